Context: an optimization exercise on an open-source flow, tuned for small area, a short achievable clock period and few clock cycles per item. The choices shown serve that exercise and are no tape-out recipe. Where RTL was checked, it was by simulation tests only, not by an equivalence proof against the original. Order is by start time. A run may have started before the one above it ended, and the first run may already hold edits. The series may have gaps, and a smaller design here may also do less where the tests do not look. For runs 1 to 5, 8 to 12 and 15, only the layout was checked, not whether the RTL still works. No activity file was given, so power comes from the tool's default toggle rates.

==> design/flow/design.v <==
module bm_select (
    input  wire        clk,
    input  wire        rst,
    input  wire [11:0] cfg_dmin,    
    input  wire [31:0] cfg_tex,     
    input  wire [31:0] cfg_uniq,    
    input  wire        cfg_sp,      
    input  wire        s_valid,
    output wire        s_ready,
    input  wire [32:0] s_cost,      
    input  wire        s_eval,      
    input  wire        s_last,      
    input  wire [32:0] s_text,      
    output wire        m_valid,
    input  wire        m_ready,
    output wire [15:0] m_disp
);
    localparam MAXD = 64;
    localparam KW   = 6;            
    localparam [2:0] S_LOAD = 3'd0,
                     S_SCAN = 3'd1,
                     S_PREP = 3'd2,
                     S_DIV  = 3'd3,
                     S_CALC = 3'd4,
                     S_OUT  = 3'd5;
    reg  [2:0]    state;
    reg  [32:0]   cost_mem [0:MAXD-1];
    reg           eval_mem [0:MAXD-1];
    reg  [KW-1:0] cnt;              
    reg  [KW-1:0] last_idx;         
    reg  [KW-1:0] idx;              
    reg           found;
    reg  [32:0]   smin;
    reg  [KW-1:0] kbest;
    reg           has2;
    reg  [32:0]   second;
    reg           a_ok, b_ok;
    reg  [32:0]   cost_a, cost_b;
    reg  signed [11:0] dmin_r;
    reg  [31:0]   tex_r;
    reg  [31:0]   uniq_r;
    reg           sp_r;
    reg  [32:0]   text_r;
    reg           uok_r;            
    reg           xneg_r;           
    reg           zoff_r;           
    reg  [39:0]   rem;              
    reg  [39:0]   dsh;              
    reg  [3:0]    qbits;            
    reg  [1:0]    dstep;
    reg  [15:0]   disp_r;
    assign s_ready = (state == S_LOAD);
    assign m_valid = (state == S_OUT);
    assign m_disp  = disp_r;
    wire s_fire = s_valid && s_ready;
    wire [32:0]   scan_cost = cost_mem[idx];
    wire          scan_eval = eval_mem[idx];
    wire [KW:0]   kdist      = (idx > kbest) ? ({1'b0, idx} - {1'b0, kbest})
                                            : ({1'b0, kbest} - {1'b0, idx});
    wire          scan_far  = scan_eval && (kdist >= 2);
    wire [39:0] lhs   = second * 40'd100;
    wire [32:0] u100  = {1'b0, uniq_r} + 33'd100;
    wire [65:0] rhs   = u100 * smin;
    wire unique_ok    = !has2 || ({26'd0, lhs} > rhs);
    wire        sub_ok = sp_r && a_ok && b_ok;
    wire signed [34:0] num = $signed({2'b00, cost_a}) - $signed({2'b00, cost_b});
    wire        [34:0] den = {2'b00, cost_a} + {2'b00, cost_b} - {1'b0, smin, 1'b0};
    wire signed [39:0] xnum = ($signed({{5{num[34]}}, num}) <<< 4) + $signed({5'd0, den});
    wire        [39:0] dvs  = {4'd0, den, 1'b0};           
    wire        [39:0] pnum = xnum[39] ? (dvs - 40'd1 - xnum) : xnum;
    wire        dge  = (rem >= dsh);
    wire signed [12:0] dmin_x  = {dmin_r[11], dmin_r};
    wire signed [12:0] dstar   = dmin_x + $signed({7'd0, kbest});
    wire texture_ok = (text_r >= {1'b0, tex_r});
    wire [4:0]  qmag = {1'b0, qbits};
    wire signed [4:0] off = zoff_r ? 5'sd0
                          : (xneg_r ? -$signed(qmag) : $signed(qmag));
    wire        pix_valid = found && texture_ok && uok_r;
    wire signed [15:0] dstar_w = {{3{dstar[12]}}, dstar};
    wire signed [15:0] sent_w  = {{3{dmin_x[12]}}, dmin_x} - 16'sd1;
    wire signed [15:0] value   = pix_valid
        ? (sp_r ? ((dstar_w <<< 4) + {{11{off[4]}}, off}) : dstar_w)
        : (sp_r ? (sent_w <<< 4) : sent_w);
    always @(posedge clk) begin
        if (s_fire) begin
            cost_mem[cnt] <= s_cost;
            eval_mem[cnt] <= s_eval;
        end
    end
    always @(posedge clk) begin
        if (rst) begin
            state <= S_LOAD;
            cnt   <= {KW{1'b0}};
            found <= 1'b0;
        end else begin
            case (state)
                S_LOAD: begin
                    if (s_fire) begin
                        cnt <= cnt + 1'b1;
                        if (s_eval && (!found || s_cost < smin)) begin
                            found <= 1'b1;
                            smin  <= s_cost;
                            kbest <= cnt;
                        end
                        if (s_last) begin
                            last_idx <= cnt;
                            dmin_r   <= cfg_dmin;
                            tex_r    <= cfg_tex;
                            uniq_r   <= cfg_uniq;
                            sp_r     <= cfg_sp;
                            text_r   <= s_text;
                            idx      <= {KW{1'b0}};
                            has2     <= 1'b0;
                            a_ok     <= 1'b0;
                            b_ok     <= 1'b0;
                            state    <= S_SCAN;
                        end
                    end
                end
                S_SCAN: begin
                    if (scan_far && (!has2 || scan_cost < second)) begin
                        has2   <= 1'b1;
                        second <= scan_cost;
                    end
                    if ({1'b0, idx} + 1'b1 == {1'b0, kbest}) begin
                        a_ok   <= scan_eval;
                        cost_a <= scan_cost;
                    end
                    if ({1'b0, idx} == {1'b0, kbest} + 1'b1) begin
                        b_ok   <= scan_eval;
                        cost_b <= scan_cost;
                    end
                    idx <= idx + 1'b1;
                    if (idx == last_idx)
                        state <= S_PREP;
                end
                S_PREP: begin
                    uok_r  <= unique_ok;
                    xneg_r <= xnum[39];
                    zoff_r <= !sub_ok || (den == 35'd0);
                    rem    <= pnum;
                    dsh    <= dvs << 3;
                    qbits  <= 4'd0;
                    dstep  <= 2'd0;
                    state  <= S_DIV;
                end
                S_DIV: begin
                    if (dge)
                        rem <= rem - dsh;
                    qbits <= {qbits[2:0], dge};
                    dsh   <= dsh >> 1;
                    dstep <= dstep + 1'b1;
                    if (dstep == 2'd3)
                        state <= S_CALC;
                end
                S_CALC: begin
                    disp_r <= value;
                    state  <= S_OUT;
                end
                S_OUT: begin
                    if (m_ready) begin
                        cnt   <= {KW{1'b0}};
                        found <= 1'b0;
                        state <= S_LOAD;
                    end
                end
                default: begin
                    cnt   <= {KW{1'b0}};
                    found <= 1'b0;
                    state <= S_LOAD;
                end
            endcase
        end
    end
endmodule
==> design/flow/run.sh <==
#!/bin/bash
# synth_recipe.tcl (not shown) runs the flow's synth.tcl, then flattens the netlist and writes it again
# the make line also repeats each setting of config.mk as NAME=value (left out here)
make -C /OpenROAD-flow-scripts/flow DESIGN_CONFIG=/design/flow/config.mk WORK_HOME=/design/flow/orfs CLKGATE_MAP_FILE= SYNTH_SCRIPT=/design/flow/synth_recipe.tcl finish
==> design/flow/config.mk <==
export PLATFORM = sky130hd
export DESIGN_NAME = bm_select
export DESIGN_NICKNAME = bm_select
export VERILOG_FILES = /design/flow/design.v
export SDC_FILE = /design/flow/constraint.sdc
export NUM_CORES = 4
export LEC_CHECK = 0
export CAP_MARGIN = 20
export CORE_MARGIN = 2
export CORE_UTILIZATION = 40
export SLEW_MARGIN = 20
==> design/flow/constraint.sdc <==
create_clock -name core_clock -period 12.0 [get_ports {clk}]
set_input_delay 2.4000 -clock core_clock [delete_from_list [all_inputs] [get_ports {clk}]]
set_output_delay 2.4000 -clock core_clock [all_outputs]
set_load 0.01 [all_outputs]
==> results of run 1 <==
-- cells in the mapped netlist (17+ instances only) --
master,number,area (µm²)
xor2_1,130,1139
a211oi_1,45,337.8
a31oi_1,32,200.2
inv_1,1444,5420
nand3_1,97,485.5
o21a_1,57,427.9
ha_1,714,8934
nor2b_1,39,244.0
or3_1,37,231.5
nand2b_1,69,431.7
mux4_2,712,16040
nand4_1,71,444.2
nor3_1,70,350.3
a21o_1,138,1036
xnor2_1,225,1971
nor2_1,821,3082
buf_2,17,85.08
o31ai_1,25,187.7
mux2i_1,20,200.2
buf_1,53,198.9
fa_1,1025,20520
o21ai_0,240,1201
clkbuf_1,365,1370
edfxtp_1,2543,76360
nor4_1,21,131.4
o211ai_1,26,195.2
and2_1,209,1308
and3_1,39,244.0
o21bai_1,48,360.4
nand2_1,719,2699
a21oi_1,382,1912
-- final cells by class --
class,instances,area [µm²]
clock buffer,344,7311
antenna,19,47.55
clock inverter,141,1318
timing repair buffer,504,4238
inverter,1453,5455
fill,33110,206100
sequential,2559,76700
multi-input combinational,6270,67540
tap,4994,6248
-- repair_timing --
action	4_1_cts	5_1_grt
cloned	0	0
gates resized for setup	2	36
pin swaps	0	1
setup buffers	0	16
setup endpoints to repair	1	1
-- cell families (layout without fill, tap and decap cells) --
| family | after synthesis | after routing | synth area share, % |
|---|---|---|---|
| AOI/OAI and AO/OA | 1164 | 1164 | 4.906 |
| muxes | 748 | 748 | 10.91 |
| xor gates and xnor gates | 357 | 357 | 2.088 |
| and+or+nand+nor | 2262 | 2262 | 6.791 |
| other | 0 | 19 | 0 |
| adders and majority gates | 1739 | 1739 | 19.58 |
| DFF | 2559 | 2559 | 50.97 |
| buffers and inverters | 1894 | 2442 | 4.763 |
-- worst min path at each step --
| stage | slack (ns) | depth (start not counted) | to | from |
|---|---|---|---|---|
| finish | 0.51 | 1 | state[1] | state[2] |
| global placement | 0.48 | 1 | state[1] | state[2] |
| global route | 0.55 | 1 | state[1] | state[2] |
| detailed placement | 0.50 | 1 | state[1] | state[2] |
| floorplan | 0.42 | 0 | kbest[3] | cnt[3] |
| CTS | 0.51 | 1 | state[1] | state[2] |
-- placed cells by master, fill, tap and decap left out, types with 39 or more instances in the layout --
cell,synthesis,final
a211oi_1,45,44
a21o_1,138,138
a21oi_1,382,377
and2_1,209,209
buf_4,0,319
clkbuf_1,365,61
clkbuf_16,0,283
clkdlybuf4s50_1,0,132
clkinv_1,8,56
edfxtp_1,2543,2543
fa_1,1025,1025
ha_1,714,713
inv_1,1444,1442
mux4_2,712,712
nand2_1,719,719
nand2b_1,69,69
nand3_1,97,95
nand4_1,71,71
nor2_1,821,751
nor2_4,0,67
nor2b_1,39,39
nor3_1,70,65
o21a_1,57,57
o21ai_0,240,235
o21bai_1,48,48
xnor2_1,225,203
xor2_1,130,122
-- flip-flops by register name, indices dropped and copies added, names as in the netlist, 16 cells and up, named ones only --
name	count
second	33
cost_a	33
tex_r	32
rem	40
text_r	33
cost_mem	2112
disp_r	16
smin	33
dsh	39
cost_b	33
eval_mem	64
uniq_r	32
-- critical path: cells and delay by family (launching register included) --
family / cells / cell delay, ns
compound gates: 6 / 1.56
xor+xnor: 2 / 0.42
fa+ha+maj: 10 / 4.83
buf+inv: 6 / 0.47
flops: 1 / 0.46
simple gates: 16 / 3.54
-- layer usage --
layer	global-route usage, %	vias up	share of wire [%]
li1	-	38950	-
met1	31.92	48380	42
met2	37.52	3532	47
met3	4.150	638	7.7
met4	6.275	4	2.9
met5	0	-	0.0057
-- stage by stage --
step           hold slack [ns]  cell area (µm²)  setup TNS, ns
4_1_cts                 0.5111           168500              0
3_5_place_dp            0.5017           159900              0
6_report                0.5147           168900              0
2_1_floorplan           0.4237           150500              0
5_1_grt                 0.5458           168800       -0.02607
3_3_place_gp            0.4774           159800              0
==> flow_metrics.tcl, run 1 <==
set metrics [dict create \
    max_stage_delay_ns 0.57 \
    r2r-start "uniq_r[15]" \
    drt_iter0_drc 9379 \
    cts_tree "built" \
    synth_edf_count 2543 \
    route.final.wire_length_um 440700 \
    max-cap-violations 0 \
    worst_pin_slew_ns 1.243 \
    synth_area_mm2 0.1505 \
    cp_max_fo 8 \
    r2r-end "uok_r" \
    synthFlopType "edfxtp_1" \
    fin_crit_ns 11.55 \
    reg2reg_depth 40 \
    synth.ff_latch_count 2559 \
    nNetsFinal 12950 \
    async_flop_share_pct 0 \
    synth_warnings 1 \
    cp.arrival_ns 12.24 \
    area_delta_synth_final_pct 12.23 \
    crit_end "uok_r" \
    hpwl_um 309200 \
    die_height_um 617.3 \
    final_core_util_pct 45.03 \
    ant_nets 0 \
    dp_cells 15760 \
    syn_nets 12610 \
    dp_slack_ns 0.1301 \
    final_cells 16280 \
    drt_pass1_iterations 8 \
    crit_top_cell "fa_1" \
    worstSetupPathType "reg -> reg" \
    vias 91500 \
    gp_congestion 0.9414 \
    core_area_mm2 0.3750 \
    die_width_um 617.3 \
    clk_pin_slew_ns 0.06 \
    antenna_found_initial 44 \
    drive_gt1_share_pct 14.72 \
    clockRootBuffer "clkbuf_16" \
    rows 225 \
    hp-class "reg -> reg" \
    grt_pass1_wl_um 646400 \
    clkLatencyLatePin_ns 0.95 \
    syn_area_per_cell_um2 14.03 \
    timing.slew.headroom_pct 17.07 \
    grt_overflow 0 \
    hold_viol 0 \
    io_pins 167 \
    cts_made_buffers 276 \
    crit_required_ns 12.68 \
    crit_path_end_kind "flip-flop" \
    finalSetupViolCount 0 \
    crit_path_start_kind "flip-flop" \
    status "complete, no violations" \
    skew_ns 0.1001 \
    io_buffers 166 \
    report.final.slew_viol_count 0 \
    htree_levels 5 \
    cp_slowest_cell "fa_1" \
    seq_area_frac_synth_pct 50.97 \
    worstSetupStartpoint "uniq_r[15]" \
    avgRoutedWirePerCell_um 27.06 \
    yosysUniqueCellTypes 106 \
    fmax_mhz 86.56 \
    fin_crit_sh_pct 96.27 \
    clock_path_buffers 4 \
    viasPerCell 5.619 \
    grtUsageTotal_pct 23.07 \
    synth_cells 10720 \
    cts.sinks 2559 \
    hold_buffers 0 \
    die_area_mm2 0.3811 \
    first_global_vias 94440 \
    grt_max_degree 112 \
    regToRegSetupSlack_ns 0.45 \
    drc_errors 0 \
    start_util_pct 40.12 \
    setup_ws_ns 0.4471 \
]
Power of run 1 is not shown: the default activity estimate is doubtful for this run.
==> inputs of run 2 (changes only) <==
==> design/flow/design.v (replaced) <==
module bm_select (
    input  wire        clk,
    input  wire        rst,
    input  wire [11:0] cfg_dmin,
    input  wire [31:0] cfg_tex,
    input  wire [31:0] cfg_uniq,
    input  wire        cfg_sp,
    input  wire        s_valid,
    output wire        s_ready,
    input  wire [32:0] s_cost,
    input  wire        s_eval,
    input  wire        s_last,
    input  wire [32:0] s_text,
    output wire        m_valid,
    input  wire        m_ready,
    output wire [15:0] m_disp
);
    reg  [5:0]  k;           
    reg         pend;        
    reg         mv;
    reg  [15:0] disp;
    reg         found;
    reg  [32:0] B;
    reg  [5:0]  p;
    reg         d2;          
    reg         hasF;
    reg  [32:0] F;
    reg         aok;
    reg  [33:0] A;           
    reg  [34:0] bS;          
    reg  [32:0] prev;
    reg         pe;
    reg         dvo;         
    reg  [2:0]  dcnt;
    reg  [4:0]  q;
    reg  [31:0] vsh;         
    reg  [39:0] acc;
    reg         sat;
    reg  [5:0]  mcnt;        
    reg  [11:0] dmin_r;
    reg         sp_r;
    reg         t_gt, t_eq, t_ge;
    wire bg_done = (!found || !hasF || mcnt == 6'd0) && (!dvo || dcnt == 3'd0);
    wire fin     = pend && bg_done && !mv;
    assign s_ready = !pend || fin;
    assign m_valid = mv;
    assign m_disp  = disp;
    wire fire = s_valid && s_ready;
    wire k0   = (k == 6'd0);
    wire [32:0] c    = s_cost;
    wire        fnd  = found && !k0;
    wire        nb   = s_eval && (!fnd || c < B);
    wire        isb  = fnd && !nb && !d2;
    wire        fupd = fnd && !nb && d2 && s_eval && (!hasF || c < F);
    wire        a_lt_f = A[32:0] < F;
    wire        hbit = (mcnt == 6'd7) || (mcnt == 6'd6) || (mcnt == 6'd3);   
    wire [1:0]  mdig = {1'b0, vsh[31]} + {1'b0, hbit};
    wire [41:0] madd = {1'b0, acc, 1'b0} + (mdig[1] ? {8'd0, B, 1'b0} :
                                            mdig[0] ? {9'd0, B} : 42'd0);
    wire        askip = (acc == 40'd0) && !sat && (vsh[31:24] == 8'd0) && (mcnt >= 6'd15);
    wire [33:0] alpha = A - {1'b0, B};
    wire [34:0] S     = {1'b0, A} + bS - {1'b0, B, 1'b0};
    wire [35:0] r2    = {1'b0, A, 1'b0};
    wire [35:0] rt    = r2 - {1'b0, bS};
    wire        qb    = !rt[35];
    wire [39:0] f100   = {1'b0, F, 6'd0} + {2'b0, F, 5'd0} + {5'b0, F, 2'd0};
    wire        uq     = !hasF || (!sat && (f100 > acc));
    wire        tex_ok = t_gt || (t_eq && t_ge);
    wire        pvalid = found && tex_ok && uq;
    wire [5:0]  qm     = {1'b0, q} - 6'd15;
    wire [4:0]  off    = (pvalid && dvo) ? qm[5:1] : 5'd0;
    wire [11:0] v      = dmin_r + (pvalid ? {6'd0, p} : 12'hFFF);
    wire [15:0] value  = sp_r ? ({v, 4'd0} + {{11{off[4]}}, off}) : {{4{v[11]}}, v};
    always @(posedge clk) begin
        if (rst) begin
            pend <= 1'b0;
            mv   <= 1'b0;
            k    <= 6'd0;
            mcnt <= 6'd0;
            dcnt <= 3'd0;
        end else begin
            if (fin) begin
                mv   <= 1'b1;
                disp <= value;
            end else if (m_ready)
                mv   <= 1'b0;
            if (fire && s_last)
                pend <= 1'b1;
            else if (fin)
                pend <= 1'b0;
            if (mcnt != 6'd0) begin
                if (askip) begin
                    vsh  <= {vsh[23:0], 8'd0};
                    mcnt <= mcnt - 6'd8;
                end else begin
                    vsh  <= {vsh[30:0], 1'b0};
                    mcnt <= mcnt - 6'd1;
                    acc  <= madd[39:0];
                    sat  <= sat || (madd[41:40] != 2'd0);
                end
            end
            if (dcnt == 3'd6) begin
                A    <= alpha;
                bS   <= S;
                dcnt <= 3'd5;
            end else if (dcnt != 3'd0) begin
                if (qb) A <= rt[33:0];
                else    A <= r2[33:0];
                q    <= {q[3:0], qb};
                dcnt <= dcnt - 3'd1;
            end
            if (fire) begin
                prev   <= c;
                pe     <= s_eval;
                k      <= s_last ? 6'd0 : k + 6'd1;
                dmin_r <= cfg_dmin;
                sp_r   <= cfg_sp;
                t_gt   <= s_text[32:16] >  {1'b0, cfg_tex[31:16]};
                t_eq   <= s_text[32:16] == {1'b0, cfg_tex[31:16]};
                t_ge   <= s_text[15:0]  >= cfg_tex[15:0];
                if (nb) begin
                    found <= 1'b1;
                    B     <= c;
                    p     <= k;
                    d2    <= 1'b0;
                    if (!fnd)
                        hasF <= 1'b0;
                    else if (d2) begin
                        F    <= B;
                        hasF <= 1'b1;
                    end else begin
                        if (aok && (!hasF || a_lt_f))
                            F <= A[32:0];
                        hasF <= hasF || aok;
                    end
                    A    <= {1'b0, prev};
                    aok  <= pe && !k0;
                    dvo  <= 1'b0;
                    dcnt <= 3'd0;
                    vsh  <= cfg_uniq;
                    acc  <= 40'd0;
                    sat  <= 1'b0;
                    mcnt <= 6'd32;
                end else begin
                    if (k0) begin
                        found <= 1'b0;
                        hasF  <= 1'b0;
                        aok   <= 1'b0;
                        dvo   <= 1'b0;
                        dcnt  <= 3'd0;
                    end
                    if (fnd)
                        d2 <= 1'b1;
                    if (isb) begin
                        bS <= {2'b0, c};
                        if (s_eval && aok && cfg_sp) begin
                            dvo  <= 1'b1;
                            dcnt <= 3'd6;
                        end
                    end
                    if (fupd) begin
                        F    <= c;
                        hasF <= 1'b1;
                    end
                end
            end
        end
    end
endmodule
==> run 2 against run 1 <==
  * Still clean
  * Critical path type unchanged
  * Via count shrank 73%
  * Maximum frequency grew 29%
  * Utilization grew 0.65 points
  * Cell count shrank 72%
  * First-iteration DRC count shrank 82%
  * Global-route usage shrank 1.5 points
  * Synthesized cell count shrank 68%
  * Worst setup slack gained 2.6 ns
  * Non-clock buffer count shrank 316
  * Area after synthesis shrank 80%
==> flow_metrics.tcl, run 2 <==
set metrics [dict create \
    hp-class "reg -> reg" \
    area_delta_synth_final_pct 13.43 \
    syn_area_per_cell_um2 8.789 \
    die_width_um 277.3 \
    synth.area.top_cells "edfxtp_1 29%, ha_1 16%, a21oi_1 5.4%, fa_1 4.6%, nand2_1 4.3%" \
    clock_path_buffers 3 \
    synthMostInstantiatedCell "ha_1" \
    start_util_pct 40.27 \
    power.density_mw_per_mm2 169.8 \
    cp_slowest_cell "fa_1" \
    crit_path_start_kind "flip-flop" \
    core_area_mm2 0.07420 \
    rows 100 \
    crit_path_end_kind "flip-flop" \
    setup_tns_ns 0 \
    io_buffers 166 \
    fin_crit_ns 8.971 \
    crit_required_ns 12.30 \
    drc_errors 0 \
    report.final.slew_viol_count 0 \
    finalSetupViolCount 0 \
    p_leak_nw 14.64 \
    fin_crit_sh_pct 74.76 \
    clk_pin_slew_ns 0.06 \
    skew_ns 0.02174 \
    cts-resized-gates 0 \
    die_height_um 277.3 \
    synthFlopType "edfxtp_1" \
    cp.arrival_ns 9.27 \
    yosysUniqueCellTypes 88 \
    clkLatencyLatePin_ns 0.57 \
    synth_common_cells "373 x ha_1, 345 x nand2_1, 341 x inv_1" \
    post-cts-setup-buffers 0 \
    cp_max_fo 8 \
    viasPerCell 5.525 \
    top_register "acc" \
    status "complete, no violations" \
    antenna_cells 0 \
    final_core_util_pct 45.68 \
    max-cap-violations 0 \
    hold_buffers 0 \
    syn_nets 3990 \
    ant_nets 0 \
    io_pins 167 \
    cts_made_buffers 41 \
    worstSetupPathType "reg -> reg" \
    hpwl_um 66280 \
    grt_overflow 0 \
    htree_levels 2 \
    cts.sinks 307 \
    synth.ff_latch_count 307 \
    first_global_vias 24150 \
    worst_pin_slew_ns 1.002 \
    drive_gt1_share_pct 3.808 \
    grt_max_degree 84 \
    async_flop_share_pct 0 \
    largest_reg_flops 40 \
    fmax_mhz 111.5 \
    multi_input_area_mm2 0.01913 \
    gp_congestion 0.9037 \
    max_stage_delay_ns 0.51 \
    grtUsageTotal_pct 21.62 \
    fillers 7222 \
    clockRootBuffer "clkbuf_16" \
    vias 24940 \
    regArea_mm2 0.009049 \
    rsz0062_at_grt "no" \
    layout_common_cells "371 x ha_1, 344 x nand2_1, 340 x inv_1, 323 x a21oi_1, 290 x edfxtp_1" \
    avgRoutedWirePerCell_um 18.70 \
    grt_pass1_wl_um 133300 \
    route.final.wire_length_um 84410 \
    peakVddDrop_mv 0.1304 \
    antenna_found_initial 0 \
    final_common_cell "ha_1" \
    top_regs "acc (40), bS (35), A (34)" \
    synth_top_area_cell "edfxtp_1" \
    drt_pass1_iterations 5 \
    seq_area_frac_synth_pct 30.28 \
    synth_top_area_share_pct 29.14 \
    drt_iter0_drc 1668 \
    die_area_mm2 0.07691 \
    hold_viol 0 \
    synth_edf_count 290 \
    cts_tree "built" \
    timing.slew.headroom_pct 32.31 \
    synth_area_mm2 0.02988 \
    synth_cells 3400 \
    nNetsFinal 4106 \
    synth_warnings 1 \
]
## run 2: cell types whose count changed in the layout (fill, tap and decap cells not counted), sizes merged, moves of 58 or more
cell,delta
edfxtp,-2253
xor2,-68
nand2,-374
xnor2,-126
ha,-341
mux2i,+58
clkbuf,-297
mux4,-712
fa,-957
clkinv,-90
nor2,-601
buf,-350
inv,-1115
and2,-196
## run 2: final timing paths
| path | startpoint | to | slack [ns] | cells after the start |
|---|---|---|---|---|
| setup / recovery | F[0] | disp[15] | 3.03 | 40 |
| hold / removal | k[5] | p[5] | 0.48 | 0 |
| setup reg to reg | F[0] | disp[15] | 3.03 | 40 |
| hold reg to reg | k[5] | p[5] | 0.48 | 0 |
## run 2: per-stage QoR
step                setup WS [ns]  instances  cell area, µm²  hold slack [ns]  total power, mW
global placement            3.215       4441           32500           0.4761            4.421
CTS                         2.983       4513           33870           0.4886            5.754
finish                      3.029       4514           33890           0.4768            5.757
global route                2.248       4514           33890           0.5187            6.209
detailed placement          3.062       4441           32500           0.4736            4.446
floorplan                   1.880       3400           29880           0.4411            3.749
## run 2: layout make-up
type	instances	area share (%)
Multi-Input combinational cell	2636	56.45
Clock inverter	25	0.9229
Timing Repair Buffer	188	5.427
Clock buffer	47	3.123
Tap cell	969	3.577
Sequential cell	307	26.70
Inverter	342	3.802
## run 2: layer usage
metal / wire, µm / share of wire [%] / global-route usage (%) / vias to the layer above
met5: 0 / 0 / 0 / -
met4: 2553 / 3.0 / 6.828 / 0
met3: 3765 / 4.5 / 2.106 / 109
met2: 37960 / 45 / 35.11 / 577
met1: 40140 / 48 / 30.27 / 11740
li1: - / - / - / 12520
## run 2: power breakdown
part / switching, mW / leakage, nW / internal, mW
combinational: 1.61 / 11.1 / 1.17
sequential: 0.245 / 2.91 / 1.45
clock: 0.504 / 0.668 / 0.782
total: 2.36 / 14.6 / 3.40
## run 2: cells by family (layout without fill, tap and decap cells)
family | after synthesis | after routing | synth area share, %
flip-flops | 307 | 307 | 30.28
XOR/XNOR | 163 | 163 | 4.778
AO/OA/AOI/OAI | 1012 | 1012 | 21.24
adder cells (fa/ha/maj) | 441 | 441 | 20.17
multiplexers | 84 | 84 | 2.839
AND/OR/NAND/NOR | 936 | 936 | 14.75
buffers and inverters | 457 | 602 | 5.938
## run 2: worst max-delay path: cells and delay by family (launching register included)
kind                       cells  cell delay (ns)
DFF                            1             0.48
AOI/OAI and AO/OA             22             4.29
adders and majority gates      7             2.33
buffers and inverters          1             0.05
and+or+nand+nor                8             1.35
xor gates and xnor gates       2             0.20
==> inputs of run 3 (changes only) <==
==> design/flow/design.v (replaced) <==
module bm_select (
    input  wire        clk,
    input  wire        rst,
    input  wire [11:0] cfg_dmin,
    input  wire [31:0] cfg_tex,
    input  wire [31:0] cfg_uniq,
    input  wire        cfg_sp,
    input  wire        s_valid,
    output wire        s_ready,
    input  wire [32:0] s_cost,
    input  wire        s_eval,
    input  wire        s_last,
    input  wire [32:0] s_text,
    output wire        m_valid,
    input  wire        m_ready,
    output wire [15:0] m_disp
);
    reg  [5:0]  k;           
    reg         pend;        
    reg         mv;
    reg         srdy;
    reg  [15:0] disp;
    reg         found;
    reg  [32:0] B;
    reg  [5:0]  p;
    reg         d2;          
    reg         hasF;
    reg  [32:0] F;
    reg         aok;
    reg  [33:0] A;           
    reg  [34:0] bS;          
    reg  [32:0] prev;
    reg         pe;
    reg         dvo;         
    reg  [2:0]  dcnt;
    reg  [4:0]  q;
    reg  [32:0] V;           
    reg         rs;          
    reg  [39:0] acc;
    reg         sat;
    reg  [4:0]  mc;          
    reg  [11:0] dmin_r;
    reg         sp_r;
    reg         t_gt, t_eq, t_ge;
    assign s_ready = srdy;
    assign m_valid = mv;
    assign m_disp  = disp;
    wire        fire = s_valid && srdy;
    wire [32:0] c    = s_cost;
    wire        k0   = (k == 6'd0);
    wire        fnd  = found && !k0;
    wire        nb   = s_eval && (!fnd || c < B);
    wire        isb  = fnd && !nb && !d2;
    wire        fupd = fnd && !nb && d2 && s_eval && (!hasF || c < F);
    wire        a_lt_f = A[32:0] < F;
    wire        dstart = isb && s_eval && aok && cfg_sp;
    wire mdone   = !rs && (mc == 5'd0);
    wire bg_done = (!found || !hasF || mdone) && (!dvo || dcnt == 3'd0);
    wire fin     = pend && bg_done && !mv;
    reg  [5:0] k_n;
    reg        pend_n, mv_n, found_n, d2_n, hasF_n, aok_n, pe_n, dvo_n, rs_n;
    reg  [2:0] dcnt_n;
    reg  [4:0] mc_n;
    wire [4:0] mstart = V[32]           ? 5'd17 :
                        |V[31:24]       ? 5'd16 :
                        |V[23:16]       ? 5'd12 :
                        |V[15:8]        ? 5'd8  : 5'd4;
    always @* begin
        k_n = k; pend_n = pend; found_n = found; d2_n = d2; hasF_n = hasF;
        aok_n = aok; pe_n = pe; dvo_n = dvo; dcnt_n = dcnt; rs_n = 1'b0; mc_n = mc;
        mv_n = fin || (mv && !m_ready);
        if (fire && s_last) pend_n = 1'b1;
        else if (fin)       pend_n = 1'b0;
        if (rs)              mc_n = mstart;
        else if (mc != 5'd0) mc_n = mc - 5'd1;
        if (dcnt != 3'd0) dcnt_n = dcnt - 3'd1;
        if (fire) begin
            k_n  = s_last ? 6'd0 : k + 6'd1;
            pe_n = s_eval;
            if (nb) begin
                found_n = 1'b1;
                d2_n    = 1'b0;
                hasF_n  = fnd && (d2 || hasF || aok);
                aok_n   = pe && !k0;
                dvo_n   = 1'b0;
                dcnt_n  = 3'd0;
                rs_n    = 1'b1;
            end else begin
                if (k0) begin
                    found_n = 1'b0;
                    hasF_n  = 1'b0;
                    aok_n   = 1'b0;
                    dvo_n   = 1'b0;
                    dcnt_n  = 3'd0;
                end
                if (fnd)  d2_n   = 1'b1;
                if (fupd) hasF_n = 1'b1;
                if (dstart) begin
                    dvo_n  = 1'b1;
                    dcnt_n = 3'd6;
                end
            end
        end
    end
    wire mdone_n   = !rs_n && (mc_n == 5'd0);
    wire bg_done_n = (!found_n || !hasF_n || mdone_n) && (!dvo_n || dcnt_n == 3'd0);
    wire srdy_n    = !pend_n || (bg_done_n && !mv_n);
    wire [33:0] Vx   = {1'b0, V};
    wire [3:0]  mj   = mc - 5'd1;
    wire        v_hi = Vx[{mj, 1'b1}];
    wire        v_lo = Vx[{mj, 1'b0}];
    wire [42:0] madd = {1'b0, acc, 2'b00} + (v_hi ? {9'd0, B, 1'b0} : 43'd0)
                                          + (v_lo ? {10'd0, B} : 43'd0);
    wire [33:0] alpha = A - {1'b0, B};
    wire [34:0] S     = {1'b0, A} + bS - {1'b0, B, 1'b0};
    wire [35:0] r2    = {1'b0, A, 1'b0};
    wire [35:0] rt    = r2 - {1'b0, bS};
    wire        qb    = !rt[35];
    wire [39:0] f100   = {1'b0, F, 6'd0} + {2'b0, F, 5'd0} + {5'b0, F, 2'd0};
    wire        uq     = !hasF || (!sat && (f100 > acc));
    wire        tex_ok = t_gt || (t_eq && t_ge);
    wire        pre_ok = found && tex_ok;
    wire [5:0]  qm     = {1'b0, q} - 6'd15;
    wire [4:0]  off    = dvo ? qm[5:1] : 5'd0;
    wire [11:0] d_ok   = dmin_r + {6'd0, p} - {11'd0, off[4]};
    wire [11:0] d_bad  = dmin_r - 12'd1;
    wire [15:0] val_ok  = sp_r ? {d_ok, off[3:0]} : {{4{d_ok[11]}}, d_ok};
    wire [15:0] val_bad = sp_r ? {d_bad, 4'd0}    : {{4{d_bad[11]}}, d_bad};
    always @(posedge clk) begin
        if (rst) begin
            k     <= 6'd0;
            pend  <= 1'b0;
            mv    <= 1'b0;
            srdy  <= 1'b1;
            found <= 1'b0;
            d2    <= 1'b0;
            hasF  <= 1'b0;
            aok   <= 1'b0;
            pe    <= 1'b0;
            dvo   <= 1'b0;
            dcnt  <= 3'd0;
            rs    <= 1'b0;
            mc    <= 5'd0;
        end else begin
            k     <= k_n;
            pend  <= pend_n;
            mv    <= mv_n;
            srdy  <= srdy_n;
            found <= found_n;
            d2    <= d2_n;
            hasF  <= hasF_n;
            aok   <= aok_n;
            pe    <= pe_n;
            dvo   <= dvo_n;
            dcnt  <= dcnt_n;
            rs    <= rs_n;
            mc    <= mc_n;
        end
    end
    always @(posedge clk) begin
        if (fin)
            disp <= (pre_ok && uq) ? val_ok : val_bad;
        if (rs) begin
            acc <= 40'd0;
            sat <= 1'b0;
        end else if (mc != 5'd0) begin
            acc <= madd[39:0];
            sat <= sat || (madd[42:40] != 3'd0);
        end
        if (fire && nb)
            A <= {1'b0, prev};
        else if (dcnt == 3'd6)
            A <= alpha;
        else if (dcnt != 3'd0)
            A <= qb ? rt[33:0] : r2[33:0];
        if (dcnt == 3'd6)
            bS <= S;
        else if (fire && fnd && !d2)
            bS <= {2'b0, c};
        if (dcnt != 3'd0 && dcnt != 3'd6)
            q <= {q[3:0], qb};
        if (fire) begin
            prev   <= c;
            V      <= {1'b0, cfg_uniq} + 33'd100;
            dmin_r <= cfg_dmin;
            sp_r   <= cfg_sp;
            t_gt   <= s_text[32:16] >  {1'b0, cfg_tex[31:16]};
            t_eq   <= s_text[32:16] == {1'b0, cfg_tex[31:16]};
            t_ge   <= s_text[15:0]  >= cfg_tex[15:0];
            if (nb) begin
                B <= c;
                p <= k;
                if (fnd && (d2 || (aok && (!hasF || a_lt_f))))
                    F <= d2 ? B : A[32:0];
            end else if (fupd)
                F <= c;
        end
    end
endmodule
==> run 3 against run 2 <==
  * First-iteration DRC count shrank 10%
  * Combinational power increased by 63%
  * Sequential power is 12% lower
  * Critical endpoint is now disp[12]
  * Highest routed layer unchanged
==> flow_metrics.tcl, run 3 <==
set metrics [dict create \
    wl_met2_um 33640 \
    die_height_um 273.0 \
    synth_warnings 1 \
    synthMostInstantiatedCell "inv_1" \
    avgRoutedWirePerCell_um 17.56 \
    top_register "acc" \
    grt_overflow 0 \
    cp_max_fo 19 \
    fin_crit_ns 7.389 \
    yosysUniqueCellTypes 87 \
    hpwl_um 60690 \
    hp-class "reg -> reg" \
    synth_top_area_cell "edfxtp_1" \
    antenna_cells 0 \
    io_buffers 166 \
    layout_common_cells "409 x inv_1, 370 x ha_1, 326 x nand2_1, 243 x edfxtp_1, 237 x a21oi_1" \
    start_util_pct 40.42 \
    worst_pin_slew_ns 1.124 \
    clock_path_buffers 3 \
    crit_path_end_kind "flip-flop" \
    area_delta_synth_final_pct 13.81 \
    crit_top_cell "o21ai_0" \
    viasPerCell 5.350 \
    synth_common_cells "411 x inv_1, 370 x ha_1, 327 x nand2_1" \
    grt_pass1_wl_um 122900 \
    antenna_found_initial 0 \
    syn_area_per_cell_um2 9.018 \
    grt_max_degree 92 \
    regToRegSetupSlack_ns 4.61 \
    power.density_mw_per_mm2 220.1 \
    setup_tns_ns 0 \
    clockRootBuffer "clkbuf_16" \
    synth_edf_count 243 \
    cts-resized-gates 0 \
    largest_reg_flops 40 \
    io_pins 167 \
    hold_depth 2 \
    rows 98 \
    seq_area_frac_synth_pct 29.77 \
    synth.ff_latch_count 309 \
    ant_nets 0 \
    max_stage_delay_ns 0.67 \
    drt_pass1_iterations 5 \
    synth_top_area_share_pct 25.21 \
    post-cts-setup-buffers 0 \
    fin_crit_sh_pct 61.57 \
    reg2reg_depth 25 \
    synth_cells 3210 \
    max-cap-violations 0 \
    synthFlopType "edfxtp_1" \
    min_to "acc[2]" \
    nNetsFinal 3971 \
    worstSetupStartpoint "F[0]" \
    async_flop_share_pct 0 \
    cts_tree "built" \
    htree_levels 2 \
    worstHoldStart "acc[2]" \
    fillers 6974 \
    peakVddDrop_mv 0.1713 \
    wl_met1_um 37710 \
    clk_pin_slew_ns 0.05 \
    hold_viol 0 \
    report.final.slew_viol_count 0 \
    drt_iter0_drc 1493 \
    drc_errors 0 \
    gp_congestion 0.9041 \
    die_width_um 273.0 \
    synth_area_mm2 0.02895 \
    r2r-start "F[0]" \
    cts_made_buffers 41 \
    vias 23190 \
    cp.arrival_ns 7.67 \
    regArea_mm2 0.008621 \
    worstSetupPathType "reg -> reg" \
    highest_layer "met4" \
    die_area_mm2 0.07453 \
    synth.area.top_cells "edfxtp_1 25%, ha_1 16%, fa_1 6.8%, inv_1 5.3%, dfxtp_1 4.6%" \
    fmax_mhz 135.3 \
    stdcell_area_mm2 0.03294 \
    syn_nets 3827 \
    status "complete, no violations" \
    crit_path_start_kind "flip-flop" \
    route.met3.wl_um 3449 \
    finalSetupViolCount 0 \
    crit_required_ns 12.28 \
    first_global_vias 22810 \
    cp_slowest_cell "nor4_1" \
    cts.sinks 309 \
    dp_slack_ns 4.522 \
    rsz0062_at_grt "no" \
    r2r-end "disp[12]" \
    multi_input_area_mm2 0.01849 \
    clkLatencyLatePin_ns 0.58 \
    route.final.wire_length_um 76120 \
    setup_ws_ns 4.611 \
    final_common_cell "inv_1" \
    hold_buffers 0 \
    core_area_mm2 0.07161 \
    timing.slew.headroom_pct 25.08 \
    skew_ns 0.02901 \
    p_leak_nw 14.71 \
    placed_area_mm2 0.03162 \
    grtUsageTotal_pct 20.41 \
    drive_gt1_share_pct 3.663 \
    top_regs "acc (40), bS (35), A (34)" \
]
run 3: changes by cell type in the layout (fill, tap and decap cells not counted), moves of 12 or more:
cell	before	now
a21oi_1	323	237
dfxtp_1	17	64
nor2_1	217	180
o21ai_0	242	187
nand4_1	38	50
nor3b_1	18	6
xnor2_1	101	124
fa_1	68	98
nand2_1	344	326
inv_1	340	409
and3_1	29	17
edfxtp_1	290	243
mux2i_1	78	51
run 3: power by group:
group          internal (mW)  total, mW  switching (mW)
logic                   1.91       4.53            2.62
registers               1.34       1.48           0.141
clock network          0.732       1.24           0.505
total                   3.99       7.25            3.26
run 3: worst max-delay path: cells and delay by family, from the launching register on:
family | cells | cell delay (ns)
fa+ha+maj | 4 | 1.48
buf+inv | 1 | 0.32
flops | 1 | 0.51
xor+xnor | 2 | 0.32
simple gates | 6 | 1.51
mux | 1 | 0.25
compound gates | 11 | 2.73
run 3: through the flow:
step	hold WS (ns)	cells	util (%)	power (mW)
global placement	0.4340	4261	44.15	5.979
detailed placement	0.4396	4261	44.15	5.989
CTS	0.4489	4335	46.00	7.270
floorplan	0.4156	3210	-	5.033
global route	0.4675	4335	46.00	7.977
finish	0.4503	4335	46.00	7.251
run 3: cell families (layout without fill, tap and decap cells):
group,count (synthesis),count (layout),synth area share (%)
xor+xnor,192,192,5.809
compound gates,864,864,19.29
buf+inv,491,666,6.501
fa+ha+maj,468,468,22.77
flops,309,309,29.77
mux,64,64,2.658
simple gates,822,822,13.20
run 3: metal layers:
layer	track usage, %	vias up
met1	30.02	10880
li1	-	11750
met4	4.659	0
met3	2.179	74
met5	0	-
met2	32.15	493
run 3: worst max-delay path by stage:
stage,endpoint,slack (ns)
after floorplan,F[0],4.70
after global placement,disp[12],4.64
after detailed placement,A[31],4.52
after CTS,disp[13],4.54
after global routing,disp[12],3.98
final,disp[12],4.61
run 3: cell type report:
type                    instances  area share (%)
multi-input cells            2410           56.14
flip-flops and latches        309           26.17
repair buffers                180           5.363
inverters                     412           4.710
well taps                     950           3.608
clock buffers                  50           3.312
clock inverters                24          0.6989
==> inputs of run 4 (changes only) <==
==> design/flow/design.v (replaced) <==
module bm_select (
    input  wire        clk,
    input  wire        rst,
    input  wire [11:0] cfg_dmin,
    input  wire [31:0] cfg_tex,
    input  wire [31:0] cfg_uniq,
    input  wire        cfg_sp,
    input  wire        s_valid,
    output wire        s_ready,
    input  wire [32:0] s_cost,
    input  wire        s_eval,
    input  wire        s_last,
    input  wire [32:0] s_text,
    output wire        m_valid,
    input  wire        m_ready,
    output wire [15:0] m_disp
);
    reg  [5:0]  k;           
    reg         pend;        
    reg         mv;
    reg         srdy;
    reg  [15:0] disp;
    reg         found;
    reg  [32:0] B;
    reg  [5:0]  p;
    reg         d2;          
    reg         hasF;
    reg  [32:0] F;
    reg         aok;
    reg  [33:0] A;           
    reg  [34:0] bS;          
    reg  [32:0] prev;
    reg         pe;
    reg         dvo;         
    reg  [3:0]  dcnt;        
    reg  [4:0]  q;
    reg  [32:0] V;           
    reg         rs;          
    reg  [39:0] acc;
    reg         sat;
    reg         mact;        
    reg  [4:0]  mi;          
    reg  [1:0]  dig;         
    reg  [11:0] dmin_r;
    reg         sp_r;
    reg         t_ok;
    assign s_ready = srdy;
    assign m_valid = mv;
    assign m_disp  = disp;
    function automatic lt33(input [32:0] a, input [32:0] b);
        integer i;
        reg r;
        begin
            r = 1'b0;
            for (i = 0; i < 33; i = i + 1)
                r = (~a[i] & b[i]) | (~a[i] & r) | (b[i] & r);
            lt33 = r;
        end
    endfunction
    wire        fire = s_valid && srdy;
    wire [32:0] c    = s_cost;
    wire        k0   = (k == 6'd0);
    wire        fnd  = found && !k0;
    wire        nb   = s_eval && (!fnd || lt33(c, B));
    wire        isb  = fnd && !nb && !d2;
    wire        fupd = fnd && !nb && d2 && s_eval && (!hasF || lt33(c, F));
    wire        a_lt_f = lt33(A[32:0], F);
    wire        dstart = isb && s_eval && aok && cfg_sp;
    wire mdone   = !rs && !mact;
    wire bg_done = (!found || !hasF || mdone) && (!dvo || dcnt == 4'd0);
    wire fin     = pend && bg_done && !mv;
    reg  [5:0] k_n;
    reg        pend_n, mv_n, found_n, d2_n, hasF_n, aok_n, pe_n, dvo_n, rs_n;
    reg  [3:0] dcnt_n;
    reg        mact_n;
    wire [33:0] Vx    = {1'b0, V};
    wire [4:0] mstart = V[32]           ? 5'd16 :
                        |V[31:24]       ? 5'd15 :
                        |V[23:16]       ? 5'd11 :
                        |V[15:8]        ? 5'd7  : 5'd3;
    always @* begin
        k_n = k; pend_n = pend; found_n = found; d2_n = d2; hasF_n = hasF;
        aok_n = aok; pe_n = pe; dvo_n = dvo; dcnt_n = dcnt; rs_n = 1'b0; mact_n = mact;
        mv_n = fin || (mv && !m_ready);
        if (fire && s_last) pend_n = 1'b1;
        else if (fin)       pend_n = 1'b0;
        if (rs)                 mact_n = 1'b1;
        else if (mi == 5'd0)    mact_n = 1'b0;
        if (dcnt != 4'd0) dcnt_n = dcnt - 4'd1;
        if (fire) begin
            k_n  = s_last ? 6'd0 : k + 6'd1;
            pe_n = s_eval;
            if (nb) begin
                found_n = 1'b1;
                d2_n    = 1'b0;
                hasF_n  = fnd && (d2 || hasF || aok);
                aok_n   = pe && !k0;
                dvo_n   = 1'b0;
                dcnt_n  = 4'd0;
                rs_n    = 1'b1;
            end else begin
                if (k0) begin
                    found_n = 1'b0;
                    hasF_n  = 1'b0;
                    aok_n   = 1'b0;
                    dvo_n   = 1'b0;
                    dcnt_n  = 4'd0;
                end
                if (fnd)  d2_n   = 1'b1;
                if (fupd) hasF_n = 1'b1;
                if (dstart) begin
                    dvo_n  = 1'b1;
                    dcnt_n = 4'd8;
                end
            end
        end
    end
    wire mdone_n   = !rs_n && !mact_n;
    wire bg_done_n = (!found_n || !hasF_n || mdone_n) && (!dvo_n || dcnt_n == 4'd0);
    wire srdy_n    = !pend_n || (bg_done_n && !mv_n);
    wire [4:0]  mi_n = rs ? mstart : mi - 5'd1;
    wire        v_hi = dig[1];
    wire        v_lo = dig[0];
    wire [42:0] madd = {1'b0, acc, 2'b00} + (v_hi ? {9'd0, B, 1'b0} : 43'd0)
                                          + (v_lo ? {10'd0, B} : 43'd0);
    wire        dstep = (dcnt <= 4'd5);
    wire [35:0] dx    = (dcnt == 4'd8) ? {2'b0, A} : {1'b0, bS};
    wire [35:0] dy    = (dcnt == 4'd6) ? {2'b0, A} : dstep ? {1'b0, A, 1'b0} : {3'b0, B};
    wire        dsub  = (dcnt != 4'd6);
    wire        dcin  = (dcnt >= 4'd7);
    wire [35:0] dsum  = dx + (dsub ? ~dy : dy) + {35'd0, dcin};
    wire        qb    = dsum[35];
    wire [40:0] usum   = {2'b0, F, 6'd0} + {3'b0, F, 5'd0} + {6'b0, F, 2'd0} + {1'b0, ~acc};
    wire        uq     = !hasF || (!sat && usum[40]);
    wire        tex_ok = t_ok;
    wire        pre_ok = found && tex_ok;
    wire [5:0]  qm     = {1'b0, q} - 6'd15;
    wire [4:0]  off    = dvo ? qm[5:1] : 5'd0;
    wire [11:0] d_ok   = dmin_r + {6'd0, p} - {11'd0, off[4]};
    wire [11:0] d_bad  = dmin_r - 12'd1;
    wire [15:0] val_ok  = sp_r ? {d_ok, off[3:0]} : {{4{d_ok[11]}}, d_ok};
    wire [15:0] val_bad = sp_r ? {d_bad, 4'd0}    : {{4{d_bad[11]}}, d_bad};
    always @(posedge clk) begin
        if (rst) begin
            k     <= 6'd0;
            pend  <= 1'b0;
            mv    <= 1'b0;
            srdy  <= 1'b1;
            found <= 1'b0;
            d2    <= 1'b0;
            hasF  <= 1'b0;
            aok   <= 1'b0;
            pe    <= 1'b0;
            dvo   <= 1'b0;
            dcnt  <= 4'd0;
            rs    <= 1'b0;
            mact  <= 1'b0;
        end else begin
            k     <= k_n;
            pend  <= pend_n;
            mv    <= mv_n;
            srdy  <= srdy_n;
            found <= found_n;
            d2    <= d2_n;
            hasF  <= hasF_n;
            aok   <= aok_n;
            pe    <= pe_n;
            dvo   <= dvo_n;
            dcnt  <= dcnt_n;
            rs    <= rs_n;
            mact  <= mact_n;
        end
    end
    always @(posedge clk) begin
        if (fin)
            disp <= (pre_ok && uq) ? val_ok : val_bad;
        if (rs || mact) begin
            mi  <= mi_n;
            dig <= {Vx[{mi_n, 1'b1}], Vx[{mi_n, 1'b0}]};
        end
        if (rs) begin
            acc <= 40'd0;
            sat <= 1'b0;
        end else if (mact) begin
            acc <= madd[39:0];
            sat <= sat || (madd[42:40] != 3'd0);
        end
        if (fire && nb)
            A <= {1'b0, prev};
        else if (dcnt == 4'd8)
            A <= dsum[33:0];
        else if (dcnt != 4'd0 && dstep)
            A <= qb ? ~dsum[33:0] : {A[32:0], 1'b0};
        if (dcnt == 4'd7 || dcnt == 4'd6)
            bS <= dsum[34:0];
        else if (fire && fnd && !d2)
            bS <= {2'b0, c};
        if (dcnt != 4'd0 && dstep)
            q <= {q[3:0], qb};
        if (fire) begin
            prev   <= c;
            V      <= {1'b0, cfg_uniq} + 33'd100;
            dmin_r <= cfg_dmin;
            sp_r   <= cfg_sp;
            t_ok   <= !lt33(s_text, {1'b0, cfg_tex});
            if (nb) begin
                B <= c;
                p <= k;
                if (fnd && (d2 || (aok && (!hasF || a_lt_f))))
                    F <= d2 ? B : A[32:0];
            end else if (fupd)
                F <= c;
        end
    end
endmodule
--- a/design/flow/config.mk
+++ b/design/flow/config.mk
@@ -9,3 +9,4 @@
 export CORE_MARGIN = 2
 export CORE_UTILIZATION = 40
+export SETUP_SLACK_MARGIN = 5
 export SLEW_MARGIN = 20
==> run 4 against run 3 <==
  * Via count is 13% lower
  * Sequential share of layout area rose by 4.7 points
  * Critical path type unchanged
  * Still clean on timing, DRC and antenna
  * Clock skew is essentially flat
  * Largest cell class unchanged
  * Total power fell by 37%
  * Worst setup slack improved by 0.82 ns
  * Cell count shrank 17%
  * Sequential cell count is 2 higher
  * Cell area is 14% lower
  * Area after synthesis fell by 16%
  * Clock power about the same
  * Hold slack improved by 0.020 ns
  * Global-route usage increased by 1.6 points
==> flow_metrics.tcl, run 4 <==
set metrics [dict create \
    status "complete, no violations" \
    grt_use_met1_pct 28.49 \
    drc_errors 0 \
    core_area_mm2 0.06025 \
    antenna_found_initial 3 \
    max-cap-violations 0 \
    path_buf_inv 3 \
    max_stage_delay_ns 0.84 \
    cts_tree "built" \
    grt_overflow 0 \
    crit_required_ns 12.32 \
    die_width_um 250.8 \
    syn_area_per_cell_um2 9.214 \
    crit_path_end_kind "flip-flop" \
    synth_top_area_share_pct 30.56 \
    avgRoutedWirePerCell_um 19.38 \
    die_area_mm2 0.06292 \
    fmax_mhz 152.2 \
    route.final.wire_length_um 69660 \
    critical_path.top_delay_family "compound AO/OA/AOI/OAI gates" \
    setup_ws_ns 5.430 \
    io_buffers 166 \
    largest_reg_flops 40 \
    fin_crit_sh_pct 54.75 \
    gp_congestion 0.8797 \
    clockRootBuffer "clkbuf_16" \
    area_delta_synth_final_pct 15.83 \
    cp_cell_sequence "inv_1 > ha_1 > nand2b_1 > nor2_1 > nor2_4 > buf_4 > mux2i_1 > mux2_2 > ha_1 > a21o_1 > a211oi_1 > o21ai_0 > o311ai_1 > a21oi_1 > or3b_1 > a21oi_2 > xnor2_2 > buf_4 > and2_4 > a2111oi_0 > a21o_1" \
    synth_edf_count 248 \
    syn_nets 3036 \
    use_met2_pct 38.22 \
    viasPerCell 5.593 \
    hold_depth 2 \
    hold_viol 0 \
    first_global_vias 20090 \
    dp_slack_ns 5.001 \
    p_leak_nw 11.51 \
    layout_common_cells "369 x nand2_1, 255 x inv_1, 248 x edfxtp_1, 191 x nor2_1, 166 x clkdlybuf4s50_1" \
    timing.slew.headroom_pct 29.29 \
    use_met3_pct 3.148 \
    worstHoldStart "pe" \
    skew_ns 0.02906 \
    peakVddDrop_mv 0.1185 \
    synth_cells 2645 \
    rsz0062_at_grt "no" \
    final_common_cell "nand2_1" \
    io_pins 167 \
    nNetsFinal 3173 \
    worst_pin_slew_ns 1.061 \
    clkLatencyLatePin_ns 0.57 \
    r2r-end "A[20]" \
    cts_made_buffers 39 \
    crit_path_start_kind "flip-flop" \
    finalSetupViolCount 0 \
    worstSetupPathType "reg -> reg" \
    yosysUniqueCellTypes 81 \
    die_height_um 250.8 \
    ant_nets 0 \
    drive_gt1_share_pct 5.299 \
    fin_crit_ns 6.570 \
    cp_max_fo 55 \
    async_flop_share_pct 0 \
    hpwl_um 52760 \
    rows 90 \
    drt_iter0_drc 1313 \
    htree_levels 2 \
    synth.ff_latch_count 311 \
    vias 20110 \
    clk_pin_slew_ns 0.06 \
    power.density_mw_per_mm2 161.2 \
    grt_pass1_wl_um 110500 \
    cts.sinks 311 \
    synthMostInstantiatedCell "nand2_1" \
    drt_pass1_iterations 5 \
    synth.area.top_cells "edfxtp_1 31%, fa_1 8.0%, ha_1 7.4%, nand2_1 5.7%, dfxtp_1 5.2%" \
    synth_warnings 1 \
    regToRegSetupSlack_ns 5.43 \
    r2r-start "dcnt[0]" \
    fillers 5731 \
    synth_area_mm2 0.02437 \
    synth_common_cells "371 x nand2_1, 256 x inv_1, 248 x edfxtp_1" \
    power_mw 4.551 \
    seq_area_frac_synth_pct 35.73 \
    grt_max_degree 81 \
    post-cts-setup-buffers 0 \
    synthFlopType "edfxtp_1" \
    clock_path_buffers 3 \
    hold_buffers 0 \
    synth_top_area_cell "edfxtp_1" \
    gr-max-usage-layer "met2" \
    grtUsageTotal_pct 22.00 \
    setup_tns_ns 0 \
    hp-class "reg -> reg" \
    cp.arrival_ns 6.89 \
    cts-resized-gates 0 \
    cp_slowest_cell "o311ai_1" \
    report.final.slew_viol_count 0 \
    top_regs "acc (40), bS (35), A (34)" \
    top_register "acc" \
    min_to "pe" \
    reg2reg_depth 21 \
    start_util_pct 40.45 \
]
run 4: power breakdown:
| group | switching [mW] | leakage [nW] | total [mW] | internal, mW |
|---|---|---|---|---|
| combinational | 1.06 | 8.02 | 1.86 | 0.800 |
| sequential | 0.128 | 2.85 | 1.45 | 1.32 |
| clock | 0.491 | 0.642 | 1.24 | 0.752 |
| total | 1.67 | 11.5 | 4.55 | 2.88 |
run 4: area by class of cell:
type | count | area (µm²) | area share (%)
Tap cell | 782 | 978.4 | 3.466
Inverter | 258 | 970.9 | 3.439
Clock buffer | 52 | 1097 | 3.887
Timing Repair Buffer | 187 | 1827 | 6.471
Multi-Input combinational cell | 1985 | 14410 | 51.03
Antenna cell | 1 | 2.502 | 0.008864
Clock inverter | 19 | 236.5 | 0.8377
Sequential cell | 311 | 8711 | 30.86
run 4: per-stage QoR:
stage | area (µm²) | util (%) | hold WS, ns | instances
after floorplan | 24370 | - | 0.4366 | 2645
after global placement | 26870 | 44.61 | 0.4544 | 3522
after detailed placement | 26880 | 44.61 | 0.4575 | 3522
after CTS | 28210 | 46.83 | 0.4658 | 3593
after global routing | 28230 | 46.86 | 0.4940 | 3595
final | 28230 | 46.86 | 0.4702 | 3595
run 4: cell families (layout without fill, tap and decap cells):
group	Yosys count	after routing	synth area share, %
fa+ha+maj	298	298	17.71
compound gates	605	605	16.16
xor+xnor	119	119	4.277
mux	118	118	5.057
flops	311	311	35.73
simple gates	845	845	15.65
other cells	0	1	0
buf+inv	349	516	5.411
run 4: worst max-delay path by stage:
stage                     from    end  depth (start not counted)
floorplan           s_cost[23]   A[0]                         10
CTS                    dcnt[0]  A[20]                         21
finish                 dcnt[0]  A[20]                         21
global placement     s_cost[0]  A[17]                         13
global route           dcnt[0]  A[20]                         21
detailed placement   s_cost[0]  A[20]                         13
run 4: per-layer routing:
| layer | vias to the layer above | share of wire, % |
|---|---|---|
| met3 | 115 | 5.6 |
| li1 | 9661 | - |
| met5 | - | 0.037 |
| met2 | 568 | 49 |
| met1 | 9758 | 43 |
| met4 | 4 | 2.2 |
run 4: worst register-to-register path: cells and delay by family (launching register included):
family | cells | cell delay, ns
DFF | 1 | 0.45
AOI/OAI and AO/OA | 8 | 2.33
xor gates and xnor gates | 1 | 0.12
and+or+nand+nor | 5 | 1.34
buffers and inverters | 3 | 0.96
muxes | 2 | 0.52
adders and majority gates | 2 | 0.63
==> inputs of run 5 (changes only) <==
--- a/design/flow/config.mk
+++ b/design/flow/config.mk
@@ -9,4 +9,3 @@
 export CORE_MARGIN = 2
 export CORE_UTILIZATION = 40
-export SETUP_SLACK_MARGIN = 5
 export SLEW_MARGIN = 20
==> run 5 against run 4 <==
  * Sequential power barely moved
  * Count of clock-buffer cells in the layout did not move
  * Clock power barely moved
  * Die area did not move
  * Total power did not move
  * Critical path depth did not move
  * First-iteration DRC count did not move
  * Register-to-register slack barely moved
  * Worst setup slack did not move
  * Combinational power barely moved
  * Routed wire length did not move
  * Maximum frequency did not move
  * Critical endpoint unchanged
  * Highest routed layer unchanged
==> flow_metrics.tcl, run 5 <==
set metrics [dict create \
    status "complete, no violations" \
    clk_pin_slew_ns 0.06 \
    synth_top_area_share_pct 30.56 \
    drt_pass1_iterations 5 \
    cp.arrival_ns 6.89 \
    cts_tree "built" \
    core_area_mm2 0.06025 \
    io_buffers 166 \
    gp_congestion 0.8797 \
    final_common_cell "nand2_1" \
    fillers 5731 \
    synthSimpleGateAreaFrac_pct 15.65 \
    fin_hold_ws_ns 0.4702 \
    dp_cells 3522 \
    start_util_pct 40.45 \
    cts-resized-gates 0 \
    drive_gt1_share_pct 5.299 \
    power.density_mw_per_mm2 161.2 \
    synth_area_mm2 0.02437 \
    rows 90 \
    layout_common_cells "369 x nand2_1, 255 x inv_1, 248 x edfxtp_1, 191 x nor2_1, 166 x clkdlybuf4s50_1" \
    grt_overflow 0 \
    viasPerCell 5.593 \
    crit_path_end_kind "flip-flop" \
    grt_max_degree 81 \
    vias 20110 \
    pwr-share-comb_pct 40.8 \
    antenna_found_initial 3 \
    crit_required_ns 12.32 \
    clock_path_buffers 3 \
    route.final.wire_length_um 69660 \
    cts_made_buffers 39 \
    seq_area_frac_synth_pct 35.73 \
    cts.sinks 311 \
    hold_depth 2 \
    grtUsageTotal_pct 22.00 \
    stdcell_area_mm2 0.02823 \
    die_height_um 250.8 \
    fin_crit_ns 6.570 \
    timing.slew.headroom_pct 29.29 \
    hp-class "reg -> reg" \
    area_delta_synth_final_pct 15.83 \
    skew_ns 0.02906 \
    p_sw_mw 1.675 \
    synthAdderAreaFrac_pct 17.71 \
    synth_warnings 1 \
    die_area_mm2 0.06292 \
    post-cts-setup-buffers 0 \
    synthMostInstantiatedCell "nand2_1" \
    worstHoldStart "pe" \
    async_flop_share_pct 0 \
    max-cap-violations 0 \
    die_width_um 250.8 \
    clkLatencyLatePin_ns 0.57 \
    clkPwrFrac_pct 27.3 \
    final_cells 3595 \
    final_core_util_pct 46.86 \
    grt_pass1_wl_um 110500 \
    max_stage_delay_ns 0.84 \
    multi_input_area_mm2 0.01441 \
    rsz0062_at_grt "no" \
    syn_area_per_cell_um2 9.214 \
    crit_path_start_kind "flip-flop" \
    top_regs "acc (40), bS (35), A (34)" \
    synth_common_cells "371 x nand2_1, 256 x inv_1, 248 x edfxtp_1" \
    top_register "acc" \
    r2r-end "A[20]" \
    cp_cell_sequence "inv_1 > ha_1 > nand2b_1 > nor2_1 > nor2_4 > buf_4 > mux2i_1 > mux2_2 > ha_1 > a21o_1 > a211oi_1 > o21ai_0 > o311ai_1 > a21oi_1 > or3b_1 > a21oi_2 > xnor2_2 > buf_4 > and2_4 > a2111oi_0 > a21o_1" \
    drt_iter0_drc 1313 \
    htree_levels 2 \
    finalSetupViolCount 0 \
    fmax_mhz 152.2 \
    fin_crit_sh_pct 54.75 \
    ant_nets 0 \
    hold_buffers 0 \
    synth_top_area_cell "edfxtp_1" \
    regArea_mm2 0.008711 \
    hold_viol 0 \
    p_leak_nw 11.51 \
    intPower_mw 2.877 \
    placed_area_mm2 0.02688 \
    syn_nets 3036 \
    r2r-start "dcnt[0]" \
    synth_compound_area_share_pct 16.16 \
    worst_pin_slew_ns 1.061 \
    synth_edf_count 248 \
    worstSetupPathType "reg -> reg" \
    clockRootBuffer "clkbuf_16" \
    cp_slowest_cell "o311ai_1" \
    largest_reg_flops 40 \
    setup_tns_ns 0 \
    reg2reg_depth 21 \
    synth_xor_area_share_pct 4.277 \
    min_to "pe" \
    synth_cells 2645 \
    synth.area.top_cells "edfxtp_1 31%, fa_1 8.0%, ha_1 7.4%, nand2_1 5.7%, dfxtp_1 5.2%" \
    yosysUniqueCellTypes 81 \
    io_pins 167 \
    peakVddDrop_mv 0.1185 \
    synthFlopType "edfxtp_1" \
    avgRoutedWirePerCell_um 19.38 \
    cp_max_fo 55 \
    nNetsFinal 3173 \
    synth.mux.area_fraction_pct 5.057 \
    drc_errors 0 \
    hpwl_um 52760 \
    seqPwrFrac_pct 31.9 \
    synth.ff_latch_count 311 \
    switching_share_pct 36.80 \
    regToRegSetupSlack_ns 5.43 \
    synth_comb_area_leader "adder cells" \
    report.final.slew_viol_count 0 \
    first_global_vias 20090 \
]
[run 5: worst max path at each step]
| stage | startpoint | to | slack [ns] |
|---|---|---|---|
| 2_1_floorplan | s_cost[23] | A[0] | 6.11 |
| 3_3_place_gp | s_cost[0] | A[17] | 5.10 |
| 3_5_place_dp | s_cost[0] | A[20] | 5.00 |
| 4_1_cts | dcnt[0] | A[20] | 5.54 |
| 5_1_grt | dcnt[0] | A[20] | 5.15 |
| 6_report | dcnt[0] | A[20] | 5.43 |
[run 5: stage by stage]
stage	total power, mW	setup WS, ns
floorplan	2.816	6.112
global placement	3.272	5.099
detailed placement	3.319	5.001
CTS	4.573	5.542
global route	4.875	5.147
finish	4.551	5.430
[run 5: logic make-up after synthesis]
logic type / Yosys count
xor+xnor: 119
compound gates: 605
fa+ha+maj: 298
buf+inv: 349
flops: 311
mux: 118
simple gates: 845
[run 5: layer usage]
metal	wire length (µm)	vias to the layer above	track usage [%]
met5	26	-	0
met4	1566	4	6.296
met1	29910	9758	28.49
met2	34280	568	38.22
met3	3876	115	3.148
li1	-	9661	-
[run 5: power groups by stage]
stage	Combinational, mW	Sequential [mW]	Clock, mW
finish	1.86	1.45	1.24
global route	2.10	1.47	1.30
CTS	1.85	1.46	1.26
detailed placement	1.84	1.48	0
global placement	1.80	1.47	0
floorplan	1.40	1.42	0
[run 5: critical path, delay by kind of cell (launching register included)]
kind            cells  cell delay, ns
buf+inv             3            0.96
fa+ha+maj           2            0.63
simple gates        5            1.28
flops               1            0.45
xor+xnor            1            0.12
compound gates      8            2.31
mux                 2            0.48
[run 5: area by class of cell]
class,instances,area share (%)
antenna,1,0.008864
clock buffer,52,3.887
clock inverter,19,0.8377
inverter,258,3.439
multi-input combinational,1985,51.03
sequential,311,30.86
tap,782,3.466
timing repair buffer,187,6.471
==> inputs of run 6 (changes only) <==
--- a/design/flow/design.v
+++ b/design/flow/design.v
@@ -16,4 +16,6 @@
     output wire [15:0] m_disp
 );
+    reg  [32:0] c_r;         
+    reg         e_r, l_r, v_r;
     reg  [5:0]  k;           
     reg         pend;        
@@ -33,5 +35,7 @@
     reg         pe;
     reg         dvo;         
-    reg  [3:0]  dcnt;        
+    reg  [2:0]  dst;         
+    reg         ds;          
+    reg  [2:0]  dn;          
     reg  [4:0]  q;
     reg  [32:0] V;           
@@ -59,18 +63,22 @@
     endfunction
     wire        fire = s_valid && srdy;
-    wire [32:0] c    = s_cost;
+    wire        proc = v_r;
+    wire [32:0] c    = c_r;
     wire        k0   = (k == 6'd0);
     wire        fnd  = found && !k0;
-    wire        nb   = s_eval && (!fnd || lt33(c, B));
+    wire        nb   = e_r && (!fnd || lt33(c, B));
     wire        isb  = fnd && !nb && !d2;
-    wire        fupd = fnd && !nb && d2 && s_eval && (!hasF || lt33(c, F));
+    wire        fupd = fnd && !nb && d2 && e_r && (!hasF || lt33(c, F));
     wire        a_lt_f = lt33(A[32:0], F);
-    wire        dstart = isb && s_eval && aok && cfg_sp;
+    wire        dstart = isb && e_r && aok && sp_r;
     wire mdone   = !rs && !mact;
-    wire bg_done = (!found || !hasF || mdone) && (!dvo || dcnt == 4'd0);
+    wire ddone   = (dst == 3'd0) && !ds;
+    wire bg_done = (!found || !hasF || mdone) && (!dvo || ddone);
     wire fin     = pend && bg_done && !mv;
     reg  [5:0] k_n;
     reg        pend_n, mv_n, found_n, d2_n, hasF_n, aok_n, pe_n, dvo_n, rs_n;
-    reg  [3:0] dcnt_n;
+    reg  [2:0] dst_n;
+    reg        ds_n;
+    reg  [2:0] dn_n;
     reg        mact_n;
     wire [33:0] Vx    = {1'b0, V};
@@ -81,14 +89,21 @@
     always @* begin
         k_n = k; pend_n = pend; found_n = found; d2_n = d2; hasF_n = hasF;
-        aok_n = aok; pe_n = pe; dvo_n = dvo; dcnt_n = dcnt; rs_n = 1'b0; mact_n = mact;
+        aok_n = aok; pe_n = pe; dvo_n = dvo; rs_n = 1'b0; mact_n = mact;
+        dst_n = {1'b0, dst[2:1]}; ds_n = ds; dn_n = dn;
         mv_n = fin || (mv && !m_ready);
-        if (fire && s_last) pend_n = 1'b1;
+        if (proc && l_r)    pend_n = 1'b1;
         else if (fin)       pend_n = 1'b0;
         if (rs)                 mact_n = 1'b1;
         else if (mi == 5'd0)    mact_n = 1'b0;
-        if (dcnt != 4'd0) dcnt_n = dcnt - 4'd1;
-        if (fire) begin
-            k_n  = s_last ? 6'd0 : k + 6'd1;
-            pe_n = s_eval;
+        if (dst[0]) begin
+            ds_n = 1'b1;
+            dn_n = 3'd5;
+        end else if (ds) begin
+            dn_n = dn - 3'd1;
+            if (dn == 3'd1) ds_n = 1'b0;
+        end
+        if (proc) begin
+            k_n  = l_r ? 6'd0 : k + 6'd1;
+            pe_n = e_r;
             if (nb) begin
                 found_n = 1'b1;
@@ -97,5 +112,6 @@
                 aok_n   = pe && !k0;
                 dvo_n   = 1'b0;
-                dcnt_n  = 4'd0;
+                dst_n   = 3'd0;
+                ds_n    = 1'b0;
                 rs_n    = 1'b1;
             end else begin
@@ -105,5 +121,6 @@
                     aok_n   = 1'b0;
                     dvo_n   = 1'b0;
-                    dcnt_n  = 4'd0;
+                    dst_n   = 3'd0;
+                    ds_n    = 1'b0;
                 end
                 if (fnd)  d2_n   = 1'b1;
@@ -111,5 +128,6 @@
                 if (dstart) begin
                     dvo_n  = 1'b1;
-                    dcnt_n = 4'd8;
+                    dst_n  = 3'b100;
+                    ds_n   = 1'b0;
                 end
             end
@@ -117,6 +135,6 @@
     end
     wire mdone_n   = !rs_n && !mact_n;
-    wire bg_done_n = (!found_n || !hasF_n || mdone_n) && (!dvo_n || dcnt_n == 4'd0);
-    wire srdy_n    = !pend_n || (bg_done_n && !mv_n);
+    wire bg_done_n = (!found_n || !hasF_n || mdone_n) && (!dvo_n || (dst_n == 3'd0 && !ds_n));
+    wire srdy_n    = !(fire && s_last) && (!pend_n || (bg_done_n && !mv_n));
     wire [4:0]  mi_n = rs ? mstart : mi - 5'd1;
     wire        v_hi = dig[1];
@@ -124,9 +142,8 @@
     wire [42:0] madd = {1'b0, acc, 2'b00} + (v_hi ? {9'd0, B, 1'b0} : 43'd0)
                                           + (v_lo ? {10'd0, B} : 43'd0);
-    wire        dstep = (dcnt <= 4'd5);
-    wire [35:0] dx    = (dcnt == 4'd8) ? {2'b0, A} : {1'b0, bS};
-    wire [35:0] dy    = (dcnt == 4'd6) ? {2'b0, A} : dstep ? {1'b0, A, 1'b0} : {3'b0, B};
-    wire        dsub  = (dcnt != 4'd6);
-    wire        dcin  = (dcnt >= 4'd7);
+    wire [35:0] dx    = dst[2] ? {2'b0, A} : {1'b0, bS};
+    wire [35:0] dy    = dst[0] ? {2'b0, A} : ds ? {1'b0, A, 1'b0} : {3'b0, B};
+    wire        dsub  = !dst[0];
+    wire        dcin  = dst[2] || dst[1];
     wire [35:0] dsum  = dx + (dsub ? ~dy : dy) + {35'd0, dcin};
     wire        qb    = dsum[35];
@@ -143,4 +160,5 @@
     always @(posedge clk) begin
         if (rst) begin
+            v_r   <= 1'b0;
             k     <= 6'd0;
             pend  <= 1'b0;
@@ -153,8 +171,10 @@
             pe    <= 1'b0;
             dvo   <= 1'b0;
-            dcnt  <= 4'd0;
+            dst   <= 3'd0;
+            ds    <= 1'b0;
             rs    <= 1'b0;
             mact  <= 1'b0;
         end else begin
+            v_r   <= fire;
             k     <= k_n;
             pend  <= pend_n;
@@ -167,5 +187,7 @@
             pe    <= pe_n;
             dvo   <= dvo_n;
-            dcnt  <= dcnt_n;
+            dst   <= dst_n;
+            ds    <= ds_n;
+            dn    <= dn_n;
             rs    <= rs_n;
             mact  <= mact_n;
@@ -186,22 +208,27 @@
             sat <= sat || (madd[42:40] != 3'd0);
         end
-        if (fire && nb)
+        if (proc && nb)
             A <= {1'b0, prev};
-        else if (dcnt == 4'd8)
+        else if (dst[2])
             A <= dsum[33:0];
-        else if (dcnt != 4'd0 && dstep)
+        else if (ds)
             A <= qb ? ~dsum[33:0] : {A[32:0], 1'b0};
-        if (dcnt == 4'd7 || dcnt == 4'd6)
+        if (dst[1] || dst[0])
             bS <= dsum[34:0];
-        else if (fire && fnd && !d2)
+        else if (proc && fnd && !d2)
             bS <= {2'b0, c};
-        if (dcnt != 4'd0 && dstep)
+        if (ds)
             q <= {q[3:0], qb};
         if (fire) begin
-            prev   <= c;
+            c_r    <= s_cost;
+            e_r    <= s_eval;
+            l_r    <= s_last;
             V      <= {1'b0, cfg_uniq} + 33'd100;
             dmin_r <= cfg_dmin;
             sp_r   <= cfg_sp;
             t_ok   <= !lt33(s_text, {1'b0, cfg_tex});
+        end
+        if (proc) begin
+            prev   <= c;
             if (nb) begin
                 B <= c;
==> run 6 against run 5 <==
  * Synthesized cell count is 1.7% lower
  * Worst setup slack better by 0.73 ns
  * Register-to-register slack better by 0.73 ns
  * Non-clock buffer count is 3 lower
  * Count of clock-buffer cells in the layout is 1 higher
  * Utilization is 0.083 points higher
  * First-iteration DRC count is 14% higher
  * Maximum frequency is 12% higher
  * Routed wire length is 5.1% higher
  * Global-route usage is 0.10 points lower
  * Hold slack better by 0.0041 ns
  * Still clean on timing, DRC and antenna
==> flow_metrics.tcl, run 6 <==
set metrics [dict create \
    avgRoutedWirePerCell_um 20.14 \
    synth_warnings 1 \
    start_util_pct 40.57 \
    cp_cell_sequence "nor2b_1 > maj3_1 > o221ai_1 > a2111oi_0 > o31ai_1 > a21oi_4 > nand2_1 > inv_2 > nor3b_1 > a21oi_1 > o2111ai_1 > nand3_1 > buf_4" \
    skew_ns 0.03778 \
    layout_common_cells "286 x edfxtp_1, 274 x inv_1, 232 x nand2_1, 176 x nor2_1, 167 x a21oi_1" \
    die_height_um 257.2 \
    hpwl_um 54990 \
    ant_nets 0 \
    final_cells 3635 \
    fillers 5891 \
    viasPerCell 5.540 \
    top_regs "acc (40), bS (35), A (34)" \
    post-cts-setup-buffers 0 \
    gp_congestion 0.9076 \
    antenna_found_initial 4 \
    syn_area_per_cell_um2 9.856 \
    dp_cells 3554 \
    regToRegSetupSlack_ns 6.16 \
    hold_buffers 0 \
    fin_hold_ws_ns 0.4743 \
    synth.area.top_cells "edfxtp_1 34%, fa_1 7.6%, ha_1 7.0%, dfxtp_1 5.0%, mux2i_1 4.8%" \
    cts_made_buffers 44 \
    die_width_um 257.2 \
    synth.ff_latch_count 350 \
    rsz0062_at_grt "no" \
    worstSetupPathType "reg -> reg" \
    regArea_mm2 0.009877 \
    rows 92 \
    cp.depth 13 \
    synth_top_area_share_pct 33.50 \
    placed_area_mm2 0.02821 \
    power.density_mw_per_mm2 136.8 \
    largest_reg_flops 40 \
    hold_viol 0 \
    crit_path_start_kind "flip-flop" \
    grt_max_degree 71 \
    crit_required_ns 12.25 \
    report.final.slew_viol_count 0 \
    cts-resized-gates 0 \
    core_area_mm2 0.06320 \
    crit_end "F[12]" \
    path_buf_inv 2 \
    drc_errors 0 \
    drt_pass1_iterations 6 \
    r2r-end "F[12]" \
    timing.slew.headroom_pct 25.98 \
    p_leak_nw 11.46 \
    synth_cells 2601 \
    fin_crit_ns 5.841 \
    first_global_vias 20510 \
    drive_gt1_share_pct 6.385 \
    synthFlopType "edfxtp_1" \
    nNetsFinal 3143 \
    htree_levels 2 \
    final_common_cell "edfxtp_1" \
    fmax_mhz 171.2 \
    final_core_util_pct 46.94 \
    seq_area_frac_synth_pct 38.50 \
    io_pins 167 \
    clk_pin_slew_ns 0.06 \
    r2r-start "c_r[0]" \
    synthMostInstantiatedCell "edfxtp_1" \
    cts.sinks 350 \
    area_delta_synth_final_pct 15.72 \
    grt_pass1_wl_um 114200 \
    cts_tree "built" \
    clockRootBuffer "clkbuf_16" \
    grtUsageTotal_pct 21.89 \
    max_stage_delay_ns 0.89 \
    peakVddDrop_mv 0.09060 \
    synth_common_cells "286 x edfxtp_1, 274 x inv_1, 232 x nand2_1" \
    worstSetupStartpoint "c_r[0]" \
    syn_nets 2990 \
    vias 20140 \
    synth_edf_count 286 \
    dp_slack_ns 6.403 \
    multi_input_area_mm2 0.01443 \
    status "complete, no violations" \
    clkLatencyLatePin_ns 0.59 \
    worst_pin_slew_ns 1.107 \
    hp-class "reg -> reg" \
    cp_max_fo 44 \
    stdcell_area_mm2 0.02966 \
    synth_area_mm2 0.02564 \
    async_flop_share_pct 0 \
    top_register "acc" \
    crit_path_end_kind "flip-flop" \
    power_mw 4.058 \
    drt_iter0_drc 1500 \
    setup_ws_ns 6.159 \
    die_area_mm2 0.06613 \
    max-cap-violations 0 \
    clock_path_buffers 3 \
    synth_top_area_cell "edfxtp_1" \
    yosysUniqueCellTypes 85 \
    cp_slowest_cell "inv_2" \
    io_buffers 166 \
    cp.arrival_ns 6.09 \
    grt_overflow 0 \
    reg2reg_depth 13 \
    critical_path.top_delay_family "compound AO/OA/AOI/OAI gates" \
    route.final.wire_length_um 73200 \
    finalSetupViolCount 0 \
    setup_tns_ns 0 \
    fin_crit_sh_pct 48.68 \
]
-- run 6: cell types whose count changed in the layout (fill, tap and decap cells not counted), moves of 18 or more --
cell | previous run | this run
a21o_1 | 60 | 42
edfxtp_1 | 248 | 286
inv_1 | 255 | 274
maj3_1 | 56 | 37
mux2_2 | 38 | 59
mux2i_1 | 76 | 122
nand2_1 | 369 | 232
o21ai_0 | 125 | 104
-- run 6: cell families after synthesis --
logic type               Yosys count  share of synthesized area (%)
flip-flops                       350                          38.50
AND/OR/NAND/NOR                  711                          13.20
multiplexers                     192                          7.833
XOR/XNOR                         111                          3.792
AO/OA/AOI/OAI                    601                          15.22
adder cells (fa/ha/maj)          281                          16.17
buffers and inverters            355                          5.281
-- run 6: how the worst min path moves through the flow --
stage / from / end / depth (start not counted)
3_3_place_gp: acc[0] / acc[0] / 2
3_5_place_dp: acc[0] / acc[0] / 2
2_1_floorplan: acc[6] / acc[6] / 2
6_report: acc[6] / acc[6] / 2
5_1_grt: acc[6] / acc[6] / 2
4_1_cts: acc[0] / acc[0] / 2
-- run 6: final cells by class --
class                      count  share of cell area [%]
multi-input combinational   1896                   48.66
sequential                   350                   33.30
timing repair buffer         184                   6.057
clock buffer                  53                   3.969
tap                          846                   3.568
inverter                     278                   3.518
clock inverter                27                  0.9279
antenna                        1                0.008436
-- run 6: layer usage --
layer / GRT usage [%] / wire, µm / vias up
met1: 27.71 / 31310 / 9769
met4: 8.043 / 2402 / 0
li1: - / - / 9659
met2: 38.42 / 35890 / 586
met5: 0 / 0 / -
met3: 2.443 / 3602 / 125
-- run 6: worst register-to-register path: stages (launching register included) --
cell	delay, ns
edfxtp_1	0.46
nor2b_1	0.16
maj3_1	0.21
o221ai_1	0.14
a2111oi_0	0.72
o31ai_1	0.29
a21oi_4	0.19
nand2_1	0.44
inv_2	0.90
nor3b_1	0.13
a21oi_1	0.38
o2111ai_1	0.20
nand3_1	0.86
buf_4	0.43
-- run 6: report_power, final --
group,switching [mW],internal (mW),total (mW)
clock,0.551,0.807,1.36
combinational,0.674,0.522,1.20
sequential,0.0807,1.42,1.50
total,1.31,2.75,4.06
Testbench counts for the RTL of run 6, summed over its fixed seeds: cycles 53,011, pixels 1,280.
==> inputs of run 7 (changes only) <==
==> design/flow/flow/run.sh (new file) <==
#!/bin/bash
# Standard layout, with the post-placement and post-CTS/GRT timing repair asked
# to reach a larger setup slack than the default.
set -euo pipefail
bash standard.sh SETUP_SLACK_MARGIN=8 finish > standard_flow.log 2>&1
==> design/flow/standard.sh (new file) <==
#!/bin/bash
# synth_recipe.tcl (not shown) runs the flow's synth.tcl, then flattens the netlist and writes it again
# the make line also repeats each setting of config.mk as NAME=value (left out here)
make -C /OpenROAD-flow-scripts/flow DESIGN_CONFIG=/design/flow/config.mk WORK_HOME=/design/flow/orfs CLKGATE_MAP_FILE= SYNTH_SCRIPT=/design/flow/synth_recipe.tcl "${@:-finish}"
removed: design/flow/run.sh
==> run 7 against run 6 <==
  * Worst setup slack better by 1.4 ns
  * Critical endpoint is now disp[9]
  * Synthesized cell count did not move
  * Area after synthesis unchanged
  * Largest power group unchanged
  * Cell count grew 3.8%
  * First-iteration DRC count grew 23%
  * Critical path type unchanged
  * Total power increased by 4.8%
  * Die area unchanged
  * Maximum frequency up 30%
  * Via count is 6.5% higher
==> flow_metrics.tcl, run 7 <==
set metrics [dict create \
    status "complete, no violations" \
    power.density_mw_per_mm2 130.7 \
    clk_pin_slew_ns 0.06 \
    reg2reg_depth 14 \
    crit_path_start_kind "flip-flop" \
    cts_made_buffers 41 \
    clkLatencyLatePin_ns 0.59 \
    use_met3_pct 2.955 \
    crit_path_end_kind "flip-flop" \
    grt_max_degree 71 \
    synthMostInstantiatedCell "edfxtp_1" \
    p_leak_nw 12.66 \
    synth_warnings 1 \
    use_met2_pct 38.21 \
    route.final.wire_length_um 79510 \
    die_width_um 257.2 \
    hold_buffers 0 \
    fin_crit_ns 4.476 \
    clock_path_buffers 3 \
    max-cap-violations 0 \
    io_pins 167 \
    r2r-end "disp[9]" \
    nNetsFinal 3283 \
    vias 21450 \
    die_area_mm2 0.06613 \
    top_regs "acc (40), bS (35), A (34)" \
    hp-class "reg -> reg" \
    cp.arrival_ns 4.76 \
    max_stage_delay_ns 0.55 \
    clockRootBuffer "clkbuf_16" \
    drt_pass1_iterations 5 \
    rows 92 \
    cts.sinks 350 \
    first_global_vias 21200 \
    gp_congestion 0.9501 \
    skew_ns 0.02607 \
    drive_gt1_share_pct 17.12 \
    cp_max_fo 6 \
    synth_cells 2601 \
    yosysUniqueCellTypes 85 \
    syn_area_per_cell_um2 9.856 \
    seq_area_frac_synth_pct 38.50 \
    grt_use_met1_pct 29.72 \
    grt_overflow 0 \
    min_to "acc[6]" \
    synth_edf_count 286 \
    timing.slew.headroom_pct 43.07 \
    fmax_mhz 223.4 \
    synth_common_cells "286 x edfxtp_1, 274 x inv_1, 232 x nand2_1" \
    gr-max-usage-layer "met2" \
    io_buffers 166 \
    viasPerCell 5.684 \
    htree_levels 2 \
    largest_reg_flops 40 \
    fin_crit_sh_pct 37.30 \
    syn_nets 2990 \
    drt_iter0_drc 1841 \
    die_height_um 257.2 \
    start_util_pct 40.57 \
    antenna_found_initial 0 \
    avgRoutedWirePerCell_um 21.07 \
    worst_pin_slew_ns 0.8302 \
    worstSetupPathType "reg -> reg" \
    synth_top_area_share_pct 33.50 \
    synth.ff_latch_count 350 \
    drc_errors 0 \
    synthFlopType "edfxtp_1" \
    crit_required_ns 12.29 \
    top_register "acc" \
    async_flop_share_pct 0 \
    regToRegSetupSlack_ns 7.52 \
    core_area_mm2 0.06320 \
    cp_slowest_cell "fa_1" \
    hpwl_um 53710 \
    final_common_cell "edfxtp_1" \
    cp_cell_sequence "fa_1 > fa_1 > ha_4 > o21ai_0 > nand2b_1 > a21oi_2 > a2111oi_4 > a21oi_2 > o211ai_1 > mux2i_4 > nand2_4 > buf_12 > mux2i_4 > mux2i_1" \
    rsz0062_at_grt "yes" \
    area_delta_synth_final_pct 26.89 \
    grtUsageTotal_pct 22.91 \
    finalSetupViolCount 0 \
    worstHoldStart "acc[6]" \
    layout_common_cells "286 x edfxtp_1, 264 x inv_1, 220 x nand2_1, 168 x nor2_1, 149 x a21oi_1" \
    ant_nets 0 \
    cts_tree "built" \
    fillers 5598 \
    hold_depth 2 \
    peakVddDrop_mv 0.09241 \
    grt_pass1_wl_um 118800 \
    synth_area_mm2 0.02564 \
    synth_top_area_cell "edfxtp_1" \
    setup_tns_ns 0 \
    hold_viol 0 \
    power_mw 4.251 \
    synth.area.top_cells "edfxtp_1 34%, fa_1 7.6%, ha_1 7.0%, dfxtp_1 5.0%, mux2i_1 4.8%" \
    r2r-start "F[8]" \
    report.final.slew_viol_count 0 \
]
[run 7: cell counts after synthesis]
Identical to the previous run, type by type.
[run 7: per-stage QoR]
stage	std cells	setup WS, ns	cell area [µm²]	hold slack, ns	util [%]
after floorplan	2601	7.712	25670	0.4461	-
after global placement	3551	6.729	28210	0.4555	44.64
after detailed placement	3552	6.637	28210	0.4681	44.64
after CTS	3711	7.670	31270	0.4765	49.49
after global routing	3772	7.363	32530	0.5105	51.47
final	3773	7.524	32530	0.4714	51.48
[run 7: kinds of logic after synthesis]
kind of cell | synth area share, %
AO/OA/AOI/OAI | 15.22
XOR/XNOR | 3.792
adder cells (fa/ha/maj) | 16.17
buffers and inverters | 5.281
flip-flops | 38.50
multiplexers | 7.833
AND/OR/NAND/NOR | 13.20
[run 7: power by group]
group / total (mW) / switching, mW / leakage, nW / internal [mW]
clock network: 1.30 / 0.534 / 0.671 / 0.768
logic: 1.44 / 0.791 / 8.80 / 0.653
registers: 1.50 / 0.0827 / 3.19 / 1.42
[run 7: repair_timing]
action,in CTS,in global routing
endpoints found under the setup margin,191,135
setup buffers,74,54
resized for setup,189,164
gates cloned,10,7
pin swaps,58,100
endpoints found under the hold margin,0,0
[run 7: worst max-delay path, delay by kind of cell (launching register included)]
kind	cells	cell delay (ns)
AO/OA/AOI/OAI	5	1.14
adder cells (fa/ha/maj)	3	1.42
buffers and inverters	1	0.17
flip-flops	1	0.45
multiplexers	3	0.77
AND/OR/NAND/NOR	2	0.22
[run 7: worst max path at each step]
stage / cells past startpoint / from / endpoint / slack, ns
after floorplan: 10 / cfg_tex[0] / t_ok / 7.71
after global routing: 15 / F[8] / disp[1] / 7.36
after detailed placement: 15 / dig[1] / acc[38] / 6.64
after CTS: 13 / F[12] / disp[12] / 7.67
final: 14 / F[8] / disp[9] / 7.52
after global placement: 13 / F[9] / disp[11] / 6.73
[run 7: area by class of cell]
type                            instances  area (µm²)  share of cell area (%)
Multi-Input combinational cell       1898       15700                   48.26
Clock buffer                           57        1170                   3.596
Tap cell                              846        1059                   3.254
Timing Repair inverter                  1       8.758                 0.02692
Antenna cell                            1       2.502                0.007693
Timing Repair Buffer                  324        3446                   10.59
Clock inverter                         18       196.4                  0.6039
Sequential cell                       350        9884                   30.39
Inverter                              278        1064                   3.269
[run 7: layer usage]
| metal | vias to the layer above | wire, µm | part of all wire (%) |
|---|---|---|---|
| met5 | - | 0 | 0 |
| met2 | 840 | 37990 | 48 |
| met1 | 10490 | 32980 | 41 |
| met3 | 189 | 5254 | 6.6 |
| met4 | 0 | 3274 | 4.1 |
| li1 | 9927 | - | - |
==> inputs of run 8 (changes only) <==
--- a/design/flow/design.v
+++ b/design/flow/design.v
@@ -39,5 +39,7 @@
     reg  [2:0]  dn;          
     reg  [4:0]  q;
-    reg  [32:0] V;           
+    reg  [31:0] U;           
+    reg         uq_r;        
+    reg         uok;         
     reg         rs;          
     reg  [39:0] acc;
@@ -48,5 +50,5 @@
     reg  [11:0] dmin_r;
     reg         sp_r;
-    reg         t_ok;
+    reg         t_gt, t_eq, t_ge;
     assign s_ready = srdy;
     assign m_valid = mv;
@@ -60,4 +62,18 @@
                 r = (~a[i] & b[i]) | (~a[i] & r) | (b[i] & r);
             lt33 = r;
+        end
+    endfunction
+    function automatic ltt(input [32:0] a, input [32:0] b);
+        integer i, w;
+        reg [32:0] l, e;
+        begin
+            l = ~a & b;
+            e = ~(a ^ b);
+            for (w = 1; w < 33; w = w * 2)
+                for (i = 0; i + w < 33; i = i + 2 * w) begin
+                    l[i] = l[i + w] | (e[i + w] & l[i]);
+                    e[i] = e[i + w] & e[i];
+                end
+            ltt = l[0];
         end
     endfunction
@@ -74,5 +90,5 @@
     wire mdone   = !rs && !mact;
     wire ddone   = (dst == 3'd0) && !ds;
-    wire bg_done = (!found || !hasF || mdone) && (!dvo || ddone);
+    wire bg_done = (!found || !hasF || uok) && (!dvo || ddone);
     wire fin     = pend && bg_done && !mv;
     reg  [5:0] k_n;
@@ -82,4 +98,5 @@
     reg  [2:0] dn_n;
     reg        mact_n;
+    wire [32:0] V     = {1'b0, U} + 33'd100;
     wire [33:0] Vx    = {1'b0, V};
     wire [4:0] mstart = V[32]           ? 5'd16 :
@@ -134,6 +151,7 @@
         end
     end
-    wire mdone_n   = !rs_n && !mact_n;
-    wire bg_done_n = (!found_n || !hasF_n || mdone_n) && (!dvo_n || (dst_n == 3'd0 && !ds_n));
+    wire f_we      = proc && (nb ? (fnd && (d2 || (aok && (!hasF || a_lt_f)))) : fupd);
+    wire uok_n     = !f_we && !rs && !mact;
+    wire bg_done_n = (!found_n || !hasF_n || uok_n) && (!dvo_n || (dst_n == 3'd0 && !ds_n));
     wire srdy_n    = !(fire && s_last) && (!pend_n || (bg_done_n && !mv_n));
     wire [4:0]  mi_n = rs ? mstart : mi - 5'd1;
@@ -149,6 +167,6 @@
     wire        qb    = dsum[35];
     wire [40:0] usum   = {2'b0, F, 6'd0} + {3'b0, F, 5'd0} + {6'b0, F, 2'd0} + {1'b0, ~acc};
-    wire        uq     = !hasF || (!sat && usum[40]);
-    wire        tex_ok = t_ok;
+    wire        uq     = !hasF || (!sat && uq_r);
+    wire        tex_ok = t_gt || (t_eq && t_ge);
     wire        pre_ok = found && tex_ok;
     wire [5:0]  qm     = {1'b0, q} - 6'd15;
@@ -175,4 +193,5 @@
             rs    <= 1'b0;
             mact  <= 1'b0;
+            uok   <= 1'b0;
         end else begin
             v_r   <= fire;
@@ -192,7 +211,9 @@
             rs    <= rs_n;
             mact  <= mact_n;
+            uok   <= uok_n;
         end
     end
     always @(posedge clk) begin
+        uq_r <= usum[40];
         if (fin)
             disp <= (pre_ok && uq) ? val_ok : val_bad;
@@ -220,12 +241,14 @@
         if (ds)
             q <= {q[3:0], qb};
+        c_r <= s_cost;
+        e_r <= s_eval;
+        l_r <= s_last;
         if (fire) begin
-            c_r    <= s_cost;
-            e_r    <= s_eval;
-            l_r    <= s_last;
-            V      <= {1'b0, cfg_uniq} + 33'd100;
+            U      <= cfg_uniq;
             dmin_r <= cfg_dmin;
             sp_r   <= cfg_sp;
-            t_ok   <= !lt33(s_text, {1'b0, cfg_tex});
+            t_gt   <= ltt({17'd0, cfg_tex[31:16]}, {16'd0, s_text[32:16]});
+            t_eq   <= s_text[32:16] == {1'b0, cfg_tex[31:16]};
+            t_ge   <= !ltt({17'd0, s_text[15:0]}, {17'd0, cfg_tex[15:0]});
         end
         if (proc) begin
==> run 8 against run 7 <==
  * Total power shrank 5.2%
  * Utilization shrank 2.6 points
  * Register-to-register slack gained 0.54 ns
  * Global-route usage shrank 0.32 points
  * Largest cell class unchanged
  * Highest routed layer unchanged
==> flow_metrics.tcl, run 8 <==
set metrics [dict create \
    cts.sinks 353 \
    clk_pin_slew_ns 0.06 \
    p_leak_nw 12.45 \
    synth_area_mm2 0.02574 \
    top_register "acc" \
    skew_ns 0.02016 \
    avgRoutedWirePerCell_um 20.52 \
    route.final.wire_length_um 77800 \
    crit_path_end_kind "flip-flop" \
    cp.arrival_ns 4.26 \
    setup_tns_ns 0 \
    area_delta_synth_final_pct 21.45 \
    regToRegSetupSlack_ns 8.07 \
    hpwl_um 55270 \
    ant_nets 0 \
    finalSetupViolCount 0 \
    crit_path_start_kind "flip-flop" \
    first_global_vias 20860 \
    cts_tree "built" \
    die_width_um 257.7 \
    start_util_pct 40.22 \
    viasPerCell 5.586 \
    gp_congestion 0.9741 \
    crit_required_ns 12.32 \
    rows 93 \
    power.density_mw_per_mm2 129.0 \
    hold_viol 0 \
    syn_area_per_cell_um2 9.624 \
    nNetsFinal 3323 \
    clock_path_buffers 3 \
    fin_hold_ws_ns 0.4780 \
    async_flop_share_pct 0 \
    cts_made_buffers 42 \
    largest_reg_flops 40 \
    status "complete, no violations" \
    drive_gt1_share_pct 12.40 \
    antenna_found_initial 2 \
    hold_buffers 0 \
    worstHoldStart "acc[0]" \
    r2r-start "ds" \
    synthMostInstantiatedCell "inv_1" \
    synth.area.top_cells "edfxtp_1 29%, ha_1 8.5%, dfxtp_1 7.9%, fa_1 7.5%, inv_1 4.1%" \
    final_core_util_pct 48.85 \
    worstSetupStartpoint "ds" \
    synth.ff_latch_count 353 \
    report.final.slew_viol_count 0 \
    top_regs "acc (40), bS (35), A (34)" \
    max-cap-violations 0 \
    rsz0062_at_grt "yes" \
    fin_crit_ns 3.935 \
    peakVddDrop_mv 0.08663 \
    fillers 5875 \
    grt_overflow 0 \
    grt_max_degree 67 \
    synth_warnings 1 \
    final_common_cell "inv_1" \
    drc_errors 0 \
    die_height_um 257.7 \
    synth_top_area_cell "edfxtp_1" \
    fmax_mhz 254.2 \
    seq_area_frac_synth_pct 37.25 \
    synth_cells 2675 \
    timing.slew.headroom_pct 24.82 \
    power_mw 4.032 \
    worstSetupPathType "reg -> reg" \
    hp-class "reg -> reg" \
    fin_crit_sh_pct 32.79 \
    drt_pass1_iterations 6 \
    grt_pass1_wl_um 118200 \
    cp_max_fo 16 \
    syn_nets 3095 \
    clockRootBuffer "clkbuf_16" \
    crit_end "A[32]" \
    grtUsageTotal_pct 22.59 \
    synthFlopType "edfxtp_1" \
    io_buffers 166 \
    worst_pin_slew_ns 1.113 \
    synth_edf_count 252 \
    r2r-end "A[32]" \
    layout_common_cells "275 x inv_1, 252 x edfxtp_1, 232 x nand2_1, 197 x nor2_1, 175 x a21oi_1" \
    drt_iter0_drc 2062 \
    clkLatencyLatePin_ns 0.58 \
    reg2reg_depth 16 \
    core_area_mm2 0.06400 \
    die_area_mm2 0.06640 \
    synth_common_cells "278 x inv_1, 252 x edfxtp_1, 234 x nand2_1" \
    yosysUniqueCellTypes 83 \
    vias 21180 \
    htree_levels 2 \
    io_pins 167 \
    synth_top_area_share_pct 29.39 \
]
-- run 8: cell count changes after synthesis, sizes merged, moves of 21 or more --
cell,change
dfxtp,+37
edfxtp,-34
ha,+31
mux2i,-29
nand2b,-24
nor2,+24
nor3,+21
-- run 8: worst max-delay path: stages (launching register included) --
cell	delay, ns
dfxtp_4	0.41
buf_8	0.17
mux2_2	0.36
o21ai_0	0.22
ha_1	0.33
a21oi_1	0.15
o21ai_0	0.19
nand2_1	0.17
o31ai_4	0.11
o2111ai_2	0.23
nand2_1	0.10
o21a_1	0.21
o311ai_4	0.35
buf_6	0.26
nand2b_1	0.10
o211a_1	0.13
o22a_1	0.17
-- run 8: cell families (layout without fill, tap and decap cells) --
group	count (synthesis)	in the layout	share of synthesized area, %
buffers and inverters	368	628	5.526
XOR/XNOR	119	119	4.049
AO/OA/AOI/OAI	646	646	16.26
flip-flops	353	353	37.25
AND/OR/NAND/NOR	728	729	13.22
other	0	1	0
multiplexers	158	158	6.454
adder cells (fa/ha/maj)	303	303	17.24
-- run 8: routing by layer --
layer,global-route usage (%),vias up,share of wire [%]
li1,-,10010,-
met1,30.88,10220,44
met2,36.63,801,46
met3,3.907,153,7.2
met4,6.808,0,3.0
met5,0,-,0
-- run 8: power breakdown --
part | switching, mW | internal [mW] | total [mW]
clock | 0.551 | 0.767 | 1.32
combinational | 0.680 | 0.546 | 1.23
sequential | 0.0786 | 1.41 | 1.49
-- run 8: worst min path at each step --
stage / slack [ns] / endpoint / cells past startpoint
final: 0.48 / acc[0] / 2
after global placement: 0.46 / acc[0] / 2
after floorplan: 0.45 / acc[10] / 2
after detailed placement: 0.46 / acc[10] / 2
after global routing: 0.50 / p[5] / 0
after CTS: 0.48 / acc[10] / 2
-- run 8: repair_timing --
| action | 4_1_cts | 5_1_grt |
|---|---|---|
| pin swaps | 38 | 65 |
| setup buffers | 35 | 44 |
| resized for setup | 88 | 86 |
| gates cloned | 7 | 3 |
| setup endpoints to repair | 168 | 62 |
-- run 8: final cells by class --
| cell class | instances | area (µm²) | share of cell area [%] |
|---|---|---|---|
| diodes | 1 | 2.502 | 0.008004 |
| clock buffers | 54 | 1187 | 3.798 |
| clock inverters | 23 | 219.0 | 0.7003 |
| inverters | 279 | 1087 | 3.478 |
| multi-input cells | 1955 | 15320 | 49.01 |
| flip-flops and latches | 353 | 9603 | 30.71 |
| well taps | 855 | 1070 | 3.422 |
| repair buffers | 270 | 2753 | 8.804 |
| repair inverters | 2 | 20.02 | 0.06403 |
-- run 8: through the flow --
step	area [µm²]	cells	setup slack, ns
finish	31270	3792	8.065
global route	31270	3792	7.890
CTS	30490	3744	7.904
detailed placement	28300	3625	6.629
global placement	28290	3624	6.746
floorplan	25810	2675	7.753
==> inputs of run 9 (changes only) <==
--- a/design/flow/design.v
+++ b/design/flow/design.v
@@ -30,5 +30,5 @@
     reg  [32:0] F;
     reg         aok;
-    reg  [33:0] A;           
+    reg  [35:0] A;           
     reg  [34:0] bS;          
     reg  [32:0] prev;
@@ -160,10 +160,9 @@
     wire [42:0] madd = {1'b0, acc, 2'b00} + (v_hi ? {9'd0, B, 1'b0} : 43'd0)
                                           + (v_lo ? {10'd0, B} : 43'd0);
-    wire [35:0] dx    = dst[2] ? {2'b0, A} : {1'b0, bS};
-    wire [35:0] dy    = dst[0] ? {2'b0, A} : ds ? {1'b0, A, 1'b0} : {3'b0, B};
-    wire        dsub  = !dst[0];
-    wire        dcin  = dst[2] || dst[1];
-    wire [35:0] dsum  = dx + (dsub ? ~dy : dy) + {35'd0, dcin};
-    wire        qb    = dsum[35];
+    wire [35:0] dx    = dst[2] ? A : ds ? {A[34:0], 1'b0} : {1'b0, bS};
+    wire [35:0] dy    = dst[0] ? A : ds ? {1'b0, bS} : {3'b0, B};
+    wire        dsub  = !(dst[0] || (ds && A[35]));
+    wire [35:0] dsum  = dx + (dsub ? ~dy : dy) + {35'd0, dsub};
+    wire        qb    = !dsum[35];
     wire [40:0] usum   = {2'b0, F, 6'd0} + {3'b0, F, 5'd0} + {6'b0, F, 2'd0} + {1'b0, ~acc};
     wire        uq     = !hasF || (!sat && uq_r);
@@ -230,9 +229,7 @@
         end
         if (proc && nb)
-            A <= {1'b0, prev};
-        else if (dst[2])
-            A <= dsum[33:0];
-        else if (ds)
-            A <= qb ? ~dsum[33:0] : {A[32:0], 1'b0};
+            A <= {3'b0, prev};
+        else if (dst[2] || ds)
+            A <= dsum;
         if (dst[1] || dst[0])
             bS <= dsum[34:0];
@@ -244,5 +241,5 @@
         e_r <= s_eval;
         l_r <= s_last;
-        if (fire) begin
+        if (srdy) begin
             U      <= cfg_uniq;
             dmin_r <= cfg_dmin;
==> run 9 against run 8 <==
  * Routed wire length about the same
  * Area after synthesis is 1.7% higher
  * Cell count up 1.1%
  * Count of clock-buffer cells in the layout fell by 2
  * Cell area increased by 0.96%
  * Utilization is essentially flat
  * Register-to-register slack lost 0.09 ns
  * Hold slack lost 0.0046 ns
  * First-iteration DRC count is 18% lower
  * Global-route usage fell by 0.26 points
  * Critical path type unchanged
  * Largest power group unchanged
==> flow_metrics.tcl, run 9 <==
set metrics [dict create \
    grt_max_degree 73 \
    synthMostInstantiatedCell "inv_1" \
    top_regs "acc (40), A (36), bS (35)" \
    report.final.slew_viol_count 0 \
    crit_path_start_kind "flip-flop" \
    final_core_util_pct 48.88 \
    synth_warnings 1 \
    cp_max_fo 7 \
    die_area_mm2 0.06751 \
    crit_path_end_kind "flip-flop" \
    synth.ff_latch_count 355 \
    clockRootBuffer "clkbuf_16" \
    clock_path_buffers 3 \
    cp.depth 15 \
    clkLatencyLatePin_ns 0.59 \
    setup_ws_ns 7.972 \
    crit_required_ns 12.45 \
    yosysUniqueCellTypes 99 \
    crit_end "acc[32]" \
    synth_cells 2748 \
    skew_ns 0.02259 \
    worstSetupPathType "reg -> reg" \
    area_delta_synth_final_pct 20.57 \
    path_buf_inv 3 \
    cts_made_buffers 43 \
    antenna_found_initial 0 \
    cts.sinks 355 \
    max_stage_delay_ns 0.50 \
    r2r-start "dig[1]" \
    avgRoutedWirePerCell_um 20.29 \
    rsz0062_at_grt "yes" \
    dp_slack_ns 7.247 \
    cp.arrival_ns 4.48 \
    htree_levels 2 \
    fin_crit_sh_pct 33.57 \
    hold_depth 2 \
    power_mw 4.262 \
    p_leak_nw 12.47 \
    io_pins 167 \
    synthFlopType "edfxtp_1" \
    drt_pass1_iterations 5 \
    largest_reg_flops 40 \
    fmax_mhz 248.3 \
    rows 93 \
    nNetsFinal 3366 \
    setup_tns_ns 0 \
    synth_common_cells "294 x inv_1, 271 x nand2_1, 252 x edfxtp_1" \
    cp_cell_sequence "buf_12 > buf_12 > nand2_2 > fa_1 > inv_2 > ha_4 > nor2b_2 > o31a_1 > o41a_1 > o21ai_4 > o21ai_4 > a21oi_4 > nor3b_2 > or4_4 > a32o_1" \
    regToRegSetupSlack_ns 7.97 \
    finalSetupViolCount 0 \
    cts_tree "built" \
    die_width_um 259.8 \
    placed_area_mm2 0.02870 \
    layout_common_cells "289 x inv_1, 263 x nand2_1, 252 x edfxtp_1, 175 x nor2_1" \
    core_area_mm2 0.06458 \
    final_cells 3835 \
    power.density_mw_per_mm2 135.0 \
    synth_edf_count 252 \
    fillers 5997 \
    max-cap-violations 0 \
    hp-class "reg -> reg" \
    seq_area_frac_synth_pct 36.78 \
    gp_congestion 0.9403 \
    viasPerCell 5.625 \
    drive_gt1_share_pct 10.77 \
    hpwl_um 54770 \
    antenna_cells 0 \
    clk_pin_slew_ns 0.06 \
    synth_top_area_share_pct 28.90 \
    grtUsageTotal_pct 22.33 \
    worst_pin_slew_ns 0.9243 \
    regArea_mm2 0.009651 \
    io_buffers 166 \
    synth_top_area_cell "edfxtp_1" \
    first_global_vias 21830 \
    worstSetupStartpoint "dig[1]" \
    reg2reg_depth 15 \
    fin_crit_ns 4.028 \
    route.final.wire_length_um 77810 \
    async_flop_share_pct 0 \
    stdcell_area_mm2 0.03157 \
    grt_pass1_wl_um 119700 \
    synth_area_mm2 0.02618 \
    top_register "acc" \
    hold_buffers 0 \
    status "complete, no violations" \
    synth.area.top_cells "edfxtp_1 29%, ha_1 8.3%, dfxtp_1 7.9%, fa_1 7.3%, inv_1 4.2%" \
    fin_hold_ws_ns 0.4734 \
    dp_cells 3692 \
    syn_area_per_cell_um2 9.527 \
    multi_input_area_mm2 0.01557 \
    ant_nets 0 \
    syn_nets 3167 \
    critical_path.top_delay_family "compound AO/OA/AOI/OAI gates" \
    grt_overflow 0 \
    start_util_pct 40.54 \
    drc_errors 0 \
    final_common_cell "inv_1" \
    timing.slew.headroom_pct 38.31 \
    peakVddDrop_mv 0.1209 \
    die_height_um 259.8 \
    drt_iter0_drc 1696 \
    vias 21570 \
    r2r-end "acc[32]" \
    hold_viol 0 \
    cp_slowest_cell "fa_1" \
]
## run 9: worst min path at each step
stage / to / startpoint
after floorplan: pe / pe
after global placement: pe / pe
after detailed placement: pe / pe
after CTS: pe / pe
after global routing: pe / pe
final: pe / pe
## run 9: area by class of cell
| type | count | share of cell area [%] |
|---|---|---|
| Timing Repair Buffer | 249 | 8.284 |
| Clock buffer | 52 | 3.738 |
| Clock inverter | 26 | 1.169 |
| Sequential cell | 355 | 30.57 |
| Inverter | 297 | 3.532 |
| Tap cell | 855 | 3.389 |
| Multi-Input combinational cell | 2001 | 49.31 |
## run 9: what timing repair did
item                       4_1_cts  5_1_grt
pin swaps                       11       58
setup buffers                   12       45
setup endpoints to repair       57       75
hold endpoints to repair         0        0
cloned                           4        4
resized for setup               42      105
## run 9: worst register-to-register path: stages, from the launching register on
cell      delay, ns
edfxtp_1       0.45
buf_12         0.18
buf_12         0.15
nand2_2        0.06
fa_1           0.50
inv_2          0.05
ha_4           0.23
nor2b_2        0.16
o31a_1         0.35
o41a_1         0.44
o21ai_4        0.23
o21ai_4        0.11
a21oi_4        0.21
nor3b_2        0.08
or4_4          0.49
a32o_1         0.24
## run 9: layer usage
layer,vias to the layer above,GRT usage [%],routed length [µm]
met1,10610,28.81,33200
met2,641,38.77,38590
li1,10200,-,-
met4,0,7.695,2095
met5,-,0,0
met3,127,2.427,3927
## run 9: logic make-up (layout without fill, tap and decap cells)
kind of cell	after synthesis	in the layout	share of synthesized area [%]
compound gates	690	691	17.05
xor+xnor	147	147	4.918
fa+ha+maj	290	290	16.43
buf+inv	393	624	5.811
flops	355	355	36.78
mux	142	142	5.625
simple gates	731	731	13.39
## run 9: power by group
group          internal [mW]  switching [mW]  total [mW]
Combinational          0.601           0.711        1.31
Sequential              1.41          0.0877        1.50
Clock                  0.894           0.553        1.45
==> inputs of run 10 (changes only) <==
==> design/flow/flow/run.sh (replaced) <==
#!/bin/bash
# Standard layout, with the post-placement and post-CTS/GRT timing repair asked
# to reach a larger setup slack than the default.
set -euo pipefail
bash standard.sh SETUP_SLACK_MARGIN=8.6 finish > standard_flow.log 2>&1
==> run 10 against run 9 <==
  * Still clean on timing, DRC and antenna
  * First-iteration DRC count grew 13%
  * Synthesized cell count is the same
  * Cell count grew 2.6%
  * Combinational power grew 9.9%
  * Largest power group unchanged
==> flow_metrics.tcl, run 10 <==
set metrics [dict create \
    avgRoutedWirePerCell_um 20.93 \
    vias 22460 \
    setup_tns_ns 0 \
    max-cap-violations 0 \
    area_delta_synth_final_pct 27.83 \
    grt_max_degree 49 \
    synth_common_cells "294 x inv_1, 271 x nand2_1, 252 x edfxtp_1" \
    top_regs "acc (40), A (36), bS (35)" \
    die_width_um 259.8 \
    die_area_mm2 0.06751 \
    nNetsFinal 3466 \
    switching_share_pct 33.06 \
    power.density_mw_per_mm2 126.7 \
    cts_tree "built" \
    grt_pass1_wl_um 126500 \
    start_util_pct 40.54 \
    rsz0062_at_grt "yes" \
    worstSetupPathType "reg -> reg" \
    top_register "acc" \
    synthFlopType "edfxtp_1" \
    final_common_cell "inv_1" \
    synth_cells 2748 \
    finalSetupViolCount 0 \
    p_sw_mw 1.402 \
    antenna_cells 0 \
    synth_warnings 1 \
    cp_cell_sequence "buf_6 > buf_16 > nand2_1 > fa_1 > inv_1 > ha_1 > nand4_1 > o21ai_0 > o21ai_4 > o21ai_4 > a21oi_4 > buf_6 > o21ai_4 > nand2_1 > o41ai_2 > o22ai_1" \
    intPower_mw 2.839 \
    max_stage_delay_ns 0.53 \
    ant_nets 0 \
    crit_path_start_kind "flip-flop" \
    clockRootBuffer "clkbuf_16" \
    drive_gt1_share_pct 19.38 \
    layout_common_cells "275 x inv_1, 262 x nand2_1, 252 x edfxtp_1, 165 x nor2_1, 136 x ha_1" \
    synth_edf_count 252 \
    drt_pass1_iterations 5 \
    largest_reg_flops 40 \
    clkPwrFrac_pct 30.6 \
    synth_area_mm2 0.02618 \
    synthMostInstantiatedCell "inv_1" \
    synth_top_area_cell "edfxtp_1" \
    hpwl_um 53990 \
    synth_top_area_share_pct 28.90 \
    report.final.slew_viol_count 0 \
    seq_area_frac_synth_pct 36.78 \
    crit_path_end_kind "flip-flop" \
    hold_viol 0 \
    hp-class "reg -> reg" \
    io_pins 167 \
    path_buf_inv 4 \
    die_height_um 259.8 \
    multi_input_area_mm2 0.01654 \
    cts.sinks 355 \
    final_cells 3935 \
    skew_ns 0.03414 \
    viasPerCell 5.709 \
    clock_path_buffers 3 \
    p_leak_nw 13.26 \
    rows 93 \
    fmax_mhz 265.7 \
    clk_pin_slew_ns 0.06 \
    cp_max_fo 7 \
    grtUsageTotal_pct 23.79 \
    async_flop_share_pct 0 \
    pwr-share-comb_pct 34.0 \
    cts_made_buffers 43 \
    crit_top_cell "o21ai_4" \
    drc_errors 0 \
    status "complete, no violations" \
    fin_crit_sh_pct 31.36 \
    crit_required_ns 12.43 \
    synth.area.top_cells "edfxtp_1 29%, ha_1 8.3%, dfxtp_1 7.9%, fa_1 7.3%, inv_1 4.2%" \
    clkLatencyLatePin_ns 0.58 \
    first_global_vias 22480 \
    fillers 5782 \
    syn_nets 3167 \
    core_area_mm2 0.06458 \
    io_buffers 166 \
    syn_area_per_cell_um2 9.527 \
    yosysUniqueCellTypes 99 \
    route.final.wire_length_um 82360 \
    hold_buffers 0 \
    timing.slew.headroom_pct 23.22 \
    htree_levels 2 \
    fin_crit_ns 3.764 \
    antenna_found_initial 0 \
    worst_pin_slew_ns 1.150 \
    drt_iter0_drc 1909 \
    synth.ff_latch_count 355 \
    regArea_mm2 0.009654 \
    cp_slowest_cell "fa_1" \
    cp.arrival_ns 4.19 \
    gp_congestion 0.9120 \
    dp_cells 3691 \
    peakVddDrop_mv 0.1058 \
    seqPwrFrac_pct 35.4 \
    grt_overflow 0 \
    critical_path.top_delay_family "compound AO/OA/AOI/OAI gates" \
]
==> run 10: cell counts after synthesis <==
Identical to the previous run, type by type.
==> run 10: worst paths after layout <==
| path | start | to | slack, ns | cells after the start |
|---|---|---|---|---|
| max | dig[1] | sat | 8.24 | 16 |
| min | pe | pe | 0.47 | 2 |
| max reg2reg | dig[1] | sat | 8.24 | 16 |
| min reg2reg | pe | pe | 0.47 | 2 |
==> run 10: through the flow <==
stage	hold WS, ns	power (mW)	worst slack [ns]	cell area (µm²)	util, %
2_1_floorplan	0.4365	2.393	8.158	26640	-
3_3_place_gp	0.4486	2.680	7.404	28950	44.82
3_5_place_dp	0.4538	2.717	7.305	28950	44.82
4_1_cts	0.4617	4.162	8.277	32320	50.04
5_1_grt	0.4817	4.474	8.056	33470	51.82
6_report	0.4651	4.241	8.236	33470	51.82
==> run 10: layer usage <==
metal	GRT usage, %	part of all wire, %
met2	40.74	48
met5	0	0
met1	30.08	41
met4	8.940	3.6
met3	3.869	6.6
==> run 10: area by class of cell <==
cell class	count	share of cell area, %
Tap cell	855	3.197
Inverter	297	3.376
Clock buffer	60	3.649
Timing Repair Buffer	350	11.02
Clock inverter	18	0.4935
Multi-Input combinational cell	2000	49.42
Sequential cell	355	28.85
==> run 10: logic make-up (layout without fill, tap and decap cells) <==
group	Yosys count	after routing	synth area share (%)
AOI/OAI and AO/OA	690	690	17.05
xor gates and xnor gates	147	147	4.918
and+or+nand+nor	731	731	13.39
muxes	142	142	5.625
adders and majority gates	290	290	16.43
buffers and inverters	393	725	5.811
DFF	355	355	36.78
==> run 10: power by group through the flow <==
stage	registers, mW	logic [mW]	clock network (mW)
2_1_floorplan	1.49	0.900	0
3_5_place_dp	1.53	1.19	0
3_3_place_gp	1.53	1.15	0
6_report	1.50	1.44	1.30
5_1_grt	1.51	1.59	1.37
4_1_cts	1.50	1.34	1.32
==> run 10: timing repair <==
| action | in CTS | in global routing |
|---|---|---|
| pin swaps | 123 | 136 |
| setup buffers | 101 | 48 |
| gates cloned | 12 | 4 |
| gates resized for setup | 305 | 163 |
| setup endpoints to repair | 237 | 178 |
==> run 10: worst register-to-register path, cell delays in order, from the launching register on <==
cell      delay [ns]
edfxtp_1        0.45
buf_6           0.17
buf_16          0.13
nand2_1         0.07
fa_1            0.53
inv_1           0.05
ha_1            0.42
nand4_1         0.11
o21ai_0         0.35
o21ai_4         0.14
o21ai_4         0.22
a21oi_4         0.11
buf_6           0.15
o21ai_4         0.14
nand2_1         0.10
o41ai_2         0.37
o22ai_1         0.13
==> inputs of run 11 (changes only) <==
==> design/flow/flow/run.sh (replaced) <==
#!/bin/bash
# Standard layout, with the timing repair asked to reach a larger setup slack
# than the default, and plain buffers on the ports.
set -euo pipefail
bash standard.sh SETUP_SLACK_MARGIN=8 "BUFFER_PORTS_ARGS=-buffer_cell sky130_fd_sc_hd__buf_2" finish > standard_flow.log 2>&1
--- a/design/flow/config.mk
+++ b/design/flow/config.mk
@@ -8,4 +8,5 @@
 export CAP_MARGIN = 20
 export CORE_MARGIN = 2
-export CORE_UTILIZATION = 40
+export CORE_UTILIZATION = 65
+export CTS_BUF_LIST = sky130_fd_sc_hd__clkbuf_4 sky130_fd_sc_hd__clkbuf_8
 export SLEW_MARGIN = 20
==> run 11 against run 10 <==
  * Still clean
  * First-iteration DRC count grew 20%
  * Combinational power shrank 17%
  * Total power shrank 6.5%
  * Routed wire length shrank 11%
  * Critical path depth shrank 1
  * Cell area shrank 11%
  * Clock skew shrank 0.0044 ns
  * Non-clock buffer count shrank 125
  * Clock power is essentially flat
  * Area after synthesis is the same
  * Sequential power is essentially flat
  * Register-to-register slack lost 0.22 ns
==> flow_metrics.tcl, run 11 <==
set metrics [dict create \
    status "complete, no violations" \
    worstSetupPathType "reg -> reg" \
    drive_gt1_share_pct 15.75 \
    synthFlopType "edfxtp_1" \
    seq_area_frac_synth_pct 36.78 \
    crit_required_ns 12.55 \
    syn_nets 3167 \
    grt_max_degree 68 \
    nNetsFinal 3358 \
    grt_pass1_wl_um 113600 \
    vias 22060 \
    largest_reg_flops 40 \
    crit_path_end_kind "flip-flop" \
    r2r-end "acc[37]" \
    crit_path_start_kind "flip-flop" \
    synth_common_cells "294 x inv_1, 271 x nand2_1, 252 x edfxtp_1" \
    hold_buffers 0 \
    hpwl_um 51600 \
    layout_common_cells "294 x inv_1, 270 x nand2_1, 252 x edfxtp_1, 174 x nor2_1, 167 x ha_1" \
    syn_area_per_cell_um2 9.527 \
    antenna_found_initial 1 \
    synth_cells 2748 \
    clkLatencyLatePin_ns 0.69 \
    peakVddDrop_mv 0.1266 \
    max-cap-violations 0 \
    htree_levels 2 \
    synth_warnings 1 \
    skew_ns 0.02979 \
    ant_nets 0 \
    rsz0062_at_grt "yes" \
    io_buffers 166 \
    rows 73 \
    yosysUniqueCellTypes 99 \
    synth_edf_count 252 \
    drc_errors 0 \
    reg2reg_depth 15 \
    drt_iter0_drc 2286 \
    fin_crit_sh_pct 33.23 \
    cts_made_buffers 60 \
    cts.sinks 355 \
    top_register "acc" \
    finalSetupViolCount 0 \
    final_cells 3518 \
    hold_viol 0 \
    worstHoldStart "pe" \
    fmax_mhz 250.8 \
    hold_depth 2 \
    core_area_mm2 0.03973 \
    io_pins 167 \
    cp.arrival_ns 4.54 \
    async_flop_share_pct 0 \
    clk_pin_slew_ns 0.06 \
    synth_top_area_cell "edfxtp_1" \
    min_to "pe" \
    synth_area_mm2 0.02618 \
    die_width_um 204.7 \
    report.final.slew_viol_count 0 \
    area_delta_synth_final_pct 13.36 \
    synthMostInstantiatedCell "inv_1" \
    die_area_mm2 0.04190 \
    r2r-start "dig[0]" \
    grt_overflow 0 \
    power.density_mw_per_mm2 133.6 \
    regToRegSetupSlack_ns 8.01 \
    setup_tns_ns 0 \
    fin_crit_ns 3.987 \
    clock_path_buffers 3 \
    cp_max_fo 7 \
    synth_top_area_share_pct 28.90 \
    top_regs "acc (40), A (36), bS (35)" \
    final_common_cell "inv_1" \
    dp_cells 3360 \
    die_height_um 204.7 \
    timing.slew.headroom_pct 22.85 \
    cts_tree "built" \
    hp-class "reg -> reg" \
    grtUsageTotal_pct 34.49 \
    start_util_pct 65.89 \
    first_global_vias 21670 \
    worst_pin_slew_ns 1.157 \
    viasPerCell 6.271 \
    avgRoutedWirePerCell_um 20.75 \
    p_leak_nw 12.25 \
    clockRootBuffer "clkbuf_8" \
    gp_congestion 0.9575 \
    route.final.wire_length_um 72980 \
    synth.ff_latch_count 355 \
    drt_pass1_iterations 7 \
    synth.area.top_cells "edfxtp_1 29%, ha_1 8.3%, dfxtp_1 7.9%, fa_1 7.3%, inv_1 4.2%" \
]
run 11: repair_timing:
| action | 4_1_cts | 5_1_grt |
|---|---|---|
| gates cloned | 3 | 2 |
| setup endpoints to repair | 73 | 133 |
| setup buffers | 13 | 24 |
| pin swaps | 4 | 16 |
| gates resized for setup | 35 | 48 |
run 11: cell type report:
cell class	instances	area [µm²]
Multi-Input combinational cell	2000	15330
Fill cell	2902	10050
Sequential cell	355	9647
Timing Repair Buffer	225	1509
Clock buffer	95	1176
Inverter	297	1115
Tap cell	525	656.9
Clock inverter	19	239.0
Antenna cell	2	5.005
run 11: through the flow:
step                      util, %  hold WS (ns)  total power, mW  area, µm²  worst slack, ns
after global placement      69.06        0.4476            2.586      27440            7.128
after detailed placement    69.06        0.4516            2.628      27440            6.951
after floorplan                 -        0.4365            2.344      26200            8.041
after CTS                   73.56        0.4604            3.910      29230            8.001
final                       74.69        0.4632            3.965      29680            8.013
after global routing        74.69        0.4992            4.188      29670            7.932
run 11: worst max-delay path, stage by stage, from the launching register on:
cell and delay (ns):
edfxtp_1 0.43, buf_4 0.18, clkbuf_16 0.15, nand2_1 0.06, fa_1 0.49, inv_1 0.05, ha_1 0.35, and4_1 0.21
a221oi_2 0.29, o211ai_1 0.20, a311o_1 0.48, a21oi_2 0.26, o21ai_4 0.12, a211oi_1 0.28, a311oi_1 0.09, a22o_1 0.24
run 11: cell families (layout without fill, tap and decap cells):
family          count (synthesis)  in the layout  share of synthesized area [%]
mux                           142            142                          5.625
fa+ha+maj                     290            290                          16.43
compound gates                690            690                          17.05
simple gates                  731            731                          13.39
xor+xnor                      147            147                          4.918
other cells                     0              2                              0
buf+inv                       393            636                          5.811
flops                         355            355                          36.78
run 11: worst max path at each step:
stage | start | endpoint | slack (ns)
3_3_place_gp | ds | A[32] | 7.13
4_1_cts | F[19] | uq_r | 8.00
6_report | dig[0] | acc[37] | 8.01
3_5_place_dp | ds | bS[33] | 6.95
2_1_floorplan | ds | A[24] | 8.04
5_1_grt | dig[0] | acc[37] | 7.93
run 11: power breakdown:
part           switching [mW]  internal, mW
clock                   0.532         0.734
sequential             0.0868          1.42
combinational           0.681         0.516
total                    1.30          2.66
run 11: per-layer routing:
layer | GRT usage (%) | routed length, µm | vias up | part of all wire [%]
met5 | 0 | 0 | - | 0
met4 | 14.03 | 2833 | 0 | 3.9
met3 | 6.220 | 5860 | 218 | 8.0
met2 | 57.25 | 34730 | 1037 | 48
met1 | 44.62 | 29560 | 10620 | 40
li1 | - | - | 10190 | -
==> inputs of run 12 (changes only) <==
--- a/design/flow/design.v
+++ b/design/flow/design.v
@@ -43,6 +43,6 @@
     reg         uok;         
     reg         rs;          
-    reg  [39:0] acc;
-    reg         sat;
+    reg  [42:0] acc;         
+    reg         sat;         
     reg         mact;        
     reg  [4:0]  mi;          
@@ -158,6 +158,7 @@
     wire        v_hi = dig[1];
     wire        v_lo = dig[0];
-    wire [42:0] madd = {1'b0, acc, 2'b00} + (v_hi ? {9'd0, B, 1'b0} : 43'd0)
-                                          + (v_lo ? {10'd0, B} : 43'd0);
+    wire [42:0] madd = {acc[40:0], 2'b00} + (v_hi ? {9'd0, B, 1'b0} : 43'd0)
+                                         + (v_lo ? {10'd0, B} : 43'd0);
+    wire        ovf  = sat || (acc[42:40] != 3'd0);    
     wire [35:0] dx    = dst[2] ? A : ds ? {A[34:0], 1'b0} : {1'b0, bS};
     wire [35:0] dy    = dst[0] ? A : ds ? {1'b0, bS} : {3'b0, B};
@@ -165,6 +166,6 @@
     wire [35:0] dsum  = dx + (dsub ? ~dy : dy) + {35'd0, dsub};
     wire        qb    = !dsum[35];
-    wire [40:0] usum   = {2'b0, F, 6'd0} + {3'b0, F, 5'd0} + {6'b0, F, 2'd0} + {1'b0, ~acc};
-    wire        uq     = !hasF || (!sat && uq_r);
+    wire [40:0] usum   = {2'b0, F, 6'd0} + {3'b0, F, 5'd0} + {6'b0, F, 2'd0} + {1'b0, ~acc[39:0]};
+    wire        uq     = !hasF || (!ovf && uq_r);
     wire        tex_ok = t_gt || (t_eq && t_ge);
     wire        pre_ok = found && tex_ok;
@@ -222,9 +223,9 @@
         end
         if (rs) begin
-            acc <= 40'd0;
+            acc <= 43'd0;
             sat <= 1'b0;
         end else if (mact) begin
-            acc <= madd[39:0];
-            sat <= sat || (madd[42:40] != 3'd0);
+            acc <= madd;
+            sat <= ovf;
         end
         if (proc && nb)
==> design/flow/flow/run.sh (replaced) <==
#!/bin/bash
# Standard layout, with the post-placement and post-CTS/GRT timing repair asked
# to reach a larger setup slack than the default.
set -euo pipefail
bash standard.sh SETUP_SLACK_MARGIN=8 finish > standard_flow.log 2>&1
--- a/design/flow/config.mk
+++ b/design/flow/config.mk
@@ -8,5 +8,4 @@
 export CAP_MARGIN = 20
 export CORE_MARGIN = 2
-export CORE_UTILIZATION = 65
-export CTS_BUF_LIST = sky130_fd_sc_hd__clkbuf_4 sky130_fd_sc_hd__clkbuf_8
+export CORE_UTILIZATION = 40
 export SLEW_MARGIN = 20
==> run 12 against run 11 <==
  * Area after synthesis grew 1.4%
  * Die area grew 63%
  * Worst setup slack lost 0.061 ns
  * Combinational power grew about 10%
  * Cell count grew 12%
  * Largest cell class unchanged
  * Cell area grew 9.0%
  * Clock skew grew 0.0070 ns
  * Still clean on timing, DRC and antenna
==> flow_metrics.tcl, run 12 <==
set metrics [dict create \
    async_flop_share_pct 0 \
    die_height_um 261.6 \
    final_core_util_pct 49.20 \
    route.final.wire_length_um 77740 \
    gp_congestion 0.8657 \
    status "complete, no violations" \
    cp.arrival_ns 4.57 \
    regArea_mm2 0.009712 \
    fmax_mhz 247.0 \
    io_buffers 166 \
    rows 94 \
    vias 21930 \
    avgRoutedWirePerCell_um 19.82 \
    synth_cells 2796 \
    synth_warnings 1 \
    viasPerCell 5.589 \
    seq_area_frac_synth_pct 36.51 \
    rsz0062_at_grt "yes" \
    hp-class "reg -> reg" \
    worstSetupPathType "reg -> reg" \
    grt_pass1_wl_um 118000 \
    core_area_mm2 0.06575 \
    final_common_cell "inv_1" \
    synth.ff_latch_count 358 \
    syn_nets 3215 \
    clkLatencyLatePin_ns 0.60 \
    cts_tree "built" \
    synth_edf_count 252 \
    nNetsFinal 3440 \
    start_util_pct 40.36 \
    drc_errors 0 \
    drive_gt1_share_pct 11.71 \
    report.final.slew_viol_count 0 \
    synth_common_cells "302 x inv_1, 299 x nand2_1, 252 x edfxtp_1" \
    grt_overflow 0 \
    clk_pin_slew_ns 0.06 \
    hold_viol 0 \
    synth_area_mm2 0.02654 \
    synth_top_area_share_pct 28.52 \
    p_leak_nw 12.86 \
    fillers 5926 \
    synthFlopType "edfxtp_1" \
    die_area_mm2 0.06841 \
    placed_area_mm2 0.02904 \
    cp_slowest_cell "fa_1" \
    cp_cell_sequence "buf_12 > nand2_4 > fa_1 > inv_2 > ha_4 > inv_2 > fa_2 > nor2b_1 > o21a_1 > o21ai_4 > a2111oi_4 > o311ai_4 > a2111oi_4 > nor2_2 > a21oi_4 > mux2i_1 > o2111a_1" \
    grt_max_degree 67 \
    cts_made_buffers 45 \
    peakVddDrop_mv 0.09036 \
    yosysUniqueCellTypes 95 \
    area_delta_synth_final_pct 21.91 \
    skew_ns 0.03682 \
    top_register "acc" \
    die_width_um 261.6 \
    crit_path_end_kind "flip-flop" \
    finalSetupViolCount 0 \
    fin_crit_sh_pct 33.73 \
    multi_input_area_mm2 0.01587 \
    clockRootBuffer "clkbuf_16" \
    drt_iter0_drc 1792 \
    stdcell_area_mm2 0.03235 \
    max-cap-violations 0 \
    synthMostInstantiatedCell "inv_1" \
    max_stage_delay_ns 0.48 \
    crit_required_ns 12.53 \
    grtUsageTotal_pct 21.96 \
    power.density_mw_per_mm2 132.6 \
    drt_pass1_iterations 7 \
    syn_area_per_cell_um2 9.491 \
    hpwl_um 53540 \
    clock_path_buffers 3 \
    top_regs "acc (43), A (36), bS (35)" \
    htree_levels 2 \
    fin_crit_ns 4.048 \
    worst_pin_slew_ns 0.9925 \
    synth_top_area_cell "edfxtp_1" \
    setup_tns_ns 0 \
    io_pins 167 \
    layout_common_cells "295 x inv_1, 291 x nand2_1, 252 x edfxtp_1, 161 x clkdlybuf4s50_1, 160 x nor2_1" \
    hold_buffers 0 \
    cts.sinks 358 \
    timing.slew.headroom_pct 33.59 \
    crit_path_start_kind "flip-flop" \
    antenna_found_initial 3 \
    synth.area.top_cells "edfxtp_1 29%, ha_1 8.2%, dfxtp_1 8.0%, fa_1 7.2%, inv_1 4.3%" \
    largest_reg_flops 43 \
    cp_max_fo 6 \
    ant_nets 0 \
    first_global_vias 21470 \
]
[run 12: changes by cell type after synthesis, moves of 14 or more]
cell,change
a211oi_1,+17
mux2_4,+18
or3_1,+15
a21oi_1,-16
clkbuf_1,+19
nor2_1,-14
xnor2_1,-15
nand2_1,+28
[run 12: repair_timing]
item	CTS	global route
pin swaps	24	57
gates resized for setup	72	101
setup endpoints to repair	213	163
endpoints found under the hold margin	0	0
setup buffers	19	70
cloned	5	3
[run 12: cell type report]
cell class	instances	share of cell area (%)
clock inverter	13	0.4835
inverter	304	3.531
timing repair buffer	281	9.166
multi-input combinational	2031	49.04
tap	864	3.342
antenna	3	0.02321
clock buffer	69	4.390
sequential	358	30.02
[run 12: cells by family after synthesis]
kind of cell             Yosys count  share of synthesized area [%]
AND/OR/NAND/NOR                  774                          13.75
AO/OA/AOI/OAI                    700                          17.65
XOR/XNOR                         121                          3.994
buffers and inverters            407                          5.899
multiplexers                     141                          5.790
adder cells (fa/ha/maj)          295                          16.39
flip-flops                       358                          36.51
[run 12: worst max-delay path: cells and delay by family, from the launching register on]
kind / cells / cell delay [ns]
AOI/OAI and AO/OA: 7 / 1.84
adders and majority gates: 3 / 0.98
buffers and inverters: 3 / 0.27
DFF: 1 / 0.42
muxes: 1 / 0.22
and+or+nand+nor: 3 / 0.28
[run 12: final timing paths]
path / cells past startpoint / slack, ns / to / startpoint
setup / recovery: 17 / 7.95 / acc[40] / dig[0]
hold / removal: 2 / 0.46 / pe / pe
setup reg to reg: 17 / 7.95 / acc[40] / dig[0]
hold reg to reg: 2 / 0.46 / pe / pe
[run 12: routing by layer]
| layer | GRT usage, % | part of all wire [%] | vias to the layer above |
|---|---|---|---|
| met1 | 28.74 | 43 | 10630 |
| met2 | 37.34 | 48 | 676 |
| met5 | 0 | 0.017 | - |
| met4 | 6.424 | 2.7 | 2 |
| li1 | - | - | 10480 |
| met3 | 3.581 | 6.1 | 141 |
[run 12: per-stage QoR]
stage / cells / total power [mW] / setup WS (ns) / hold slack [ns]
finish: 3923 / 4.290 / 7.952 / 0.4568
global route: 3922 / 4.534 / 7.733 / 0.4964
CTS: 3847 / 4.201 / 7.955 / 0.4583
detailed placement: 3741 / 2.692 / 6.601 / 0.4507
global placement: 3741 / 2.658 / 6.764 / 0.4475
floorplan: 2796 / 2.374 / 8.004 / 0.4280
[run 12: power by group]
part | switching, mW | total (mW) | internal [mW]
sequential | 0.0931 | 1.52 | 1.43
clock | 0.568 | 1.45 | 0.879
combinational | 0.702 | 1.32 | 0.617
total | 1.36 | 4.29 | 2.93
==> inputs of run 13 (changes only) <==
--- a/design/flow/design.v
+++ b/design/flow/design.v
@@ -89,4 +89,5 @@
     wire        dstart = isb && e_r && aok && sp_r;
     wire mdone   = !rs && !mact;
+    wire ovf     = sat || (acc[42:40] != 3'd0);    
     wire ddone   = (dst == 3'd0) && !ds;
     wire bg_done = (!found || !hasF || uok) && (!dvo || ddone);
@@ -112,5 +113,5 @@
         else if (fin)       pend_n = 1'b0;
         if (rs)                 mact_n = 1'b1;
-        else if (mi == 5'd0)    mact_n = 1'b0;
+        else if (mi == 5'd0 || ovf) mact_n = 1'b0;
         if (dst[0]) begin
             ds_n = 1'b1;
@@ -160,5 +161,4 @@
     wire [42:0] madd = {acc[40:0], 2'b00} + (v_hi ? {9'd0, B, 1'b0} : 43'd0)
                                          + (v_lo ? {10'd0, B} : 43'd0);
-    wire        ovf  = sat || (acc[42:40] != 3'd0);    
     wire [35:0] dx    = dst[2] ? A : ds ? {A[34:0], 1'b0} : {1'b0, bS};
     wire [35:0] dy    = dst[0] ? A : ds ? {1'b0, bS} : {3'b0, B};
==> design/flow/flow/run.sh (replaced) <==
#!/bin/bash
# Standard layout, with the timing repair asked to reach a larger setup slack
# than the default, and plain buffers on the ports.
set -euo pipefail
bash standard.sh SETUP_SLACK_MARGIN=8.4 "BUFFER_PORTS_ARGS=-buffer_cell sky130_fd_sc_hd__buf_2" finish > standard_flow.log 2>&1
--- a/design/flow/config.mk
+++ b/design/flow/config.mk
@@ -8,4 +8,4 @@
 export CAP_MARGIN = 20
 export CORE_MARGIN = 2
-export CORE_UTILIZATION = 40
+export CORE_UTILIZATION = 65
 export SLEW_MARGIN = 20
==> run 13 against run 12 <==
  * Still clean
  * Global-route usage grew 15 points
  * Hold slack gained 0.014 ns
  * Critical path depth grew 1
  * Die area shrank 39%
  * Worst setup slack gained 0.047 ns
  * Critical path type unchanged
  * Critical endpoint is now acc[34]
==> flow_metrics.tcl, run 13 <==
set metrics [dict create \
    crit_path_end_kind "flip-flop" \
    syn_nets 3169 \
    clock_path_buffers 3 \
    async_flop_share_pct 0 \
    worstHoldStart "acc[23]" \
    setup_tns_ns 0 \
    cts_made_buffers 41 \
    clk_pin_slew_ns 0.06 \
    synth_warnings 1 \
    core_area_mm2 0.03973 \
    fmax_mhz 249.9 \
    seq_area_frac_synth_pct 37.03 \
    syn_area_per_cell_um2 9.514 \
    area_delta_synth_final_pct 19.96 \
    clockRootBuffer "clkbuf_16" \
    synth_cells 2750 \
    fillers 2582 \
    skew_ns 0.01971 \
    timing.slew.headroom_pct 28.95 \
    die_height_um 204.6 \
    rsz0062_at_grt "yes" \
    crit_required_ns 12.47 \
    grt_pass1_wl_um 119300 \
    worstSetupStartpoint "dig[1]" \
    r2r-start "dig[1]" \
    layout_common_cells "289 x nand2_1, 282 x inv_1, 252 x edfxtp_1, 165 x buf_2, 151 x nor2_1" \
    final_common_cell "nand2_1" \
    first_global_vias 22330 \
    max-cap-violations 0 \
    fin_crit_ns 4.001 \
    p_leak_nw 12.75 \
    synth_common_cells "297 x nand2_1, 292 x inv_1, 252 x edfxtp_1" \
    fin_crit_sh_pct 33.34 \
    htree_levels 2 \
    nNetsFinal 3441 \
    synth.ff_latch_count 358 \
    peakVddDrop_mv 0.1391 \
    dp_cells 3366 \
    grt_overflow 0 \
    die_area_mm2 0.04187 \
    cp_max_fo 5 \
    synth.area.top_cells "edfxtp_1 29%, ha_1 8.3%, dfxtp_1 8.1%, fa_1 7.3%, nand2_1 4.3%" \
    drt_pass1_iterations 8 \
    worstSetupPathType "reg -> reg" \
    drive_gt1_share_pct 19.71 \
    route.final.wire_length_um 79300 \
    drc_errors 0 \
    worst_pin_slew_ns 1.066 \
    grt_max_degree 67 \
    report.final.slew_viol_count 0 \
    hold_buffers 0 \
    grtUsageTotal_pct 36.55 \
    antenna_found_initial 1 \
    cts_tree "built" \
    gp_congestion 0.9659 \
    hold_depth 2 \
    vias 22890 \
    drt_iter0_drc 2567 \
    power_mw 4.063 \
    power.density_mw_per_mm2 129.5 \
    io_buffers 166 \
    status "complete, no violations" \
    viasPerCell 6.393 \
    synth_top_area_cell "edfxtp_1" \
    cts.sinks 358 \
    hpwl_um 52590 \
    final_cells 3580 \
    setup_ws_ns 7.999 \
    top_register "acc" \
    top_regs "acc (43), A (36), bS (35)" \
    finalSetupViolCount 0 \
    yosysUniqueCellTypes 93 \
    io_pins 167 \
    hold_viol 0 \
    rows 73 \
    dp_slack_ns 7.209 \
    synth_area_mm2 0.02616 \
    synth_edf_count 252 \
    antenna_cells 0 \
    hp-class "reg -> reg" \
    clkLatencyLatePin_ns 0.58 \
    avgRoutedWirePerCell_um 22.15 \
    cp.arrival_ns 4.47 \
    reg2reg_depth 18 \
    synthMostInstantiatedCell "nand2_1" \
    ant_nets 0 \
    synth_top_area_share_pct 28.92 \
    die_width_um 204.6 \
    start_util_pct 65.85 \
    crit_path_start_kind "flip-flop" \
    largest_reg_flops 43 \
    synthFlopType "edfxtp_1" \
]
==> run 13: changes by cell type after synthesis, sizes merged, moves of 9 or more <==
| cell | before | now |
|---|---|---|
| o21a | 16 | 34 |
| xnor2 | 95 | 105 |
| a21o | 76 | 61 |
| nand4 | 34 | 25 |
| xor2 | 26 | 37 |
| a211oi | 69 | 58 |
| o22ai | 35 | 23 |
| o211ai | 9 | 21 |
| inv | 302 | 293 |
| mux2 | 46 | 37 |
==> run 13: final timing paths <==
check,end,slack (ns)
max reg2reg,acc[34],8.00
min reg2reg,acc[23],0.47
max,acc[34],8.00
min,acc[23],0.47
==> run 13: final cells by class <==
| cell class | count | area, µm² | area share [%] |
|---|---|---|---|
| multi-input cells | 2007 | 16110 | 51.32 |
| flip-flops and latches | 358 | 9711 | 30.94 |
| repair buffers | 320 | 2379 | 7.579 |
| clock buffers | 52 | 1161 | 3.700 |
| inverters | 294 | 1134 | 3.612 |
| well taps | 525 | 656.9 | 2.093 |
| clock inverters | 24 | 237.7 | 0.7575 |
==> run 13: metrics by stage <==
step | cell area, µm² | hold slack, ns | util (%)
after global placement | 27660 | 0.4545 | 69.62
after global routing | 31390 | 0.4883 | 78.99
final | 31390 | 0.4711 | 78.99
after detailed placement | 27660 | 0.4589 | 69.62
after CTS | 30390 | 0.4682 | 76.48
after floorplan | 26430 | 0.4264 | -
==> run 13: cell families after synthesis <==
| logic type | Yosys count | synth area share, % |
|---|---|---|
| DFF | 358 | 37.03 |
| buffers and inverters | 387 | 5.605 |
| xor gates and xnor gates | 142 | 4.753 |
| muxes | 138 | 5.456 |
| AOI/OAI and AO/OA | 684 | 17.05 |
| adders and majority gates | 302 | 16.89 |
| and+or+nand+nor | 739 | 13.21 |
==> run 13: per-layer routing <==
layer	wire [µm]	GRT usage, %	vias up
li1	-	-	10380
met1	30930	47.50	11000
met2	36840	60.29	1247
met3	7331	5.934	265
met4	4194	16.28	0
met5	0	0	-
==> run 13: critical path: stages, from the launching register on <==
cell and delay (ns):
edfxtp_1 0.42, buf_12 0.15, nand2_4 0.04, fa_1 0.48, inv_1 0.04, ha_2 0.18, inv_2 0.06, fa_2 0.22
nor2b_4 0.05, o21a_1 0.20, o21ai_2 0.20, a21oi_4 0.10, o2111ai_4 0.27, a2111oi_4 0.15, o41a_1 0.41, buf_4 0.17
o21a_1 0.19, or3_1 0.31, a32o_1 0.26
==> run 13: repair_timing <==
item	in CTS	in global routing
hold endpoints to repair	0	0
cloned	8	1
gates resized for setup	109	134
setup buffers	75	54
pin swaps	78	83
endpoints found under the setup margin	170	197
==> run 13: report_power, final <==
| part | internal (mW) | total, mW | leakage, nW | switching, mW |
|---|---|---|---|---|
| Combinational | 0.536 | 1.24 | 8.82 | 0.705 |
| Sequential | 1.42 | 1.50 | 3.24 | 0.0777 |
| Clock | 0.776 | 1.32 | 0.692 | 0.547 |
| Total | 2.73 | 4.06 | 12.8 | 1.33 |
Testbench counts for the RTL of run 13, summed over its fixed seeds: cycles 52,880, pixels 1,280.
==> inputs of run 14 (changes only) <==
==> design/flow/flow/run.sh (replaced) <==
#!/bin/bash
# Standard layout, with the timing repair asked to reach a larger setup slack
# than the default, and plain buffers on the ports.
set -euo pipefail
bash standard.sh SETUP_SLACK_MARGIN=8 "BUFFER_PORTS_ARGS=-buffer_cell sky130_fd_sc_hd__buf_2" finish > standard_flow.log 2>&1
==> run 14 against run 13 <==
  * Register-to-register slack improved by 0.05 ns
  * Die area unchanged
  * Sequential power hardly changed
  * Area after synthesis unchanged
  * First-iteration DRC count fell by 18%
  * Critical path depth unchanged
  * Maximum frequency up 1.1%
  * Total power is 1.6% lower
  * Combinational power is 4% lower
  * Critical endpoint is now acc[38]
  * Still clean
  * Count of clock-buffer cells in the layout up 8
  * Highest routed layer is now met5
  * Sequential cell count is the same
==> flow_metrics.tcl, run 14 <==
set metrics [dict create \
    status "complete, no violations" \
    rows 73 \
    fin_crit_ns 3.956 \
    hold_depth 2 \
    regToRegSetupSlack_ns 8.04 \
    use_met3_pct 8.002 \
    synth_top_area_cell "edfxtp_1" \
    synth_cells 2750 \
    setup_tns_ns 0 \
    worstSetupPathType "reg -> reg" \
    final_core_util_pct 75.32 \
    drt_pass1_iterations 6 \
    synth_common_cells "297 x nand2_1, 292 x inv_1, 252 x edfxtp_1" \
    regArea_mm2 0.009706 \
    final_common_cell "nand2_1" \
    power_mw 4.000 \
    synth_edf_count 252 \
    fmax_mhz 252.8 \
    rsz0062_at_grt "yes" \
    p_leak_nw 12.21 \
    synth_top_area_share_pct 28.92 \
    synth.ff_latch_count 358 \
    clockRootBuffer "clkbuf_16" \
    peakVddDrop_mv 0.1171 \
    dp_cells 3368 \
    fillers 2837 \
    clk_pin_slew_ns 0.06 \
    use_met2_pct 55.43 \
    switching_share_pct 32.23 \
    synthMostInstantiatedCell "nand2_1" \
    layout_common_cells "292 x nand2_1, 288 x inv_1, 252 x edfxtp_1, 166 x buf_2, 163 x ha_1" \
    r2r-end "acc[38]" \
    clock_path_buffers 3 \
    cts.sinks 358 \
    drt_iter0_drc 2117 \
    dp_slack_ns 6.949 \
    fin_hold_ws_ns 0.4790 \
    multi_input_area_mm2 0.01543 \
    die_area_mm2 0.04187 \
    grt_max_degree 67 \
    cts_tree "built" \
    hp-class "reg -> reg" \
    seqPwrFrac_pct 37.6 \
    placed_area_mm2 0.02752 \
    pwr-share-comb_pct 29.7 \
    p_sw_mw 1.289 \
    drc_errors 0 \
    timing.slew.headroom_pct 27.49 \
    worstHoldStart "acc[41]" \
    intPower_mw 2.711 \
    nNetsFinal 3359 \
    min_to "acc[41]" \
    report.final.slew_viol_count 0 \
    yosysUniqueCellTypes 93 \
    stdcell_area_mm2 0.02993 \
    ant_nets 0 \
    grt_overflow 0 \
    first_global_vias 21660 \
    area_delta_synth_final_pct 14.38 \
    skew_ns 0.02603 \
    io_pins 167 \
    core_area_mm2 0.03973 \
    vias 22240 \
    synthFlopType "edfxtp_1" \
    die_width_um 204.6 \
    htree_levels 2 \
    hold_viol 0 \
    fin_crit_sh_pct 32.97 \
    syn_area_per_cell_um2 9.514 \
    grtUsageTotal_pct 35.28 \
    start_util_pct 65.85 \
    crit_path_start_kind "flip-flop" \
    grt_pass1_wl_um 116000 \
    syn_nets 3169 \
    setup_ws_ns 8.044 \
    crit_path_end_kind "flip-flop" \
    async_flop_share_pct 0 \
    hold_buffers 0 \
    crit_required_ns 12.39 \
    cts_made_buffers 41 \
    max-cap-violations 0 \
    power.density_mw_per_mm2 133.7 \
    r2r-start "dig[0]" \
    gp_congestion 0.9703 \
    synth.area.top_cells "edfxtp_1 29%, ha_1 8.3%, dfxtp_1 8.1%, fa_1 7.3%, nand2_1 4.3%" \
    clkLatencyLatePin_ns 0.58 \
    grt_use_met1_pct 47.63 \
    clkPwrFrac_pct 32.7 \
    synth_warnings 1 \
    drive_gt1_share_pct 14.13 \
    cp.arrival_ns 4.35 \
    hpwl_um 52350 \
    cp_max_fo 4 \
    synth_area_mm2 0.02616 \
    route.final.wire_length_um 75240 \
    final_cells 3499 \
    gr-max-usage-layer "met2" \
    antenna_found_initial 1 \
    reg2reg_depth 18 \
    seq_area_frac_synth_pct 37.03 \
    avgRoutedWirePerCell_um 21.50 \
    io_buffers 166 \
    viasPerCell 6.356 \
    finalSetupViolCount 0 \
    worst_pin_slew_ns 1.088 \
    die_height_um 204.6 \
    top_register "acc" \
    largest_reg_flops 43 \
    top_regs "acc (43), A (36), bS (35)" \
]
==> run 14: power groups by stage <==
stage,combinational [mW],clock [mW],sequential [mW]
6_report,1.19,1.31,1.50
2_1_floorplan,0.792,0,1.50
3_5_place_dp,1.06,0,1.52
5_1_grt,1.32,1.36,1.51
3_3_place_gp,1.02,0,1.52
4_1_cts,1.10,1.32,1.50
==> run 14: layer usage <==
layer / wire length, µm / vias up
met5: 62 / -
met4: 2890 / 4
met3: 7672 / 212
met2: 34050 / 1205
met1: 30560 / 10630
li1: - / 10200
==> run 14: cell families (layout without fill, tap and decap cells) <==
family | Yosys count | after routing | share of synthesized area (%)
AND/OR/NAND/NOR | 739 | 739 | 13.21
XOR/XNOR | 142 | 142 | 4.753
other | 0 | 1 | 0
buffers and inverters | 387 | 610 | 5.605
AO/OA/AOI/OAI | 684 | 684 | 17.05
flip-flops | 358 | 358 | 37.03
adder cells (fa/ha/maj) | 302 | 302 | 16.89
multiplexers | 138 | 138 | 5.456
==> run 14: cell type report <==
class / count / area share [%]
clock inverters: 16 / 0.5728
repair buffers: 240 / 5.456
inverters: 294 / 3.688
clock buffers: 60 / 4.093
well taps: 525 / 2.195
multi-input cells: 2005 / 51.56
flip-flops and latches: 358 / 32.43
diodes: 1 / 0.008362
==> run 14: timing repair <==
item | CTS | global route
pin swaps | 10 | 28
endpoints found under the setup margin | 135 | 100
gates cloned | 3 | 1
setup buffers | 29 | 21
gates resized for setup | 45 | 71
==> run 14: worst max-delay path by stage <==
stage	startpoint	end	slack (ns)	cells past startpoint
after CTS	dig[1]	acc[38]	7.97	18
after global placement	ds	bS[30]	7.00	15
final	dig[0]	acc[38]	8.04	18
after global routing	dig[0]	acc[38]	7.89	18
after detailed placement	ds	A[28]	6.95	15
after floorplan	s_text[1]	t_ge	8.01	12
==> run 14: critical path, stage by stage (launching register included) <==
cell and delay (ns):
edfxtp_1 0.44, buf_12 0.17, nand2_4 0.05, fa_1 0.42
inv_1 0.08, ha_2 0.19, inv_2 0.04, fa_2 0.35
nor2b_4 0.13, o21a_1 0.14, o21ai_2 0.08, a21oi_2 0.23
o2111ai_4 0.15, a2111oi_4 0.41, o41a_1 0.32, buf_4 0.17
o211ai_1 0.10, xnor2_1 0.22, o22ai_1 0.10
==> inputs of run 15 (changes only) <==
--- a/design/flow/design.v
+++ b/design/flow/design.v
@@ -157,7 +157,8 @@
     wire srdy_n    = !(fire && s_last) && (!pend_n || (bg_done_n && !mv_n));
     wire [4:0]  mi_n = rs ? mstart : mi - 5'd1;
-    wire        v_hi = dig[1];
-    wire        v_lo = dig[0];
-    wire [42:0] madd = {acc[40:0], 2'b00} + (v_hi ? {9'd0, B, 1'b0} : 43'd0)
+    wire        v_hi = dig[1] && !rs;
+    wire        v_lo = dig[0] && !rs;
+    wire [40:0] acc_e = rs ? 41'd0 : acc[40:0];
+    wire [42:0] madd = {acc_e, 2'b00} + (v_hi ? {9'd0, B, 1'b0} : 43'd0)
                                          + (v_lo ? {10'd0, B} : 43'd0);
     wire [35:0] dx    = dst[2] ? A : ds ? {A[34:0], 1'b0} : {1'b0, bS};
@@ -222,10 +223,7 @@
             dig <= {Vx[{mi_n, 1'b1}], Vx[{mi_n, 1'b0}]};
         end
-        if (rs) begin
-            acc <= 43'd0;
-            sat <= 1'b0;
-        end else if (mact) begin
+        if (rs || mact) begin
             acc <= madd;
-            sat <= ovf;
+            sat <= ovf && !rs;
         end
         if (proc && nb)
==> run 15 against run 14 <==
  * Sequential power shrank 3%
  * Cell count grew 0.80%
  * Sequential cell count is the same
  * Critical endpoint is now acc[36]
==> flow_metrics.tcl, run 15 <==
set metrics [dict create \
    htree_levels 2 \
    seq_area_frac_synth_pct 38.50 \
    synthFlopType "edfxtp_1" \
    final_common_cell "nand2_1" \
    start_util_pct 66.06 \
    antenna_cells 0 \
    route.final.wire_length_um 77180 \
    timing.slew.headroom_pct 25.44 \
    area_delta_synth_final_pct 15.28 \
    synth_xor_area_share_pct 4.195 \
    finalSetupViolCount 0 \
    synth.ff_latch_count 358 \
    synth_top_area_share_pct 33.79 \
    async_flop_share_pct 0 \
    skew_ns 0.01918 \
    worstSetupPathType "reg -> reg" \
    cp_max_fo 8 \
    nNetsFinal 3387 \
    cp_cell_sequence "buf_12 > nor2b_4 > buf_12 > and2_4 > fa_1 > ha_2 > inv_2 > fa_2 > nor2b_2 > o31a_1 > o211ai_1 > a21oi_2 > nor3_4 > o32ai_2 > buf_4 > a21oi_4 > a21oi_2 > buf_4 > and3_4 > o21a_1" \
    grt_max_degree 74 \
    top_regs "acc (43), A (36), bS (35)" \
    io_buffers 166 \
    cts.sinks 358 \
    grtUsageTotal_pct 35.82 \
    viasPerCell 6.338 \
    report.final.slew_viol_count 0 \
    synth_comb_area_leader "adder cells" \
    synthMostInstantiatedCell "nand2_1" \
    synth_area_mm2 0.02631 \
    grt_overflow 0 \
    fin_crit_sh_pct 33.91 \
    hpwl_um 53100 \
    synth_compound_area_share_pct 16.58 \
    clk_pin_slew_ns 0.06 \
    vias 22360 \
    rsz0062_at_grt "yes" \
    layout_common_cells "360 x nand2_1, 296 x edfxtp_1, 290 x inv_1, 166 x buf_2, 161 x ha_1" \
    syn_area_per_cell_um2 9.498 \
    power_mw 3.263 \
    drc_errors 0 \
    path_buf_inv 5 \
    cts_tree "built" \
    top_register "acc" \
    drt_iter0_drc 2500 \
    die_area_mm2 0.04210 \
    power.density_mw_per_mm2 107.6 \
    crit_required_ns 12.33 \
    ant_nets 0 \
    worst_pin_slew_ns 1.108 \
    cp_slowest_cell "fa_1" \
    fmax_mhz 245.8 \
    setup_tns_ns 0 \
    crit_path_end_kind "flip-flop" \
    hold_buffers 0 \
    cp.arrival_ns 4.40 \
    synthAdderAreaFrac_pct 16.72 \
    peakVddDrop_mv 0.1087 \
    synth.area.top_cells "edfxtp_1 34%, ha_1 8.3%, fa_1 7.3%, nand2_1 5.2%, dfxtp_1 4.7%" \
    clkLatencyLatePin_ns 0.58 \
    p_leak_nw 12.56 \
    die_width_um 205.2 \
    synth_common_cells "367 x nand2_1, 296 x edfxtp_1, 293 x inv_1" \
    hold_viol 0 \
    max-cap-violations 0 \
    cts_made_buffers 42 \
    die_height_um 205.2 \
    synth_cells 2770 \
    drt_pass1_iterations 6 \
    antenna_found_initial 3 \
    synth.mux.area_fraction_pct 3.776 \
    grt_pass1_wl_um 117500 \
    fin_crit_ns 4.069 \
    max_stage_delay_ns 0.42 \
    largest_reg_flops 43 \
    synth_top_area_cell "edfxtp_1" \
    critical_path.top_delay_family "compound AO/OA/AOI/OAI gates" \
    gp_congestion 0.9383 \
    drive_gt1_share_pct 14.96 \
    avgRoutedWirePerCell_um 21.88 \
    synth_edf_count 296 \
    clock_path_buffers 3 \
    status "complete, no violations" \
    clockRootBuffer "clkbuf_16" \
    io_pins 167 \
    first_global_vias 21850 \
    synthSimpleGateAreaFrac_pct 14.47 \
    fillers 2799 \
    hp-class "reg -> reg" \
    synth_warnings 1 \
    yosysUniqueCellTypes 93 \
    crit_path_start_kind "flip-flop" \
    rows 73 \
    syn_nets 3189 \
    core_area_mm2 0.03982 \
]
[run 15: cell types whose count changed after synthesis, moves of 13 or more]
cell      previous run  this run
mux2i_1            101        79
nand2b_1            33        46
a21oi_1            155       170
xor2_1              37        23
mux2_1              21         1
dfxtp_1            106        62
edfxtp_1           252       296
nand2_1            297       367
[run 15: report_power, final]
part / internal, mW / total, mW / leakage [nW] / switching, mW
clock network: 0.741 / 1.28 / 0.664 / 0.541
registers: 1.41 / 1.46 / 3.28 / 0.0559
logic: 0.228 / 0.520 / 8.62 / 0.292
[run 15: metal layers]
layer,global-route usage (%),vias to the layer above,share of wire [%]
met4,17.57,2,5.2
met5,0,-,0.017
met1,48.14,10620,40
li1,-,10250,-
met3,6.335,267,9.8
met2,56.36,1208,45
[run 15: area by class of cell]
type                            instances  area [µm²]  area share, %
Multi-Input combinational cell       2021       15170          50.04
Sequential cell                       358       10150          33.47
Timing Repair Buffer                  249        1872          6.172
Clock buffer                           57        1147          3.783
Inverter                              296        1117          3.684
Tap cell                              525       656.9          2.166
Clock inverter                         21       210.2         0.6931
[run 15: worst register-to-register path, delay by kind of cell (launching register included)]
| family | cells | cell delay (ns) |
|---|---|---|
| DFF | 1 | 0.35 |
| adders and majority gates | 3 | 0.84 |
| and+or+nand+nor | 5 | 0.78 |
| AOI/OAI and AO/OA | 7 | 1.16 |
| buffers and inverters | 5 | 0.69 |
[run 15: timing repair]
action	4_1_cts	5_1_grt
setup buffers	29	26
setup endpoints to repair	199	152
pin swaps	19	30
gates cloned	5	8
endpoints found under the hold margin	0	0
gates resized for setup	67	59
[run 15: cell families (layout without fill, tap and decap cells)]
logic type,Yosys count,in the layout
AND/OR/NAND/NOR,824,825
AO/OA/AOI/OAI,671,673
buffers and inverters,394,623
flip-flops,358,358
adder cells (fa/ha/maj),300,300
XOR/XNOR,126,126
multiplexers,97,97
[run 15: path summary, 6_finish.rpt]
path              from  endpoint  cells after the start  slack [ns]
hold / removal      pe        pe                      2        0.49
setup / recovery    rs   acc[36]                     20        7.93
setup reg to reg    rs   acc[36]                     20        7.93
hold reg to reg     pe        pe                      2        0.49
[run 15: per-stage QoR]
| step | std cells | util (%) | hold slack (ns) | worst slack (ns) | instance area, µm² |
|---|---|---|---|---|---|
| 2_1_floorplan | 2770 | - | 0.4394 | 7.892 | 26350 |
| 3_3_place_gp | 3381 | 69.25 | 0.4591 | 7.004 | 27580 |
| 3_5_place_dp | 3381 | 69.25 | 0.4741 | 6.934 | 27580 |
| 4_1_cts | 3493 | 74.45 | 0.4859 | 7.970 | 29650 |
| 5_1_grt | 3527 | 76.16 | 0.5023 | 7.761 | 30330 |
| 6_report | 3527 | 76.16 | 0.4884 | 7.931 | 30330 |
==> inputs of run 16 (changes only) <==
--- a/design/flow/design.v
+++ b/design/flow/design.v
@@ -157,8 +157,7 @@
     wire srdy_n    = !(fire && s_last) && (!pend_n || (bg_done_n && !mv_n));
     wire [4:0]  mi_n = rs ? mstart : mi - 5'd1;
-    wire        v_hi = dig[1] && !rs;
-    wire        v_lo = dig[0] && !rs;
-    wire [40:0] acc_e = rs ? 41'd0 : acc[40:0];
-    wire [42:0] madd = {acc_e, 2'b00} + (v_hi ? {9'd0, B, 1'b0} : 43'd0)
+    wire        v_hi = dig[1];
+    wire        v_lo = dig[0];
+    wire [42:0] madd = {acc[40:0], 2'b00} + (v_hi ? {9'd0, B, 1'b0} : 43'd0)
                                          + (v_lo ? {10'd0, B} : 43'd0);
     wire [35:0] dx    = dst[2] ? A : ds ? {A[34:0], 1'b0} : {1'b0, bS};
@@ -223,7 +222,10 @@
             dig <= {Vx[{mi_n, 1'b1}], Vx[{mi_n, 1'b0}]};
         end
-        if (rs || mact) begin
+        if (rs) begin
+            acc <= 43'd0;
+            sat <= 1'b0;
+        end else if (mact) begin
             acc <= madd;
-            sat <= ovf && !rs;
+            sat <= ovf;
         end
         if (proc && nb)
--- a/design/flow/config.mk
+++ b/design/flow/config.mk
@@ -9,3 +9,5 @@
 export CORE_MARGIN = 2
 export CORE_UTILIZATION = 65
+export CTS_CLUSTER_DIAMETER = 80
+export CTS_CLUSTER_SIZE = 20
 export SLEW_MARGIN = 20
==> run 16 against run 15 <==
  * Register-to-register slack better by 0.095 ns
  * Maximum frequency up 2.4%
  * Total power up 11%
  * Combinational power up 130%
  * Clock skew up 0.0028 ns
  * Die area down 0.54%
  * Global-route usage down 1.0 points
  * Cell area down 2.8%
  * Largest power group unchanged
  * Sequential power up 3%
  * Still clean
==> flow_metrics.tcl, run 16 <==
set metrics [dict create \
    synthMostInstantiatedCell "nand2_1" \
    hold_depth 2 \
    dp_cells 3368 \
    crit_path_end_kind "flip-flop" \
    synth_edf_count 252 \
    yosysUniqueCellTypes 93 \
    ant_nets 0 \
    async_flop_share_pct 0 \
    dp_slack_ns 6.949 \
    vias 22250 \
    cp_cell_sequence "buf_12 > buf_4 > nand2_1 > fa_2 > fa_2 > nor2b_4 > o21a_1 > o21ai_2 > a21oi_2 > o2111ai_4 > a2111oi_4 > o41a_1 > buf_4 > o211ai_1 > xnor2_1 > o22ai_1" \
    synth.area.top_cells "edfxtp_1 29%, ha_1 8.3%, dfxtp_1 8.1%, fa_1 7.3%, nand2_1 4.3%" \
    synth_area_mm2 0.02616 \
    die_width_um 204.6 \
    peakVddDrop_mv 0.1196 \
    hp-class "reg -> reg" \
    syn_area_per_cell_um2 9.514 \
    cp_slowest_cell "edfxtp_1" \
    hpwl_um 52350 \
    gp_congestion 0.9703 \
    route.final.wire_length_um 74820 \
    syn_nets 3169 \
    nNetsFinal 3349 \
    setup_ws_ns 8.026 \
    fin_crit_sh_pct 33.11 \
    viasPerCell 6.403 \
    crit_path_start_kind "flip-flop" \
    largest_reg_flops 43 \
    multi_input_area_mm2 0.01546 \
    final_cells 3475 \
    grt_max_degree 67 \
    r2r-start "dig[1]" \
    regToRegSetupSlack_ns 8.03 \
    rows 73 \
    r2r-end "acc[38]" \
    fmax_mhz 251.7 \
    area_delta_synth_final_pct 12.64 \
    status "complete, no violations" \
    top_register "acc" \
    drt_pass1_iterations 6 \
    power.density_mw_per_mm2 122.7 \
    report.final.slew_viol_count 0 \
    finalSetupViolCount 0 \
    cp_max_fo 5 \
    path_buf_inv 3 \
    io_buffers 166 \
    clkLatencyLatePin_ns 0.58 \
    reg2reg_depth 16 \
    critical_path.top_delay_family "compound AO/OA/AOI/OAI gates" \
    avgRoutedWirePerCell_um 21.53 \
    grt_pass1_wl_um 114800 \
    top_regs "acc (43), A (36), bS (35)" \
    drive_gt1_share_pct 13.84 \
    worst_pin_slew_ns 1.076 \
    drt_iter0_drc 2301 \
    synthFlopType "edfxtp_1" \
    crit_required_ns 12.42 \
    htree_levels 1 \
    cp.depth 16 \
    die_height_um 204.6 \
    core_area_mm2 0.03973 \
    synth_warnings 1 \
    die_area_mm2 0.04187 \
    regArea_mm2 0.009706 \
    cp.arrival_ns 4.40 \
    hold_viol 0 \
    worstSetupPathType "reg -> reg" \
    timing.slew.headroom_pct 28.27 \
    clock_path_buffers 3 \
    cts_made_buffers 25 \
    synth.ff_latch_count 358 \
    synth_cells 2750 \
    power_mw 3.616 \
    p_leak_nw 11.99 \
    worstHoldStart "acc[41]" \
    cts.sinks 358 \
    grt_overflow 0 \
    first_global_vias 21400 \
    drc_errors 0 \
    synth_top_area_share_pct 28.92 \
    min_to "acc[41]" \
    grtUsageTotal_pct 34.81 \
    fillers 2923 \
    cts_tree "built" \
    clk_pin_slew_ns 0.08 \
    io_pins 167 \
    final_common_cell "nand2_1" \
    fin_crit_ns 3.974 \
    rsz0062_at_grt "yes" \
    start_util_pct 65.85 \
    max-cap-violations 0 \
    clockRootBuffer "clkbuf_16" \
    skew_ns 0.02197 \
    seq_area_frac_synth_pct 37.03 \
    final_core_util_pct 74.18 \
    synth_top_area_cell "edfxtp_1" \
    setup_tns_ns 0 \
    max_stage_delay_ns 0.48 \
    antenna_found_initial 1 \
    layout_common_cells "290 x nand2_1, 286 x inv_1, 252 x edfxtp_1, 166 x buf_2, 160 x ha_1" \
    hold_buffers 0 \
    synth_common_cells "297 x nand2_1, 292 x inv_1, 252 x edfxtp_1" \
]
[run 16: repair_timing]
action,CTS,global route
gates resized for setup,56,77
cloned,5,0
setup endpoints to repair,143,96
setup buffers,35,20
pin swaps,17,39
[run 16: cell families after synthesis]
logic type | after synthesis | share of synthesized area (%)
buffers and inverters | 387 | 5.605
AND/OR/NAND/NOR | 739 | 13.21
XOR/XNOR | 142 | 4.753
multiplexers | 138 | 5.456
adder cells (fa/ha/maj) | 302 | 16.89
flip-flops | 358 | 37.03
AO/OA/AOI/OAI | 684 | 17.05
[run 16: report_power, final]
part | switching, mW | internal [mW] | leakage [nW]
logic | 0.681 | 0.520 | 8.34
clock network | 0.470 | 0.446 | 0.403
registers | 0.0795 | 1.42 | 3.24
[run 16: worst register-to-register path, stage by stage (launching register included)]
cell and delay, ns:
edfxtp_1 0.48, buf_12 0.19, buf_4 0.14, nand2_1 0.09, fa_2 0.47, fa_2 0.43
nor2b_4 0.12, o21a_1 0.15, o21ai_2 0.08, a21oi_2 0.23, o2111ai_4 0.15, a2111oi_4 0.44
o41a_1 0.31, buf_4 0.18, o211ai_1 0.10, xnor2_1 0.19, o22ai_1 0.08
[run 16: worst max path at each step]
stage | from | end
floorplan | s_text[1] | t_ge
global placement | ds | bS[30]
detailed placement | ds | A[28]
CTS | dig[1] | acc[40]
global route | dig[1] | acc[36]
finish | dig[1] | acc[38]
[run 16: area by class of cell]
| cell class | instances | area share (%) |
|---|---|---|
| Multi-Input combinational cell | 2005 | 52.46 |
| Clock buffer | 34 | 2.382 |
| Tap cell | 525 | 2.229 |
| Antenna cell | 3 | 0.02547 |
| Clock inverter | 10 | 0.3863 |
| Timing Repair Buffer | 246 | 5.842 |
| Inverter | 294 | 3.744 |
| Sequential cell | 358 | 32.93 |
[run 16: metrics by stage]
step,cell area (µm²),hold WS [ns]
after floorplan,26180,0.4264
after global placement,27520,0.4426
after detailed placement,27520,0.4685
after CTS,29030,0.4881
after global routing,29460,0.5090
final,29470,0.4821
[run 16: per-layer routing]
layer,vias to the layer above,wire (µm),global-route usage (%)
li1,10160,-,-
met1,10630,30340,48.13
met2,1256,33950,55.24
met3,199,7605,6.268
met4,2,2910,12.16
met5,-,11,0
Testbench counts for the RTL of run 16, summed over its fixed seeds: cycles 52,880, pixels 1,280.
==> inputs of run 17 (changes only) <==
--- a/design/flow/config.mk
+++ b/design/flow/config.mk
@@ -8,6 +8,7 @@
 export CAP_MARGIN = 20
 export CORE_MARGIN = 2
-export CORE_UTILIZATION = 65
+export CORE_UTILIZATION = 70
 export CTS_CLUSTER_DIAMETER = 80
 export CTS_CLUSTER_SIZE = 20
+export PLACE_DENSITY = 0.7
 export SLEW_MARGIN = 20
==> run 17 against run 16 <==
  * Register-to-register slack got worse by 0.02 ns
  * Clock skew about the same
  * Still clean
  * Critical path type unchanged
  * Critical path depth decreased by 6
  * Sequential power about the same
  * Hold slack got worse by 0.021 ns
==> flow_metrics.tcl, run 17 <==
set metrics [dict create \
    status "complete, no violations" \
    first_global_vias 21530 \
    cts_tree "built" \
    worst_pin_slew_ns 1.152 \
    nNetsFinal 3325 \
    ant_nets 0 \
    peakVddDrop_mv 0.1539 \
    cp_max_fo 70 \
    synth_common_cells "297 x nand2_1, 292 x inv_1, 252 x edfxtp_1" \
    antenna_found_initial 0 \
    synthMostInstantiatedCell "nand2_1" \
    p_sw_mw 1.213 \
    max-cap-violations 0 \
    synth.ff_latch_count 358 \
    gp_congestion 0.9699 \
    max_stage_delay_ns 0.54 \
    hp-class "reg -> reg" \
    htree_levels 1 \
    final_common_cell "nand2_1" \
    timing.slew.headroom_pct 23.18 \
    io_pins 167 \
    clkLatencyLatePin_ns 0.57 \
    rsz0062_at_grt "yes" \
    skew_ns 0.02157 \
    clkPwrFrac_pct 25.0 \
    path_buf_inv 1 \
    synth_top_area_share_pct 28.92 \
    cts_made_buffers 25 \
    cp_slowest_cell "a2111oi_0" \
    clockRootBuffer "clkbuf_16" \
    seqPwrFrac_pct 42.3 \
    avgRoutedWirePerCell_um 21.41 \
    area_delta_synth_final_pct 10.99 \
    critical_path.top_delay_family "compound AO/OA/AOI/OAI gates" \
    grt_max_degree 71 \
    start_util_pct 71.30 \
    layout_common_cells "294 x nand2_1, 290 x inv_1, 252 x edfxtp_1, 168 x ha_1, 166 x buf_2" \
    fmax_mhz 250.3 \
    grt_overflow 0 \
    top_register "acc" \
    async_flop_share_pct 0 \
    setup_tns_ns 0 \
    io_buffers 166 \
    final_cells 3391 \
    power.density_mw_per_mm2 122.0 \
    synth_cells 2750 \
    worstSetupPathType "reg -> reg" \
    die_height_um 197.3 \
    grtUsageTotal_pct 36.19 \
    rows 70 \
    cp_cell_sequence "nor2b_1 > a2111oi_0 > o211ai_1 > a221oi_1 > o21ai_0 > o211ai_1 > a21oi_4 > nor2_4 > buf_16 > mux2_1" \
    switching_share_pct 34.23 \
    cp.arrival_ns 4.31 \
    syn_area_per_cell_um2 9.514 \
    die_area_mm2 0.03894 \
    die_width_um 197.3 \
    synthFlopType "edfxtp_1" \
    drt_pass1_iterations 8 \
    clock_path_buffers 3 \
    fin_hold_ws_ns 0.4606 \
    intPower_mw 2.331 \
    synth_warnings 1 \
    p_leak_nw 11.83 \
    antenna_cells 0 \
    syn_nets 3169 \
    crit_required_ns 12.31 \
    vias 22200 \
    synth_area_mm2 0.02616 \
    route.final.wire_length_um 72590 \
    report.final.slew_viol_count 0 \
    crit_path_end_kind "flip-flop" \
    drive_gt1_share_pct 12.42 \
    cts.sinks 358 \
    crit_top_cell "o211ai_1" \
    fin_crit_ns 3.996 \
    top_regs "acc (43), A (36), bS (35)" \
    drt_iter0_drc 2347 \
    largest_reg_flops 43 \
    seq_area_frac_synth_pct 37.03 \
    grt_pass1_wl_um 111600 \
    hpwl_um 51280 \
    dp_cells 3308 \
    viasPerCell 6.545 \
    clk_pin_slew_ns 0.09 \
    fin_crit_sh_pct 33.30 \
    yosysUniqueCellTypes 93 \
    hold_viol 0 \
    synth.area.top_cells "edfxtp_1 29%, ha_1 8.3%, dfxtp_1 8.1%, fa_1 7.3%, nand2_1 4.3%" \
    finalSetupViolCount 0 \
    drc_errors 0 \
    hold_buffers 0 \
    pwr-share-comb_pct 32.8 \
    crit_path_start_kind "flip-flop" \
    synth_edf_count 252 \
    core_area_mm2 0.03670 \
    synth_top_area_cell "edfxtp_1" \
]
## run 17: changes by cell type in the layout (fill, tap and decap cells not counted), sizes merged
| cell | previous run | this run |
|---|---|---|
| buf | 244 | 219 |
| diode | 3 | 0 |
| bufbuf | 2 | 1 |
| clkbuf | 34 | 35 |
| clkinvlp | 0 | 1 |
## run 17: worst paths after layout
check / to / from / slack (ns) / cells past startpoint
hold reg to reg: acc[41] / acc[41] / 0.46 / 2
setup reg to reg: A[3] / B[12] / 8.00 / 10
hold / removal: acc[41] / acc[41] / 0.46 / 2
setup / recovery: A[3] / B[12] / 8.00 / 10
## run 17: worst min-delay path, stage by stage, from the launching register on
cell,delay [ns]
dfxtp_1,0.33
nand2_1,0.04
o21ai_0,0.05
## run 17: logic make-up after synthesis
family,synth area share (%)
AND/OR/NAND/NOR,13.21
AO/OA/AOI/OAI,17.05
buffers and inverters,5.605
flip-flops,37.03
adder cells (fa/ha/maj),16.89
XOR/XNOR,4.753
multiplexers,5.456
## run 17: repair_timing
action,4_1_cts,5_1_grt
setup buffers,14,21
pin swaps,6,21
gates resized for setup,43,61
gates cloned,2,2
setup endpoints to repair,131,116
## run 17: area by class of cell
| type | instances | area (µm²) |
|---|---|---|
| Clock inverter | 11 | 120.1 |
| Multi-Input combinational cell | 2005 | 15370 |
| Sequential cell | 358 | 9709 |
| Clock buffer | 33 | 655.6 |
| Inverter | 294 | 1104 |
| Tap cell | 468 | 585.6 |
| Fill cell | 2456 | 7657 |
| Timing Repair Buffer | 222 | 1491 |
## run 17: power groups by stage
stage | Sequential, mW | Clock [mW] | Combinational [mW]
3_3_place_gp | 1.52 | 0 | 1.01
3_5_place_dp | 1.52 | 0 | 1.05
2_1_floorplan | 1.50 | 0 | 0.792
5_1_grt | 1.51 | 0.928 | 1.28
6_report | 1.50 | 0.885 | 1.16
4_1_cts | 1.50 | 0.887 | 1.08
## run 17: per-layer routing
metal | part of all wire (%) | routed length, µm | up-vias | global-route usage [%]
met2 | 45 | 33000 | 1279 | 57.50
met3 | 11 | 8220 | 180 | 7.342
li1 | - | - | 10120 | -
met4 | 3.2 | 2312 | 0 | 13.06
met1 | 40 | 29060 | 10620 | 49.53
met5 | 0 | 0 | - | 0
## run 17: per-stage QoR
| stage | util [%] | setup WS [ns] | total power [mW] | area [µm²] |
|---|---|---|---|---|
| final | 79.13 | 8.004 | 3.544 | 29040 |
| after global routing | 79.13 | 7.826 | 3.720 | 29040 |
| after CTS | 77.87 | 8.012 | 3.467 | 28580 |
| after detailed placement | 74.74 | 7.273 | 2.573 | 27430 |
| after global placement | 74.74 | 7.343 | 2.525 | 27430 |
| after floorplan | - | 8.012 | 2.290 | 26180 |
==> inputs of run 18 (changes only) <==
--- a/design/flow/config.mk
+++ b/design/flow/config.mk
@@ -6,5 +6,5 @@
 export NUM_CORES = 4
 export LEC_CHECK = 0
-export CAP_MARGIN = 20
+export CAP_MARGIN = 5
 export CORE_MARGIN = 2
 export CORE_UTILIZATION = 70
@@ -12,3 +12,3 @@
 export CTS_CLUSTER_SIZE = 20
 export PLACE_DENSITY = 0.7
-export SLEW_MARGIN = 20
+export SLEW_MARGIN = 5
==> run 18 against run 17 <==
  * Highest routed layer unchanged
  * Sequential share of layout area unchanged
  * Largest cell class unchanged
  * Routed wire length unchanged
  * Clock skew unchanged
  * Critical path depth unchanged
  * Synthesized cell count unchanged
  * Maximum frequency unchanged
  * Still clean
  * Utilization unchanged
  * Cell area unchanged
==> flow_metrics.tcl, run 18 <==
set metrics [dict create \
    status "complete, no violations" \
    worst_pin_slew_ns 1.152 \
    setup_tns_ns 0 \
    nNetsFinal 3325 \
    fin_crit_sh_pct 33.30 \
    p_sw_mw 1.213 \
    synthMostInstantiatedCell "nand2_1" \
    hold_viol 0 \
    area_delta_synth_final_pct 10.99 \
    syn_area_per_cell_um2 9.514 \
    seqPwrFrac_pct 42.3 \
    critical_path.top_delay_family "compound AO/OA/AOI/OAI gates" \
    avgRoutedWirePerCell_um 21.41 \
    gp_congestion 0.9699 \
    synth_common_cells "297 x nand2_1, 292 x inv_1, 252 x edfxtp_1" \
    grt_max_degree 71 \
    max-cap-violations 0 \
    cts.sinks 358 \
    clk_pin_slew_ns 0.09 \
    synthFlopType "edfxtp_1" \
    hpwl_um 51280 \
    synth_cells 2750 \
    yosysUniqueCellTypes 93 \
    ant_nets 0 \
    finalSetupViolCount 0 \
    die_area_mm2 0.03894 \
    clockRootBuffer "clkbuf_16" \
    cp_max_fo 70 \
    io_pins 167 \
    die_width_um 197.3 \
    report.final.slew_viol_count 0 \
    hp-class "reg -> reg" \
    fmax_mhz 250.3 \
    grtUsageTotal_pct 36.19 \
    cts_tree "built" \
    synth.area.top_cells "edfxtp_1 29%, ha_1 8.3%, dfxtp_1 8.1%, fa_1 7.3%, nand2_1 4.3%" \
    timing.slew.headroom_pct 23.18 \
    cp.arrival_ns 4.31 \
    synth_edf_count 252 \
    vias 22200 \
    start_util_pct 71.30 \
    synth_top_area_cell "edfxtp_1" \
    async_flop_share_pct 0 \
    viasPerCell 6.545 \
    final_core_util_pct 79.13 \
    antenna_found_initial 0 \
    synth_area_mm2 0.02616 \
    syn_nets 3169 \
    top_regs "acc (43), A (36), bS (35)" \
    die_height_um 197.3 \
    path_buf_inv 1 \
    cp_cell_sequence "nor2b_1 > a2111oi_0 > o211ai_1 > a221oi_1 > o21ai_0 > o211ai_1 > a21oi_4 > nor2_4 > buf_16 > mux2_1" \
    crit_required_ns 12.31 \
    switching_share_pct 34.23 \
    layout_common_cells "294 x nand2_1, 290 x inv_1, 252 x edfxtp_1, 168 x ha_1, 166 x buf_2" \
    dp_slack_ns 7.273 \
    setup_ws_ns 8.004 \
    drt_pass1_iterations 8 \
    clock_path_buffers 3 \
    synth_warnings 1 \
    peakVddDrop_mv 0.1539 \
    drive_gt1_share_pct 12.42 \
    final_common_cell "nand2_1" \
    skew_ns 0.02157 \
    seq_area_frac_synth_pct 37.03 \
    max_stage_delay_ns 0.54 \
    crit_path_end_kind "flip-flop" \
    p_leak_nw 11.83 \
    crit_path_start_kind "flip-flop" \
    fin_hold_ws_ns 0.4606 \
    synth_top_area_share_pct 28.92 \
    pwr-share-comb_pct 32.8 \
    cts_made_buffers 25 \
    drt_iter0_drc 2347 \
    crit_top_cell "o211ai_1" \
    synth.ff_latch_count 358 \
    io_buffers 166 \
    grt_pass1_wl_um 111600 \
    rsz0062_at_grt "yes" \
    largest_reg_flops 43 \
    power.density_mw_per_mm2 122.0 \
    fin_crit_ns 3.996 \
    htree_levels 1 \
    route.final.wire_length_um 72590 \
    rows 70 \
    drc_errors 0 \
    core_area_mm2 0.03670 \
    first_global_vias 21530 \
    grt_overflow 0 \
    cp_slowest_cell "a2111oi_0" \
    worstSetupPathType "reg -> reg" \
    clkLatencyLatePin_ns 0.57 \
    intPower_mw 2.331 \
    antenna_cells 0 \
    hold_buffers 0 \
    top_register "acc" \
    clkPwrFrac_pct 25.0 \
]
[run 18: cell counts in the layout (fill, tap and decap cells not counted)]
No cell type changed its count.
[run 18: worst min-delay path: stages (launching register included)]
cell	delay [ns]
dfxtp_1	0.33
nand2_1	0.04
o21ai_0	0.05
[run 18: power by group through the flow]
stage               combinational [mW]  sequential (mW)  clock, mW
finish                            1.16             1.50      0.885
global route                      1.28             1.51      0.928
CTS                               1.08             1.50      0.887
detailed placement                1.05             1.52          0
global placement                  1.01             1.52          0
floorplan                        0.792             1.50          0
[run 18: cell type report]
| type | count | area (µm²) |
|---|---|---|
| tap | 468 | 585.6 |
| multi-input combinational | 2005 | 15370 |
| inverter | 294 | 1104 |
| timing repair buffer | 222 | 1491 |
| fill | 2456 | 7657 |
| sequential | 358 | 9709 |
| clock inverter | 11 | 120.1 |
| clock buffer | 33 | 655.6 |
[run 18: layer usage]
layer | vias to the layer above | part of all wire (%) | track usage [%]
li1 | 10120 | - | -
met1 | 10620 | 40 | 49.53
met2 | 1279 | 45 | 57.50
met3 | 180 | 11 | 7.342
met4 | 0 | 3.2 | 13.06
met5 | - | 0 | 0
[run 18: final timing paths]
check,from,slack (ns),to,cells after the start
hold / removal,acc[41],0.46,acc[41],2
setup reg to reg,B[12],8.00,A[3],10
setup / recovery,B[12],8.00,A[3],10
hold reg to reg,acc[41],0.46,acc[41],2
[run 18: repair_timing]
item,4_1_cts,5_1_grt
setup buffers,14,21
endpoints found under the setup margin,131,116
gates resized for setup,43,61
cloned,2,2
pin swaps,6,21
[run 18: stage by stage]
step | cell area (µm²) | cells | power (mW)
2_1_floorplan | 26180 | 2750 | 2.290
4_1_cts | 28580 | 3368 | 3.467
3_5_place_dp | 27430 | 3308 | 2.573
3_3_place_gp | 27430 | 3308 | 2.525
5_1_grt | 29040 | 3391 | 3.720
6_report | 29040 | 3391 | 3.544
[run 18: cells by family after synthesis]
kind of cell	Yosys count	synth area share (%)
flip-flops	358	37.03
AND/OR/NAND/NOR	739	13.21
adder cells (fa/ha/maj)	302	16.89
XOR/XNOR	142	4.753
AO/OA/AOI/OAI	684	17.05
multiplexers	138	5.456
buffers and inverters	387	5.605
==> inputs of run 19 (changes only) <==
==> design/flow/config.mk (replaced) <==
export PLATFORM = sky130hd
export DESIGN_NAME = bm_select
export DESIGN_NICKNAME = bm_select
export VERILOG_FILES = /design/flow/design.v
export SDC_FILE = /design/flow/constraint.sdc
export NUM_CORES = 4
export LEC_CHECK = 0
export CAP_MARGIN = 20
export CORE_MARGIN = 2
export CORE_UTILIZATION = 70
export CTS_CLUSTER_DIAMETER = 90
export CTS_CLUSTER_SIZE = 24
export PLACE_DENSITY = 0.7
export SLEW_MARGIN = 20
==> run 19 against run 18 <==
  * Highest routed layer unchanged
  * Sequential share of layout area is 0.15 points higher
  * Hold slack better by 0.0077 ns
  * Sequential cell count stayed put
  * Utilization is 0.35 points lower
  * Die area stayed put
  * Sequential power hardly changed
  * Critical endpoint is now A[1]
  * Register-to-register slack hardly changed
  * Routed wire length is 0.20% lower
==> flow_metrics.tcl, run 19 <==
set metrics [dict create \
    grt_overflow 0 \
    fillers 2466 \
    synth_top_area_share_pct 28.92 \
    synth_area_mm2 0.02616 \
    use_met3_pct 8.042 \
    drt_pass1_iterations 7 \
    min_to "acc[41]" \
    cp_max_fo 70 \
    use_met2_pct 58.23 \
    cp_cell_sequence "nor2b_1 > a2111oi_0 > o211ai_1 > a221oi_1 > o21ai_0 > o211ai_1 > a21oi_4 > nor2_4 > buf_16 > mux2_1" \
    finalSetupViolCount 0 \
    peakVddDrop_mv 0.1503 \
    cts.sinks 358 \
    die_area_mm2 0.03894 \
    skew_ns 0.02256 \
    area_delta_synth_final_pct 10.50 \
    htree_levels 1 \
    antenna_found_initial 1 \
    path_buf_inv 1 \
    cts_made_buffers 20 \
    clk_pin_slew_ns 0.09 \
    hold_viol 0 \
    synth_warnings 1 \
    fmax_mhz 250.8 \
    fin_crit_ns 3.988 \
    synth.ff_latch_count 358 \
    rows 70 \
    synth.area.top_cells "edfxtp_1 29%, ha_1 8.3%, dfxtp_1 8.1%, fa_1 7.3%, nand2_1 4.3%" \
    cp.depth 10 \
    clock_path_buffers 3 \
    crit_path_start_kind "flip-flop" \
    first_global_vias 21620 \
    report.final.slew_viol_count 0 \
    crit_required_ns 12.30 \
    fin_crit_sh_pct 33.23 \
    regToRegSetupSlack_ns 8.01 \
    grtUsageTotal_pct 36.54 \
    hold_buffers 0 \
    core_area_mm2 0.03670 \
    cp.arrival_ns 4.29 \
    power_mw 3.451 \
    hp-class "reg -> reg" \
    io_buffers 166 \
    seq_area_frac_synth_pct 37.03 \
    clockRootBuffer "clkbuf_16" \
    setup_tns_ns 0 \
    die_width_um 197.3 \
    ant_nets 0 \
    clkLatencyLatePin_ns 0.57 \
    synth_cells 2750 \
    r2r-start "B[12]" \
    gp_congestion 0.9699 \
    p_leak_nw 11.76 \
    drive_gt1_share_pct 12.17 \
    synth_common_cells "297 x nand2_1, 292 x inv_1, 252 x edfxtp_1" \
    worstHoldStart "acc[41]" \
    start_util_pct 71.30 \
    grt_pass1_wl_um 112600 \
    antenna_cells 0 \
    rsz0062_at_grt "yes" \
    hpwl_um 51280 \
    async_flop_share_pct 0 \
    cp_slowest_cell "a2111oi_0" \
    hold_depth 2 \
    cts_tree "built" \
    synth_edf_count 252 \
    worstSetupPathType "reg -> reg" \
    synthMostInstantiatedCell "nand2_1" \
    layout_common_cells "295 x nand2_1, 291 x inv_1, 252 x edfxtp_1, 170 x ha_1, 166 x buf_2" \
    largest_reg_flops 43 \
    max-cap-violations 0 \
    final_common_cell "nand2_1" \
    route.final.wire_length_um 72440 \
    grt_use_met1_pct 49.45 \
    top_regs "acc (43), A (36), bS (35)" \
    die_height_um 197.3 \
    worst_pin_slew_ns 1.058 \
    vias 22110 \
    io_pins 167 \
    yosysUniqueCellTypes 93 \
    max_stage_delay_ns 0.54 \
    synthFlopType "edfxtp_1" \
    viasPerCell 6.549 \
    synth_top_area_cell "edfxtp_1" \
    timing.slew.headroom_pct 29.45 \
    critical_path.top_delay_family "compound AO/OA/AOI/OAI gates" \
    gr-max-usage-layer "met2" \
    syn_nets 3169 \
    crit_path_end_kind "flip-flop" \
    fin_hold_ws_ns 0.4684 \
    grt_max_degree 71 \
    avgRoutedWirePerCell_um 21.46 \
    r2r-end "A[1]" \
    reg2reg_depth 10 \
    crit_top_cell "o211ai_1" \
    power.density_mw_per_mm2 119.4 \
    dp_cells 3308 \
    final_cells 3376 \
    drc_errors 0 \
    nNetsFinal 3315 \
    syn_area_per_cell_um2 9.514 \
    status "complete, no violations" \
    top_register "acc" \
    drt_iter0_drc 2435 \
]
## run 19: kinds of logic after synthesis
| group | count (synthesis) | share of synthesized area (%) |
|---|---|---|
| and+or+nand+nor | 739 | 13.21 |
| AOI/OAI and AO/OA | 684 | 17.05 |
| buffers and inverters | 387 | 5.605 |
| DFF | 358 | 37.03 |
| adders and majority gates | 302 | 16.89 |
| xor gates and xnor gates | 142 | 4.753 |
| muxes | 138 | 5.456 |
## run 19: area by class of cell
cell class / instances / area, µm² / area share (%)
multi-input cells: 2005 / 15370 / 53.18
flip-flops and latches: 358 / 9709 / 33.58
repair buffers: 217 / 1480 / 5.120
inverters: 294 / 1104 / 3.817
well taps: 468 / 585.6 / 2.025
clock buffers: 27 / 569.3 / 1.969
clock inverters: 7 / 88.84 / 0.3073
## run 19: report_power, final
| group | switching [mW] | internal [mW] | leakage (nW) |
|---|---|---|---|
| clock network | 0.440 | 0.366 | 0.321 |
| registers | 0.0782 | 1.42 | 3.24 |
| logic | 0.661 | 0.485 | 8.19 |
## run 19: metal layers
metal / routed length (µm) / part of all wire [%] / vias to the layer above
met5: 0 / 0 / -
met2: 33010 / 46 / 1308
met4: 2428 / 3.4 / 0
met3: 8443 / 12 / 188
met1: 28560 / 39 / 10550
li1: - / - / 10070
## run 19: worst reg2reg max path: cells and delay by family, from the launching register on
| kind | cells | cell delay, ns |
|---|---|---|
| simple gates | 2 | 0.54 |
| compound gates | 6 | 1.83 |
| mux | 1 | 0.49 |
| flops | 1 | 0.47 |
| buf+inv | 1 | 0.40 |
## run 19: how the worst max path moves through the flow
stage | start | slack [ns] | endpoint
global route | dig[1] | 7.85 | acc[35]
detailed placement | ds | 7.27 | A[30]
finish | B[12] | 8.01 | A[1]
CTS | dig[0] | 7.99 | acc[35]
global placement | ds | 7.34 | bS[30]
floorplan | s_text[1] | 8.01 | t_ge
## run 19: repair_timing
action                     4_1_cts  5_1_grt
setup endpoints to repair      133      106
gates resized for setup         48       56
hold endpoints to repair         0        0
pin swaps                        7       13
setup buffers                   13       16
gates cloned                     3        2
## run 19: metrics by stage
stage	setup slack, ns	utilization, %	instance area [µm²]
after floorplan	8.012	-	26180
after global placement	7.343	74.74	27430
after detailed placement	7.273	74.74	27430
after CTS	7.986	77.69	28510
after global routing	7.855	78.78	28910
final	8.012	78.78	28910
==> inputs of run 20 (changes only) <==
--- a/design/flow/config.mk
+++ b/design/flow/config.mk
@@ -8,7 +8,7 @@
 export CAP_MARGIN = 20
 export CORE_MARGIN = 2
-export CORE_UTILIZATION = 70
+export CORE_UTILIZATION = 72
 export CTS_CLUSTER_DIAMETER = 90
 export CTS_CLUSTER_SIZE = 24
-export PLACE_DENSITY = 0.7
+export PLACE_DENSITY = 0.72
 export SLEW_MARGIN = 20
==> run 20 against run 19 <==
  * Synthesized cell count did not move
  * Utilization grew 3.1 points
  * Non-clock buffer count grew 29
  * Combinational power rose by 9%
  * Maximum frequency shrank 1.8%
  * Via count is 2.6% higher
  * Sequential power about the same
  * Die area fell by 2.7%
  * Sequential share of layout area down 0.33 points
  * Critical endpoint is now acc[29]
  * Largest cell class unchanged
==> flow_metrics.tcl, run 20 <==
set metrics [dict create \
    top_register "acc" \
    grt_max_degree 70 \
    route.final.wire_length_um 77350 \
    hpwl_um 53110 \
    die_width_um 194.6 \
    drc_errors 0 \
    syn_area_per_cell_um2 9.514 \
    skew_ns 0.02857 \
    setup_tns_ns 0 \
    clockRootBuffer "clkbuf_16" \
    regArea_mm2 0.009708 \
    grt_overflow 0 \
    antenna_found_initial 2 \
    cts_tree "built" \
    fin_crit_sh_pct 33.86 \
    viasPerCell 6.675 \
    worst_pin_slew_ns 1.143 \
    synth_cells 2750 \
    stdcell_area_mm2 0.02920 \
    synth_top_area_cell "edfxtp_1" \
    synth_edf_count 252 \
    seq_area_frac_synth_pct 37.03 \
    avgRoutedWirePerCell_um 22.76 \
    clkLatencyLatePin_ns 0.56 \
    use_met3_pct 9.197 \
    ant_nets 0 \
    grt_use_met1_pct 53.78 \
    use_met2_pct 61.44 \
    cp.depth 16 \
    grt_pass1_wl_um 118300 \
    fin_crit_ns 4.063 \
    path_buf_inv 3 \
    cp.arrival_ns 4.49 \
    synthFlopType "edfxtp_1" \
    max_stage_delay_ns 0.53 \
    worstSetupPathType "reg -> reg" \
    cp_max_fo 6 \
    largest_reg_flops 43 \
    clk_pin_slew_ns 0.10 \
    crit_top_cell "buf_12" \
    area_delta_synth_final_pct 11.60 \
    layout_common_cells "289 x nand2_1, 286 x inv_1, 252 x edfxtp_1, 166 x buf_2, 161 x ha_1" \
    cts_made_buffers 19 \
    status "complete, no violations" \
    top_regs "acc (43), A (36), bS (35)" \
    rows 69 \
    synth_area_mm2 0.02616 \
    die_area_mm2 0.03788 \
    finalSetupViolCount 0 \
    report.final.slew_viol_count 0 \
    synth_top_area_share_pct 28.92 \
    synth.area.top_cells "edfxtp_1 29%, ha_1 8.3%, dfxtp_1 8.1%, fa_1 7.3%, nand2_1 4.3%" \
    grtUsageTotal_pct 39.18 \
    hp-class "reg -> reg" \
    drive_gt1_share_pct 13.45 \
    drt_iter0_drc 2835 \
    p_leak_nw 11.85 \
    gp_congestion 0.9575 \
    max-cap-violations 0 \
    die_height_um 194.6 \
    multi_input_area_mm2 0.01550 \
    fillers 2200 \
    power.density_mw_per_mm2 119.5 \
    io_pins 167 \
    yosysUniqueCellTypes 93 \
    placed_area_mm2 0.02744 \
    syn_nets 3169 \
    synthMostInstantiatedCell "nand2_1" \
    cp_cell_sequence "buf_12 > buf_12 > nand2_1 > fa_1 > inv_1 > ha_1 > a41oi_2 > o21ai_0 > a21oi_1 > nor4b_4 > a31oi_4 > nor4_4 > o21a_1 > o21bai_1 > mux2i_1 > or2_2" \
    fin_hold_ws_ns 0.4745 \
    io_buffers 166 \
    cp_slowest_cell "fa_1" \
    fmax_mhz 246.1 \
    vias 22680 \
    core_area_mm2 0.03566 \
    synth.ff_latch_count 358 \
    crit_required_ns 12.43 \
    peakVddDrop_mv 0.1484 \
    hold_depth 2 \
    clock_path_buffers 3 \
    first_global_vias 22040 \
    critical_path.top_delay_family "compound AO/OA/AOI/OAI gates" \
    crit_path_end_kind "flip-flop" \
    reg2reg_depth 16 \
    drt_pass1_iterations 6 \
    async_flop_share_pct 0 \
    synth_warnings 1 \
    synth_common_cells "297 x nand2_1, 292 x inv_1, 252 x edfxtp_1" \
    power_mw 3.490 \
    gr-max-usage-layer "met2" \
    start_util_pct 73.38 \
    final_common_cell "nand2_1" \
    rsz0062_at_grt "yes" \
    cts.sinks 358 \
    htree_levels 1 \
    nNetsFinal 3343 \
    crit_path_start_kind "flip-flop" \
    timing.slew.headroom_pct 23.80 \
    hold_viol 0 \
]
==> run 20: cell counts after synthesis <==
No cell type changed its count.
==> run 20: worst min-delay path, stage by stage (launching register included) <==
cell	delay (ns)
dfxtp_1	0.32
nand2_1	0.06
a21oi_1	0.05
==> run 20: worst paths after layout <==
path / start / endpoint / slack [ns]
worst min-delay path: acc[23] / acc[23] / 0.47
worst max-delay path: dig[1] / acc[29] / 7.94
worst max register to register: dig[1] / acc[29] / 7.94
worst min register to register: acc[23] / acc[23] / 0.47
==> run 20: repair_timing <==
item / 4_1_cts / 5_1_grt
hold buffers: 0 / 0
pin swaps: 8 / 35
setup endpoints to repair: 126 / 95
setup buffers: 26 / 28
gates resized for setup: 48 / 84
gates cloned: 4 / 2
==> run 20: stage by stage <==
| stage | setup WS, ns | instances | util, % |
|---|---|---|---|
| floorplan | 8.012 | 2750 | - |
| global placement | 7.416 | 3304 | 76.94 |
| detailed placement | 7.183 | 3304 | 76.94 |
| CTS | 7.992 | 3367 | 80.15 |
| global route | 7.863 | 3398 | 81.89 |
| finish | 7.937 | 3398 | 81.89 |
==> run 20: area by class of cell <==
cell class | instances | area share, %
multi-input combinational | 2005 | 53.09
sequential | 358 | 33.25
timing repair buffer | 246 | 5.995
inverter | 294 | 3.780
tap | 461 | 1.975
clock buffer | 29 | 1.791
clock inverter | 4 | 0.1071
antenna | 1 | 0.008570
==> run 20: cells by family after synthesis <==
family                   synth area share [%]
multiplexers                            5.456
flip-flops                              37.03
XOR/XNOR                                4.753
AND/OR/NAND/NOR                         13.21
AO/OA/AOI/OAI                           17.05
buffers and inverters                   5.605
adder cells (fa/ha/maj)                 16.89
==> run 20: layer usage <==
metal	wire length, µm	up-vias
met5	0	-
met4	3133	0
met3	10250	270
met2	34520	1629
met1	29450	10650
li1	-	10140
==> run 20: power breakdown <==
part / switching, mW / internal (mW) / total, mW
combinational: 0.728 / 0.525 / 1.25
clock: 0.427 / 0.310 / 0.737
sequential: 0.0798 / 1.42 / 1.50
total: 1.23 / 2.26 / 3.49

[afterwards: timing with drivers on the ports]
The results above use ideal ports. As a check the final layouts listed here were re-extracted and re-timed, cells and wires unchanged. Step 1 (the two cells are an assumption about what drives the block):
set clk [get_ports {clk}]
set_driving_cell -lib_cell sky130_fd_sc_hd__clkbuf_16 $clk
set_driving_cell -lib_cell sky130_fd_sc_hd__buf_2 [delete_from_list [all_inputs] $clk]
Step 2 also shifts input and output timing later by t, the mid clock arrival at the registers, as if the neighbouring blocks saw the same clock. a / b / c = ideal ports / drivers / drivers and shift; a / b = the first two.
run	t (ns)	setup WS [ns]	slew at the worst register clock pin (ns)
run 1	0.994	0.447 / 0.447 / 0.447	0.08 / 0.08
run 2	0.621	3.029 / 3.029 / 3.029	0.07 / 0.07
run 3	0.629	4.611 / 4.611 / 4.581	0.06 / 0.06
run 4	0.615	5.430 / 5.430 / 4.943	0.07 / 0.07
run 5	0.615	5.430 / 5.430 / 4.943	0.07 / 0.07
run 6	0.633	6.159 / 6.159 / 6.159	0.06 / 0.06
run 7	0.643	7.524 / 7.524 / 7.365	0.07 / 0.07
run 8	0.627	8.065 / 8.065 / 7.518	0.07 / 0.07
run 9	0.639	7.972 / 7.972 / 7.476	0.07 / 0.07
run 10	0.625	8.236 / 8.236 / 7.899	0.07 / 0.07
run 11	0.728	8.013 / 8.013 / 7.709	0.07 / 0.07
run 12	0.641	7.952 / 7.952 / 7.506	0.06 / 0.06
run 13	0.620	7.999 / 7.999 / 7.841	0.07 / 0.07
run 14	0.609	8.044 / 8.042 / 7.792	0.07 / 0.07
run 15	0.631	7.931 / 7.931 / 7.545	0.07 / 0.07
run 16	0.612	8.026 / 8.026 / 7.798	0.09 / 0.09
run 17	0.601	8.004 / 8.004 / 7.790	0.09 / 0.09
run 18	0.601	8.004 / 8.004 / 7.790	0.09 / 0.09
run 19	0.603	8.012 / 8.012 / 7.785	0.11 / 0.11
run 20	0.587	7.937 / 7.937 / 7.732	0.11 / 0.11
After both steps every run listed still meets setup and hold. For run 8, which loses most, drivers alone change the setup slack by 0.000 ns; drivers and shift together by -0.547 ns.
